Context: an optimization exercise on an open-source flow, tuned for small area, a short achievable clock period and few clock cycles per item. The choices shown serve that exercise and are no tape-out recipe.
Where RTL was checked, it was by simulation tests only, not by an equivalence proof against the original.
Order is by start time. A run may have started before the one above it ended, and the first run may already hold edits.
Not every run is shown, and edits may drop behaviour that the tests do not exercise.
No functional check of the RTL was part of runs 4 to 7, 10 and 12 to 16.
Power figures rest on the tool's default switching activity, not on a simulated workload. No driver is modelled on the clock port, so clocking that relies on it looks cheaper here than on a real chip.

===== design/flow/config.mk =====
export PLATFORM = sky130hd
export DESIGN_NAME = mesi_engine
export DESIGN_NICKNAME = mesi_engine
export VERILOG_FILES = /design/flow/design.v
export SDC_FILE = /design/flow/constraint.sdc
export NUM_CORES = 4
export LEC_CHECK = 0
export CAP_MARGIN = 20
export CORE_MARGIN = 2
export CORE_UTILIZATION = 40
export SLEW_MARGIN = 20

===== design/flow/constraint.sdc =====
create_clock -name core_clock -period 12.0 [get_ports {clk}]
set_input_delay 2.4000 -clock core_clock [delete_from_list [all_inputs] [get_ports {clk}]]
set_output_delay 2.4000 -clock core_clock [all_outputs]
set_load 0.01 [all_outputs]

===== design/flow/design.v =====
module mesi_engine (
    input  wire        clk,
    input  wire        rst,             
    input  wire        req_valid,
    output wire        req_ready,
    input  wire [1:0]  req_core,
    input  wire        req_write,       
    input  wire [31:0] req_addr,
    output reg         rsp_valid,
    output reg         rsp_hit,
    output reg  [1:0]  rsp_state,       
    output reg         rsp_evict,       
    output reg         rsp_writeback,   
    output reg  [31:0] rsp_victim_addr, 
    output reg         rsp_upgrade,     
    output reg         rsp_provided,    
    output reg  [1:0]  rsp_source,      
    output reg         rsp_snoop_wb,    
    output reg  [1:0]  rsp_inval,       
    output reg  [7:0]  rsp_stall        
);
    localparam TAG_W = 26;
    localparam [1:0] ST_I = 2'b00, ST_S = 2'b01, ST_E = 2'b10, ST_M = 2'b11;
    assign req_ready = 1'b1;
    reg [TAG_W-1:0] tag_q   [0:63];
    reg [1:0]       state_q [0:63];
    reg [5:0]       lru_q   [0:15];
    reg             v1;
    reg [1:0]       c1;
    reg             w1;
    reg [TAG_W-1:0] t1;
    reg [1:0]       s1;
    always @(posedge clk) begin
        v1 <= !rst && req_valid;
        c1 <= req_core;
        w1 <= req_write;
        t1 <= req_addr[31:6];
        s1 <= req_addr[5:4];
    end
    reg             v2;
    reg [1:0]       c2;
    reg             w2;
    reg [TAG_W-1:0] t2;
    reg [1:0]       s2;
    reg [15:0]      m2;         
    reg [TAG_W-1:0] own2 [0:3]; 
    reg             ss2;        
    reg             st2;        
    reg [TAG_W-1:0] lt [0:15];
    integer i;
    always @* begin
        for (i = 0; i < 16; i = i + 1)
            lt[i] = tag_q[{i[3:2], s1, i[1:0]}];
    end
    always @(posedge clk) begin
        v2  <= !rst && v1;
        c2  <= c1;
        w2  <= w1;
        t2  <= t1;
        s2  <= s1;
        for (i = 0; i < 16; i = i + 1)
            m2[i] <= (lt[i] == t1);
        for (i = 0; i < 4; i = i + 1)
            own2[i] <= lt[{c1, i[1:0]}];
        ss2 <= (s1 == s2);
        st2 <= (t1 == t2);
    end
    reg        lw_v;
    reg [1:0]  lw_c;
    reg [1:0]  lw_w;
    reg [1:0]  st   [0:15];    
    reg [15:0] vm;             
    reg [1:0]  pst  [0:3];     
    reg        hit;
    reg [1:0]  hit_way;
    reg [1:0]  hit_state;
    reg        found_inv;
    reg [1:0]  victim;
    reg [1:0]  victim_state;
    reg [5:0]  lru;
    reg        provided;
    reg [1:0]  source;
    reg        snoop_wb;
    reg [1:0]  copies;
    reg [1:0]  new_state;
    reg [1:0]  touch_way;
    reg [7:0]  stall;
    reg        upgrade;
    reg [1:0]  nst  [0:15];    
    reg [5:0]  nlru;
    integer c, w;
    always @* begin
        for (i = 0; i < 16; i = i + 1) begin
            st[i] = state_q[{i[3:2], s2, i[1:0]}];
            vm[i] = (st[i] != ST_I) &&
                    ((lw_v && ss2 && lw_c == i[3:2] && lw_w == i[1:0]) ? st2 : m2[i]);
        end
        for (c = 0; c < 4; c = c + 1) begin
            pst[c] = ST_I;
            for (w = 0; w < 4; w = w + 1)
                if (vm[c*4+w])
                    pst[c] = pst[c] | st[c*4+w];
        end
        hit       = 1'b0;
        hit_way   = 2'd0;
        for (w = 0; w < 4; w = w + 1)
            if (vm[{c2, w[1:0]}]) begin
                hit     = 1'b1;
                hit_way = hit_way | w[1:0];
            end
        hit_state = pst[c2];
        lru = lru_q[{c2, s2}];
        found_inv = 1'b0;
        victim    = 2'd0;
        for (w = 3; w >= 0; w = w - 1)
            if (st[{c2, w[1:0]}] == ST_I) begin
                found_inv = 1'b1;
                victim    = w[1:0];
            end
        if (!found_inv) begin
            if (!lru[0] && !lru[1] && !lru[2])     victim = 2'd0;
            else if (lru[0] && !lru[3] && !lru[4]) victim = 2'd1;
            else if (lru[1] && lru[3] && !lru[5])  victim = 2'd2;
            else                                   victim = 2'd3;
        end
        victim_state = st[{c2, victim}];
        provided = 1'b0;
        source   = 2'd0;
        snoop_wb = 1'b0;
        copies   = 2'd0;
        if (!hit) begin
            for (c = 0; c < 4; c = c + 1) begin
                if (c != c2 && pst[c] != ST_I) begin
                    copies = copies + 2'd1;
                    if (pst[c] == ST_M)
                        snoop_wb = 1'b1;
                    if (!provided && (!w2 || pst[c] == ST_M)) begin
                        provided = 1'b1;
                        source   = c[1:0];
                    end
                end
            end
        end
        upgrade = hit && w2 && hit_state == ST_S;
        if (hit) begin
            new_state = w2 ? ST_M : hit_state;
            touch_way = hit_way;
            stall     = 8'd0;
        end else begin
            new_state = w2 ? ST_M : (provided ? ST_S : ST_E);
            touch_way = victim;
            stall     = (victim_state == ST_M ? 8'd100 : 8'd0) +
                        (provided ? 8'd8 : 8'd100);
        end
        for (i = 0; i < 16; i = i + 1) begin
            nst[i] = st[i];
            if (i[3:2] == c2) begin
                if (i[1:0] == touch_way)
                    nst[i] = new_state;
            end else if (vm[i]) begin
                if (!hit)
                    nst[i] = w2 ? ST_I : ST_S;    
                else if (upgrade)
                    nst[i] = ST_I;                
            end
        end
        nlru = lru;
        case (touch_way)
            2'd0: begin nlru[0] = 1'b1; nlru[1] = 1'b1; nlru[2] = 1'b1; end
            2'd1: begin nlru[0] = 1'b0; nlru[3] = 1'b1; nlru[4] = 1'b1; end
            2'd2: begin nlru[1] = 1'b0; nlru[3] = 1'b0; nlru[5] = 1'b1; end
            default: begin nlru[2] = 1'b0; nlru[4] = 1'b0; nlru[5] = 1'b0; end
        endcase
    end
    integer l;
    always @(posedge clk) begin
        if (rst) begin
            for (l = 0; l < 64; l = l + 1)
                state_q[l] <= ST_I;
        end else if (v2) begin
            for (i = 0; i < 16; i = i + 1)
                state_q[{i[3:2], s2, i[1:0]}] <= nst[i];
        end
        if (v2) begin
            lru_q[{c2, s2}] <= nlru;
            if (!hit)
                tag_q[{c2, s2, victim}] <= t2;
        end
        lw_v <= v2 && !hit;
        lw_c <= c2;
        lw_w <= victim;
        rsp_valid       <= !rst && v2;
        rsp_hit         <= hit;
        rsp_state       <= new_state;
        rsp_evict       <= !hit && victim_state != ST_I;
        rsp_writeback   <= !hit && victim_state == ST_M;
        rsp_victim_addr <= {own2[victim], s2, 4'b0000};
        rsp_upgrade     <= upgrade;
        rsp_provided    <= provided;
        rsp_source      <= source;
        rsp_snoop_wb    <= snoop_wb;
        rsp_inval       <= hit ? {1'b0, upgrade} : (w2 ? copies : 2'd0);
        rsp_stall       <= stall;
    end
endmodule

===== design/flow/run.sh =====
#!/bin/bash
# synth_recipe.tcl (not shown) runs the flow's synth.tcl, then flattens the netlist and writes it again
# the make line also repeats each setting of config.mk as NAME=value (left out here)
make -C /OpenROAD-flow-scripts/flow DESIGN_CONFIG=/design/flow/config.mk WORK_HOME=/design/flow/orfs CLKGATE_MAP_FILE= SYNTH_SCRIPT=/design/flow/synth_recipe.tcl finish

==> summary.txt, run 1 <==
Status: complete, no violations
Clock power frac: 40.2%
Yosys warns: 6
Leading area contributor after synthesis: edfxtp_1
Setup TNS: 0 ns
Vias in the first global route: 43550
Reported leakage power: 0.03083 uW
GRT Total Usage: 21.44%
Reg power frac: 51.5%
Crit path launch type: flop
Tightest Pin Transition: 1.301 ns
Initial DRC count: 5645
Post-DRT Antenna Nets: 0
CP required: 12.44 ns
Pwr Total: 16040 uW
DP HPWL: 148.1 mm
Crit Path Class: reg2reg
I/O pin cnt: 92
CTS tree: done
Maximum clock rate: 147.1 MHz
Global-route wire length before repair: 332.8 mm
Share of cells above drive strength 1: 24.53%
Int Power: 12320 uW
Nets@finish: 4703
Drt first pass iters: 5
Initial antenna violation count: 10
Min Clock Period, post-route: 6.796 ns
Top cell type's share of synthesized area: 65.66%
Crit end category: flop
Synth cell types: 99
Row Count: 170
Area of the mapped netlist: 86350 um2
Die W: 468.6 um
Clk buf depth: 3
Post-synth EDFFs: 1888
Final worst-path cycle share: 56.64%
Net Sw Power: 3712 uW
Worst-Skew Late Latency: 0.83 ns
Post-CTS Setup Inserts: 0
Hold Crit Class: reg2reg
Largest net degree at the start of global routing: 86
Mapped Avg Cell Area: 19.12 um2
Hold_buf cts: 0
Fin. max-slew vios: 0
Relative slew margins: 12.74%
Synth top area cells: edfxtp_1 (66%), mux4_2 (15%), dfxtp_1 (5.5%), xor2_1 (2.8%), xnor2_1 (1.7%)
Starting density of the core: 40.23%
DR DRC count: 0
Die Y: 468.6 um
Async SR Flop Fraction: 0%
CTS H-tree depth: 4
Most common cell after layout, fill and taps aside: edfxtp_1
Final Hold Vio Count: 0
Arr. time, crit path: 7.23 ns
CP max-delay cell: nor2_4
Area grow syn2layout: 13.14%
Count of input and output buffers: 80
Non-filler cells, final: 7673
Most frequent cells in the layout: edfxtp_1 (1888), mux4_2 (564), xor2_1 (276)
Flop and latch count out of synthesis: 2125
Clock sink count: 2125
Switching Share: 23.15%
Maximum vdd drop: 0.0001540 V
Num CTS Buffers: 207
CP most frequent cell: buf_4
Setup Skew: 0.05040 ns
Power per Cell Area: 164.2 nW/um2
RSZ-0062 raised after global routing: no
DP Cell Count: 7284
Most used DFF post-synth: edfxtp_1
Total wire length: 237.4 mm
Final setup viols: 0
Root Driver: clkbuf_16
Overflow after GRT: 0
Comb power frac: 8.2%
Clock transition at the registers of the reported paths: 0.06 ns
Core box area: 214600 um2
DR vias: 44450
Post-CTS sizing: 0
Sequential share of the synthesized area: 71.15%
Mapped Cells: 4516
Worst-path cell chain: buf_4 > mux2i_1 > nand3_1 > o21ai_0 > a211oi_1 > o211ai_1 > a21oi_4 > buf_4 > and2_1 > nand2_1 > nor2_4
Placer congestion estimate: 0.9339
Via density: 5.793
Crit Path Max Fanout: 62
Post-DR wirelength/cell: 30.94 um
Max incr delay on CP: 0.96 ns
Max-cap violations: 0
Die ar.: 219600 um2
## metal layers
| layer | track usage (%) | part of all wire, % | wire length (um) |
|---|---|---|---|
| met5 | 0 | 0 | 0 |
| met4 | 6.309 | 3.1 | 7265 |
| met3 | 3.572 | 7.4 | 17670 |
| met2 | 32.39 | 45 | 107900 |
| met1 | 31.96 | 44 | 104600 |
## power by group through the flow
stage | sequential (uW) | clock, uW | combinational (uW)
2_1_floorplan | 8420 | 0 | 738
3_3_place_gp | 8420 | 0 | 1290
3_5_place_dp | 8420 | 0 | 1310
4_1_cts | 8270 | 6540 | 1310
5_1_grt | 8270 | 6830 | 1380
6_report | 8270 | 6450 | 1320
## state kept, by name (all words and copies together), names as in the netlist, 2 cells and up
signal / cells
rsp_source: 2
rsp_state: 2
rsp_inval: 2
s1: 2
s2: 2
t2: 26
c1: 2
rsp_stall: 5
tag_q: 1664
rsp_victim_addr: 28
c2: 2
lru_q: 96
lw_w: 2
own2: 104
m2: 16
lw_c: 2
t1: 26
state_q: 128
## final cells by class
cell class | instances | area, um2
clock inverters | 87 | 809.5
fillers | 18010 | 116900
flip-flops and latches | 2125 | 61530
multi-input cells | 2103 | 24070
clock buffers | 298 | 5932
repair buffers | 192 | 1692
diodes | 4 | 10.01
inverters | 26 | 97.59
well taps | 2838 | 3551
## per-stage QoR
step	hold slack, ns	worst slack (ns)	utilization [%]	cell area [um2]
detailed placement	0.3168	5.192	42.37	90920
global route	0.3419	4.853	45.51	97680
finish	0.3324	5.204	45.52	97690
CTS	0.3370	5.172	45.51	97670
floorplan	0.3096	7.578	-	86360
global placement	0.3182	5.235	42.36	90910
## Yosys cell counts, drive strengths merged, types with 54 or more instances
cell type / count
edfxtp: 1888
mux4: 564
xor2: 276
dfxtp: 237
nor2: 227
xnor2: 172
clkbuf: 147
buf: 120
a21oi: 100
nor4: 96
mux2i: 73
nand2: 70
nand3: 58
nor2b: 54
## worst paths after layout
check | from | to | slack, ns | depth (start not counted)
hold / removal | w1$_DFF_P_ | w2$_DFF_P_ | 0.33 | 0
setup / recovery | s2[0]$_DFF_P_ | tag_q[47][25]$_DFFE_PP_ | 5.20 | 11
hold reg to reg | w1$_DFF_P_ | w2$_DFF_P_ | 0.33 | 0
setup reg to reg | s2[0]$_DFF_P_ | tag_q[47][25]$_DFFE_PP_ | 5.20 | 11
## logic make-up after synthesis
| family | after synthesis | synth area share, % |
|---|---|---|
| flip-flops | 2125 | 71.15 |
| multiplexers | 677 | 16.16 |
| AND/OR/NAND/NOR | 648 | 3.897 |
| XOR/XNOR | 448 | 4.544 |
| AO/OA/AOI/OAI | 309 | 2.536 |
| buffers and inverters | 293 | 1.507 |
| adder cells (fa/ha/maj) | 14 | 0.1913 |
| other | 2 | 0.008698 |
## worst max-delay path: cells and delay by family (launching register included)
kind | cells | cell delay (ns)
simple gates | 4 | 2.24
compound gates | 4 | 1.70
buf+inv | 2 | 1.30
flops | 1 | 0.84
mux | 1 | 0.23
Testbench counts, summed over its fixed seeds: cycles 32,024, items 32,000.
==> run 2: changes to the inputs <==
==> design/flow/flow/run.sh (new file) <==
#!/bin/bash
# Standard synthesis, then the standard layout steps with a tighter setup
# target for the resizer's timing repair (the SDC is unchanged).
set -euo pipefail
bash standard.sh synth > synth.log 2>&1
bash standard.sh SETUP_SLACK_MARGIN=7.5 finish > layout.log 2>&1
==> design/flow/standard.sh (new file) <==
#!/bin/bash
# synth_recipe.tcl (not shown) runs the flow's synth.tcl, then flattens the netlist and writes it again
# the make line also repeats each setting of config.mk as NAME=value (left out here)
make -C /OpenROAD-flow-scripts/flow DESIGN_CONFIG=/design/flow/config.mk WORK_HOME=/design/flow/orfs CLKGATE_MAP_FILE= SYNTH_SCRIPT=/design/flow/synth_recipe.tcl "${@:-finish}"
removed: design/flow/run.sh
==> run 2 against run 1 <==
Effect of this change:
- via count grew 4.4%
- power grew 0.66%
- hold slack is essentially flat
- first-iteration DRC count grew 9.2%
- non-clock buffer count grew 181
- highest routed layer is now met5
- final area grew 3.6%
==> summary.txt, run 2 <==
Status: complete, no violations (unchanged)
Initial DRC count: 6163 (was 5645)
Maximum vdd drop: 0.0001562 V (was 0.0001540 V)
Synth top area cells: edfxtp_1 (66%), mux4_2 (15%), dfxtp_1 (5.5%), xor2_1 (2.8%), xnor2_1 (1.7%) (unchanged)
Reg power frac: 51.2% (was 51.5%)
Vias in the first global route: 45100 (was 43550)
Die Y: 468.6 um (unchanged)
Comb power frac: 8.8% (was 8.2%)
CP max-delay cell: a211oi_1 (was nor2_4)
Min Clock Period, post-route: 4.490 ns (was 6.796 ns)
Crit path max-delay family: compound AO/OA/AOI/OAI gates (was simple AND/OR/NAND/NOR gates)
Count leader, synth: edfxtp_1 (unchanged)
Final setup viols: 0 (unchanged)
Async SR Flop Fraction: 0% (unchanged)
DP HPWL: 148.1 mm (unchanged)
GRT Total Usage: 22.67% (was 21.44%)
Yosys warns: 6 (unchanged)
Crit path buf inv count: 3 (was 2)
RSZ-0062 raised after global routing: yes (was no)
Clock sink count: 2125 (unchanged)
Setup slack at placement: 5.192 ns (unchanged)
Switching Share: 23.38% (was 23.15%)
Count of input and output buffers: 80 (unchanged)
Placer congestion estimate: 0.9339 (unchanged)
Fin. max-slew vios: 0 (unchanged)
Worst Min Path Start: w1$_DFF_P_ (unchanged)
Clock power frac: 40.0% (was 40.2%)
Crit end category: flop (unchanged)
CTS tree: done (unchanged)
Setup TNS: 0 ns (unchanged)
DR DRC count: 0 (unchanged)
Top cell type's share of synthesized area: 65.66% (unchanged)
Post-Route Utilization: 47.16% (was 45.52%)
DR vias: 46390 (was 44450)
FF-to-FF path depth: 12 (was 11)
Sequential share of the synthesized area: 71.15% (unchanged)
Crit path launch type: flop (unchanged)
Worst-Skew Late Latency: 0.84 ns (was 0.83 ns)
DP Cell Count: 7284 (unchanged)
Worst Hold Path EP: w2$_DFF_P_ (unchanged)
Hold Path Stages: 0 (unchanged)
Int Power: 12370 uW (was 12320 uW)
CTS H-tree depth: 4 (unchanged)
Design area: 101200 um2 (was 97690 um2)
Worst setup margin: 7.510 ns (was 5.204 ns)
Placed Area: 90920 um2 (unchanged)
Max-cap violations: 0 (unchanged)
R2r startpoint: s2[0]$_DFF_P_ (unchanged)
Clock transition at the registers of the reported paths: 0.06 ns (about the same)
Clk buf depth: 3 (unchanged)
Num CTS Buffers: 207 (unchanged)
Final worst-path cycle share: 37.42% (was 56.64%)
Leading area contributor after synthesis: edfxtp_1 (unchanged)
Row Count: 170 (unchanged)
Final Hold Vio Count: 0 (unchanged)
Tightest Pin Transition: 1.352 ns (was 1.301 ns)
Crit Path Max Fanout: 62 (unchanged)
Reg2reg end: rsp_victim_addr[18]$_DFF_P_ (was tag_q[47][25]$_DFFE_PP_)
Die W: 468.6 um (unchanged)
Max reg flops: 1664 (unchanged)
Post-DR wirelength/cell: 31.88 um (was 30.94 um)
Root Driver: clkbuf_16 (unchanged)
Area of the mapped netlist: 86350 um2 (unchanged)
Post-DRT Antenna Nets: 0 (unchanged)
CP required: 12.60 ns (was 12.44 ns)
Share of cells above drive strength 1: 29.12% (was 24.53%)
Power per Cell Area: 159.5 nW/um2 (was 164.2 nW/um2)
Total wire length: 251.9 mm (was 237.4 mm)
Largest net degree at the start of global routing: 86 (unchanged)
R2R Setup Slk: 7.51 ns (was 5.20 ns)
Drt first pass iters: 6 (was 5)
I/O pin cnt: 92 (unchanged)
CP most frequent cell: buf_12 (was buf_4)
Nets@finish: 4931 (was 4703)
Net Sw Power: 3774 uW (was 3712 uW)
Post-synth top cells: edfxtp_1 (1888), mux4_2 (564), xor2_1 (276), dfxtp_1 (237), nor2_1 (225) (unchanged)
Maximum clock rate: 222.7 MHz (was 147.1 MHz)
Area grow syn2layout: 17.21% (was 13.14%)
Most frequent cells in the layout: edfxtp_1 (1888), mux4_2 (564), xor2_1 (276) (unchanged)
Synth cell types: 99 (unchanged)
Most used DFF post-synth: edfxtp_1 (unchanged)
Reported leakage power: 0.03225 uW (was 0.03083 uW)
Overflow after GRT: 0 (unchanged)
Relative slew margins: 9.331% (was 12.74%)
Most common cell after layout, fill and taps aside: edfxtp_1 (unchanged)
Via density: 5.871 (was 5.793)
Non-filler cells, final: 7901 (was 7673)
Flop and latch count out of synthesis: 2125 (unchanged)
Arr. time, crit path: 5.09 ns (was 7.23 ns)
Die ar.: 219600 um2 (unchanged)
Initial antenna violation count: 13 (was 10)
Worst-path cell chain: buf_12 > buf_12 > mux4_2 > nor2_2 > o22ai_1 > nor2_1 > a21oi_2 > a21oi_4 > buf_8 > nor2b_1 > a211oi_1 > a21oi_1 (was buf_4 > mux2i_1 > nand3_1 > o21ai_0 > a211oi_1 > o211ai_1 > a21oi_4 > buf_4 > and2_1 > nand2_1 > nor2_4)
Mapped Cells: 4516 (unchanged)
Max incr delay on CP: 1.10 ns (was 0.96 ns)
Global-route wire length before repair: 349.5 mm (was 332.8 mm)
Setup Skew: 0.05811 ns (was 0.05040 ns)
Crit Path Class: reg2reg (unchanged)
Hold Crit Class: reg2reg (unchanged)
Starting density of the core: 40.23% (unchanged)
Post-synth EDFFs: 1888 (unchanged)
Mapped Avg Cell Area: 19.12 um2 (unchanged)
Core box area: 214600 um2 (unchanged)
[run 2: logic make-up after synthesis]
logic type | count (synthesis) | synth area share (%)
compound gates | 309 | 2.536
simple gates | 648 | 3.897
fa+ha+maj | 14 | 0.1913
mux | 677 | 16.16
other cells | 2 | 0.008698
flops | 2125 | 71.15
buf+inv | 293 | 1.507
xor+xnor | 448 | 4.544
[run 2: repair_timing]
| action | 4_1_cts | 5_1_grt |
|---|---|---|
| hold buffers | 0 | 0 |
| pin swaps | 78 | 6 |
| resized for setup | 160 | 49 |
| cloned | 48 | 2 |
| setup buffers | 169 | 8 |
| endpoints found under the setup margin | 1933 | 750 |
[run 2: power groups by stage]
stage / Combinational, uW / Sequential, uW / Clock, uW
after detailed placement: 1310 / 8420 / 0
after global routing: 1480 / 8270 / 6830
after CTS: 1400 / 8260 / 6540
after global placement: 1290 / 8420 / 0
after floorplan: 738 / 8420 / 0
final: 1430 / 8260 / 6460
[run 2: metrics by stage]
step | hold WS (ns) | total power, uW
2_1_floorplan | 0.3096 | 9162
3_3_place_gp | 0.3182 | 9714
5_1_grt | 0.3419 | 16580
3_5_place_dp | 0.3168 | 9733
4_1_cts | 0.3370 | 16200
6_report | 0.3325 | 16140
[run 2: area by class of cell]
class	instances	area (um2)
diodes	4	10.01
clock buffers	298	5932
clock inverters	87	809.5
fillers	17680	113400
inverters	26	106.4
multi-input cells	2150	25080
flip-flops and latches	2125	61530
well taps	2838	3551
repair buffers	373	4194
[run 2: how the worst max path moves through the flow]
stage                   from                           to  slack, ns  cells after the start
2_1_floorplan  s2[0]$_DFF_P_       tag_q[17][0]$_DFFE_PP_       7.58                     16
3_3_place_gp   s2[0]$_DFF_P_       tag_q[55][1]$_DFFE_PP_       5.24                     11
3_5_place_dp   s2[0]$_DFF_P_      tag_q[47][18]$_DFFE_PP_       5.19                     11
4_1_cts        s2[0]$_DFF_P_      tag_q[61][11]$_DFFE_PP_       7.04                     11
5_1_grt        s1[0]$_DFF_P_                m2[3]$_DFF_P_       7.45                      7
6_report       s2[0]$_DFF_P_  rsp_victim_addr[18]$_DFF_P_       7.51                     12
[run 2: metal layers]
layer / share of wire [%] / track usage [%]
met2: 47 / 35.21
met3: 7.9 / 3.870
met5: 0.0028 / 0
met4: 3.4 / 7.142
met1: 42 / 32.69
==> run 3: changes to the inputs <==
--- a/design/flow/flow/run.sh
+++ b/design/flow/flow/run.sh
@@ -4,3 +4,3 @@
 set -euo pipefail
 bash standard.sh synth > synth.log 2>&1
-bash standard.sh SETUP_SLACK_MARGIN=7.5 finish > layout.log 2>&1
+bash standard.sh SETUP_SLACK_MARGIN=8.5 finish > layout.log 2>&1
==> run 3 against run 2 <==
Effect of this change:
- still clean
- clock-buffer cell count is 21 lower
- synthesized cell count stayed put
- combinational power is 35% higher
- synthesized area stayed put
- hold slack better by 0.016 ns
- maximum frequency is 8.4% higher
- clock power is 1% higher
- global-route usage is 3.1 points higher
- die area stayed put
- cell count is 5.2% higher
- highest routed layer unchanged
==> summary.txt, run 3 <==
Hold Crit Class: reg2reg (unchanged)
Post-synth top cells: edfxtp_1 (1888), mux4_2 (564), xor2_1 (276), dfxtp_1 (237), nor2_1 (225) (unchanged)
Worst-Skew Late Latency: 0.89 ns (was 0.84 ns)
Fill cells: 16780 (was 17680)
CP required: 12.73 ns (was 12.60 ns)
Crit Path Class: reg2reg (unchanged)
Overflow after GRT: 0 (unchanged)
Setup TNS: 0 ns (unchanged)
Area of the multi-input gates: 27180 um2 (was 25080 um2)
Clock transition at the registers of the reported paths: 0.06 ns (about the same)
DP Cell Count: 7273 (was 7284)
Arr. time, crit path: 4.88 ns (was 5.09 ns)
Worst setup margin: 7.857 ns (was 7.510 ns)
Top cell type's share of synthesized area: 65.66% (unchanged)
Met1 Track Usage GR: 34.58% (was 32.69%)
Count of input and output buffers: 80 (unchanged)
Yosys warns: 6 (unchanged)
Setup Skew: 0.09875 ns (was 0.05811 ns)
Multiplexer share of the synthesized area: 16.16% (unchanged)
Post-DR wirelength/cell: 34.70 um (was 31.88 um)
Core box area: 214600 um2 (unchanged)
Post-synth EDFFs: 1888 (unchanged)
Fin. max-slew vios: 0 (unchanged)
GRT Total Usage: 25.81% (was 22.67%)
Area of the mapped netlist: 86350 um2 (unchanged)
CTS tree: done (unchanged)
Async SR Flop Fraction: 0% (unchanged)
Global-route wire length before repair: 392.3 mm (was 349.5 mm)
GR Util met3: 5.569% (was 3.870%)
Share of cells above drive strength 1: 40.16% (was 29.12%)
Root Driver: clkbuf_16 (unchanged)
Synth cell types: 99 (unchanged)
I/O pin cnt: 92 (unchanged)
Max reg flops: 1664 (unchanged)
Reported leakage power: 0.03588 uW (was 0.03225 uW)
Main combinational cell family by area after synthesis: multiplexers (unchanged)
Final Hold Vio Count: 0 (unchanged)
Busiest layer in global routing: met2 (unchanged)
Clk buf depth: 3 (unchanged)
Register Area: 61570 um2 (was 61530 um2)
Nets@finish: 5340 (was 4931)
Vias in the first global route: 48940 (was 45100)
Relative slew margins: 20.03% (was 9.331%)
Min Clock Period, post-route: 4.143 ns (was 4.490 ns)
Clock sink count: 2125 (unchanged)
Status: complete, no violations (unchanged)
Die ar.: 219600 um2 (unchanged)
Maximum vdd drop: 0.0001656 V (was 0.0001562 V)
Final setup viols: 0 (unchanged)
Area grow syn2layout: 27.35% (was 17.21%)
Power per Cell Area: 152.4 nW/um2 (was 159.5 nW/um2)
Placer congestion estimate: 0.9300 (was 0.9339)
DR DRC count: 0 (unchanged)
Largest net degree at the start of global routing: 66 (was 86)
RSZ-0062 raised after global routing: yes (unchanged)
Die W: 468.6 um (unchanged)
DP HPWL: 152.0 mm (was 148.1 mm)
Most used DFF post-synth: edfxtp_1 (unchanged)
Xor/xnor share of the synthesized area: 4.544% (unchanged)
Crit path launch type: flop (unchanged)
Via density: 6.038 (was 5.871)
Sequential share of the synthesized area: 71.15% (unchanged)
Initial DRC count: 7117 (was 6163)
Crit Path Max Fanout: 11 (was 62)
Non-filler cells, final: 8313 (was 7901)
Maximum clock rate: 241.4 MHz (was 222.7 MHz)
Most common cell after layout, fill and taps aside: edfxtp_1 (unchanged)
Mapped Cells: 4516 (unchanged)
GR Util met2: 40.92% (was 35.21%)
Post-DRT Antenna Nets: 0 (unchanged)
Num CTS Buffers: 205 (was 207)
Post-synthesis simple-gate area fraction: 3.897% (unchanged)
CTS H-tree depth: 4 (unchanged)
Pwr Total: 16760 uW (was 16140 uW)
Max-cap violations: 0 (unchanged)
Leading area contributor after synthesis: edfxtp_1 (unchanged)
Final worst-path cycle share: 34.52% (was 37.42%)
Synthesized-area fraction occupied by adder cells: 0.1913% (unchanged)
Row Count: 170 (unchanged)
Starting density of the core: 40.23% (unchanged)
Total wire length: 288.5 mm (was 251.9 mm)
Synth top area cells: edfxtp_1 (66%), mux4_2 (15%), dfxtp_1 (5.5%), xor2_1 (2.8%), xnor2_1 (1.7%) (unchanged)
Hold_buf cts: 0 (unchanged)
Die Y: 468.6 um (unchanged)
Most frequent cells in the layout: edfxtp_1 (1888), mux4_2 (564), xor2_1 (276) (unchanged)
Initial antenna violation count: 21 (was 13)
Setup slack at placement: 5.284 ns (was 5.192 ns)
Mapped Avg Cell Area: 19.12 um2 (unchanged)
Count leader, synth: edfxtp_1 (unchanged)
Crit end category: flop (unchanged)
Drt first pass iters: 6 (unchanged)
Post-synthesis compound-gate area fraction: 2.536% (unchanged)
Tightest Pin Transition: 1.200 ns (was 1.352 ns)
Flop and latch count out of synthesis: 2125 (unchanged)
DR vias: 50190 (was 46390)
==> run 3: cells by family (layout without fill, tap and decap cells) <==
family                   after synthesis  count (layout)
XOR/XNOR                             448             448
other                                  2              11
AO/OA/AOI/OAI                        309             310
buffers and inverters                293            1180
flip-flops                          2125            2125
adder cells (fa/ha/maj)               14              14
multiplexers                         677             680
AND/OR/NAND/NOR                      648             707
==> run 3: final timing paths <==
kind,end,slack (ns),from,cells past startpoint
max,rsp_stall[6]$_SDFF_PN0_,7.86,s2[0]$_DFF_P_,20
min,w2$_DFF_P_,0.35,w1$_DFF_P_,0
max reg2reg,rsp_stall[6]$_SDFF_PN0_,7.86,s2[0]$_DFF_P_,20
min reg2reg,w2$_DFF_P_,0.35,w1$_DFF_P_,0
==> run 3: timing repair <==
item                                    CTS  global route
gates resized for setup                 998           198
endpoints found under the hold margin     0             0
setup buffers                           449            82
pin swaps                               220           112
setup endpoints to repair              2175          1979
cloned                                  112             7
==> run 3: critical path: stages (launching register included) <==
cell	delay, ns
dfxtp_4	0.38
buf_12	0.14
buf_12	0.11
buf_16	0.15
mux4_2	0.55
a22oi_2	0.21
nand2_1	0.10
or3_4	0.43
a21boi_4	0.17
o21ai_4	0.17
buf_12	0.14
buf_12	0.10
buf_12	0.12
nor2_4	0.05
a221o_1	0.34
o211ai_1	0.22
a211o_1	0.28
buf_6	0.12
buf_6	0.08
ha_4	0.11
nor2_2	0.03
==> run 3: cell type report <==
| class | instances | area share, % |
|---|---|---|
| Sequential cell | 2125 | 55.99 |
| Tap cell | 2838 | 3.229 |
| Inverter | 26 | 0.1411 |
| Multi-Input combinational cell | 2166 | 24.72 |
| Clock buffer | 277 | 5.172 |
| Clock inverter | 109 | 1.028 |
| Timing Repair Buffer | 767 | 9.702 |
| Timing Repair inverter | 1 | 0.007965 |
| Antenna cell | 4 | 0.009103 |
==> run 3: report_power, final <==
part	switching [uW]	total, uW	internal, uW
combinational	1110	1930	825
sequential	97.6	8280	8190
clock	2890	6540	3650
total	4090	16800	12700
==> run 3: stage by stage <==
stage	area [um2]	hold slack (ns)	utilization, %
6_report	110000	0.3482	51.23
5_1_grt	109900	0.3557	51.23
4_1_cts	108200	0.3551	50.42
3_5_place_dp	91410	0.3261	42.59
3_3_place_gp	91300	0.3200	42.54
2_1_floorplan	87350	0.3096	-
==> run 3: metal layers <==
| metal | routed length, um | up-vias |
|---|---|---|
| met4 | 14670 | 6 |
| met2 | 135800 | 3080 |
| met5 | 41 | - |
| met3 | 28170 | 640 |
| met1 | 109800 | 26680 |
| li1 | - | 19790 |
==> run 4: changes to the inputs <==
--- a/design/flow/design.v
+++ b/design/flow/design.v
@@ -26,4 +26,9 @@
     reg [1:0]       state_q [0:63];
     reg [5:0]       lru_q   [0:15];
+    reg             lw_v;
+    reg [1:0]       lw_c;
+    reg [1:0]       lw_s;
+    reg [1:0]       lw_w;
+    reg [TAG_W-1:0] lw_t;
     reg             v1;
     reg [1:0]       c1;
@@ -46,4 +51,5 @@
     reg [TAG_W-1:0] own2 [0:3]; 
     reg             ss2;        
+    reg [3:0]       c2oh;       
     reg             st2;        
     reg [TAG_W-1:0] lt [0:15];
@@ -60,13 +66,12 @@
         s2  <= s1;
         for (i = 0; i < 16; i = i + 1)
-            m2[i] <= (lt[i] == t1);
+            m2[i] <= (lw_v && lw_s == s1 && lw_c == i[3:2] && lw_w == i[1:0]) ?
+                     (lw_t == t1) : (lt[i] == t1);
         for (i = 0; i < 4; i = i + 1)
             own2[i] <= lt[{c1, i[1:0]}];
         ss2 <= (s1 == s2);
+        c2oh <= 4'b0001 << c1;
         st2 <= (t1 == t2);
     end
-    reg        lw_v;
-    reg [1:0]  lw_c;
-    reg [1:0]  lw_w;
     reg [1:0]  st   [0:15];    
     reg [15:0] vm;             
@@ -79,4 +84,7 @@
     reg [1:0]  victim_state;
     reg [5:0]  lru;
+    reg [3:0]  vic [0:3];
+    reg [3:0]  vic_oh;
+    reg [TAG_W-1:0] vtag;
     reg        provided;
     reg [1:0]  source;
@@ -110,19 +118,27 @@
             end
         hit_state = pst[c2];
+        for (c = 0; c < 4; c = c + 1) begin
+            lru = lru_q[{c[1:0], s2}];
+            if (st[c*4+0] == ST_I)      vic[c] = 4'b0001;
+            else if (st[c*4+1] == ST_I) vic[c] = 4'b0010;
+            else if (st[c*4+2] == ST_I) vic[c] = 4'b0100;
+            else if (st[c*4+3] == ST_I) vic[c] = 4'b1000;
+            else vic[c] = {lru[2] & lru[4] & lru[5],
+                           lru[1] & lru[3] & !lru[5],
+                           lru[0] & !lru[3] & !lru[4],
+                           !lru[0] & !lru[1] & !lru[2]};
+        end
+        vic_oh = 4'b0000;
+        for (c = 0; c < 4; c = c + 1)
+            if (c2oh[c]) vic_oh = vic_oh | vic[c];
+        victim = {vic_oh[3] | vic_oh[2], vic_oh[3] | vic_oh[1]};
+        victim_state = ST_I;
+        vtag = {TAG_W{1'b0}};
+        for (w = 0; w < 4; w = w + 1)
+            if (vic_oh[w]) begin
+                victim_state = victim_state | st[{c2, w[1:0]}];
+                vtag = vtag | own2[w];
+            end
         lru = lru_q[{c2, s2}];
-        found_inv = 1'b0;
-        victim    = 2'd0;
-        for (w = 3; w >= 0; w = w - 1)
-            if (st[{c2, w[1:0]}] == ST_I) begin
-                found_inv = 1'b1;
-                victim    = w[1:0];
-            end
-        if (!found_inv) begin
-            if (!lru[0] && !lru[1] && !lru[2])     victim = 2'd0;
-            else if (lru[0] && !lru[3] && !lru[4]) victim = 2'd1;
-            else if (lru[1] && lru[3] && !lru[5])  victim = 2'd2;
-            else                                   victim = 2'd3;
-        end
-        victim_state = st[{c2, victim}];
         provided = 1'b0;
         source   = 2'd0;
@@ -184,10 +200,12 @@
         if (v2) begin
             lru_q[{c2, s2}] <= nlru;
-            if (!hit)
-                tag_q[{c2, s2, victim}] <= t2;
-        end
-        lw_v <= v2 && !hit;
+        end
+        lw_v <= !rst && v2 && !hit;
         lw_c <= c2;
+        lw_s <= s2;
         lw_w <= victim;
+        lw_t <= t2;
+        if (lw_v)
+            tag_q[{lw_c, lw_s, lw_w}] <= lw_t;
         rsp_valid       <= !rst && v2;
         rsp_hit         <= hit;
@@ -195,5 +213,5 @@
         rsp_evict       <= !hit && victim_state != ST_I;
         rsp_writeback   <= !hit && victim_state == ST_M;
-        rsp_victim_addr <= {own2[victim], s2, 4'b0000};
+        rsp_victim_addr <= {vtag, s2, 4'b0000};
         rsp_upgrade     <= upgrade;
         rsp_provided    <= provided;
==> run 4 against run 3 <==
Effect of this change:
- still clean on timing, DRC and antenna
- maximum frequency grew 0.68%
- global-route usage shrank 2.0 points
- clock power grew 4.6%
- clock skew shrank 0.028 ns
- non-clock buffer count shrank 365
- highest routed layer unchanged
==> summary.txt, run 4 <==
Status: complete, no violations (unchanged)
Worst Min Path Start: w1$_DFF_P_ (unchanged)
Max reg flops: 1664 (unchanged)
Die Y: 469.8 um (was 468.6 um)
Mapped Avg Cell Area: 19.07 um2 (was 19.12 um2)
Main combinational cell family by area after synthesis: multiplexers (unchanged)
CTS H-tree depth: 4 (unchanged)
Synth cell types: 93 (was 99)
FF-to-FF path depth: 15 (was 20)
DR DRC count: 0 (unchanged)
Maximum clock rate: 243.0 MHz (was 241.4 MHz)
Arr. time, crit path: 4.64 ns (was 4.88 ns)
Synthesized-area fraction occupied by adder cells: 0.1759% (was 0.1913%)
Area of the mapped netlist: 86790 um2 (was 86350 um2)
Comb power frac: 9.3% (was 11.5%)
Share of cells above drive strength 1: 33.84% (was 40.16%)
Die ar.: 220700 um2 (was 219600 um2)
Count of input and output buffers: 80 (unchanged)
Non-filler cells, final: 7954 (was 8313)
Most used DFF post-synth: edfxtp_1 (unchanged)
Area grow syn2layout: 18.88% (was 27.35%)
Largest net degree at the start of global routing: 92 (was 66)
Nets@finish: 4965 (was 5340)
Post-DRT Antenna Nets: 0 (unchanged)
Sequential share of the synthesized area: 71.48% (was 71.15%)
Drt first pass iters: 10 (was 6)
Relative slew margins: 22.64% (was 20.03%)
Overflow after GRT: 0 (unchanged)
Worst-path cell chain: buf_4 > buf_16 > mux4_2 > or2_4 > a32o_1 > a221oi_2 > and4_4 > inv_4 > o21a_4 > ha_4 > buf_12 > buf_6 > nor2_4 > nand2_8 > nor2_4 (was buf_12 > buf_12 > buf_16 > mux4_2 > a22oi_2 > nand2_1 > or3_4 > a21boi_4 > o21ai_4 > buf_12 > buf_12 > buf_12 > nor2_4 > a221o_1 > o211ai_1 > a211o_1 > buf_6 > buf_6 > ha_4 > nor2_2)
Int Power: 12760 uW (was 12660 uW)
Crit path launch type: flop (unchanged)
Switching Share: 23.82% (was 24.44%)
Top cell type's share of synthesized area: 65.32% (was 65.66%)
Num CTS Buffers: 218 (was 205)
Hold Path Stages: 0 (unchanged)
CP most frequent cell: nor2_4 (was buf_12)
Post-synth EDFFs: 1888 (unchanged)
R2R Setup Slk: 7.88 ns (was 7.86 ns)
Starting density of the core: 40.36% (was 40.23%)
Initial DRC count: 6560 (was 7117)
Clock transition at the registers of the reported paths: 0.06 ns (about the same)
Post-synthesis simple-gate area fraction: 3.962% (was 3.897%)
Xor/xnor share of the synthesized area: 4.804% (was 4.544%)
CTS tree: done (unchanged)
Post-synthesis compound-gate area fraction: 2.996% (was 2.536%)
DP Cell Count: 7339 (was 7273)
Row Count: 170 (unchanged)
Worst-Skew Late Latency: 0.87 ns (was 0.89 ns)
Hold Crit Class: reg2reg (unchanged)
Placer congestion estimate: 0.9277 (was 0.9300)
Count leader, synth: edfxtp_1 (unchanged)
Total wire length: 269.1 mm (was 288.5 mm)
Design area: 103200 um2 (was 110000 um2)
Pwr Total: 16740 uW (was 16760 uW)
Mapped Cells: 4550 (was 4516)
Leading area contributor after synthesis: edfxtp_1 (unchanged)
Die W: 469.8 um (was 468.6 um)
DR vias: 47570 (was 50190)
Via density: 5.980 (was 6.038)
Flop and latch count out of synthesis: 2155 (was 2125)
Reg2reg end: lru_q[13][5]$_DFFE_PP_ (was rsp_stall[6]$_SDFF_PN0_)
Most frequent cells in the layout: edfxtp_1 (1888), mux4_2 (584), xor2_1 (323) (was edfxtp_1 (1888), mux4_2 (564), xor2_1 (276))
Core box area: 215000 um2 (was 214600 um2)
Maximum vdd drop: 0.0001297 V (was 0.0001656 V)
Placed Area: 92060 um2 (was 91410 um2)
Max incr delay on CP: 0.59 ns (was 0.55 ns)
Vias in the first global route: 46070 (was 48940)
Post-synth top cells: edfxtp_1 (1888), mux4_2 (583), xor2_1 (323), nor2_1 (268), dfxtp_1 (267) (was edfxtp_1 (1888), mux4_2 (564), xor2_1 (276), dfxtp_1 (237), nor2_1 (225))
Net Sw Power: 3989 uW (was 4094 uW)
Yosys warns: 7 (was 6)
Final worst-path cycle share: 34.29% (was 34.52%)
Worst Hold Path EP: w2$_DFF_P_ (unchanged)
Final setup viols: 0 (unchanged)
Clock power frac: 40.9% (was 39.0%)
Initial antenna violation count: 15 (was 21)
Tightest Pin Transition: 1.160 ns (was 1.200 ns)
Setup Skew: 0.07032 ns (was 0.09875 ns)
Global-route wire length before repair: 368.9 mm (was 392.3 mm)
Reported leakage power: 0.03284 uW (was 0.03588 uW)
Min Clock Period, post-route: 4.115 ns (was 4.143 ns)
Multiplexer share of the synthesized area: 15.18% (was 16.16%)
CP max-delay cell: mux4_2 (unchanged)
R2r startpoint: s2[0]$_DFF_P_ (unchanged)
CP required: 12.52 ns (was 12.73 ns)
Root Driver: clkbuf_16 (unchanged)
Setup TNS: 0 ns (unchanged)
RSZ-0062 raised after global routing: yes (unchanged)
Most common cell after layout, fill and taps aside: edfxtp_1 (unchanged)
Synth top area cells: edfxtp_1 (65%), mux4_2 (15%), dfxtp_1 (6.2%), xor2_1 (3.3%), xnor2_1 (1.5%) (was edfxtp_1 (66%), mux4_2 (15%), dfxtp_1 (5.5%), xor2_1 (2.8%), xnor2_1 (1.7%))
Final Hold Vio Count: 0 (unchanged)
Async SR Flop Fraction: 0% (unchanged)
Crit Path Max Fanout: 11 (unchanged)
Power per Cell Area: 162.3 nW/um2 (was 152.4 nW/um2)
DP HPWL: 157.8 mm (was 152.0 mm)
Max-cap violations: 0 (unchanged)
I/O pin cnt: 92 (unchanged)
Crit Path Class: reg2reg (unchanged)
Reg power frac: 49.9% (was 49.4%)
Clk buf depth: 3 (unchanged)
Crit end category: flop (unchanged)
Post-DR wirelength/cell: 33.83 um (was 34.70 um)
Fin. max-slew vios: 0 (unchanged)
GRT Total Usage: 23.82% (was 25.81%)
Clock sink count: 2155 (was 2125)
-- run 4: power groups by stage --
stage,Combinational (uW),Sequential (uW),Clock [uW]
6_report,1550,8350,6840
5_1_grt,1590,8350,7200
4_1_cts,1460,8340,6940
3_5_place_dp,1280,8510,0
3_3_place_gp,1270,8510,0
2_1_floorplan,706,8510,0
-- run 4: worst max path at each step --
stage	startpoint	endpoint	slack (ns)	cells after the start
after floorplan	s2[0]$_DFF_P_	state_q[4][1]$_SDFFCE_PN0P_	8.13	19
after CTS	s2[0]$_DFF_P_	state_q[13][0]$_SDFFCE_PN0P_	7.99	16
after detailed placement	s2[1]$_DFF_P_	state_q[4][4]$_SDFFCE_PN0P_	5.72	13
final	s2[0]$_DFF_P_	lru_q[13][5]$_DFFE_PP_	7.88	15
after global placement	s2[1]$_DFF_P_	state_q[4][5]$_SDFFCE_PN0P_	5.87	13
after global routing	s2[0]$_DFF_P_	lru_q[15][5]$_DFFE_PP_	7.86	15
-- run 4: logic make-up after synthesis --
logic type | Yosys count
other | 2
buffers and inverters | 281
and+or+nand+nor | 699
DFF | 2155
AOI/OAI and AO/OA | 338
xor gates and xnor gates | 476
adders and majority gates | 13
muxes | 586
-- run 4: layout make-up --
| cell class | instances | area [um2] |
|---|---|---|
| diodes | 6 | 15.01 |
| clock buffers | 313 | 6280 |
| clock inverters | 99 | 978.4 |
| fillers | 17650 | 111900 |
| inverters | 13 | 66.31 |
| multi-input cells | 2127 | 25610 |
| flip-flops and latches | 2155 | 62160 |
| well taps | 2838 | 3551 |
| repair buffers | 402 | 4507 |
| repair inverters | 1 | 7.507 |
-- run 4: worst max-delay path, delay by kind of cell (launching register included) --
kind                     cells  cell delay, ns
buffers and inverters        5            0.66
flip-flops                   1            0.41
multiplexers                 1            0.59
adder cells (fa/ha/maj)      1            0.21
AO/OA/AOI/OAI                3            0.76
AND/OR/NAND/NOR              5            1.14
-- run 4: timing repair --
item,4_1_cts,5_1_grt
pin swaps,94,95
resized for setup,443,201
setup buffers,105,56
hold buffers,0,0
cloned,23,3
setup endpoints to repair,610,404
-- run 4: routing by layer --
metal,track usage (%),up-vias,wire [um]
met5,0,-,21
met2,37.70,2537,126600
met4,10.03,4,13080
met3,4.568,538,24560
met1,32.35,25390,104800
li1,-,19100,-
-- run 4: metrics by stage --
| step | worst slack (ns) | hold WS, ns | util, % |
|---|---|---|---|
| 6_report | 7.885 | 0.3469 | 47.98 |
| 5_1_grt | 7.856 | 0.3635 | 47.97 |
| 4_1_cts | 7.994 | 0.3539 | 47.23 |
| 3_5_place_dp | 5.715 | 0.3341 | 42.81 |
| 3_3_place_gp | 5.867 | 0.3183 | 42.71 |
| 2_1_floorplan | 8.128 | 0.3096 | - |
==> run 5: changes to the inputs <==
--- a/design/flow/design.v
+++ b/design/flow/design.v
@@ -53,4 +53,6 @@
     reg [3:0]       c2oh;       
     reg             st2;        
+    reg [1:0]       sq2  [0:15]; 
+    reg [5:0]       lq2  [0:3];  
     reg [TAG_W-1:0] lt [0:15];
     integer i;
@@ -100,5 +102,5 @@
     always @* begin
         for (i = 0; i < 16; i = i + 1) begin
-            st[i] = state_q[{i[3:2], s2, i[1:0]}];
+            st[i] = sq2[i];
             vm[i] = (st[i] != ST_I) &&
                     ((lw_v && ss2 && lw_c == i[3:2] && lw_w == i[1:0]) ? st2 : m2[i]);
@@ -119,5 +121,5 @@
         hit_state = pst[c2];
         for (c = 0; c < 4; c = c + 1) begin
-            lru = lru_q[{c[1:0], s2}];
+            lru = lq2[c];
             if (st[c*4+0] == ST_I)      vic[c] = 4'b0001;
             else if (st[c*4+1] == ST_I) vic[c] = 4'b0010;
@@ -140,5 +142,7 @@
                 vtag = vtag | own2[w];
             end
-        lru = lru_q[{c2, s2}];
+        lru = 6'd0;
+        for (c = 0; c < 4; c = c + 1)
+            if (c2oh[c]) lru = lru | lq2[c];
         provided = 1'b0;
         source   = 2'd0;
@@ -221,3 +225,9 @@
         rsp_stall       <= stall;
     end
+    always @(posedge clk) begin
+        for (i = 0; i < 16; i = i + 1)
+            sq2[i] <= (v2 && s1 == s2) ? nst[i] : state_q[{i[3:2], s1, i[1:0]}];
+        for (c = 0; c < 4; c = c + 1)
+            lq2[c] <= (v2 && s1 == s2 && c2 == c[1:0]) ? nlru : lru_q[{c[1:0], s1}];
+    end
 endmodule
==> run 5 against run 4 <==
Effect of this change:
- core utilization increased by 0.067 points
- clock skew increased by 0.031 ns
- via count increased by 2.0%
- largest cell class unchanged
- critical path type unchanged
- critical endpoint is now state_q[12][1]$_SDFFCE_PN0P_
- sequential power increased by 2%
- non-clock buffer count increased by 12
==> summary.txt, run 5 <==
Die W: 472.1 um (was 469.8 um)
Share of cells above drive strength 1: 33.49% (was 33.84%)
DR DRC count: 0 (unchanged)
Crit path launch type: flop (unchanged)
Nets@finish: 5071 (was 4965)
Worst Setup EP: state_q[12][1]$_SDFFCE_PN0P_ (was lru_q[13][5]$_DFFE_PP_)
Die ar.: 222900 um2 (was 220700 um2)
Relative slew margins: 24.79% (was 22.64%)
Power per Cell Area: 163.2 nW/um2 (was 162.3 nW/um2)
Maximum clock rate: 250.3 MHz (was 243.0 MHz)
Design area: 104500 um2 (was 103200 um2)
Switching Share: 24.07% (was 23.82%)
CTS H-tree depth: 4 (unchanged)
RSZ-0062 raised after global routing: yes (unchanged)
Synth top area cells: edfxtp_1 (65%), mux4_2 (15%), dfxtp_1 (6.8%), xor2_1 (3.2%), xnor2_1 (1.5%) (was edfxtp_1 (65%), mux4_2 (15%), dfxtp_1 (6.2%), xor2_1 (3.3%), xnor2_1 (1.5%))
R2r startpoint: s2[0]$_DFF_P_ (unchanged)
CP required: 12.51 ns (was 12.52 ns)
Worst-Skew Late Latency: 0.88 ns (was 0.87 ns)
Global-route wire length before repair: 369.9 mm (was 368.9 mm)
Starting density of the core: 40.28% (was 40.36%)
Reported leakage power: 0.03346 uW (was 0.03284 uW)
Status: complete, no violations (unchanged)
Most used DFF post-synth: edfxtp_1 (unchanged)
Core box area: 217600 um2 (was 215000 um2)
Mapped Cells: 4660 (was 4550)
Crit Path Class: reg2reg (unchanged)
Non-filler cells, final: 8073 (was 7954)
Arr. time, crit path: 4.51 ns (was 4.64 ns)
Yosys warns: 9 (was 7)
Count of input and output buffers: 80 (unchanged)
Crit end category: flop (unchanged)
Post-DR wirelength/cell: 33.31 um (was 33.83 um)
Pwr Total: 17060 uW (was 16740 uW)
Clock sink count: 2187 (was 2155)
Num CTS Buffers: 217 (was 218)
Clk buf depth: 3 (unchanged)
Post-DRT Antenna Nets: 0 (unchanged)
Initial antenna violation count: 10 (was 15)
Tightest Pin Transition: 1.125 ns (was 1.160 ns)
Die Y: 472.1 um (was 469.8 um)
Synth cell types: 85 (was 93)
FF-to-FF path depth: 17 (was 15)
Via density: 6.010 (was 5.980)
DP Cell Count: 7485 (was 7339)
Row Count: 171 (was 170)
Total wire length: 268.9 mm (was 269.1 mm)
Largest net degree at the start of global routing: 89 (was 92)
Placer congestion estimate: 0.9359 (was 0.9277)
Most frequent cells in the layout: edfxtp_1 (1888), mux4_2 (584), xor2_1 (325) (was edfxtp_1 (1888), mux4_2 (584), xor2_1 (323))
Top cell type's share of synthesized area: 64.68% (was 65.32%)
Fin. max-slew vios: 0 (unchanged)
Area grow syn2layout: 19.26% (was 18.88%)
Max-cap violations: 0 (unchanged)
Mapped Avg Cell Area: 18.81 um2 (was 19.07 um2)
Maximum vdd drop: 0.0001624 V (was 0.0001297 V)
Hold Crit Class: reg2reg (unchanged)
Final worst-path cycle share: 33.29% (was 34.29%)
Most common cell after layout, fill and taps aside: edfxtp_1 (unchanged)
Min Clock Period, post-route: 3.995 ns (was 4.115 ns)
Hold Path Stages: 0 (unchanged)
Count leader, synth: edfxtp_1 (unchanged)
Max reg flops: 1664 (unchanged)
CTS tree: done (unchanged)
Drt first pass iters: 6 (was 10)
Placed Area: 92960 um2 (was 92060 um2)
Sequential share of the synthesized area: 71.51% (was 71.48%)
Async SR Flop Fraction: 0% (unchanged)
Setup Skew: 0.1018 ns (was 0.07032 ns)
Comb power frac: 9.5% (was 9.3%)
Overflow after GRT: 0 (unchanged)
Net Sw Power: 4107 uW (was 3989 uW)
I/O pin cnt: 92 (unchanged)
Reg2reg end: state_q[12][1]$_SDFFCE_PN0P_ (was lru_q[13][5]$_DFFE_PP_)
Root Driver: clkbuf_16 (unchanged)
Hold_buf cts: 0 (unchanged)
Final setup viols: 0 (unchanged)
Leading area contributor after synthesis: edfxtp_1 (unchanged)
Vias in the first global route: 47340 (was 46070)
R2R Setup Slk: 8.01 ns (was 7.88 ns)
Clock power frac: 40.6% (was 40.9%)
Clock transition at the registers of the reported paths: 0.06 ns (about the same)
Reg power frac: 49.9% (about the same)
Int Power: 12960 uW (was 12760 uW)
Post-synth top cells: edfxtp_1 (1888), mux4_2 (584), xor2_1 (325), dfxtp_1 (299), clkbuf_1 (183) (was edfxtp_1 (1888), mux4_2 (583), xor2_1 (323), nor2_1 (268), dfxtp_1 (267))
Post-Route Utilization: 48.05% (was 47.98%)
Post-synth EDFFs: 1888 (unchanged)
Flop and latch count out of synthesis: 2187 (was 2155)
Crit path launch: s2[0]$_DFF_P_ (unchanged)
Crit Path Max Fanout: 8 (was 11)
Setup TNS: 0 ns (unchanged)
Initial DRC count: 6009 (was 6560)
Area of the mapped netlist: 87660 um2 (was 86790 um2)
DP HPWL: 161.9 mm (was 157.8 mm)
GRT Total Usage: 23.61% (was 23.82%)
Final Hold Vio Count: 0 (unchanged)
DR vias: 48520 (was 47570)
[run 5: cell types whose count changed in the layout (fill, tap and decap cells not counted), moves of 25 or more]
| cell | delta |
|---|---|
| nand2_1 | +53 |
| a222oi_1 | -26 |
| nor2b_1 | -28 |
| a21oi_1 | -52 |
| o22ai_2 | +39 |
| dfxtp_1 | +25 |
| a22oi_1 | +44 |
| nor2_4 | -82 |
[run 5: cells by family (layout without fill, tap and decap cells)]
kind of cell / Yosys count / in the layout / share of synthesized area [%]
adder cells (fa/ha/maj): 13 / 13 / 0.1770
AO/OA/AOI/OAI: 406 / 407 / 3.226
XOR/XNOR: 476 / 476 / 4.756
other: 2 / 9 / 0.008568
buffers and inverters: 301 / 848 / 1.336
flip-flops: 2187 / 2187 / 71.51
AND/OR/NAND/NOR: 677 / 680 / 3.813
multiplexers: 598 / 599 / 15.18
[run 5: area by class of cell]
type | instances | area (um2)
clock buffers | 300 | 6105
clock inverters | 113 | 1303
fillers | 17750 | 113100
multi-input cells | 2182 | 26140
inverters | 21 | 100.1
flip-flops and latches | 2187 | 62820
well taps | 2854 | 3571
diodes | 2 | 5.005
repair buffers | 414 | 4509
[run 5: timing repair]
action	4_1_cts	5_1_grt
pin swaps	97	72
cloned	14	5
gates resized for setup	532	199
endpoints found under the hold margin	0	0
endpoints found under the setup margin	513	426
setup buffers	116	34
[run 5: per-stage QoR]
step                setup WS [ns]  hold slack (ns)
floorplan                   8.397           0.3096
global placement            6.797           0.3236
detailed placement          6.765           0.3183
CTS                         8.060           0.3422
global route                7.914           0.3435
finish                      8.005           0.3364
[run 5: how the worst min path moves through the flow]
stage | start | slack [ns] | end
2_1_floorplan | w1$_DFF_P_ | 0.31 | w2$_DFF_P_
3_3_place_gp | w1$_DFF_P_ | 0.32 | w2$_DFF_P_
3_5_place_dp | w1$_DFF_P_ | 0.32 | w2$_DFF_P_
4_1_cts | w1$_DFF_P_ | 0.34 | w2$_DFF_P_
5_1_grt | w1$_DFF_P_ | 0.34 | w2$_DFF_P_
6_report | w1$_DFF_P_ | 0.34 | w2$_DFF_P_
[run 5: critical path, stage by stage (launching register included)]
cell and delay, ns:
dfxtp_4 0.40, buf_12 0.14, buf_6 0.10, mux4_2 0.55
a31oi_4 0.19, nor4_2 0.05, or4_4 0.57, buf_12 0.15
or2_4 0.27, a21oi_4 0.19, buf_6 0.14, buf_4 0.11
ha_4 0.27, buf_6 0.14, nand2_4 0.04, o211ai_1 0.10
buf_4 0.18, o22ai_1 0.09
[run 5: power by group through the flow]
stage / Sequential, uW / Combinational, uW / Clock, uW
floorplan: 8660 / 697 / 0
global placement: 8660 / 1310 / 0
detailed placement: 8660 / 1320 / 0
CTS: 8500 / 1520 / 7020
global route: 8510 / 1680 / 7320
finish: 8510 / 1630 / 6930
[run 5: metal layers]
layer / track usage (%) / vias to the layer above / share of wire, %
met2: 36.49 / 2549 / 46
met1: 33.30 / 25940 / 40
met5: 0 / - / 0
met4: 9.051 / 0 / 4.2
met3: 4.396 / 413 / 9.2
li1: - / 19620 / -
==> run 6: changes to the inputs <==
--- a/design/flow/design.v
+++ b/design/flow/design.v
@@ -23,7 +23,7 @@
     localparam [1:0] ST_I = 2'b00, ST_S = 2'b01, ST_E = 2'b10, ST_M = 2'b11;
     assign req_ready = 1'b1;
-    reg [TAG_W-1:0] tag_q   [0:63];
-    reg [1:0]       state_q [0:63];
-    reg [5:0]       lru_q   [0:15];
+    reg [TAG_W*64-1:0] tag_q;
+    reg [2*64-1:0]     state_q;
+    reg [6*16-1:0]     lru_q;
     reg             lw_v;
     reg [1:0]       lw_c;
@@ -56,8 +56,13 @@
     reg [5:0]       lq2  [0:3];  
     reg [TAG_W-1:0] lt [0:15];
-    integer i;
+    integer i, k;
     always @* begin
         for (i = 0; i < 16; i = i + 1)
-            lt[i] = tag_q[{i[3:2], s1, i[1:0]}];
+        begin
+            lt[i] = {TAG_W{1'b0}};
+            for (k = 0; k < 4; k = k + 1)
+                if (s1 == k[1:0])
+                    lt[i] = tag_q[{i[3:2], k[1:0], i[1:0]}*TAG_W +: TAG_W];
+        end
     end
     always @(posedge clk) begin
@@ -197,11 +202,15 @@
         if (rst) begin
             for (l = 0; l < 64; l = l + 1)
-                state_q[l] <= ST_I;
+                state_q[l*2 +: 2] <= ST_I;
         end else if (v2) begin
             for (i = 0; i < 16; i = i + 1)
-                state_q[{i[3:2], s2, i[1:0]}] <= nst[i];
+                for (k = 0; k < 4; k = k + 1)
+                    if (s2 == k[1:0])
+                        state_q[{i[3:2], k[1:0], i[1:0]}*2 +: 2] <= nst[i];
         end
         if (v2) begin
-            lru_q[{c2, s2}] <= nlru;
+            for (k = 0; k < 16; k = k + 1)
+                if ({c2, s2} == k[3:0])
+                    lru_q[k*6 +: 6] <= nlru;
         end
         lw_v <= !rst && v2 && !hit;
@@ -211,5 +220,7 @@
         lw_t <= t2;
         if (lw_v)
-            tag_q[{lw_c, lw_s, lw_w}] <= lw_t;
+            for (k = 0; k < 64; k = k + 1)
+                if ({lw_c, lw_s, lw_w} == k[5:0])
+                    tag_q[k*TAG_W +: TAG_W] <= lw_t;
         rsp_valid       <= !rst && v2;
         rsp_hit         <= hit;
@@ -225,9 +236,25 @@
         rsp_stall       <= stall;
     end
+    reg [1:0] sr [0:15];
+    reg [5:0] lr [0:3];
+    always @* begin
+        for (i = 0; i < 16; i = i + 1) begin
+            sr[i] = ST_I;
+            for (k = 0; k < 4; k = k + 1)
+                if (s1 == k[1:0])
+                    sr[i] = state_q[{i[3:2], k[1:0], i[1:0]}*2 +: 2];
+        end
+        for (c = 0; c < 4; c = c + 1) begin
+            lr[c] = 6'd0;
+            for (k = 0; k < 4; k = k + 1)
+                if (s1 == k[1:0])
+                    lr[c] = lru_q[{c[1:0], k[1:0]}*6 +: 6];
+        end
+    end
     always @(posedge clk) begin
         for (i = 0; i < 16; i = i + 1)
-            sq2[i] <= (v2 && s1 == s2) ? nst[i] : state_q[{i[3:2], s1, i[1:0]}];
+            sq2[i] <= (v2 && s1 == s2) ? nst[i] : sr[i];
         for (c = 0; c < 4; c = c + 1)
-            lq2[c] <= (v2 && s1 == s2 && c2 == c[1:0]) ? nlru : lru_q[{c[1:0], s1}];
+            lq2[c] <= (v2 && s1 == s2 && c2 == c[1:0]) ? nlru : lr[c];
     end
 endmodule
==> design/flow/flow/run.sh (replaced) <==
#!/bin/bash
# Standard synthesis, then the standard layout steps with a tighter setup
# target for the resizer's timing repair (the SDC is unchanged) and a
# clock tree without dummy loads.
set -euo pipefail
bash standard.sh synth > synth.log 2>&1
bash standard.sh SETUP_SLACK_MARGIN=8.5 \
  "CTS_ARGS=-sink_clustering_enable -repair_clock_nets -dont_use_dummy_load" \
  finish > layout.log 2>&1
==> run 6 against run 5 <==
Effect of this change:
- hold slack lost 0.027 ns
- highest routed layer is now met5
- combinational power is 28% lower
- core utilization fell by 1.2 points
- sequential power is 0.5% lower
- clock skew grew 0.026 ns
- flip-flop and latch count up 24
- still clean on timing, DRC and antenna
- power shrank 8.8%
==> summary.txt, run 6 <==
Min Clock Period, post-route: 3.912 ns (was 3.995 ns)
Worst setup margin: 8.088 ns (was 8.005 ns)
Drt first pass iters: 8 (was 6)
Count of input and output buffers: 80 (unchanged)
Crit path launch: lw_w[1]$_DFF_P_ (was s2[0]$_DFF_P_)
Max-cap violations: 0 (unchanged)
Die W: 474.3 um (was 472.1 um)
FF-to-FF path depth: 16 (was 17)
Hold_buf cts: 0 (unchanged)
Synth top area cells: edfxtp_1 (60%), mux4_2 (15%), dfxtp_1 (10%), xor2_1 (3.1%), xnor2_1 (1.6%) (was edfxtp_1 (65%), mux4_2 (15%), dfxtp_1 (6.8%), xor2_1 (3.2%), xnor2_1 (1.5%))
Count leader, synth: edfxtp_1 (unchanged)
Placer congestion estimate: 0.9251 (was 0.9359)
Setup Skew: 0.1277 ns (was 0.1018 ns)
Area of the mapped netlist: 88470 um2 (was 87660 um2)
Nets@finish: 5268 (was 5071)
Num CTS Buffers: 224 (was 217)
Reported leakage power: 0.03250 uW (was 0.03346 uW)
Clock sink count: 2211 (was 2187)
Initial DRC count: 6682 (was 6009)
Leading area contributor after synthesis: edfxtp_1 (unchanged)
Pwr Total: 15560 uW (was 17060 uW)
Most common cell after layout, fill and taps aside: edfxtp_1 (unchanged)
Clk buf depth: 3 (unchanged)
Via density: 6.138 (was 6.010)
Maximum clock rate: 255.6 MHz (was 250.3 MHz)
DR DRC count: 0 (unchanged)
Post-DR wirelength/cell: 33.71 um (was 33.31 um)
Worst Setup EP: state_q[78]$_SDFFE_PP0P_ (was state_q[12][1]$_SDFFCE_PN0P_)
Crit path launch type: flop (unchanged)
Worst-Skew Late Latency: 0.88 ns (about the same)
R2r startpoint: lw_w[1]$_DFF_P_ (was s2[0]$_DFF_P_)
Final Hold Vio Count: 0 (unchanged)
Overflow after GRT: 0 (unchanged)
Arr. time, crit path: 4.51 ns (about the same)
Status: complete, no violations (unchanged)
GRT Total Usage: 24.14% (was 23.61%)
DP HPWL: 167.7 mm (was 161.9 mm)
Core box area: 219700 um2 (was 217600 um2)
Setup slack at placement: 6.310 ns (was 6.765 ns)
Reg2reg end: state_q[78]$_SDFFE_PP0P_ (was state_q[12][1]$_SDFFCE_PN0P_)
Crit end category: flop (unchanged)
Initial antenna violation count: 14 (was 10)
Crit Path Max Fanout: 7 (was 8)
Design area: 102900 um2 (was 104500 um2)
Reg power frac: 54.4% (was 49.9%)
Clock transition at the registers of the reported paths: 0.06 ns (about the same)
Most frequent cells in the layout: edfxtp_1 (1760), mux4_2 (585), dfxtp_1 (351) (was edfxtp_1 (1888), mux4_2 (584), xor2_1 (325))
Placed Area: 93470 um2 (was 92960 um2)
DR vias: 50200 (was 48520)
Sequential share of the synthesized area: 69.94% (was 71.51%)
Power per Cell Area: 151.3 nW/um2 (was 163.2 nW/um2)
Mapped Cells: 4909 (was 4660)
Global-route wire length before repair: 380.7 mm (was 369.9 mm)
Row Count: 172 (was 171)
CP required: 12.60 ns (was 12.51 ns)
Area grow syn2layout: 16.27% (was 19.26%)
Largest net degree at the start of global routing: 114 (was 89)
Post-synth EDFFs: 1760 (was 1888)
Share of cells above drive strength 1: 30.71% (was 33.49%)
Setup TNS: 0 ns (unchanged)
Hold Crit Class: reg2reg (unchanged)
Maximum vdd drop: 0.0001374 V (was 0.0001624 V)
Fin. max-slew vios: 0 (unchanged)
I/O pin cnt: 92 (unchanged)
Final worst-path cycle share: 32.60% (was 33.29%)
Clock power frac: 38.0% (was 40.6%)
Most used DFF post-synth: edfxtp_1 (unchanged)
Relative slew margins: 21.41% (was 24.79%)
Mapped Avg Cell Area: 18.02 um2 (was 18.81 um2)
Int Power: 12040 uW (was 12960 uW)
Worst hold slack: 0.3096 ns (was 0.3364 ns)
Flop and latch count out of synthesis: 2211 (was 2187)
Switching Share: 22.62% (was 24.07%)
Max reg flops: 1664 (unchanged)
Die ar.: 225000 um2 (was 222900 um2)
Yosys warns: 11 (was 9)
CTS H-tree depth: 4 (unchanged)
Comb power frac: 7.6% (was 9.5%)
Root Driver: clkbuf_16 (unchanged)
Die Y: 474.3 um (was 472.1 um)
Top cell type's share of synthesized area: 59.74% (was 64.68%)
RSZ-0062 raised after global routing: yes (unchanged)
Synth cell types: 97 (was 85)
Starting density of the core: 40.26% (was 40.28%)
Post-synth top cells: edfxtp_1 (1760), mux4_2 (585), dfxtp_1 (451), xor2_1 (318), nor2_1 (273) (was edfxtp_1 (1888), mux4_2 (584), xor2_1 (325), dfxtp_1 (299), clkbuf_1 (183))
Vias in the first global route: 48690 (was 47340)
Post-DRT Antenna Nets: 0 (unchanged)
Crit Path Class: reg2reg (unchanged)
Total wire length: 275.7 mm (was 268.9 mm)
Net Sw Power: 3520 uW (was 4107 uW)
Async SR Flop Fraction: 0% (unchanged)
R2R Setup Slk: 8.09 ns (was 8.01 ns)
CTS tree: done (unchanged)
Tightest Pin Transition: 1.179 ns (was 1.125 ns)
Final setup viols: 0 (unchanged)
[run 6: cell types whose count changed in the layout (fill, tap and decap cells not counted), moves of 35 or more]
cell,change
o22ai_2,-36
clkinv_2,-46
edfxtp_1,-128
dfxtp_1,+140
clkbuf_1,-49
clkbuf_8,-35
a311oi_1,+66
nor2_1,+93
[run 6: stage by stage]
| stage | utilization (%) | cells |
|---|---|---|
| after floorplan | - | 4914 |
| after global placement | 42.51 | 7774 |
| after detailed placement | 42.54 | 7778 |
| after CTS | 46.23 | 8118 |
| after global routing | 46.81 | 8175 |
| final | 46.82 | 8178 |
[run 6: cells by family (layout without fill, tap and decap cells)]
logic type                 after synthesis  in the layout  share of synthesized area, %
adders and majority gates               15             15                        0.2008
and+or+nand+nor                        760            763                         4.231
DFF                                   2211           2211                         69.94
muxes                                  627            630                         15.39
xor gates and xnor gates               476            476                         4.712
AOI/OAI and AO/OA                      474            477                         3.980
buffers and inverters                  344            638                         1.532
other                                    2             10                      0.008489
[run 6: final cells by class]
cell class,instances,area [um2]
Antenna cell,3,7.507
Clock buffer,224,5605
Fill cell,18420,116900
Inverter,25,113.9
Multi-Input combinational cell,2368,27480
Sequential cell,2211,62050
Tap cell,2958,3701
Timing Repair Buffer,389,3908
[run 6: layer usage]
metal / vias up / GRT usage (%) / share of wire (%) / routed length [um]
met5: - / 0 / 0.020 / 55
met4: 8 / 10.04 / 5.0 / 13800
met3: 570 / 4.431 / 8.6 / 23700
met2: 2681 / 37.17 / 46 / 126200
met1: 26750 / 33.80 / 41 / 111900
li1: 20190 / - / - / -
[run 6: worst min path at each step]
stage | end | slack, ns | depth (start not counted) | from
floorplan | w2$_DFF_P_ | 0.31 | 0 | w1$_DFF_P_
global placement | w2$_DFF_P_ | 0.32 | 0 | w1$_DFF_P_
detailed placement | w2$_DFF_P_ | 0.32 | 0 | w1$_DFF_P_
CTS | lw_t[4]$_DFF_P_ | 0.32 | 0 | t2[4]$_DFF_P_
global route | lw_t[4]$_DFF_P_ | 0.32 | 0 | t2[4]$_DFF_P_
finish | lw_t[4]$_DFF_P_ | 0.31 | 0 | t2[4]$_DFF_P_
[run 6: critical path: stages, from the launching register on]
cell and delay (ns):
dfxtp_4 0.37, or2_4 0.33, o21ai_4 0.29, a21oi_4 0.11, mux4_2 0.47, or3b_4 0.44, nor2_4 0.22, inv_8 0.06
o21a_4 0.22, inv_4 0.09, ha_4 0.19, nor3b_2 0.05, a41o_1 0.22, a21o_1 0.20, a221oi_4 0.20, buf_6 0.16
a211oi_2 0.06
[run 6: power groups by stage]
stage	registers [uW]	clock network [uW]	logic [uW]
final	8470	5910	1180
after global routing	8470	6260	1220
after CTS	8470	5980	1130
after detailed placement	8630	0	1040
after global placement	8630	0	1030
after floorplan	8600	0	587
[run 6: timing repair]
| item | CTS | global route |
|---|---|---|
| gates cloned | 15 | 2 |
| pin swaps | 97 | 74 |
| endpoints found under the setup margin | 440 | 320 |
| resized for setup | 538 | 148 |
| setup buffers | 101 | 53 |
==> run 7: changes to the inputs <==
==> design/flow/flow/run.sh (replaced) <==
#!/bin/bash
# Standard synthesis, then the standard layout steps with a tighter setup
# target for the resizer's timing repair (the SDC is unchanged).
set -euo pipefail
bash standard.sh synth > synth.log 2>&1
bash standard.sh SETUP_SLACK_MARGIN=8.5 finish > layout.log 2>&1
==> run 7 against run 6 <==
Effect of this change:
- maximum frequency rose by 1.2%
- clock-buffer cell count rose by 86
- first-iteration DRC count rose by 4.2%
- largest cell class unchanged
- critical endpoint unchanged
- hold slack improved by 0.017 ns
- sequential power barely moved
==> summary.txt, run 7 <==
Status: complete, no violations (unchanged)
Crit path launch type: flop (unchanged)
Maximum vdd drop: 0.0001499 V (was 0.0001374 V)
Worst hold slack: 0.3269 ns (was 0.3096 ns)
Area grow syn2layout: 18.27% (was 16.27%)
Total wire length: 276.5 mm (was 275.7 mm)
Fin. max-slew vios: 0 (unchanged)
Clock transition at the registers of the reported paths: 0.06 ns (about the same)
Area of the multi-input gates: 27520 um2 (was 27480 um2)
DP HPWL: 167.7 mm (unchanged)
Die W: 474.3 um (unchanged)
DR vias: 50360 (was 50200)
Synth top area cells: edfxtp_1 (60%), mux4_2 (15%), dfxtp_1 (10%), xor2_1 (3.1%), xnor2_1 (1.6%) (unchanged)
Hold Crit Class: reg2reg (unchanged)
I/O pin cnt: 92 (unchanged)
Flop and latch count out of synthesis: 2211 (unchanged)
Tightest Pin Transition: 1.288 ns (was 1.179 ns)
CP required: 12.65 ns (was 12.60 ns)
Synth cell types: 97 (unchanged)
Global-route wire length before repair: 382.9 mm (was 380.7 mm)
CTS H-tree depth: 4 (unchanged)
Most common cell after layout, fill and taps aside: edfxtp_1 (unchanged)
GRT Total Usage: 24.25% (was 24.14%)
Arr. time, crit path: 4.51 ns (about the same)
Row Count: 172 (unchanged)
Post-synth top cells: edfxtp_1 (1760), mux4_2 (585), dfxtp_1 (451), xor2_1 (318), nor2_1 (273) (unchanged)
Net Sw Power: 3912 uW (was 3520 uW)
RSZ-0062 raised after global routing: yes (unchanged)
Overflow after GRT: 0 (unchanged)
Maximum clock rate: 258.6 MHz (was 255.6 MHz)
Setup slack at placement: 6.310 ns (unchanged)
Pwr Total: 16720 uW (was 15560 uW)
Crit Path Class: reg2reg (unchanged)
DR DRC count: 0 (unchanged)
Starting density of the core: 40.26% (unchanged)
Placer congestion estimate: 0.9251 (unchanged)
Post-DRT Antenna Nets: 0 (unchanged)
Hold_buf cts: 0 (unchanged)
Count leader, synth: edfxtp_1 (unchanged)
Post-synth EDFFs: 1760 (unchanged)
Switching Share: 23.40% (was 22.62%)
Final Hold Vio Count: 0 (unchanged)
Worst setup margin: 8.133 ns (was 8.088 ns)
Top cell type's share of synthesized area: 59.74% (unchanged)
Core box area: 219700 um2 (unchanged)
Largest net degree at the start of global routing: 114 (unchanged)
Root Driver: clkbuf_16 (unchanged)
Share of cells above drive strength 1: 32.07% (was 30.71%)
Initial antenna violation count: 12 (was 14)
Mapped Avg Cell Area: 18.02 um2 (unchanged)
Comb power frac: 7.0% (was 7.6%)
Count of input and output buffers: 80 (unchanged)
Setup Skew: 0.08366 ns (was 0.1277 ns)
Mapped Cells: 4909 (unchanged)
Register Area: 62050 um2 (unchanged)
Int Power: 12810 uW (was 12040 uW)
Reported leakage power: 0.03333 uW (was 0.03250 uW)
Final worst-path cycle share: 32.22% (was 32.60%)
Fill cells: 18320 (was 18420)
Relative slew margins: 14.14% (was 21.41%)
Max incr delay on CP: 0.47 ns (about the same)
Drt first pass iters: 10 (was 8)
Max-cap violations: 0 (unchanged)
R2R Setup Slk: 8.13 ns (was 8.09 ns)
Most frequent cells in the layout: edfxtp_1 (1760), mux4_2 (585), dfxtp_1 (351) (unchanged)
Power per Cell Area: 159.8 nW/um2 (was 151.3 nW/um2)
Initial DRC count: 6965 (was 6682)
Via density: 6.021 (was 6.138)
Async SR Flop Fraction: 0% (unchanged)
Crit Path Max Fanout: 7 (unchanged)
Crit path buf inv count: 3 (unchanged)
Clock sink count: 2211 (unchanged)
Clk buf depth: 3 (unchanged)
Max reg flops: 1664 (unchanged)
Crit end category: flop (unchanged)
Die Y: 474.3 um (unchanged)
Setup TNS: 0 ns (unchanged)
Clock power frac: 42.3% (was 38.0%)
Num CTS Buffers: 224 (unchanged)
Worst-Skew Late Latency: 0.88 ns (about the same)
Area of the mapped netlist: 88470 um2 (unchanged)
Sequential share of the synthesized area: 69.94% (unchanged)
Post-Route Utilization: 47.62% (was 46.82%)
Nets@finish: 5251 (was 5268)
Final setup viols: 0 (unchanged)
Min Clock Period, post-route: 3.867 ns (was 3.912 ns)
CP max-delay cell: mux4_2 (unchanged)
Yosys warns: 11 (unchanged)
CTS tree: done (unchanged)
Post-DR wirelength/cell: 33.06 um (was 33.71 um)
Most used DFF post-synth: edfxtp_1 (unchanged)
Die ar.: 225000 um2 (unchanged)
Leading area contributor after synthesis: edfxtp_1 (unchanged)
Worst-path cell chain: or2_4 > o21ai_4 > a21oi_4 > mux4_2 > or3b_4 > nor2_4 > inv_8 > o21a_4 > inv_4 > ha_4 > nor3b_2 > a41o_1 > a21o_1 > a221oi_4 > buf_6 > a211oi_2 (unchanged)
Vias in the first global route: 49000 (was 48690)
Crit path max-delay family: compound AO/OA/AOI/OAI gates (unchanged)
Reg power frac: 50.7% (was 54.4%)
## run 7: what timing repair did
action	in CTS	in global routing
pin swaps	112	61
setup endpoints to repair	438	307
resized for setup	577	108
gates cloned	14	1
setup buffers	110	28
## run 7: path summary, 6_finish.rpt
kind                                      start                       end  depth (start not counted)
worst min register to register       w1$_DFF_P_                w2$_DFF_P_                          0
worst min-delay path                 w1$_DFF_P_                w2$_DFF_P_                          0
worst max-delay path            lw_w[1]$_DFF_P_  state_q[78]$_SDFFE_PP0P_                         16
worst max register to register  lw_w[1]$_DFF_P_  state_q[78]$_SDFFE_PP0P_                         16
## run 7: final cells by class
class / instances / share of cell area, %
Clock buffer: 310 / 6.110
Inverter: 25 / 0.1088
Multi-Input combinational cell: 2367 / 26.30
Sequential cell: 2211 / 59.30
Tap cell: 2958 / 3.537
Timing Repair Buffer: 373 / 3.526
Clock inverter: 115 / 1.112
Antenna cell: 4 / 0.009566
## run 7: metal layers
metal  up-vias  global-route usage, %  share of wire, %
met5         -                      0             0.016
met4         6                  10.25               4.8
met3       559                  4.419               8.4
met2      2626                  37.26                46
met1     26800                  33.97                41
li1      20360                      -                 -
## run 7: cell families after synthesis
| family | Yosys count | share of synthesized area (%) |
|---|---|---|
| XOR/XNOR | 476 | 4.712 |
| other | 2 | 0.008489 |
| adder cells (fa/ha/maj) | 15 | 0.2008 |
| flip-flops | 2211 | 69.94 |
| AO/OA/AOI/OAI | 474 | 3.980 |
| multiplexers | 627 | 15.39 |
| buffers and inverters | 344 | 1.532 |
| AND/OR/NAND/NOR | 760 | 4.231 |
## run 7: worst reg2reg max path, stage by stage, from the launching register on
cell,delay (ns)
dfxtp_4,0.38
or2_4,0.34
o21ai_4,0.28
a21oi_4,0.10
mux4_2,0.47
or3b_4,0.43
nor2_4,0.21
inv_8,0.06
o21a_4,0.22
inv_4,0.08
ha_4,0.17
nor3b_2,0.05
a41o_1,0.22
a21o_1,0.21
a221oi_4,0.20
buf_6,0.17
a211oi_2,0.07
## run 7: power by group through the flow
stage / logic (uW) / clock network (uW) / registers (uW)
finish: 1170 / 7080 / 8470
global route: 1210 / 7470 / 8470
CTS: 1140 / 7170 / 8460
detailed placement: 1040 / 0 / 8630
global placement: 1030 / 0 / 8630
floorplan: 587 / 0 / 8600
## run 7: stage by stage
stage | instance area [um2] | cells
2_1_floorplan | 88620 | 4914
3_3_place_gp | 93410 | 7774
6_report | 104600 | 8363
3_5_place_dp | 93470 | 7778
5_1_grt | 104600 | 8361
4_1_cts | 103800 | 8327
==> run 8: changes to the inputs <==
--- a/design/flow/design.v
+++ b/design/flow/design.v
@@ -26,8 +26,6 @@
     reg [2*64-1:0]     state_q;
     reg [6*16-1:0]     lru_q;
-    reg             lw_v;
-    reg [1:0]       lw_c;
+    reg [15:0]      lw_oh;      
     reg [1:0]       lw_s;
-    reg [1:0]       lw_w;
     reg [TAG_W-1:0] lw_t;
     reg             v1;
@@ -73,5 +71,5 @@
         s2  <= s1;
         for (i = 0; i < 16; i = i + 1)
-            m2[i] <= (lw_v && lw_s == s1 && lw_c == i[3:2] && lw_w == i[1:0]) ?
+            m2[i] <= (lw_oh[i] && lw_s == s1) ?
                      (lw_t == t1) : (lt[i] == t1);
         for (i = 0; i < 4; i = i + 1)
@@ -84,20 +82,26 @@
     reg [15:0] vm;             
     reg [1:0]  pst  [0:3];     
+    reg [3:0]  pv;             
+    reg [3:0]  pm;             
+    reg [3:0]  pp;             
+    reg [3:0]  own_vm;         
     reg        hit;
-    reg [1:0]  hit_way;
     reg [1:0]  hit_state;
-    reg        found_inv;
-    reg [1:0]  victim;
-    reg [1:0]  victim_state;
     reg [5:0]  lru;
     reg [3:0]  vic [0:3];
     reg [3:0]  vic_oh;
+    reg [1:0]  victim;
+    reg        victim_valid;
+    reg        victim_m;
     reg [TAG_W-1:0] vtag;
+    reg [3:0]  sup;            
     reg        provided;
     reg [1:0]  source;
+    reg        any_peer;
     reg        snoop_wb;
     reg [1:0]  copies;
+    reg [1:0]  miss_state;
     reg [1:0]  new_state;
-    reg [1:0]  touch_way;
+    reg [3:0]  touch_oh;
     reg [7:0]  stall;
     reg        upgrade;
@@ -108,6 +112,5 @@
         for (i = 0; i < 16; i = i + 1) begin
             st[i] = sq2[i];
-            vm[i] = (st[i] != ST_I) &&
-                    ((lw_v && ss2 && lw_c == i[3:2] && lw_w == i[1:0]) ? st2 : m2[i]);
+            vm[i] = (st[i] != ST_I) && ((ss2 && lw_oh[i]) ? st2 : m2[i]);
         end
         for (c = 0; c < 4; c = c + 1) begin
@@ -116,13 +119,16 @@
                 if (vm[c*4+w])
                     pst[c] = pst[c] | st[c*4+w];
-        end
-        hit       = 1'b0;
-        hit_way   = 2'd0;
-        for (w = 0; w < 4; w = w + 1)
-            if (vm[{c2, w[1:0]}]) begin
-                hit     = 1'b1;
-                hit_way = hit_way | w[1:0];
-            end
-        hit_state = pst[c2];
+            pv[c] = vm[c*4] | vm[c*4+1] | vm[c*4+2] | vm[c*4+3];
+            pp[c] = pv[c] && !c2oh[c];
+            pm[c] = pp[c] && pst[c] == ST_M;
+        end
+        own_vm = 4'b0000;
+        hit_state = ST_I;
+        for (c = 0; c < 4; c = c + 1)
+            if (c2oh[c]) begin
+                own_vm    = own_vm | vm[c*4 +: 4];
+                hit_state = hit_state | pst[c];
+            end
+        hit = |own_vm;
         for (c = 0; c < 4; c = c + 1) begin
             lru = lq2[c];
@@ -137,64 +143,59 @@
         end
         vic_oh = 4'b0000;
+        lru = 6'd0;
         for (c = 0; c < 4; c = c + 1)
-            if (c2oh[c]) vic_oh = vic_oh | vic[c];
+            if (c2oh[c]) begin
+                vic_oh = vic_oh | vic[c];
+                lru    = lru | lq2[c];
+            end
         victim = {vic_oh[3] | vic_oh[2], vic_oh[3] | vic_oh[1]};
-        victim_state = ST_I;
+        victim_valid = 1'b0;
+        victim_m     = 1'b0;
         vtag = {TAG_W{1'b0}};
         for (w = 0; w < 4; w = w + 1)
-            if (vic_oh[w]) begin
-                victim_state = victim_state | st[{c2, w[1:0]}];
-                vtag = vtag | own2[w];
-            end
-        lru = 6'd0;
-        for (c = 0; c < 4; c = c + 1)
-            if (c2oh[c]) lru = lru | lq2[c];
-        provided = 1'b0;
-        source   = 2'd0;
-        snoop_wb = 1'b0;
-        copies   = 2'd0;
-        if (!hit) begin
-            for (c = 0; c < 4; c = c + 1) begin
-                if (c != c2 && pst[c] != ST_I) begin
-                    copies = copies + 2'd1;
-                    if (pst[c] == ST_M)
-                        snoop_wb = 1'b1;
-                    if (!provided && (!w2 || pst[c] == ST_M)) begin
-                        provided = 1'b1;
-                        source   = c[1:0];
-                    end
-                end
-            end
-        end
+            if (vic_oh[w]) vtag = vtag | own2[w];
+        for (i = 0; i < 16; i = i + 1)
+            if (c2oh[i/4] && vic_oh[i%4]) begin
+                victim_valid = victim_valid | (st[i] != ST_I);
+                victim_m     = victim_m | (st[i] == ST_M);
+            end
+        any_peer = |pp;
+        sup      = w2 ? pm : pp;
+        provided = !hit && |sup;
+        source   = sup[0] ? 2'd0 : sup[1] ? 2'd1 : sup[2] ? 2'd2 : 2'd3;
+        snoop_wb = !hit && |pm;
+        case (pp)
+            4'b0000:                                     copies = 2'd0;
+            4'b0001, 4'b0010, 4'b0100, 4'b1000:          copies = 2'd1;
+            4'b0111, 4'b1011, 4'b1101, 4'b1110, 4'b1111: copies = 2'd3;
+            default:                                     copies = 2'd2;
+        endcase
         upgrade = hit && w2 && hit_state == ST_S;
-        if (hit) begin
-            new_state = w2 ? ST_M : hit_state;
-            touch_way = hit_way;
-            stall     = 8'd0;
-        end else begin
-            new_state = w2 ? ST_M : (provided ? ST_S : ST_E);
-            touch_way = victim;
-            stall     = (victim_state == ST_M ? 8'd100 : 8'd0) +
-                        (provided ? 8'd8 : 8'd100);
-        end
+        miss_state = w2 ? ST_M : (any_peer ? ST_S : ST_E);
+        new_state  = hit ? (w2 ? ST_M : hit_state) : miss_state;
+        touch_oh   = hit ? own_vm : vic_oh;
+        case ({hit, victim_m, |sup})
+            3'b000:  stall = 8'd100;
+            3'b001:  stall = 8'd8;
+            3'b010:  stall = 8'd200;
+            3'b011:  stall = 8'd108;
+            default: stall = 8'd0;
+        endcase
         for (i = 0; i < 16; i = i + 1) begin
             nst[i] = st[i];
-            if (i[3:2] == c2) begin
-                if (i[1:0] == touch_way)
-                    nst[i] = new_state;
+            if (c2oh[i/4]) begin
+                if (vm[i])
+                    nst[i] = w2 ? ST_M : st[i];
+                else if (!hit && vic_oh[i%4])
+                    nst[i] = miss_state;
             end else if (vm[i]) begin
-                if (!hit)
-                    nst[i] = w2 ? ST_I : ST_S;    
-                else if (upgrade)
-                    nst[i] = ST_I;                
+                nst[i] = w2 ? ST_I : ST_S;
             end
         end
         nlru = lru;
-        case (touch_way)
-            2'd0: begin nlru[0] = 1'b1; nlru[1] = 1'b1; nlru[2] = 1'b1; end
-            2'd1: begin nlru[0] = 1'b0; nlru[3] = 1'b1; nlru[4] = 1'b1; end
-            2'd2: begin nlru[1] = 1'b0; nlru[3] = 1'b0; nlru[5] = 1'b1; end
-            default: begin nlru[2] = 1'b0; nlru[4] = 1'b0; nlru[5] = 1'b0; end
-        endcase
+        if (touch_oh[0]) begin nlru[0] = 1'b1; nlru[1] = 1'b1; nlru[2] = 1'b1; end
+        if (touch_oh[1]) begin nlru[0] = 1'b0; nlru[3] = 1'b1; nlru[4] = 1'b1; end
+        if (touch_oh[2]) begin nlru[1] = 1'b0; nlru[3] = 1'b0; nlru[5] = 1'b1; end
+        if (touch_oh[3]) begin nlru[2] = 1'b0; nlru[4] = 1'b0; nlru[5] = 1'b0; end
     end
     integer l;
@@ -214,18 +215,17 @@
                     lru_q[k*6 +: 6] <= nlru;
         end
-        lw_v <= !rst && v2 && !hit;
-        lw_c <= c2;
+        for (i = 0; i < 16; i = i + 1)
+            lw_oh[i] <= !rst && v2 && !hit && c2oh[i/4] && vic_oh[i%4];
         lw_s <= s2;
-        lw_w <= victim;
         lw_t <= t2;
-        if (lw_v)
-            for (k = 0; k < 64; k = k + 1)
-                if ({lw_c, lw_s, lw_w} == k[5:0])
-                    tag_q[k*TAG_W +: TAG_W] <= lw_t;
+        for (i = 0; i < 16; i = i + 1)
+            for (k = 0; k < 4; k = k + 1)
+                if (lw_oh[i] && lw_s == k[1:0])
+                    tag_q[{i[3:2], k[1:0], i[1:0]}*TAG_W +: TAG_W] <= lw_t;
         rsp_valid       <= !rst && v2;
         rsp_hit         <= hit;
         rsp_state       <= new_state;
-        rsp_evict       <= !hit && victim_state != ST_I;
-        rsp_writeback   <= !hit && victim_state == ST_M;
+        rsp_evict       <= !hit && victim_valid;
+        rsp_writeback   <= !hit && victim_m;
         rsp_victim_addr <= {vtag, s2, 4'b0000};
         rsp_upgrade     <= upgrade;
==> run 8 against run 7 <==
Effect of this change:
- still clean on timing, DRC and antenna
- die area decreased by 0.34%
- global-route usage down 1.6 points
- clock skew fell by 0.0059 ns
- maximum frequency shrank 1.5%
- critical endpoint is now rsp_victim_addr[4]
- largest cell class unchanged
- highest routed layer unchanged
==> summary.txt, run 8 <==
Status: complete, no violations (unchanged)
R2r startpoint: sq2[14][1]$_DFF_P_ (was lw_w[1]$_DFF_P_)
Flop and latch count out of synthesis: 2221 (was 2211)
Clk buf depth: 3 (unchanged)
Reg2reg end: rsp_victim_addr[29]$_DFF_P_ (was state_q[78]$_SDFFE_PP0P_)
Most frequent cells in the layout: edfxtp_1 (1760), mux4_2 (576), dfxtp_1 (364) (was edfxtp_1 (1760), mux4_2 (585), dfxtp_1 (351))
DP HPWL: 155.7 mm (was 167.7 mm)
Root Driver: clkbuf_16 (unchanged)
CTS H-tree depth: 4 (unchanged)
Synth top area cells: edfxtp_1 (60%), mux4_2 (15%), dfxtp_1 (10%), xnor2_1 (3.1%), xor2_1 (1.6%) (was edfxtp_1 (60%), mux4_2 (15%), dfxtp_1 (10%), xor2_1 (3.1%), xnor2_1 (1.6%))
CP required: 9.60 ns (was 12.65 ns)
Total wire length: 256.4 mm (was 276.5 mm)
Placed Area: 92730 um2 (was 93470 um2)
Worst setup margin: 8.074 ns (was 8.133 ns)
CP max-delay cell: dfxtp_4 (was mux4_2)
RSZ-0062 raised after global routing: yes (unchanged)
Setup TNS: 0 ns (unchanged)
Most common cell after layout, fill and taps aside: edfxtp_1 (unchanged)
Arr. time, crit path: 1.53 ns (was 4.51 ns)
Sequential share of the synthesized area: 70.41% (was 69.94%)
Final worst-path cycle share: 32.72% (was 32.22%)
Drt first pass iters: 6 (was 10)
Initial antenna violation count: 14 (was 12)
Global-route wire length before repair: 358.9 mm (was 382.9 mm)
Most used DFF post-synth: edfxtp_1 (unchanged)
Crit Path Class: reg2out (was reg2reg)
Worst Setup EP: rsp_victim_addr[4] (was state_q[78]$_SDFFE_PP0P_)
Final setup viols: 0 (unchanged)
Die Y: 473.5 um (was 474.3 um)
Core box area: 219300 um2 (was 219700 um2)
Mapped Cells: 4891 (was 4909)
Max-cap violations: 0 (unchanged)
Crit end category: output pin (was flop)
Fill cells: 18560 (was 18320)
Power per Cell Area: 162.5 nW/um2 (was 159.8 nW/um2)
Mapped Avg Cell Area: 18.03 um2 (was 18.02 um2)
Pwr Total: 16390 uW (was 16720 uW)
Share of cells above drive strength 1: 26.07% (was 32.07%)
Worst-path cell chain: buf_12 > buf_8 (was or2_4 > o21ai_4 > a21oi_4 > mux4_2 > or3b_4 > nor2_4 > inv_8 > o21a_4 > inv_4 > ha_4 > nor3b_2 > a41o_1 > a21o_1 > a221oi_4 > buf_6 > a211oi_2)
Worst hold slack: 0.3317 ns (was 0.3269 ns)
Overflow after GRT: 0 (unchanged)
Async SR Flop Fraction: 0% (unchanged)
Starting density of the core: 40.21% (was 40.26%)
Row Count: 172 (unchanged)
Clock transition at the registers of the reported paths: 0.06 ns (about the same)
R2R Setup Slk: 8.41 ns (was 8.13 ns)
Clock sink count: 2221 (was 2211)
Setup slack at placement: 6.732 ns (was 6.310 ns)
Die ar.: 224200 um2 (was 225000 um2)
GRT Total Usage: 22.61% (was 24.25%)
Crit path launch: lw_s[0]$_DFF_P_ (was lw_w[1]$_DFF_P_)
Tightest Pin Transition: 1.233 ns (was 1.288 ns)
Hold Crit Class: reg2reg (unchanged)
Worst-Skew Late Latency: 0.90 ns (was 0.88 ns)
Relative slew margins: 17.78% (was 14.14%)
Fin. max-slew vios: 0 (unchanged)
FF-to-FF path depth: 7 (was 16)
Die W: 473.5 um (was 474.3 um)
Nets@finish: 5120 (was 5251)
Reported leakage power: 0.03238 uW (was 0.03333 uW)
Max incr delay on CP: 0.35 ns (was 0.47 ns)
Top cell type's share of synthesized area: 59.94% (was 59.74%)
Via density: 5.925 (was 6.021)
Post-synth top cells: edfxtp_1 (1760), mux4_2 (576), dfxtp_1 (461), xnor2_1 (309), clkbuf_1 (199) (was edfxtp_1 (1760), mux4_2 (585), dfxtp_1 (451), xor2_1 (318), nor2_1 (273))
Vias in the first global route: 47130 (was 49000)
DR DRC count: 0 (unchanged)
Crit Path Max Fanout: 2 (was 7)
Leading area contributor after synthesis: edfxtp_1 (unchanged)
Maximum vdd drop: 0.0001277 V (was 0.0001499 V)
Area grow syn2layout: 14.40% (was 18.27%)
DR vias: 48280 (was 50360)
Hold_buf cts: 0 (unchanged)
Post-DRT Antenna Nets: 0 (unchanged)
Post-synth EDFFs: 1760 (unchanged)
Post-DR wirelength/cell: 31.47 um (was 33.06 um)
Num CTS Buffers: 225 (was 224)
Maximum clock rate: 254.7 MHz (was 258.6 MHz)
Placer congestion estimate: 0.9494 (was 0.9251)
Synth cell types: 82 (was 97)
Count of input and output buffers: 79 (was 80)
Design area: 100900 um2 (was 104600 um2)
I/O pin cnt: 92 (unchanged)
Max reg flops: 1664 (unchanged)
Final Hold Vio Count: 0 (unchanged)
CTS tree: done (unchanged)
Area of the mapped netlist: 88170 um2 (was 88470 um2)
Yosys warns: 11 (unchanged)
Largest net degree at the start of global routing: 94 (was 114)
Min Clock Period, post-route: 3.926 ns (was 3.867 ns)
Setup Skew: 0.07774 ns (was 0.08366 ns)
Count leader, synth: edfxtp_1 (unchanged)
Initial DRC count: 6710 (was 6965)
Crit path launch type: flop (unchanged)
-- run 8: cell count changes after synthesis, sizes merged, moves of 42 or more --
cell,delta
and2,+42
a21oi,+92
o21ai,+48
a22oi,+54
xnor2,+151
xor2,-153
nor2,-130
a311oi,-70
-- run 8: layout make-up --
class                      instances  area, um2  area share (%)
clock inverter                   120       1130           1.120
clock buffer                     298       6138           6.086
tap                             2871       3592           3.561
antenna                            8      20.02         0.01985
timing repair buffer             268       2624           2.601
multi-input combinational       2347      25080           24.87
inverter                          16      60.06         0.05954
sequential                      2221      62220           61.69
-- run 8: logic make-up after synthesis --
family / synth area share (%)
adders and majority gates: 0.04258
other: 0.008518
buffers and inverters: 1.554
xor gates and xnor gates: 4.708
DFF: 70.41
and+or+nand+nor: 3.932
AOI/OAI and AO/OA: 4.267
muxes: 15.08
-- run 8: what timing repair did --
item	in CTS	in global routing
setup endpoints to repair	466	273
gates cloned	10	0
setup buffers	13	4
gates resized for setup	288	69
pin swaps	4	2
-- run 8: routing by layer --
layer | wire, um | GRT usage (%) | vias to the layer above
met3 | 18900 | 3.135 | 422
met1 | 107100 | 32.14 | 25780
met4 | 11060 | 9.251 | 4
met5 | 22 | 0 | -
met2 | 119300 | 35.13 | 2125
li1 | - | - | 19950
-- run 8: worst min path at each step --
stage	start	to	slack (ns)	cells past startpoint
floorplan	w1$_DFF_P_	w2$_DFF_P_	0.31	0
global placement	w1$_DFF_P_	w2$_DFF_P_	0.32	0
detailed placement	w1$_DFF_P_	w2$_DFF_P_	0.32	0
CTS	t2[8]$_DFF_P_	lw_t[8]$_DFF_P_	0.33	0
global route	w1$_DFF_P_	w2$_DFF_P_	0.34	0
finish	t2[7]$_DFF_P_	lw_t[7]$_DFF_P_	0.33	0
-- run 8: worst max-delay path, delay by kind of cell, from the launching register on --
family   cells  cell delay [ns]
buf+inv      2             0.27
flops        1             0.35
-- run 8: where the power goes --
group,switching [uW],leakage [uW],internal (uW)
clock network,3010,0.00356,3850
logic,683,0.00918,396
registers,64.2,0.0196,8390
-- run 8: metrics by stage --
| step | utilization, % | instances |
|---|---|---|
| finish | 46.00 | 8149 |
| global route | 45.99 | 8143 |
| CTS | 45.86 | 8137 |
| detailed placement | 42.29 | 7696 |
| global placement | 42.28 | 7695 |
| floorplan | - | 4897 |
Testbench counts for the RTL of run 8, summed over its fixed seeds: cycles 32,024, items 32,000.
==> run 9: changes to the inputs <==
--- a/design/flow/config.mk
+++ b/design/flow/config.mk
@@ -8,4 +8,4 @@
 export CAP_MARGIN = 20
 export CORE_MARGIN = 2
-export CORE_UTILIZATION = 40
+export CORE_UTILIZATION = 60
 export SLEW_MARGIN = 20
==> run 9 against run 8 <==
Effect of this change:
- combinational power about the same
- power is 0.37% higher
- critical path depth stayed put
- sequential share of layout area up 0.64 points
- register-to-register slack improved by 0.04 ns
- global-route usage grew 12 points
- critical endpoint is now rsp_victim_addr[5]
==> summary.txt, run 9 <==
Status: complete, no violations (unchanged)
Num CTS Buffers: 216 (was 225)
Synth cell types: 82 (unchanged)
Max-cap violations: 0 (unchanged)
R2R Setup Slk: 8.45 ns (was 8.41 ns)
Fill cells: 9538 (was 18560)
Most used DFF post-synth: edfxtp_1 (unchanged)
Critical Path Stages: 2 (unchanged)
Metal-1 WL: 100.7 mm (was 107.1 mm)
CTS tree: done (unchanged)
Overflow after GRT: 0 (unchanged)
Clk buf depth: 3 (unchanged)
Setup Skew: 0.04629 ns (was 0.07774 ns)
Crit path buf inv count: 2 (unchanged)
Int Power: 12780 uW (was 12640 uW)
Placer congestion estimate: 0.9711 (was 0.9494)
CP required: 9.60 ns (about the same)
Clock sink count: 2221 (unchanged)
Fin. max-slew vios: 0 (unchanged)
Net Sw Power: 3670 uW (was 3756 uW)
Reg power frac: 51.7% (was 51.6%)
Area of the mapped netlist: 88170 um2 (unchanged)
Starting density of the core: 60.50% (was 40.21%)
Arr. time, crit path: 1.41 ns (was 1.53 ns)
Max reg flops: 1664 (unchanged)
Sequential share of the synthesized area: 70.41% (unchanged)
Main combinational cell family by area after synthesis: multiplexers (unchanged)
CP max-delay cell: dfxtp_4 (unchanged)
Synth top area cells: edfxtp_1 (60%), mux4_2 (15%), dfxtp_1 (10%), xnor2_1 (3.1%), xor2_1 (1.6%) (unchanged)
Reg2reg end: sq2[6][1]$_DFF_P_ (was rsp_victim_addr[29]$_DFF_P_)
Via density: 6.839 (was 5.925)
Final worst-path cycle share: 31.79% (was 32.72%)
Crit Path Class: reg2out (unchanged)
Flop and latch count out of synthesis: 2221 (unchanged)
Final setup viols: 0 (unchanged)
Most common cell after layout, fill and taps aside: edfxtp_1 (unchanged)
Multiplexer share of the synthesized area: 15.08% (unchanged)
Mapped Avg Cell Area: 18.03 um2 (unchanged)
Xor/xnor share of the synthesized area: 4.708% (unchanged)
Vias in the first global route: 47460 (was 47130)
Area grow syn2layout: 13.29% (was 14.40%)
Hold_buf cts: 0 (unchanged)
Share of cells above drive strength 1: 26.41% (was 26.07%)
Crit path launch: rsp_victim_addr[5]$_DFF_P_ (was lw_s[0]$_DFF_P_)
Total wire length: 262.7 mm (was 256.4 mm)
Max incr delay on CP: 0.35 ns (about the same)
DR DRC count: 0 (unchanged)
R2r startpoint: ss2$_DFF_P_ (was sq2[14][1]$_DFF_P_)
Post-synth top cells: edfxtp_1 (1760), mux4_2 (576), dfxtp_1 (461), xnor2_1 (309), clkbuf_1 (199) (unchanged)
Post-synthesis simple-gate area fraction: 3.932% (unchanged)
Async SR Flop Fraction: 0% (unchanged)
Pwr Total: 16450 uW (was 16390 uW)
Post-DRT Antenna Nets: 0 (unchanged)
Row Count: 140 (was 172)
Crit Path Max Fanout: 2 (unchanged)
Top Layer Used: met5 (unchanged)
Largest net degree at the start of global routing: 97 (was 94)
Root Driver: clkbuf_16 (unchanged)
Post-synthesis compound-gate area fraction: 4.267% (unchanged)
Wire length on met3: 28.63 mm (was 18.90 mm)
Maximum vdd drop: 0.0001759 V (was 0.0001277 V)
DR vias: 49150 (was 48280)
Synthesized-area fraction occupied by adder cells: 0.04257% (unchanged)
Min Clock Period, post-route: 3.814 ns (was 3.926 ns)
Initial DRC count: 6349 (was 6710)
Final Hold Vio Count: 0 (unchanged)
Comb power frac: 6.5% (was 6.6%)
Setup TNS: 0 ns (unchanged)
Global-route wire length before repair: 365.6 mm (was 358.9 mm)
Most frequent cells in the layout: edfxtp_1 (1760), mux4_2 (576), dfxtp_1 (362) (was edfxtp_1 (1760), mux4_2 (576), dfxtp_1 (364))
Crit path launch type: flop (unchanged)
I/O pin cnt: 92 (unchanged)
DP HPWL: 161.6 mm (was 155.7 mm)
GRT Total Usage: 35.09% (was 22.61%)
Die W: 387.3 um (was 473.5 um)
Die ar.: 150000 um2 (was 224200 um2)
Count of input and output buffers: 79 (unchanged)
Top cell type's share of synthesized area: 59.94% (unchanged)
Routed length on met2: 120.9 mm (was 119.3 mm)
Hold Crit Class: reg2reg (unchanged)
Clock transition at the registers of the reported paths: 0.06 ns (about the same)
Worst Setup EP: rsp_victim_addr[5] (was rsp_victim_addr[4])
Switching Share: 22.31% (was 22.92%)
Count leader, synth: edfxtp_1 (unchanged)
RSZ-0062 raised after global routing: yes (unchanged)
Reported leakage power: 0.03242 uW (was 0.03238 uW)
Maximum clock rate: 262.2 MHz (was 254.7 MHz)
Nets@finish: 5117 (was 5120)
FF-to-FF path depth: 9 (was 7)
Post-synth EDFFs: 1760 (unchanged)
Drt first pass iters: 5 (was 6)
Die Y: 387.3 um (was 473.5 um)
Worst-Skew Late Latency: 0.83 ns (was 0.90 ns)
Worst-path cell chain: buf_12 > buf_6 (was buf_12 > buf_8)
Clock power frac: 41.9% (was 41.8%)
CTS H-tree depth: 4 (unchanged)
Yosys warns: 11 (unchanged)
Power per Cell Area: 164.7 nW/um2 (was 162.5 nW/um2)
Core box area: 145700 um2 (was 219300 um2)
Initial antenna violation count: 20 (was 14)
Relative slew margins: 29.95% (was 17.78%)
Crit end category: output pin (unchanged)
Mapped Cells: 4891 (unchanged)
Tightest Pin Transition: 1.043 ns (was 1.233 ns)
Crit path max-delay family: flip-flops (unchanged)
Leading area contributor after synthesis: edfxtp_1 (unchanged)
Post-DR wirelength/cell: 36.55 um (was 31.47 um)
run 9: cell families (layout without fill, tap and decap cells):
kind of cell / count (synthesis) / count (layout)
simple gates: 685 / 685
compound gates: 570 / 572
buf+inv: 331 / 699
mux: 605 / 605
flops: 2221 / 2221
fa+ha+maj: 3 / 3
xor+xnor: 474 / 474
other cells: 2 / 11
run 9: how the worst min path moves through the flow:
| stage | from | end | slack [ns] | cells past startpoint |
|---|---|---|---|---|
| 2_1_floorplan | w1$_DFF_P_ | w2$_DFF_P_ | 0.31 | 0 |
| 3_3_place_gp | w1$_DFF_P_ | w2$_DFF_P_ | 0.32 | 0 |
| 3_5_place_dp | w1$_DFF_P_ | w2$_DFF_P_ | 0.32 | 0 |
| 4_1_cts | w1$_DFF_P_ | w2$_DFF_P_ | 0.34 | 0 |
| 5_1_grt | w1$_DFF_P_ | w2$_DFF_P_ | 0.34 | 0 |
| 6_report | w1$_DFF_P_ | w2$_DFF_P_ | 0.34 | 0 |
run 9: layout make-up:
cell class | count | area (um2) | area share [%]
flip-flops and latches | 2221 | 62250 | 62.32
multi-input cells | 2347 | 25190 | 25.21
clock buffers | 298 | 6222 | 6.229
repair buffers | 274 | 2676 | 2.679
well taps | 1917 | 2399 | 2.401
clock inverters | 111 | 1087 | 1.088
inverters | 16 | 60.06 | 0.06012
diodes | 3 | 7.507 | 0.007515
run 9: stage by stage:
| step | std cells | hold WS (ns) | utilization [%] | area (um2) | setup WS (ns) |
|---|---|---|---|---|---|
| floorplan | 4897 | 0.3096 | - | 88190 | 8.529 |
| global placement | 6749 | 0.3177 | 62.82 | 91550 | 7.102 |
| detailed placement | 6749 | 0.3150 | 62.82 | 91550 | 7.104 |
| CTS | 7183 | 0.3364 | 68.36 | 99630 | 8.149 |
| global route | 7184 | 0.3417 | 68.54 | 99880 | 8.138 |
| finish | 7187 | 0.3368 | 68.54 | 99890 | 8.186 |
run 9: timing repair:
action,4_1_cts,5_1_grt
setup buffers,19,0
pin swaps,7,3
setup endpoints to repair,404,208
resized for setup,345,64
endpoints found under the hold margin,0,0
cloned,6,1
run 9: worst register-to-register path, cell delays in order, from the launching register on:
cell       delay [ns]
dfxtp_1          0.33
buf_6            0.18
and3_1           0.32
o21ai_2          0.34
o2111ai_1        0.29
nor4_4           0.49
and2_2           0.40
mux2_2           0.39
nor3_2           0.38
o31ai_1          0.23
run 9: power groups by stage:
stage	logic, uW	clock network, uW	registers [uW]
floorplan	579	0	8630
global placement	994	0	8650
detailed placement	1000	0	8650
CTS	1040	6940	8490
global route	1100	7240	8500
finish	1070	6890	8500
run 9: per-layer routing:
metal	up-vias	GRT usage, %
li1	19940	-
met1	25720	49.47
met2	2993	53.18
met3	499	8.558
met4	6	14.58
met5	-	0
==> run 10: changes to the inputs <==
--- a/design/flow/design.v
+++ b/design/flow/design.v
@@ -47,5 +47,5 @@
     reg [1:0]       s2;
     reg [15:0]      m2;         
-    reg [TAG_W-1:0] own2 [0:3]; 
+    reg [TAG_W-1:0] vt2;        
     reg             ss2;        
     reg [3:0]       c2oh;       
@@ -73,6 +73,4 @@
             m2[i] <= (lw_oh[i] && lw_s == s1) ?
                      (lw_t == t1) : (lt[i] == t1);
-        for (i = 0; i < 4; i = i + 1)
-            own2[i] <= lt[{c1, i[1:0]}];
         ss2 <= (s1 == s2);
         c2oh <= 4'b0001 << c1;
@@ -152,7 +150,5 @@
         victim_valid = 1'b0;
         victim_m     = 1'b0;
-        vtag = {TAG_W{1'b0}};
-        for (w = 0; w < 4; w = w + 1)
-            if (vic_oh[w]) vtag = vtag | own2[w];
+        vtag = vt2;
         for (i = 0; i < 16; i = i + 1)
             if (c2oh[i/4] && vic_oh[i%4]) begin
@@ -252,5 +248,34 @@
         end
     end
-    always @(posedge clk) begin
+    reg [5:0]       lr_own;
+    reg [3:0]       lru_oh [0:4];
+    reg [3:0]       vsel;
+    reg [TAG_W-1:0] vt;
+    reg [5:0]       um;
+    integer t;
+    always @* begin
+        lr_own = 6'd0;
+        for (c = 0; c < 4; c = c + 1)
+            if (c1 == c[1:0]) lr_own = lr_own | lr[c];
+        for (t = 0; t < 5; t = t + 1) begin
+            um = lr_own;
+            if (t == 0) begin um[0] = 1'b1; um[1] = 1'b1; um[2] = 1'b1; end
+            if (t == 1) begin um[0] = 1'b0; um[3] = 1'b1; um[4] = 1'b1; end
+            if (t == 2) begin um[1] = 1'b0; um[3] = 1'b0; um[5] = 1'b1; end
+            if (t == 3) begin um[2] = 1'b0; um[4] = 1'b0; um[5] = 1'b0; end
+            lru_oh[t] = {um[2] & um[4] & um[5],
+                         um[1] & um[3] & !um[5],
+                         um[0] & !um[3] & !um[4],
+                         !um[0] & !um[1] & !um[2]};
+        end
+        if (v2 && c1 == c2 && s1 == s2)
+            vsel = ({4{touch_oh[0]}} & lru_oh[0]) | ({4{touch_oh[1]}} & lru_oh[1]) |
+                   ({4{touch_oh[2]}} & lru_oh[2]) | ({4{touch_oh[3]}} & lru_oh[3]);
+        else
+            vsel = lru_oh[4];
+        vt = lt[{c1, vsel[3] | vsel[2], vsel[3] | vsel[1]}];
+    end
+    always @(posedge clk) begin
+        vt2 <= vt;
         for (i = 0; i < 16; i = i + 1)
             sq2[i] <= (v2 && s1 == s2) ? nst[i] : sr[i];
==> design/flow/flow/run.sh (replaced) <==
#!/bin/bash
# Standard synthesis, then the standard layout steps with a tighter setup
# target for the resizer's timing repair (the SDC is unchanged) and larger
# clock-tree sink clusters without dummy loads.
set -euo pipefail
bash standard.sh synth > synth.log 2>&1
bash standard.sh SETUP_SLACK_MARGIN=8.5 \
  "CTS_ARGS=-sink_clustering_enable -repair_clock_nets -dont_use_dummy_load -sink_clustering_size 30 -sink_clustering_max_diameter 60" \
  finish > layout.log 2>&1
==> run 10 against run 9 <==
Effect of this change:
- still clean on timing, DRC and antenna
- routed wire length increased by 9.7%
- sequential share of layout area decreased by 1.5 points
- combinational power increased by 36%
- register-to-register slack got worse by 0.31 ns
- synthesized cell count increased by 7.0%
- global-route usage increased by 3.1 points
- maximum frequency decreased by 1.3%
- setup slack got worse by 0.050 ns
- first-iteration DRC count increased by 33%
- clock skew increased by 0.044 ns
- critical path depth increased by 11
- critical endpoint is now vt2[17]$_DFF_P_
==> summary.txt, run 10 <==
Nets@finish: 5538 (was 5117)
Vias in the first global route: 49570 (was 47460)
Yosys warns: 11 (unchanged)
Tightest Pin Transition: 1.177 ns (was 1.043 ns)
Core box area: 145700 um2 (unchanged)
I/O pin cnt: 92 (unchanged)
Count leader, synth: edfxtp_1 (unchanged)
Final worst-path cycle share: 32.20% (was 31.79%)
Initial antenna violation count: 12 (was 20)
Setup TNS: 0 ns (unchanged)
DP HPWL: 169.4 mm (was 161.6 mm)
Crit path launch: s1[1]$_DFF_P_ (was rsp_victim_addr[5]$_DFF_P_)
Post-synthesis compound-gate area fraction: 4.974% (was 4.267%)
Mapped Cells: 5234 (was 4891)
Arr. time, crit path: 4.48 ns (was 1.41 ns)
Most common cell after layout, fill and taps aside: edfxtp_1 (unchanged)
Worst setup margin: 8.136 ns (was 8.186 ns)
Clock sink count: 2143 (was 2221)
Max-cap violations: 0 (unchanged)
Clk buf depth: 3 (unchanged)
Share of cells above drive strength 1: 28.13% (was 26.41%)
Final Hold Vio Count: 0 (unchanged)
Crit path buf inv count: 4 (was 2)
Num CTS Buffers: 139 (was 216)
R2R Setup Slk: 8.14 ns (was 8.45 ns)
Die Y: 387.4 um (was 387.3 um)
CP most frequent cell: mux4_2
Max incr delay on CP: 0.57 ns (was 0.35 ns)
Most used DFF post-synth: edfxtp_1 (unchanged)
Crit end category: flop (was output pin)
Worst hold slack: 0.3411 ns (was 0.3368 ns)
Post-synth top cells: edfxtp_1 (1760), mux4_2 (506), dfxtp_1 (383), xnor2_1 (309), nand2_1 (284) (was edfxtp_1 (1760), mux4_2 (576), dfxtp_1 (461), xnor2_1 (309), clkbuf_1 (199))
Crit path max-delay family: multiplexers (was flip-flops)
CP max-delay cell: mux4_2 (was dfxtp_4)
Hold Crit Class: reg2reg (unchanged)
Via density: 7.106 (was 6.839)
Starting density of the core: 60.52% (was 60.50%)
Worst Setup EP: vt2[17]$_DFF_P_ (was rsp_victim_addr[5])
Worst Min Path Start: vt2[20]$_DFF_P_ (was w1$_DFF_P_)
Final setup viols: 0 (unchanged)
Synth top area cells: edfxtp_1 (60%), mux4_2 (13%), dfxtp_1 (8.7%), xnor2_1 (3.1%), xor2_1 (1.7%) (was edfxtp_1 (60%), mux4_2 (15%), dfxtp_1 (10%), xnor2_1 (3.1%), xor2_1 (1.6%))
Max reg flops: 1664 (unchanged)
CP required: 12.62 ns (was 9.60 ns)
Placer congestion estimate: 0.9643 (was 0.9711)
Crit path launch type: flop (unchanged)
FF-to-FF path depth: 13 (was 9)
Min Clock Period, post-route: 3.864 ns (was 3.814 ns)
Reported leakage power: 0.03204 uW (was 0.03242 uW)
CTS H-tree depth: 4 (unchanged)
Design area: 99880 um2 (was 99890 um2)
Area of the mapped netlist: 88200 um2 (was 88170 um2)
Post-synthesis simple-gate area fraction: 5.290% (was 3.932%)
Crit Path Max Fanout: 10 (was 2)
Fin. max-slew vios: 0 (unchanged)
Largest net degree at the start of global routing: 98 (was 97)
Count of input and output buffers: 79 (unchanged)
Post-DR wirelength/cell: 38.86 um (was 36.55 um)
Sequential share of the synthesized area: 68.61% (was 70.41%)
Multiplexer share of the synthesized area: 14.49% (was 15.08%)
Main combinational cell family by area after synthesis: multiplexers (unchanged)
Maximum clock rate: 258.8 MHz (was 262.2 MHz)
Setup slack at placement: 5.794 ns (was 7.104 ns)
DR vias: 52700 (was 49150)
Setup Skew: 0.09050 ns (was 0.04629 ns)
Most frequent cells in the layout: edfxtp_1 (1760), mux4_2 (506), xnor2_1 (309) (was edfxtp_1 (1760), mux4_2 (576), dfxtp_1 (362))
Root Driver: clkbuf_16 (unchanged)
Total wire length: 288.2 mm (was 262.7 mm)
Placed Area: 91440 um2 (was 91550 um2)
GRT Total Usage: 38.16% (was 35.09%)
Initial DRC count: 8427 (was 6349)
Die W: 387.4 um (was 387.3 um)
Relative slew margins: 20.73% (was 29.95%)
Clock transition at the registers of the reported paths: 0.08 ns (was 0.06 ns)
Die ar.: 150100 um2 (was 150000 um2)
RSZ-0062 raised after global routing: yes (unchanged)
Post-DRT Antenna Nets: 0 (unchanged)
Mapped Avg Cell Area: 16.85 um2 (was 18.03 um2)
Maximum vdd drop: 0.0001565 V (was 0.0001759 V)
Worst-Skew Late Latency: 0.80 ns (was 0.83 ns)
Drt first pass iters: 8 (was 5)
Worst-path cell chain: buf_16 > mux4_2 > mux4_2 > inv_2 > nand2b_1 > o32a_4 > nand2_8 > buf_8 > buf_12 > mux2i_1 > o21ai_0 > a21oi_1 > a41oi_2 (was buf_12 > buf_6)
Status: complete, no violations (unchanged)
Top cell type's share of synthesized area: 59.92% (was 59.94%)
Critical Path Stages: 13 (was 2)
Overflow after GRT: 0 (unchanged)
Post-synth EDFFs: 1760 (unchanged)
Area grow syn2layout: 13.24% (was 13.29%)
Global-route wire length before repair: 394.4 mm (was 365.6 mm)
Synthesized-area fraction occupied by adder cells: 0.04256% (was 0.04257%)
Crit Path Class: reg2reg (was reg2out)
Power per Cell Area: 140.2 nW/um2 (was 164.7 nW/um2)
Synth cell types: 86 (was 82)
CTS tree: done (unchanged)
DR DRC count: 0 (unchanged)
Async SR Flop Fraction: 0% (unchanged)
Row Count: 140 (unchanged)
Leading area contributor after synthesis: edfxtp_1 (unchanged)
Reg2reg end: vt2[17]$_DFF_P_ (was sq2[6][1]$_DFF_P_)
R2r startpoint: s1[1]$_DFF_P_ (was ss2$_DFF_P_)
Xor/xnor share of the synthesized area: 4.727% (was 4.708%)
Flop and latch count out of synthesis: 2143 (was 2221)
-- run 10: changes by cell type after synthesis, sizes merged, moves of 45 or more --
cell,previous run,this run
buf,116,162
a211oi,20,69
mux2i,3,76
mux4,576,506
dfxtp,461,383
a21oi,123,196
nand3,32,77
nand2,164,288
-- run 10: area by class of cell --
| class | instances | area [um2] |
|---|---|---|
| multi-input cells | 2734 | 27880 |
| flip-flops and latches | 2143 | 60720 |
| well taps | 1917 | 2399 |
| fillers | 9689 | 45860 |
| diodes | 5 | 12.51 |
| repair buffers | 462 | 5323 |
| inverters | 17 | 67.56 |
| clock buffers | 139 | 3478 |
-- run 10: stage by stage --
step	cells	total power, uW	utilization (%)
6_report	7417	14010	68.53
5_1_grt	7412	14300	68.52
4_1_cts	7376	13950	67.94
3_5_place_dp	7062	9519	62.74
3_3_place_gp	7059	9511	62.69
2_1_floorplan	5240	8983	-
-- run 10: power breakdown --
group / internal [uW] / total, uW / switching, uW
Clock: 2050 / 4360 / 2300
Combinational: 545 / 1450 / 908
Sequential: 8110 / 8200 / 84.3
Total: 10700 / 14000 / 3300
-- run 10: worst min path at each step --
stage / slack [ns] / cells after the start / end
after floorplan: 0.31 / 0 / rsp_victim_addr[10]$_DFF_P_
after global placement: 0.32 / 0 / rsp_victim_addr[26]$_DFF_P_
after detailed placement: 0.31 / 0 / w2$_DFF_P_
after CTS: 0.34 / 0 / rsp_victim_addr[26]$_DFF_P_
after global routing: 0.35 / 0 / rsp_victim_addr[26]$_DFF_P_
final: 0.34 / 0 / rsp_victim_addr[26]$_DFF_P_
-- run 10: cells by family (layout without fill, tap and decap cells) --
group | after synthesis | after routing
AO/OA/AOI/OAI | 662 | 662
AND/OR/NAND/NOR | 937 | 948
adder cells (fa/ha/maj) | 3 | 3
XOR/XNOR | 476 | 476
buffers and inverters | 374 | 618
other | 2 | 13
multiplexers | 637 | 637
flip-flops | 2143 | 2143
-- run 10: per-layer routing --
metal / GRT usage [%] / share of wire [%] / vias up
li1: - / - / 21020
met1: 55.95 / 38 / 27370
met2: 54.86 / 44 / 3727
met3: 10.62 / 13 / 580
met4: 14.96 / 4.7 / 8
met5: 0 / 0.017 / -
-- run 10: timing repair --
item,in CTS,in global routing
hold buffers,0,0
gates cloned,37,6
pin swaps,72,54
setup buffers,138,29
setup endpoints to repair,332,209
gates resized for setup,677,126
==> run 11: changes to the inputs <==
--- a/design/flow/design.v
+++ b/design/flow/design.v
@@ -47,5 +47,5 @@
     reg [1:0]       s2;
     reg [15:0]      m2;         
-    reg [TAG_W-1:0] vt2;        
+    reg [TAG_W-1:0] own2 [0:3]; 
     reg             ss2;        
     reg [3:0]       c2oh;       
@@ -73,4 +73,6 @@
             m2[i] <= (lw_oh[i] && lw_s == s1) ?
                      (lw_t == t1) : (lt[i] == t1);
+        for (i = 0; i < 4; i = i + 1)
+            own2[i] <= lt[{c1, i[1:0]}];
         ss2 <= (s1 == s2);
         c2oh <= 4'b0001 << c1;
@@ -150,5 +152,7 @@
         victim_valid = 1'b0;
         victim_m     = 1'b0;
-        vtag = vt2;
+        vtag = {TAG_W{1'b0}};
+        for (w = 0; w < 4; w = w + 1)
+            if (vic_oh[w]) vtag = vtag | own2[w];
         for (i = 0; i < 16; i = i + 1)
             if (c2oh[i/4] && vic_oh[i%4]) begin
@@ -248,34 +252,5 @@
         end
     end
-    reg [5:0]       lr_own;
-    reg [3:0]       lru_oh [0:4];
-    reg [3:0]       vsel;
-    reg [TAG_W-1:0] vt;
-    reg [5:0]       um;
-    integer t;
-    always @* begin
-        lr_own = 6'd0;
-        for (c = 0; c < 4; c = c + 1)
-            if (c1 == c[1:0]) lr_own = lr_own | lr[c];
-        for (t = 0; t < 5; t = t + 1) begin
-            um = lr_own;
-            if (t == 0) begin um[0] = 1'b1; um[1] = 1'b1; um[2] = 1'b1; end
-            if (t == 1) begin um[0] = 1'b0; um[3] = 1'b1; um[4] = 1'b1; end
-            if (t == 2) begin um[1] = 1'b0; um[3] = 1'b0; um[5] = 1'b1; end
-            if (t == 3) begin um[2] = 1'b0; um[4] = 1'b0; um[5] = 1'b0; end
-            lru_oh[t] = {um[2] & um[4] & um[5],
-                         um[1] & um[3] & !um[5],
-                         um[0] & !um[3] & !um[4],
-                         !um[0] & !um[1] & !um[2]};
-        end
-        if (v2 && c1 == c2 && s1 == s2)
-            vsel = ({4{touch_oh[0]}} & lru_oh[0]) | ({4{touch_oh[1]}} & lru_oh[1]) |
-                   ({4{touch_oh[2]}} & lru_oh[2]) | ({4{touch_oh[3]}} & lru_oh[3]);
-        else
-            vsel = lru_oh[4];
-        vt = lt[{c1, vsel[3] | vsel[2], vsel[3] | vsel[1]}];
-    end
-    always @(posedge clk) begin
-        vt2 <= vt;
+    always @(posedge clk) begin
         for (i = 0; i < 16; i = i + 1)
             sq2[i] <= (v2 && s1 == s2) ? nst[i] : sr[i];
--- a/design/flow/flow/run.sh
+++ b/design/flow/flow/run.sh
@@ -6,4 +6,4 @@
 bash standard.sh synth > synth.log 2>&1
 bash standard.sh SETUP_SLACK_MARGIN=8.5 \
-  "CTS_ARGS=-sink_clustering_enable -repair_clock_nets -dont_use_dummy_load -sink_clustering_size 30 -sink_clustering_max_diameter 60" \
+  "CTS_ARGS=-sink_clustering_enable -repair_clock_nets -dont_use_dummy_load -sink_clustering_size 30 -sink_clustering_max_diameter 80" \
   finish > layout.log 2>&1
==> run 11 against run 10 <==
Effect of this change:
- still clean on timing, DRC and antenna
- via count down 8.8%
- highest routed layer unchanged
- combinational power down 26%
- core utilization down 3.3 points
- die area about the same
- synthesized cell count down 6.6%
- clock power down 15%
- cell count down 7.1%
- maximum frequency up 4.4%
- final area down 4.8%
- routed wire length down 9.8%
- register-to-register slack better by 0.30 ns
- critical endpoint is now rsp_victim_addr[5]
==> summary.txt, run 11 <==
Status: complete, no violations (unchanged)
Row Count: 140 (unchanged)
Top cell type's share of synthesized area: 59.94% (was 59.92%)
CTS tree: done (unchanged)
Maximum vdd drop: 0.0001627 V (was 0.0001565 V)
CP required: 9.60 ns (was 12.62 ns)
Post-DRT Antenna Nets: 0 (unchanged)
Reg2reg end: rsp_victim_addr[28]$_DFF_P_ (was vt2[17]$_DFF_P_)
Most used DFF post-synth: edfxtp_1 (unchanged)
Fin. max-slew vios: 0 (unchanged)
Multiplexer share of the synthesized area: 15.08% (was 14.49%)
Via density: 6.974 (was 7.106)
Post-synth top cells: edfxtp_1 (1760), mux4_2 (576), dfxtp_1 (461), xnor2_1 (309), clkbuf_1 (199) (was edfxtp_1 (1760), mux4_2 (506), dfxtp_1 (383), xnor2_1 (309), nand2_1 (284))
Count leader, synth: edfxtp_1 (unchanged)
Crit path launch type: flop (unchanged)
Area grow syn2layout: 7.867% (was 13.24%)
Drt first pass iters: 7 (was 8)
Nets@finish: 5006 (was 5538)
Post-synth EDFFs: 1760 (unchanged)
Overflow after GRT: 0 (unchanged)
Worst-Skew Late Latency: 0.77 ns (was 0.80 ns)
DP HPWL: 161.6 mm (was 169.4 mm)
Reg power frac: 63.9% (was 58.5%)
Worst hold slack: 0.3346 ns (was 0.3411 ns)
Share of cells above drive strength 1: 23.47% (was 28.13%)
Root Driver: clkbuf_16 (unchanged)
Switching Share: 22.62% (was 23.54%)
Worst Min Path Start: t2[0]$_DFF_P_ (was vt2[20]$_DFF_P_)
Relative slew margins: 28.60% (was 20.73%)
Setup TNS: 0 ns (unchanged)
Arr. time, crit path: 1.30 ns (was 4.48 ns)
Hold Crit Class: reg2reg (unchanged)
R2R Setup Slk: 8.44 ns (was 8.14 ns)
Final Hold Vio Count: 0 (unchanged)
Tightest Pin Transition: 1.071 ns (was 1.177 ns)
Starting density of the core: 60.50% (was 60.52%)
Final setup viols: 0 (unchanged)
Count of input and output buffers: 79 (unchanged)
Sequential share of the synthesized area: 70.41% (was 68.61%)
Most frequent cells in the layout: edfxtp_1 (1760), mux4_2 (576), dfxtp_1 (362) (was edfxtp_1 (1760), mux4_2 (506), xnor2_1 (309))
Setup Skew: 0.1101 ns (was 0.09050 ns)
DR vias: 48040 (was 52700)
Area of the mapped netlist: 88170 um2 (was 88200 um2)
Mapped Avg Cell Area: 18.03 um2 (was 16.85 um2)
DR DRC count: 0 (unchanged)
Final worst-path cycle share: 30.86% (was 32.20%)
GRT Total Usage: 34.53% (was 38.16%)
Synthesized-area fraction occupied by adder cells: 0.04257% (was 0.04256%)
Clk buf depth: 3 (unchanged)
Hold Path Stages: 0 (unchanged)
Crit Path Class: reg2out (was reg2reg)
Leading area contributor after synthesis: edfxtp_1 (unchanged)
Post-synthesis compound-gate area fraction: 4.267% (was 4.974%)
Net Sw Power: 3003 uW (was 3297 uW)
Crit end category: output pin (was flop)
Synth top area cells: edfxtp_1 (60%), mux4_2 (15%), dfxtp_1 (10%), xnor2_1 (3.1%), xor2_1 (1.6%) (was edfxtp_1 (60%), mux4_2 (13%), dfxtp_1 (8.7%), xnor2_1 (3.1%), xor2_1 (1.7%))
Placer congestion estimate: 0.9711 (was 0.9643)
Synth cell types: 82 (was 86)
Max reg flops: 1664 (unchanged)
Total wire length: 259.8 mm (was 288.2 mm)
Maximum clock rate: 270.1 MHz (was 258.8 MHz)
Post-DR wirelength/cell: 37.72 um (was 38.86 um)
Flop and latch count out of synthesis: 2221 (was 2143)
Initial antenna violation count: 17 (was 12)
Core box area: 145700 um2 (unchanged)
Worst-path cell chain: buf_12 > buf_6 (was buf_16 > mux4_2 > mux4_2 > inv_2 > nand2b_1 > o32a_4 > nand2_8 > buf_8 > buf_12 > mux2i_1 > o21ai_0 > a21oi_1 > a41oi_2)
Clock sink count: 2221 (was 2143)
Die W: 387.3 um (was 387.4 um)
Global-route wire length before repair: 359.5 mm (was 394.4 mm)
Crit Path Max Fanout: 2 (was 10)
Mapped Cells: 4891 (was 5234)
Hold_buf cts: 0 (unchanged)
Reported leakage power: 0.03010 uW (was 0.03204 uW)
Min Clock Period, post-route: 3.703 ns (was 3.864 ns)
Max incr delay on CP: 0.35 ns (was 0.57 ns)
Die ar.: 150000 um2 (was 150100 um2)
FF-to-FF path depth: 7 (was 13)
Num CTS Buffers: 100 (was 139)
Max-cap violations: 0 (unchanged)
Int Power: 10270 uW (was 10710 uW)
Comb power frac: 8.1% (was 10.4%)
Initial DRC count: 6427 (was 8427)
Main combinational cell family by area after synthesis: multiplexers (unchanged)
RSZ-0062 raised after global routing: yes (unchanged)
Vias in the first global route: 45960 (was 49570)
I/O pin cnt: 92 (unchanged)
Clock transition at the registers of the reported paths: 0.11 ns (was 0.08 ns)
Yosys warns: 11 (unchanged)
R2r startpoint: sq2[0][1]$_DFF_P_ (was s1[1]$_DFF_P_)
Xor/xnor share of the synthesized area: 4.708% (was 4.727%)
Async SR Flop Fraction: 0% (unchanged)
Power per Cell Area: 139.6 nW/um2 (was 140.2 nW/um2)
Post-synthesis simple-gate area fraction: 3.932% (was 5.290%)
CP max-delay cell: dfxtp_4 (was mux4_2)
Die Y: 387.3 um (was 387.4 um)
Fill cells: 9984 (was 9689)
Worst Hold Path EP: lw_t[0]$_DFF_P_ (was rsp_victim_addr[26]$_DFF_P_)
Clock power frac: 28.0% (was 31.1%)
CTS H-tree depth: 3 (was 4)
Most common cell after layout, fill and taps aside: edfxtp_1 (unchanged)
Largest net degree at the start of global routing: 94 (was 98)
-- run 11: per-layer routing --
layer / part of all wire (%) / wire length [um] / global-route usage [%]
met1: 39 / 100100 / 49.57
met2: 46 / 120000 / 52.76
met3: 11 / 27710 / 7.201
met4: 4.6 / 11970 / 13.44
met5: 0.0038 / 10 / 0
-- run 11: through the flow --
stage               util [%]  cell area (um2)  cells  power [uW]  setup WS [ns]
detailed placement     62.82            91550   6749        9654          7.104
finish                 65.26            95110   6889       13270          8.297
global placement       62.82            91550   6749        9645          7.102
CTS                    65.08            94850   6877       13280          8.271
global route           65.24            95080   6880       13590          8.273
floorplan                  -            88190   4897        9209          8.529
-- run 11: final cells by class --
class	count	area [um2]	area share [%]
diodes	9	22.52	0.02368
clock buffers	100	2502	2.631
inverters	16	60.06	0.06315
flip-flops and latches	2221	62250	65.46
well taps	1917	2399	2.522
multi-input cells	2348	25170	26.47
repair buffers	278	2699	2.838
-- run 11: cell families (layout without fill, tap and decap cells) --
family / count (synthesis) / count (layout)
fa+ha+maj: 3 / 3
compound gates: 570 / 572
simple gates: 685 / 686
mux: 605 / 605
xor+xnor: 474 / 474
buf+inv: 331 / 394
other cells: 2 / 17
flops: 2221 / 2221
-- run 11: power groups by stage --
stage               clock network [uW]  registers, uW  logic, uW
finish                            3720           8480       1070
CTS                               3760           8480       1050
global route                      3990           8490       1110
detailed placement                   0           8650       1000
floorplan                            0           8630        579
global placement                     0           8650        994
-- run 11: worst max path at each step --
stage                                     startpoint                        to  slack, ns  cells after the start
after detailed placement               s1[0]$_DFF_P_            m2[15]$_DFF_P_       7.10                      7
after global placement                 s1[0]$_DFF_P_            m2[15]$_DFF_P_       7.10                      7
after floorplan                                  rst  state_q[24]$_SDFFE_PP0P_       8.53                      6
after CTS                 rsp_victim_addr[5]$_DFF_P_        rsp_victim_addr[5]       8.27                      2
after global routing      rsp_victim_addr[5]$_DFF_P_        rsp_victim_addr[5]       8.27                      2
final                     rsp_victim_addr[5]$_DFF_P_        rsp_victim_addr[5]       8.30                      2
-- run 11: what timing repair did --
| item | in CTS | in global routing |
|---|---|---|
| resized for setup | 350 | 51 |
| endpoints found under the setup margin | 403 | 218 |
| pin swaps | 6 | 4 |
| gates cloned | 7 | 2 |
| setup buffers | 21 | 1 |
-- run 11: worst max-delay path, delay by kind of cell (launching register included) --
family	cells	cell delay, ns
flip-flops	1	0.35
buffers and inverters	2	0.25
Testbench counts for the RTL of run 11, summed over its fixed seeds: cycles 32,024, items 32,000.
==> run 12: changes to the inputs <==
--- a/design/flow/design.v
+++ b/design/flow/design.v
@@ -27,6 +27,4 @@
     reg [6*16-1:0]     lru_q;
     reg [15:0]      lw_oh;      
-    reg [1:0]       lw_s;
-    reg [TAG_W-1:0] lw_t;
     reg             v1;
     reg [1:0]       c1;
@@ -47,5 +45,5 @@
     reg [1:0]       s2;
     reg [15:0]      m2;         
-    reg [TAG_W-1:0] own2 [0:3]; 
+    reg [TAG_W-1:0] vt2;        
     reg             ss2;        
     reg [3:0]       c2oh;       
@@ -71,8 +69,5 @@
         s2  <= s1;
         for (i = 0; i < 16; i = i + 1)
-            m2[i] <= (lw_oh[i] && lw_s == s1) ?
-                     (lw_t == t1) : (lt[i] == t1);
-        for (i = 0; i < 4; i = i + 1)
-            own2[i] <= lt[{c1, i[1:0]}];
+            m2[i] <= (lt[i] == t1);
         ss2 <= (s1 == s2);
         c2oh <= 4'b0001 << c1;
@@ -152,7 +147,5 @@
         victim_valid = 1'b0;
         victim_m     = 1'b0;
-        vtag = {TAG_W{1'b0}};
-        for (w = 0; w < 4; w = w + 1)
-            if (vic_oh[w]) vtag = vtag | own2[w];
+        vtag = vt2;
         for (i = 0; i < 16; i = i + 1)
             if (c2oh[i/4] && vic_oh[i%4]) begin
@@ -217,10 +210,8 @@
         for (i = 0; i < 16; i = i + 1)
             lw_oh[i] <= !rst && v2 && !hit && c2oh[i/4] && vic_oh[i%4];
-        lw_s <= s2;
-        lw_t <= t2;
-        for (i = 0; i < 16; i = i + 1)
-            for (k = 0; k < 4; k = k + 1)
-                if (lw_oh[i] && lw_s == k[1:0])
-                    tag_q[{i[3:2], k[1:0], i[1:0]}*TAG_W +: TAG_W] <= lw_t;
+        for (i = 0; i < 16; i = i + 1)
+            for (k = 0; k < 4; k = k + 1)
+                if (v2 && !hit && c2oh[i/4] && vic_oh[i%4] && s2 == k[1:0])
+                    tag_q[{i[3:2], k[1:0], i[1:0]}*TAG_W +: TAG_W] <= t2;
         rsp_valid       <= !rst && v2;
         rsp_hit         <= hit;
@@ -252,5 +243,34 @@
         end
     end
-    always @(posedge clk) begin
+    reg [5:0]       lr_own;
+    reg [3:0]       lru_oh [0:4];
+    reg [3:0]       vsel;
+    reg [TAG_W-1:0] vt;
+    reg [5:0]       um;
+    integer t;
+    always @* begin
+        lr_own = 6'd0;
+        for (c = 0; c < 4; c = c + 1)
+            if (c1 == c[1:0]) lr_own = lr_own | lr[c];
+        for (t = 0; t < 5; t = t + 1) begin
+            um = lr_own;
+            if (t == 0) begin um[0] = 1'b1; um[1] = 1'b1; um[2] = 1'b1; end
+            if (t == 1) begin um[0] = 1'b0; um[3] = 1'b1; um[4] = 1'b1; end
+            if (t == 2) begin um[1] = 1'b0; um[3] = 1'b0; um[5] = 1'b1; end
+            if (t == 3) begin um[2] = 1'b0; um[4] = 1'b0; um[5] = 1'b0; end
+            lru_oh[t] = {um[2] & um[4] & um[5],
+                         um[1] & um[3] & !um[5],
+                         um[0] & !um[3] & !um[4],
+                         !um[0] & !um[1] & !um[2]};
+        end
+        if (v2 && c1 == c2 && s1 == s2)
+            vsel = ({4{touch_oh[0]}} & lru_oh[0]) | ({4{touch_oh[1]}} & lru_oh[1]) |
+                   ({4{touch_oh[2]}} & lru_oh[2]) | ({4{touch_oh[3]}} & lru_oh[3]);
+        else
+            vsel = lru_oh[4];
+        vt = lt[{c1, vsel[3] | vsel[2], vsel[3] | vsel[1]}];
+    end
+    always @(posedge clk) begin
+        vt2 <= vt;
         for (i = 0; i < 16; i = i + 1)
             sq2[i] <= (v2 && s1 == s2) ? nst[i] : sr[i];
==> run 12 against run 11 <==
Effect of this change:
- cell count grew 4.4%
- die area shrank 2.4%
- core utilization up 3.1 points
- hold slack got worse by 0.021 ns
- synthesized area decreased by 2.5%
- sequential power is 4.4% lower
- first-iteration DRC count grew 11%
- via count rose by 5.1%
- combinational power grew 26%
==> summary.txt, run 12 <==
Row Count: 138 (was 140)
Largest net degree at the start of global routing: 120 (was 94)
DP HPWL: 161.2 mm (was 161.6 mm)
RSZ-0062 raised after global routing: yes (unchanged)
Area grow syn2layout: 12.82% (was 7.867%)
Min Clock Period, post-route: 4.231 ns (was 3.703 ns)
Overflow after GRT: 0 (unchanged)
Die W: 382.6 um (was 387.3 um)
Final worst-path cycle share: 35.26% (was 30.86%)
Int Power: 10020 uW (was 10270 uW)
Via density: 7.023 (was 6.974)
DR DRC count: 0 (unchanged)
CTS tree: done (unchanged)
Power per Cell Area: 135.2 nW/um2 (was 139.6 nW/um2)
Max-cap violations: 0 (unchanged)
Mapped Avg Cell Area: 17.09 um2 (was 18.03 um2)
Most frequent cells in the layout: edfxtp_1 (1760), mux4_2 (479), xor2_1 (274) (was edfxtp_1 (1760), mux4_2 (576), dfxtp_1 (362))
Max reg flops: 1664 (unchanged)
Clock power frac: 27.9% (was 28.0%)
GRT Total Usage: 37.02% (was 34.53%)
Die ar.: 146400 um2 (was 150000 um2)
Crit path launch type: flop (unchanged)
Root Driver: clkbuf_16 (unchanged)
Synth cell types: 99 (was 82)
Num CTS Buffers: 100 (unchanged)
Top cell type's share of synthesized area: 61.46% (was 59.94%)
Arr. time, crit path: 4.87 ns (was 1.30 ns)
Comb power frac: 10.3% (was 8.1%)
Fill cells: 9445 (was 9984)
Post-DRT Antenna Nets: 0 (unchanged)
Placer congestion estimate: 0.9839 (was 0.9711)
Maximum clock rate: 236.3 MHz (was 270.1 MHz)
CTS H-tree depth: 3 (unchanged)
Drt first pass iters: 6 (was 7)
Synth top area cells: edfxtp_1 (61%), mux4_2 (13%), dfxtp_1 (8.3%), xor2_1 (2.8%), xnor2_1 (1.7%) (was edfxtp_1 (60%), mux4_2 (15%), dfxtp_1 (10%), xnor2_1 (3.1%), xor2_1 (1.6%))
Setup TNS: 0 ns (unchanged)
FF-to-FF path depth: 13 (was 7)
Core box area: 141900 um2 (was 145700 um2)
Count of input and output buffers: 79 (unchanged)
Post-synth EDFFs: 1760 (unchanged)
Clk buf depth: 3 (unchanged)
R2r startpoint: sq2[7][0]$_DFF_P_ (was sq2[0][1]$_DFF_P_)
Reported leakage power: 0.03105 uW (was 0.03010 uW)
DR vias: 50490 (was 48040)
Async SR Flop Fraction: 0% (unchanged)
Yosys warns: 11 (unchanged)
Share of cells above drive strength 1: 28.77% (was 23.47%)
Crit end category: flop (was output pin)
Reg power frac: 61.8% (was 63.9%)
Starting density of the core: 60.58% (was 60.50%)
Area of the mapped netlist: 85990 um2 (was 88170 um2)
Reg2reg end: vt2[13]$_DFF_P_ (was rsp_victim_addr[28]$_DFF_P_)
Final setup viols: 0 (unchanged)
R2R Setup Slk: 7.77 ns (was 8.44 ns)
Count leader, synth: edfxtp_1 (unchanged)
Post-synth top cells: edfxtp_1 (1760), mux4_2 (479), dfxtp_1 (357), nand2_1 (283), nor2_1 (280) (was edfxtp_1 (1760), mux4_2 (576), dfxtp_1 (461), xnor2_1 (309), clkbuf_1 (199))
Hold_buf cts: 0 (unchanged)
Area of the multi-input gates: 26360 um2 (was 25170 um2)
Hold Crit Class: reg2reg (unchanged)
Most used DFF post-synth: edfxtp_1 (unchanged)
Worst setup margin: 7.769 ns (was 8.297 ns)
Worst Setup EP: vt2[13]$_DFF_P_ (was rsp_victim_addr[5])
Crit path launch: sq2[7][0]$_DFF_P_ (was rsp_victim_addr[5]$_DFF_P_)
Register Area: 60130 um2 (was 62250 um2)
Initial antenna violation count: 17 (unchanged)
Leading area contributor after synthesis: edfxtp_1 (unchanged)
Status: complete, no violations (unchanged)
Relative slew margins: 22.07% (was 28.60%)
Clock transition at the registers of the reported paths: 0.11 ns (about the same)
Final Hold Vio Count: 0 (unchanged)
Sequential share of the synthesized area: 69.77% (was 70.41%)
Flop and latch count out of synthesis: 2117 (was 2221)
Mapped Cells: 5031 (was 4891)
Crit Path Max Fanout: 25 (was 2)
Clock sink count: 2117 (was 2221)
CP required: 12.64 ns (was 9.60 ns)
Worst-Skew Late Latency: 0.78 ns (was 0.77 ns)
Worst hold slack: 0.3136 ns (was 0.3346 ns)
Fin. max-slew vios: 0 (unchanged)
I/O pin cnt: 92 (unchanged)
Switching Share: 23.59% (was 22.62%)
Tightest Pin Transition: 1.169 ns (was 1.071 ns)
Initial DRC count: 7130 (was 6427)
Nets@finish: 5341 (was 5006)
Post-DR wirelength/cell: 37.99 um (was 37.72 um)
Most common cell after layout, fill and taps aside: edfxtp_1 (unchanged)
Setup Skew: 0.1062 ns (was 0.1101 ns)
Setup slack at placement: 5.722 ns (was 7.104 ns)
DP Cell Count: 6867 (was 6749)
Total wire length: 273.2 mm (was 259.8 mm)
Crit Path Class: reg2reg (was reg2out)
Vias in the first global route: 47590 (was 45960)
Maximum vdd drop: 0.0001360 V (was 0.0001627 V)
Global-route wire length before repair: 372.9 mm (was 359.5 mm)
Net Sw Power: 3094 uW (was 3003 uW)
Non-filler cells, final: 7190 (was 6889)
Die Y: 382.6 um (was 387.3 um)
## run 12: cell count changes after synthesis, moves of 74 or more
cell | previous run | this run
nor2_1 | 145 | 280
xnor2_1 | 309 | 171
mux4_2 | 576 | 479
dfxtp_1 | 461 | 357
a211oi_1 | 19 | 93
xor2_1 | 165 | 276
nand2_1 | 162 | 283
## run 12: per-stage QoR
stage	util, %	area (um2)	total power [uW]
4_1_cts	67.46	95750	13060
3_5_place_dp	63.09	89550	9366
6_report	68.35	97010	13110
5_1_grt	68.35	97010	13400
3_3_place_gp	63.09	89540	9358
2_1_floorplan	-	86080	8855
## run 12: worst max-delay path: stages (launching register included)
cell and delay [ns]:
dfxtp_1 0.42, or2_2 0.36, a41o_1 0.26, a22oi_1 0.28
o311ai_1 0.16, buf_4 0.21, a21o_1 0.23, o2111ai_2 0.44
nand2_4 0.27, nor3_4 0.25, buf_8 0.31, nand3_1 0.28
nand4_1 0.33, o32a_1 0.31
## run 12: cell type report
cell class                 instances  area share (%)
tap                             1890           2.438
sequential                      2117           61.98
inverter                          18         0.09544
multi-input combinational       2575           27.17
clock buffer                     100           2.579
timing repair buffer             488           5.729
antenna                            2        0.005159
## run 12: power groups by stage
| stage | Clock (uW) | Sequential, uW | Combinational, uW |
|---|---|---|---|
| finish | 3650 | 8110 | 1350 |
| global route | 3910 | 8110 | 1380 |
| CTS | 3680 | 8100 | 1280 |
| detailed placement | 0 | 8270 | 1100 |
| global placement | 0 | 8270 | 1090 |
| floorplan | 0 | 8260 | 592 |
## run 12: per-layer routing
metal | GRT usage [%] | up-vias | share of wire (%)
li1 | - | 20270 | -
met4 | 17.09 | 10 | 6.0
met2 | 58.29 | 3299 | 47
met1 | 50.98 | 26270 | 36
met3 | 6.573 | 651 | 10
met5 | 0.5291 | - | 0.056
## run 12: repair_timing
| action | CTS | global route |
|---|---|---|
| cloned | 32 | 7 |
| pin swaps | 109 | 74 |
| gates resized for setup | 588 | 142 |
| endpoints found under the setup margin | 1933 | 1256 |
| endpoints found under the hold margin | 0 | 0 |
| setup buffers | 135 | 47 |
## run 12: cells by family (layout without fill, tap and decap cells)
| group | count (synthesis) | after routing | share of synthesized area [%] |
|---|---|---|---|
| xor gates and xnor gates | 447 | 447 | 4.553 |
| DFF | 2117 | 2117 | 69.77 |
| and+or+nand+nor | 911 | 911 | 4.944 |
| other | 2 | 10 | 0.008734 |
| buffers and inverters | 345 | 606 | 1.714 |
| adders and majority gates | 3 | 3 | 0.04366 |
| muxes | 556 | 556 | 13.52 |
| AOI/OAI and AO/OA | 650 | 650 | 5.438 |
## run 12: worst min path at each step
stage | startpoint | end | slack (ns) | depth (start not counted)
2_1_floorplan | vt2[4]$_DFF_P_ | rsp_victim_addr[10]$_DFF_P_ | 0.31 | 0
3_5_place_dp | w1$_DFF_P_ | w2$_DFF_P_ | 0.31 | 0
4_1_cts | vt2[4]$_DFF_P_ | rsp_victim_addr[10]$_DFF_P_ | 0.31 | 0
3_3_place_gp | vt2[11]$_DFF_P_ | rsp_victim_addr[17]$_DFF_P_ | 0.31 | 0
5_1_grt | vt2[4]$_DFF_P_ | rsp_victim_addr[10]$_DFF_P_ | 0.31 | 0
6_report | vt2[4]$_DFF_P_ | rsp_victim_addr[10]$_DFF_P_ | 0.31 | 0
==> run 13: changes to the inputs <==
--- a/design/flow/design.v
+++ b/design/flow/design.v
@@ -45,5 +45,5 @@
     reg [1:0]       s2;
     reg [15:0]      m2;         
-    reg [TAG_W-1:0] vt2;        
+    reg [TAG_W-1:0] own2 [0:3]; 
     reg             ss2;        
     reg [3:0]       c2oh;       
@@ -70,4 +70,6 @@
         for (i = 0; i < 16; i = i + 1)
             m2[i] <= (lt[i] == t1);
+        for (i = 0; i < 4; i = i + 1)
+            own2[i] <= lt[{c1, i[1:0]}];
         ss2 <= (s1 == s2);
         c2oh <= 4'b0001 << c1;
@@ -147,5 +149,7 @@
         victim_valid = 1'b0;
         victim_m     = 1'b0;
-        vtag = vt2;
+        vtag = {TAG_W{1'b0}};
+        for (w = 0; w < 4; w = w + 1)
+            if (vic_oh[w]) vtag = vtag | own2[w];
         for (i = 0; i < 16; i = i + 1)
             if (c2oh[i/4] && vic_oh[i%4]) begin
@@ -243,34 +247,5 @@
         end
     end
-    reg [5:0]       lr_own;
-    reg [3:0]       lru_oh [0:4];
-    reg [3:0]       vsel;
-    reg [TAG_W-1:0] vt;
-    reg [5:0]       um;
-    integer t;
-    always @* begin
-        lr_own = 6'd0;
-        for (c = 0; c < 4; c = c + 1)
-            if (c1 == c[1:0]) lr_own = lr_own | lr[c];
-        for (t = 0; t < 5; t = t + 1) begin
-            um = lr_own;
-            if (t == 0) begin um[0] = 1'b1; um[1] = 1'b1; um[2] = 1'b1; end
-            if (t == 1) begin um[0] = 1'b0; um[3] = 1'b1; um[4] = 1'b1; end
-            if (t == 2) begin um[1] = 1'b0; um[3] = 1'b0; um[5] = 1'b1; end
-            if (t == 3) begin um[2] = 1'b0; um[4] = 1'b0; um[5] = 1'b0; end
-            lru_oh[t] = {um[2] & um[4] & um[5],
-                         um[1] & um[3] & !um[5],
-                         um[0] & !um[3] & !um[4],
-                         !um[0] & !um[1] & !um[2]};
-        end
-        if (v2 && c1 == c2 && s1 == s2)
-            vsel = ({4{touch_oh[0]}} & lru_oh[0]) | ({4{touch_oh[1]}} & lru_oh[1]) |
-                   ({4{touch_oh[2]}} & lru_oh[2]) | ({4{touch_oh[3]}} & lru_oh[3]);
-        else
-            vsel = lru_oh[4];
-        vt = lt[{c1, vsel[3] | vsel[2], vsel[3] | vsel[1]}];
-    end
-    always @(posedge clk) begin
-        vt2 <= vt;
+    always @(posedge clk) begin
         for (i = 0; i < 16; i = i + 1)
             sq2[i] <= (v2 && s1 == s2) ? nst[i] : sr[i];
==> run 13 against run 12 <==
Effect of this change:
- core utilization down 1.8 points
- critical path depth down 12
- power up 0.28%
- flip-flop and latch count up 78
- final area down 0.42%
- maximum frequency up 15%
- synthesized area up 1.8%
- combinational power down 21%
- largest cell class unchanged
==> summary.txt, run 13 <==
Core box area: 145200 um2 (was 141900 um2)
CP max-delay cell: dfxtp_4 (was o2111ai_2)
GRT Total Usage: 35.98% (was 37.02%)
Num CTS Buffers: 101 (was 100)
Total wire length: 266.8 mm (was 273.2 mm)
Post-DRT Antenna Nets: 0 (unchanged)
Flop and latch count out of synthesis: 2195 (was 2117)
Hold Crit Class: reg2reg (unchanged)
CTS H-tree depth: 3 (unchanged)
Drt first pass iters: 6 (unchanged)
Final setup viols: 0 (unchanged)
Worst-path cell chain: buf_6 (was or2_2 > a41o_1 > a22oi_1 > o311ai_1 > buf_4 > a21o_1 > o2111ai_2 > nand2_4 > nor3_4 > buf_8 > nand3_1 > nand4_1 > o32a_1)
Status: complete, no violations (unchanged)
Count of input and output buffers: 79 (unchanged)
Power per Cell Area: 136.1 nW/um2 (was 135.2 nW/um2)
Crit Path Class: reg2out (was reg2reg)
Post-synth top cells: edfxtp_1 (1760), mux4_2 (576), dfxtp_1 (435), xor2_1 (274), nor2_1 (224) (was edfxtp_1 (1760), mux4_2 (479), dfxtp_1 (357), nand2_1 (283), nor2_1 (280))
Initial DRC count: 6820 (was 7130)
Largest net degree at the start of global routing: 116 (was 120)
Arr. time, crit path: 1.28 ns (was 4.87 ns)
Clock sink count: 2195 (was 2117)
Async SR Flop Fraction: 0% (unchanged)
Placer congestion estimate: 0.9695 (was 0.9839)
Crit Path Max Fanout: 1 (was 25)
Most used DFF post-synth: edfxtp_1 (unchanged)
Via density: 7.087 (was 7.023)
Setup TNS: 0 ns (unchanged)
Synth top area cells: edfxtp_1 (60%), mux4_2 (15%), dfxtp_1 (9.9%), xor2_1 (2.7%), xnor2_1 (1.7%) (was edfxtp_1 (61%), mux4_2 (13%), dfxtp_1 (8.3%), xor2_1 (2.8%), xnor2_1 (1.7%))
Most common cell after layout, fill and taps aside: edfxtp_1 (unchanged)
Maximum clock rate: 271.5 MHz (was 236.3 MHz)
Die Y: 385.9 um (was 382.6 um)
Post-synthesis simple-gate area fraction: 4.592% (was 4.944%)
CTS tree: done (unchanged)
Relative slew margins: 20.88% (was 22.07%)
Yosys warns: 11 (unchanged)
Area of the mapped netlist: 87530 um2 (was 85990 um2)
Leading area contributor after synthesis: edfxtp_1 (unchanged)
Max incr delay on CP: 0.41 ns (was 0.44 ns)
Mapped Avg Cell Area: 17.96 um2 (was 17.09 um2)
Synthesized-area fraction occupied by adder cells: 0.04289% (was 0.04365%)
Fin. max-slew vios: 0 (unchanged)
CP required: 9.60 ns (was 12.64 ns)
Nets@finish: 5082 (was 5341)
Worst hold slack: 0.3427 ns (was 0.3136 ns)
Max reg flops: 1664 (unchanged)
Crit path buf inv count: 1 (was 2)
Synth cell types: 78 (was 99)
Most frequent cells in the layout: edfxtp_1 (1760), mux4_2 (576), dfxtp_1 (354) (was edfxtp_1 (1760), mux4_2 (479), xor2_1 (274))
Initial antenna violation count: 12 (was 17)
Area grow syn2layout: 10.37% (was 12.82%)
Root Driver: clkbuf_16 (unchanged)
Reported leakage power: 0.03027 uW (was 0.03105 uW)
Die W: 385.9 um (was 382.6 um)
Overflow after GRT: 0 (unchanged)
Crit path max-delay family: flip-flops (was compound AO/OA/AOI/OAI gates)
DR vias: 49330 (was 50490)
Top cell type's share of synthesized area: 60.38% (was 61.46%)
Final worst-path cycle share: 30.70% (was 35.26%)
Crit path launch type: flop (unchanged)
Setup Skew: 0.1346 ns (was 0.1062 ns)
Count leader, synth: edfxtp_1 (unchanged)
Worst-Skew Late Latency: 0.79 ns (was 0.78 ns)
Sequential share of the synthesized area: 70.33% (was 69.77%)
Vias in the first global route: 46630 (was 47590)
Die ar.: 149000 um2 (was 146400 um2)
DR DRC count: 0 (unchanged)
Tightest Pin Transition: 1.187 ns (was 1.169 ns)
Crit end category: output pin (was flop)
Maximum vdd drop: 0.0001293 V (was 0.0001360 V)
Share of cells above drive strength 1: 25.56% (was 28.77%)
Post-synth EDFFs: 1760 (unchanged)
Main combinational cell family by area after synthesis: multiplexers (unchanged)
Final Hold Vio Count: 0 (unchanged)
Min Clock Period, post-route: 3.684 ns (was 4.231 ns)
Clock transition at the registers of the reported paths: 0.11 ns (about the same)
Post-synthesis compound-gate area fraction: 3.821% (was 5.438%)
Mapped Cells: 4874 (was 5031)
RSZ-0062 raised after global routing: yes (unchanged)
DP HPWL: 155.1 mm (was 161.2 mm)
Clk buf depth: 3 (unchanged)
Multiplexer share of the synthesized area: 15.20% (was 13.52%)
I/O pin cnt: 92 (unchanged)
Xor/xnor share of the synthesized area: 4.453% (was 4.553%)
Post-DR wirelength/cell: 38.32 um (was 37.99 um)
Global-route wire length before repair: 366.4 mm (was 372.9 mm)
Row Count: 140 (was 138)
Starting density of the core: 60.27% (was 60.58%)
Max-cap violations: 0 (unchanged)
==> run 13: cell count changes after synthesis, moves of 16 or more <==
| cell | delta |
|---|---|
| mux4_2 | +97 |
| mux2i_1 | -18 |
| or2_2 | -16 |
| a211oi_1 | -44 |
| nand3b_1 | +29 |
| nand2_1 | -144 |
| dfxtp_1 | +78 |
| nor2_1 | -56 |
| a21oi_1 | -64 |
| o31ai_1 | +17 |
| mux2_2 | -16 |
| or3_1 | +29 |
| o21ai_0 | +24 |
| a22o_1 | -53 |
==> run 13: per-stage QoR <==
step | setup WS, ns | util (%) | total power [uW] | instance area [um2] | instances
2_1_floorplan | 8.430 | - | 9091 | 87550 | 4880
3_3_place_gp | 7.066 | 62.67 | 9522 | 91000 | 6679
3_5_place_dp | 7.004 | 62.79 | 9531 | 91180 | 6686
4_1_cts | 8.310 | 66.21 | 13150 | 96150 | 6944
5_1_grt | 8.309 | 66.52 | 13460 | 96590 | 6956
6_report | 8.316 | 66.53 | 13150 | 96610 | 6961
==> run 13: routing by layer <==
layer	up-vias	GRT usage, %	wire [um]	part of all wire, %
met5	-	0	46	0.017
met2	3049	54.51	122800	46
met4	8	16.71	15080	5.7
met3	563	6.992	27930	10
li1	19710	-	-	-
met1	26010	51.15	100900	38
==> run 13: cell families (layout without fill, tap and decap cells) <==
logic type      count (synthesis)  in the layout
compound gates                492            492
xor+xnor                      445            445
fa+ha+maj                       3              3
buf+inv                       335            450
simple gates                  796            840
mux                           606            606
other cells                     2             13
flops                        2195           2195
==> run 13: timing repair <==
action | 4_1_cts | 5_1_grt
setup endpoints to repair | 2026 | 1459
cloned | 47 | 2
hold buffers | 0 | 0
hold endpoints to repair | 0 | 0
pin swaps | 58 | 4
gates resized for setup | 360 | 66
setup buffers | 110 | 5
==> run 13: final cells by class <==
| class | count | area, um2 |
|---|---|---|
| timing repair buffer | 336 | 3950 |
| antenna | 5 | 12.51 |
| inverter | 13 | 48.80 |
| clock buffer | 101 | 2527 |
| tap | 1917 | 2399 |
| fill | 9762 | 48610 |
| sequential | 2195 | 61690 |
| multi-input combinational | 2394 | 25980 |
==> run 13: where the power goes <==
| part | leakage (uW) | internal, uW | total [uW] | switching (uW) |
|---|---|---|---|---|
| Clock | 0.00124 | 1500 | 3720 | 2220 |
| Sequential | 0.0194 | 8290 | 8370 | 78.2 |
| Combinational | 0.00962 | 377 | 1060 | 680 |
| Total | 0.0303 | 10200 | 13100 | 2980 |
==> run 13: final timing paths <==
path,start,end,slack (ns),depth (start not counted)
worst min register to register,w1$_DFF_P_,w2$_DFF_P_,0.34,0
worst min-delay path,w1$_DFF_P_,w2$_DFF_P_,0.34,0
worst max-delay path,rsp_victim_addr[27]$_DFF_P_,rsp_victim_addr[27],8.32,1
worst max register to register,s2[1]$_DFF_P_,tag_q[1522]$_DFFE_PP_,8.38,3
==> run 14: changes to the inputs <==
--- a/design/flow/flow/run.sh
+++ b/design/flow/flow/run.sh
@@ -5,5 +5,5 @@
 set -euo pipefail
 bash standard.sh synth > synth.log 2>&1
-bash standard.sh SETUP_SLACK_MARGIN=8.5 \
+bash standard.sh SETUP_SLACK_MARGIN=8.3 \
   "CTS_ARGS=-sink_clustering_enable -repair_clock_nets -dont_use_dummy_load -sink_clustering_size 30 -sink_clustering_max_diameter 80" \
   finish > layout.log 2>&1
==> run 14 against run 13 <==
Effect of this change:
- highest routed layer unchanged
- still clean on timing, DRC and antenna
- synthesized cell count stayed put
- maximum frequency is 2.4% lower
- sequential share of layout area is 0.38 points higher
==> summary.txt, run 14 <==
Crit Path Max Fanout: 13 (was 1)
Arr. time, crit path: 4.15 ns (was 1.28 ns)
Top cell type's share of synthesized area: 60.38% (unchanged)
Final worst-path cycle share: 31.46% (was 30.70%)
CP required: 12.38 ns (was 9.60 ns)
CP max-delay cell: nand3_1 (was dfxtp_4)
Drt first pass iters: 6 (unchanged)
Most frequent cells in the layout: edfxtp_1 (1760), mux4_2 (576), dfxtp_1 (368) (was edfxtp_1 (1760), mux4_2 (576), dfxtp_1 (354))
Maximum clock rate: 264.9 MHz (was 271.5 MHz)
Worst-path cell chain: nor2b_1 > nand3_1 > nor2_4 (was buf_6)
Flop and latch count out of synthesis: 2195 (unchanged)
Vias in the first global route: 46600 (was 46630)
Final setup viols: 0 (unchanged)
Max incr delay on CP: 0.96 ns (was 0.41 ns)
Async SR Flop Fraction: 0% (unchanged)
Post-DRT Antenna Nets: 0 (unchanged)
Relative slew margins: 17.77% (was 20.88%)
Row Count: 140 (unchanged)
Post-DR wirelength/cell: 38.23 um (was 38.32 um)
Hold Crit Class: reg2reg (unchanged)
Starting density of the core: 60.27% (unchanged)
Yosys warns: 11 (unchanged)
Max reg flops: 1664 (unchanged)
Clock power frac: 28.4% (was 28.3%)
Overflow after GRT: 0 (unchanged)
Clk buf depth: 3 (unchanged)
Synth cell types: 78 (unchanged)
Final Hold Vio Count: 0 (unchanged)
Crit path launch type: flop (unchanged)
Switching Share: 22.64% (was 22.67%)
Crit Path Class: reg2reg (was reg2out)
Net Sw Power: 2971 uW (was 2980 uW)
Die W: 385.9 um (unchanged)
Initial antenna violation count: 12 (unchanged)
Largest net degree at the start of global routing: 116 (unchanged)
Int Power: 10150 uW (was 10170 uW)
Share of cells above drive strength 1: 24.61% (was 25.56%)
Area grow syn2layout: 9.678% (was 10.37%)
Fin. max-slew vios: 0 (unchanged)
Most common cell after layout, fill and taps aside: edfxtp_1 (unchanged)
Leading area contributor after synthesis: edfxtp_1 (unchanged)
Initial DRC count: 6535 (was 6820)
Max-cap violations: 0 (unchanged)
GRT Total Usage: 35.88% (was 35.98%)
Nets@finish: 5069 (was 5082)
Most used DFF post-synth: edfxtp_1 (unchanged)
Worst setup margin: 8.225 ns (was 8.316 ns)
Tightest Pin Transition: 1.230 ns (was 1.187 ns)
DR vias: 49090 (was 49330)
Num CTS Buffers: 101 (unchanged)
Sequential share of the synthesized area: 70.33% (unchanged)
Clock sink count: 2195 (unchanged)
R2R Setup Slk: 8.22 ns (was 8.38 ns)
DP Cell Count: 6686 (unchanged)
Count leader, synth: edfxtp_1 (unchanged)
Area of the multi-input gates: 25840 um2 (was 25980 um2)
Root Driver: clkbuf_16 (unchanged)
Min Clock Period, post-route: 3.775 ns (was 3.684 ns)
Register Area: 61670 um2 (was 61690 um2)
I/O pin cnt: 92 (unchanged)
Clock transition at the registers of the reported paths: 0.12 ns (was 0.11 ns)
Reported leakage power: 0.03006 uW (was 0.03027 uW)
Total wire length: 265.5 mm (was 266.8 mm)
Status: complete, no violations (unchanged)
Setup slack at placement: 7.004 ns (unchanged)
CTS tree: done (unchanged)
Reg power frac: 63.8% (was 63.6%)
Count of input and output buffers: 79 (unchanged)
Mapped Cells: 4874 (unchanged)
Core box area: 145200 um2 (unchanged)
Post-synth top cells: edfxtp_1 (1760), mux4_2 (576), dfxtp_1 (435), xor2_1 (274), nor2_1 (224) (unchanged)
Via density: 7.068 (was 7.087)
DP HPWL: 155.1 mm (unchanged)
Non-filler cells, final: 6945 (was 6961)
Setup Skew: 0.1284 ns (was 0.1346 ns)
Post-synth EDFFs: 1760 (unchanged)
Placer congestion estimate: 0.9695 (unchanged)
Global-route wire length before repair: 365.3 mm (was 366.4 mm)
Synth top area cells: edfxtp_1 (60%), mux4_2 (15%), dfxtp_1 (9.9%), xor2_1 (2.7%), xnor2_1 (1.7%) (unchanged)
Comb power frac: 7.9% (was 8.0%)
DR DRC count: 0 (unchanged)
Crit end category: flop (was output pin)
Worst-Skew Late Latency: 0.78 ns (was 0.79 ns)
Power per Cell Area: 136.7 nW/um2 (was 136.1 nW/um2)
Die Y: 385.9 um (unchanged)
CTS H-tree depth: 3 (unchanged)
Maximum vdd drop: 0.0001285 V (was 0.0001293 V)
Area of the mapped netlist: 87530 um2 (unchanged)
RSZ-0062 raised after global routing: yes (unchanged)
Die ar.: 149000 um2 (unchanged)
Mapped Avg Cell Area: 17.96 um2 (unchanged)
Setup TNS: 0 ns (unchanged)
Fill cells: 9859 (was 9762)
run 14: cell types whose count changed in the layout (fill, tap and decap cells not counted), moves of 4 or more:
cell / delta
buf_6: -18
buf_12: -17
dfxtp_1: +14
dfxtp_2: -13
buf_2: +8
clkdlybuf4s15_1: +7
buf_4: +6
nor2_4: -6
clkdlybuf4s15_2: +4
run 14: worst paths after layout:
| path | start | end | cells past startpoint |
|---|---|---|---|
| setup / recovery | s2[0]$_DFF_P_ | tag_q[569]$_DFFE_PP_ | 3 |
| hold / removal | w1$_DFF_P_ | w2$_DFF_P_ | 0 |
| setup reg to reg | s2[0]$_DFF_P_ | tag_q[569]$_DFFE_PP_ | 3 |
| hold reg to reg | w1$_DFF_P_ | w2$_DFF_P_ | 0 |
run 14: repair_timing:
item                                    4_1_cts  5_1_grt
pin swaps                                    56        2
endpoints found under the setup margin     1968     1413
setup buffers                                97        2
hold buffers                                  0        0
gates resized for setup                     277       37
cloned                                       47        0
run 14: per-layer routing:
metal | track usage [%] | vias up | wire (um)
li1 | - | 19670 | -
met1 | 50.61 | 25860 | 100000
met2 | 54.72 | 2988 | 122100
met3 | 7.145 | 566 | 28100
met4 | 16.52 | 10 | 15180
met5 | 0 | - | 58
run 14: layout make-up:
cell class | count | area share [%]
Sequential cell | 2195 | 64.24
Multi-Input combinational cell | 2394 | 26.92
Timing Repair Buffer | 323 | 3.657
Clock buffer | 101 | 2.633
Tap cell | 1917 | 2.499
Inverter | 13 | 0.05083
Antenna cell | 2 | 0.005213
run 14: power groups by stage:
stage / Sequential [uW] / Combinational [uW] / Clock [uW]
floorplan: 8530 / 559 / 0
global placement: 8540 / 986 / 0
detailed placement: 8540 / 993 / 0
CTS: 8360 / 1020 / 3760
global route: 8370 / 1070 / 3990
finish: 8370 / 1030 / 3720
run 14: worst max-delay path, delay by kind of cell (launching register included):
| family | cells | cell delay [ns] |
|---|---|---|
| flops | 1 | 0.79 |
| simple gates | 3 | 2.56 |
run 14: kinds of logic (layout without fill, tap and decap cells):
logic type                 Yosys count  in the layout  synth area share [%]
AOI/OAI and AO/OA                  492            492                 3.821
xor gates and xnor gates           445            445                 4.453
adders and majority gates            3              3               0.04289
buffers and inverters              335            437                 1.547
DFF                               2195           2195                 70.33
muxes                              606            606                 15.20
other                                2             10              0.008580
and+or+nand+nor                    796            840                 4.592
run 14: stage by stage:
stage	area [um2]	utilization [%]	hold slack [ns]	total power, uW
6_report	96000	66.11	0.3422	13120
5_1_grt	95990	66.10	0.3483	13430
4_1_cts	95720	65.92	0.3471	13140
3_5_place_dp	91180	62.79	0.3272	9531
3_3_place_gp	91000	62.67	0.3183	9522
2_1_floorplan	87550	-	0.3096	9091
==> run 15: changes to the inputs <==
--- a/design/flow/flow/run.sh
+++ b/design/flow/flow/run.sh
@@ -5,5 +5,5 @@
 set -euo pipefail
 bash standard.sh synth > synth.log 2>&1
-bash standard.sh SETUP_SLACK_MARGIN=8.3 \
+bash standard.sh SETUP_SLACK_MARGIN=8.15 \
   "CTS_ARGS=-sink_clustering_enable -repair_clock_nets -dont_use_dummy_load -sink_clustering_size 30 -sink_clustering_max_diameter 80" \
   finish > layout.log 2>&1
==> run 15 against run 14 <==
Effect of this change:
- the layout now fails its checks (max-capacitance violations, max-slew violations)
- sequential share of layout area grew 0.13 points
- synthesized cell count is the same
- power barely moved
- via count shrank 0.69%
- flip-flop and latch count stayed put
- clock-buffer cell count did not move
- global-route usage fell by 0.70 points
- clock power about the same
- clock skew up 0.0042 ns
- critical path type unchanged
- largest power group unchanged
==> summary.txt, run 15 <==
Setup Skew: 0.1326 ns (was 0.1284 ns)
Count leader, synth: edfxtp_1 (unchanged)
Maximum clock rate: 243.7 MHz (was 264.9 MHz)
Non-filler cells, final: 6929 (was 6945)
Share of cells above drive strength 1: 23.33% (was 24.61%)
Clock sink count: 2195 (unchanged)
Final worst-path cycle share: 34.20% (was 31.46%)
Initial antenna violation count: 16 (was 12)
Post-synth EDFFs: 1760 (unchanged)
Most used DFF post-synth: edfxtp_1 (unchanged)
Crit end category: flop (unchanged)
Flop and latch count out of synthesis: 2195 (unchanged)
Mapped Cells: 4874 (unchanged)
DP Cell Count: 6686 (unchanged)
Vias in the first global route: 46010 (was 46600)
Placer congestion estimate: 0.9695 (unchanged)
I/O pin cnt: 92 (unchanged)
Final Hold Vio Count: 0 (unchanged)
Post-DRT Antenna Nets: 0 (unchanged)
DR DRC count: 0 (unchanged)
Max-cap violations: 1 (was 0)
CP required: 12.40 ns (was 12.38 ns)
Max reg flops: 1664 (unchanged)
Reported leakage power: 0.03002 uW (was 0.03006 uW)
CTS tree: done (unchanged)
Crit Path Max Fanout: 13 (unchanged)
Nets@finish: 5053 (was 5069)
Worst hold slack: 0.3420 ns (was 0.3422 ns)
Setup TNS: 0 ns (unchanged)
Overflow after GRT: 0 (unchanged)
Power per Cell Area: 137.0 nW/um2 (was 136.7 nW/um2)
Relative slew margins: -1.962% (was 17.77%)
Drt first pass iters: 8 (was 6)
Tightest Pin Transition: 1.525 ns (was 1.230 ns)
Hold Crit Class: reg2reg (unchanged)
Crit path launch type: flop (unchanged)
Row Count: 140 (unchanged)
Count of input and output buffers: 79 (unchanged)
Global-route wire length before repair: 359.3 mm (was 365.3 mm)
Fin. max-slew vios: 7 (was 0)
Mapped Avg Cell Area: 17.96 um2 (unchanged)
Clock transition at the registers of the reported paths: 0.11 ns (was 0.12 ns)
Yosys warns: 11 (unchanged)
Clk buf depth: 3 (unchanged)
Maximum vdd drop: 0.0001289 V (was 0.0001285 V)
Starting density of the core: 60.27% (unchanged)
Top cell type's share of synthesized area: 60.38% (unchanged)
DR vias: 48750 (was 49090)
Die W: 385.9 um (unchanged)
Via density: 7.035 (was 7.068)
Sequential share of the synthesized area: 70.33% (unchanged)
Worst-Skew Late Latency: 0.79 ns (was 0.78 ns)
Area of the mapped netlist: 87530 um2 (unchanged)
Fill cells: 9879 (was 9859)
Post-synth top cells: edfxtp_1 (1760), mux4_2 (576), dfxtp_1 (435), xor2_1 (274), nor2_1 (224) (unchanged)
Final setup viols: 0 (unchanged)
Synth cell types: 78 (unchanged)
Largest net degree at the start of global routing: 116 (unchanged)
Arr. time, crit path: 4.51 ns (was 4.15 ns)
Die ar.: 149000 um2 (unchanged)
Leading area contributor after synthesis: edfxtp_1 (unchanged)
Most common cell after layout, fill and taps aside: edfxtp_1 (unchanged)
Min Clock Period, post-route: 4.104 ns (was 3.775 ns)
Worst setup margin: 7.896 ns (was 8.225 ns)
Core box area: 145200 um2 (unchanged)
Crit Path Class: reg2reg (unchanged)
Setup slack at placement: 7.004 ns (unchanged)
Initial DRC count: 6741 (was 6535)
Area grow syn2layout: 9.422% (was 9.678%)
DP HPWL: 155.1 mm (unchanged)
Post-DR wirelength/cell: 37.76 um (was 38.23 um)
Pwr Total: 13120 uW (about the same)
Most frequent cells in the layout: edfxtp_1 (1760), mux4_2 (576), dfxtp_1 (375) (was edfxtp_1 (1760), mux4_2 (576), dfxtp_1 (368))
Hold_buf cts: 0 (unchanged)
CTS H-tree depth: 3 (unchanged)
Die Y: 385.9 um (unchanged)
Status: finished with violations (was complete, no violations)
SO Faults: max-capacitance violations, max-slew violations
RSZ-0062 raised after global routing: yes (unchanged)
Num CTS Buffers: 101 (unchanged)
Synth top area cells: edfxtp_1 (60%), mux4_2 (15%), dfxtp_1 (9.9%), xor2_1 (2.7%), xnor2_1 (1.7%) (unchanged)
GRT Total Usage: 35.18% (was 35.88%)
Root Driver: clkbuf_16 (unchanged)
Total wire length: 261.6 mm (was 265.5 mm)
Async SR Flop Fraction: 0% (unchanged)
[run 15: cell count changes in the layout (fill, tap and decap cells not counted), moves of 4 or more]
| cell | before | now |
|---|---|---|
| buf_12 | 48 | 43 |
| buf_8 | 10 | 5 |
| dfxtp_1 | 368 | 375 |
| nor2_4 | 103 | 95 |
| dlygate4sd2_1 | 2 | 44 |
| dfxtp_4 | 10 | 6 |
| buf_6 | 22 | 14 |
| buf_2 | 32 | 1 |
| clkdlybuf4s15_1 | 7 | 1 |
[run 15: cell type report]
type,count,area [um2],area share (%)
clock buffer,101,2527,2.639
sequential,2195,61650,64.37
timing repair buffer,313,3437,3.589
inverter,13,48.80,0.05095
antenna,2,5.005,0.005226
multi-input combinational,2388,25710,26.84
tap,1917,2399,2.504
[run 15: path summary, 6_finish.rpt]
| path | from | cells after the start | slack (ns) | end |
|---|---|---|---|---|
| max | s2[1]$_DFF_P_ | 3 | 7.90 | tag_q[658]$_DFFE_PP_ |
| min | w1$_DFF_P_ | 0 | 0.34 | w2$_DFF_P_ |
| max reg2reg | s2[1]$_DFF_P_ | 3 | 7.90 | tag_q[658]$_DFFE_PP_ |
| min reg2reg | w1$_DFF_P_ | 0 | 0.34 | w2$_DFF_P_ |
[run 15: worst max-delay path, stage by stage, from the launching register on]
cell	delay (ns)
dfxtp_1	0.75
nor2b_1	0.69
nand3_1	1.02
nor2_2	1.29
[run 15: power breakdown]
group          leakage, uW  switching, uW  internal (uW)
sequential          0.0194           79.0           8290
combinational      0.00938            665            362
clock              0.00124           2220           1500
total               0.0300           2970          10200
[run 15: what timing repair did]
action / 4_1_cts / 5_1_grt
hold endpoints to repair: 0 / 0
pin swaps: 38 / 15
gates resized for setup: 118 / 31
setup endpoints to repair: 1851 / 1340
setup buffers: 59 / 30
gates cloned: 36 / 4
[run 15: logic make-up after synthesis]
kind of cell | synth area share (%)
AO/OA/AOI/OAI | 3.821
XOR/XNOR | 4.453
adder cells (fa/ha/maj) | 0.04289
buffers and inverters | 1.547
flip-flops | 70.33
multiplexers | 15.20
other | 0.008580
AND/OR/NAND/NOR | 4.592
[run 15: metal layers]
| layer | share of wire (%) | wire length (um) | GRT usage [%] |
|---|---|---|---|
| met1 | 38 | 99680 | 50.02 |
| met2 | 47 | 121900 | 54.08 |
| met3 | 10 | 26450 | 6.603 |
| met4 | 5.2 | 13520 | 15.03 |
| met5 | 0.022 | 57 | 0 |
[run 15: metrics by stage]
stage	cell area, um2	util, %
global placement	91000	62.67
floorplan	87550	-
finish	95770	65.95
CTS	94960	65.40
global route	95770	65.95
detailed placement	91180	62.79
==> run 16: changes to the inputs <==
--- a/design/flow/design.v
+++ b/design/flow/design.v
@@ -50,5 +50,5 @@
     reg             st2;        
     reg [1:0]       sq2  [0:15]; 
-    reg [5:0]       lq2  [0:3];  
+    reg [5:0]       lo2;         
     reg [TAG_W-1:0] lt [0:15];
     integer i, k;
@@ -86,5 +86,5 @@
     reg [1:0]  hit_state;
     reg [5:0]  lru;
-    reg [3:0]  vic [0:3];
+    reg [1:0]  ost  [0:3];     
     reg [3:0]  vic_oh;
     reg [1:0]  victim;
@@ -128,22 +128,18 @@
             end
         hit = |own_vm;
-        for (c = 0; c < 4; c = c + 1) begin
-            lru = lq2[c];
-            if (st[c*4+0] == ST_I)      vic[c] = 4'b0001;
-            else if (st[c*4+1] == ST_I) vic[c] = 4'b0010;
-            else if (st[c*4+2] == ST_I) vic[c] = 4'b0100;
-            else if (st[c*4+3] == ST_I) vic[c] = 4'b1000;
-            else vic[c] = {lru[2] & lru[4] & lru[5],
-                           lru[1] & lru[3] & !lru[5],
-                           lru[0] & !lru[3] & !lru[4],
-                           !lru[0] & !lru[1] & !lru[2]};
-        end
-        vic_oh = 4'b0000;
-        lru = 6'd0;
-        for (c = 0; c < 4; c = c + 1)
-            if (c2oh[c]) begin
-                vic_oh = vic_oh | vic[c];
-                lru    = lru | lq2[c];
-            end
+        for (w = 0; w < 4; w = w + 1) begin
+            ost[w] = ST_I;
+            for (c = 0; c < 4; c = c + 1)
+                if (c2oh[c]) ost[w] = ost[w] | st[c*4+w];
+        end
+        lru = lo2;
+        if (ost[0] == ST_I)      vic_oh = 4'b0001;
+        else if (ost[1] == ST_I) vic_oh = 4'b0010;
+        else if (ost[2] == ST_I) vic_oh = 4'b0100;
+        else if (ost[3] == ST_I) vic_oh = 4'b1000;
+        else vic_oh = {lru[2] & lru[4] & lru[5],
+                       lru[1] & lru[3] & !lru[5],
+                       lru[0] & !lru[3] & !lru[4],
+                       !lru[0] & !lru[1] & !lru[2]};
         victim = {vic_oh[3] | vic_oh[2], vic_oh[3] | vic_oh[1]};
         victim_valid = 1'b0;
@@ -232,5 +228,5 @@
     end
     reg [1:0] sr [0:15];
-    reg [5:0] lr [0:3];
+    reg [5:0] lr;
     always @* begin
         for (i = 0; i < 16; i = i + 1) begin
@@ -240,16 +236,13 @@
                     sr[i] = state_q[{i[3:2], k[1:0], i[1:0]}*2 +: 2];
         end
-        for (c = 0; c < 4; c = c + 1) begin
-            lr[c] = 6'd0;
-            for (k = 0; k < 4; k = k + 1)
-                if (s1 == k[1:0])
-                    lr[c] = lru_q[{c[1:0], k[1:0]}*6 +: 6];
-        end
+        lr = 6'd0;
+        for (k = 0; k < 16; k = k + 1)
+            if ({c1, s1} == k[3:0])
+                lr = lru_q[k*6 +: 6];
     end
     always @(posedge clk) begin
         for (i = 0; i < 16; i = i + 1)
             sq2[i] <= (v2 && s1 == s2) ? nst[i] : sr[i];
-        for (c = 0; c < 4; c = c + 1)
-            lq2[c] <= (v2 && s1 == s2 && c2 == c[1:0]) ? nlru : lr[c];
+        lo2 <= (v2 && s1 == s2 && c1 == c2) ? nlru : lr;
     end
 endmodule
--- a/design/flow/flow/run.sh
+++ b/design/flow/flow/run.sh
@@ -5,5 +5,5 @@
 set -euo pipefail
 bash standard.sh synth > synth.log 2>&1
-bash standard.sh SETUP_SLACK_MARGIN=8.15 \
+bash standard.sh SETUP_SLACK_MARGIN=8.5 \
   "CTS_ARGS=-sink_clustering_enable -repair_clock_nets -dont_use_dummy_load -sink_clustering_size 30 -sink_clustering_max_diameter 80" \
   finish > layout.log 2>&1
==> run 16 against run 15 <==
Effect of this change:
- now clean on timing, DRC and antenna
- via count down 1.2%
- routed wire length is 1.0% lower
- synthesized cell count shrank 1.3%
- die area fell by 1.3%
- maximum frequency is 14% higher
- critical path depth up 4
- first-iteration DRC count shrank 4.2%
- critical endpoint is now rsp_victim_addr[10]$_DFF_P_
- largest cell class unchanged
==> summary.txt, run 16 <==
Num CTS Buffers: 100 (was 101)
Most used DFF post-synth: edfxtp_1 (unchanged)
Max reg flops: 1664 (unchanged)
DR DRC count: 0 (unchanged)
Hold Crit Class: reg2reg (unchanged)
Maximum vdd drop: 0.0001760 V (was 0.0001289 V)
Crit Path Max Fanout: 38 (was 13)
Area of the mapped netlist: 86420 um2 (was 87530 um2)
Die Y: 383.5 um (was 385.9 um)
Drt first pass iters: 9 (was 8)
Placer congestion estimate: 0.9592 (was 0.9695)
Worst hold slack: 0.3314 ns (was 0.3420 ns)
CP max-delay cell: a222oi_1 (was nor2_2)
Sequential share of the synthesized area: 70.82% (was 70.33%)
GRT Total Usage: 35.35% (was 35.18%)
Post-DRT Antenna Nets: 0 (unchanged)
Top cell type's share of synthesized area: 61.16% (was 60.38%)
Overflow after GRT: 0 (unchanged)
Crit end category: flop (unchanged)
Largest net degree at the start of global routing: 66 (was 116)
Post-synth EDFFs: 1760 (unchanged)
Crit path max-delay family: compound AO/OA/AOI/OAI gates (was simple AND/OR/NAND/NOR gates)
Synth cell types: 82 (was 78)
Count of input and output buffers: 79 (unchanged)
Setup Skew: 0.1095 ns (was 0.1326 ns)
Fin. max-slew vios: 0 (was 7)
Root Driver: clkbuf_16 (unchanged)
DR vias: 48170 (was 48750)
Core box area: 143300 um2 (was 145200 um2)
CTS H-tree depth: 3 (unchanged)
Row Count: 139 (was 140)
CP required: 12.48 ns (was 12.40 ns)
Leading area contributor after synthesis: edfxtp_1 (unchanged)
Final Hold Vio Count: 0 (unchanged)
Nets@finish: 5028 (was 5053)
Mapped Avg Cell Area: 17.97 um2 (was 17.96 um2)
Arr. time, crit path: 4.09 ns (was 4.51 ns)
Power per Cell Area: 136.9 nW/um2 (was 137.0 nW/um2)
Final setup viols: 0 (unchanged)
I/O pin cnt: 92 (unchanged)
Initial DRC count: 6458 (was 6741)
Fill cells: 9680 (was 9879)
Async SR Flop Fraction: 0% (unchanged)
Post-Route Utilization: 66.47% (was 65.95%)
Vias in the first global route: 45880 (was 46010)
Setup TNS: 0 ns (unchanged)
Clock transition at the registers of the reported paths: 0.10 ns (was 0.11 ns)
Tightest Pin Transition: 1.274 ns (was 1.525 ns)
Die W: 383.5 um (was 385.9 um)
Max incr delay on CP: 1.14 ns (was 1.29 ns)
Reported leakage power: 0.03008 uW (was 0.03002 uW)
Final worst-path cycle share: 30.07% (was 34.20%)
RSZ-0062 raised after global routing: yes (unchanged)
Reg power frac: 63.7% (was 63.8%)
Net Sw Power: 2944 uW (was 2967 uW)
Area grow syn2layout: 10.24% (was 9.422%)
Worst-path cell chain: buf_6 > o21a_1 > or4_4 > a41o_1 > buf_6 > a222oi_1 > nand2_1 (was nor2b_1 > nand3_1 > nor2_2)
Crit path launch type: flop (unchanged)
Via density: 6.990 (was 7.035)
Initial antenna violation count: 12 (was 16)
Min Clock Period, post-route: 3.608 ns (was 4.104 ns)
Crit path buf inv count: 2 (was 0)
Mapped Cells: 4809 (was 4874)
Int Power: 10090 uW (was 10150 uW)
Flop and latch count out of synthesis: 2177 (was 2195)
DP HPWL: 154.4 mm (was 155.1 mm)
Clock power frac: 28.3% (was 28.4%)
Status: complete, no violations (was finished with violations)
Most common cell after layout, fill and taps aside: edfxtp_1 (unchanged)
Die ar.: 147100 um2 (was 149000 um2)
Clock sink count: 2177 (was 2195)
CP most frequent cell: buf_6
Clk buf depth: 3 (unchanged)
Switching Share: 22.58% (was 22.62%)
Total wire length: 259.0 mm (was 261.6 mm)
Most frequent cells in the layout: edfxtp_1 (1760), mux4_2 (561), dfxtp_1 (340) (was edfxtp_1 (1760), mux4_2 (576), dfxtp_1 (375))
Crit Path Class: reg2reg (unchanged)
Share of cells above drive strength 1: 25.02% (was 23.33%)
Count leader, synth: edfxtp_1 (unchanged)
Post-DR wirelength/cell: 37.59 um (was 37.76 um)
Synth top area cells: edfxtp_1 (61%), mux4_2 (15%), dfxtp_1 (9.7%), xor2_1 (2.8%), xnor2_1 (1.7%) (was edfxtp_1 (60%), mux4_2 (15%), dfxtp_1 (9.9%), xor2_1 (2.7%), xnor2_1 (1.7%))
Worst-Skew Late Latency: 0.78 ns (was 0.79 ns)
Comb power frac: 8.0% (was 7.8%)
Yosys warns: 9 (was 11)
CTS tree: done (unchanged)
Relative slew margins: 15.08% (was -1.962%)
Starting density of the core: 60.30% (was 60.27%)
Global-route wire length before repair: 358.8 mm (was 359.3 mm)
Max-cap violations: 0 (was 1)
Maximum clock rate: 277.1 MHz (was 243.7 MHz)
Post-synth top cells: edfxtp_1 (1760), mux4_2 (561), dfxtp_1 (417), xor2_1 (278), nand2_1 (232) (was edfxtp_1 (1760), mux4_2 (576), dfxtp_1 (435), xor2_1 (274), nor2_1 (224))
## run 16: changes by cell type in the layout (fill, tap and decap cells not counted), moves of 28 or more
cell,change
nand2_1,+81
nor2_1,-67
a22oi_1,-58
nand3b_1,-29
dfxtp_1,-35
dlygate4sd2_1,-44
o21ai_0,+49
a211oi_1,-28
a21oi_1,+40
## run 16: cells by family after synthesis
logic type | Yosys count | synth area share, %
buffers and inverters | 334 | 1.554
AOI/OAI and AO/OA | 529 | 4.077
and+or+nand+nor | 732 | 4.057
muxes | 584 | 14.90
xor gates and xnor gates | 448 | 4.541
DFF | 2177 | 70.82
adders and majority gates | 3 | 0.04344
other | 2 | 0.008690
## run 16: timing repair
item	in CTS	in global routing
pin swaps	72	4
setup buffers	102	5
cloned	40	2
hold buffers	0	0
gates resized for setup	350	58
setup endpoints to repair	2092	684
## run 16: final timing paths
check	from	end	slack [ns]	depth (start not counted)
setup / recovery	c2oh[1]$_SDFF_PP0_	rsp_victim_addr[10]$_DFF_P_	8.39	7
hold / removal	w1$_DFF_P_	w2$_DFF_P_	0.33	0
hold reg to reg	w1$_DFF_P_	w2$_DFF_P_	0.33	0
setup reg to reg	c2oh[1]$_SDFF_PP0_	rsp_victim_addr[10]$_DFF_P_	8.39	7
## run 16: area by class of cell
class	instances	area, um2	area share [%]
antenna	3	7.507	0.007881
inverter	29	115.1	0.1208
timing repair buffer	338	3840	4.031
multi-input combinational	2341	25110	26.36
sequential	2177	61310	64.36
clock buffer	100	2502	2.627
tap	1903	2381	2.499
## run 16: stage by stage
| step | cell area (um2) | worst slack [ns] | instances | power, uW |
|---|---|---|---|---|
| floorplan | 86440 | 8.312 | 4815 | 9022 |
| global placement | 90000 | 6.994 | 6631 | 9461 |
| detailed placement | 90120 | 6.937 | 6636 | 9470 |
| CTS | 94870 | 8.344 | 6878 | 13050 |
| global route | 95260 | 8.349 | 6888 | 13350 |
| finish | 95260 | 8.392 | 6891 | 13040 |
## run 16: power by group through the flow
| stage | Combinational [uW] | Clock [uW] | Sequential [uW] |
|---|---|---|---|
| floorplan | 554 | 0 | 8470 |
| global placement | 987 | 0 | 8470 |
| detailed placement | 994 | 0 | 8480 |
| CTS | 1020 | 3730 | 8300 |
| global route | 1090 | 3950 | 8310 |
| finish | 1050 | 3690 | 8310 |
## run 16: routing by layer
metal  vias to the layer above  wire length (um)  track usage, %
met1                     25520             98380           50.18
met5                         -                74               0
met3                       455             26970           7.632
met2                      2773            122500           54.86
li1                      19420                 -               -
met4                        10             11060           12.73
==> run 17: changes to the inputs <==
--- a/design/flow/design.v
+++ b/design/flow/design.v
@@ -48,4 +48,6 @@
     reg             ss2;        
     reg [3:0]       c2oh;       
+    reg [3:0]       s2oh;       
+    reg [15:0]      cs2oh;      
     reg             st2;        
     reg [1:0]       sq2  [0:15]; 
@@ -74,4 +76,6 @@
         ss2 <= (s1 == s2);
         c2oh <= 4'b0001 << c1;
+        s2oh <= (!rst && v1) ? 4'b0001 << s1 : 4'b0000;
+        cs2oh <= (!rst && v1) ? 16'd1 << {c1, s1} : 16'd0;
         st2 <= (t1 == t2);
     end
@@ -197,20 +201,18 @@
             for (l = 0; l < 64; l = l + 1)
                 state_q[l*2 +: 2] <= ST_I;
-        end else if (v2) begin
+        end else begin
             for (i = 0; i < 16; i = i + 1)
                 for (k = 0; k < 4; k = k + 1)
-                    if (s2 == k[1:0])
+                    if (s2oh[k])
                         state_q[{i[3:2], k[1:0], i[1:0]}*2 +: 2] <= nst[i];
         end
-        if (v2) begin
-            for (k = 0; k < 16; k = k + 1)
-                if ({c2, s2} == k[3:0])
-                    lru_q[k*6 +: 6] <= nlru;
-        end
+        for (k = 0; k < 16; k = k + 1)
+            if (cs2oh[k])
+                lru_q[k*6 +: 6] <= nlru;
         for (i = 0; i < 16; i = i + 1)
             lw_oh[i] <= !rst && v2 && !hit && c2oh[i/4] && vic_oh[i%4];
         for (i = 0; i < 16; i = i + 1)
             for (k = 0; k < 4; k = k + 1)
-                if (v2 && !hit && c2oh[i/4] && vic_oh[i%4] && s2 == k[1:0])
+                if (!hit && cs2oh[{i[3:2], k[1:0]}] && vic_oh[i%4])
                     tag_q[{i[3:2], k[1:0], i[1:0]}*TAG_W +: TAG_W] <= t2;
         rsp_valid       <= !rst && v2;
==> run 17 against run 16 <==
Effect of this change:
- die area rose by 0.87%
- synthesized area is 0.88% higher
- final area decreased by 1.2%
- power grew 0.66%
- global-route usage decreased by 0.064 points
- clock-buffer cell count decreased by 2
- critical path type is now reg2out
- largest power group unchanged
==> summary.txt, run 17 <==
Max-cap violations: 0 (unchanged)
Worst-path cell chain: buf_6 (was buf_6 > o21a_1 > or4_4 > a41o_1 > buf_6 > a222oi_1 > nand2_1)
DR DRC count: 0 (unchanged)
Crit path buf inv count: 1 (was 2)
Clk buf depth: 3 (unchanged)
Largest net degree at the start of global routing: 111 (was 66)
Area of the mapped netlist: 87180 um2 (was 86420 um2)
Max reg flops: 1664 (unchanged)
Setup Skew: 0.1044 ns (was 0.1095 ns)
Most used DFF post-synth: edfxtp_1 (unchanged)
Total wire length: 264.5 mm (was 259.0 mm)
Clock transition at the registers of the reported paths: 0.11 ns (was 0.10 ns)
CTS H-tree depth: 3 (unchanged)
Synth top area cells: edfxtp_1 (61%), mux4_2 (14%), dfxtp_1 (10%), xor2_1 (2.8%), xnor2_1 (1.7%) (was edfxtp_1 (61%), mux4_2 (15%), dfxtp_1 (9.7%), xor2_1 (2.8%), xnor2_1 (1.7%))
Sequential share of the synthesized area: 70.66% (was 70.82%)
Maximum vdd drop: 0.0001357 V (was 0.0001760 V)
Fin. max-slew vios: 0 (unchanged)
Max incr delay on CP: 0.40 ns (was 1.14 ns)
Most frequent cells in the layout: edfxtp_1 (1760), mux4_2 (556), dfxtp_1 (354) (was edfxtp_1 (1760), mux4_2 (561), dfxtp_1 (340))
DP Cell Count: 6671 (was 6636)
Most common cell after layout, fill and taps aside: edfxtp_1 (unchanged)
Post-synth EDFFs: 1760 (unchanged)
Async SR Flop Fraction: 0% (unchanged)
Crit path launch type: flop (unchanged)
Num CTS Buffers: 98 (was 100)
Worst-Skew Late Latency: 0.77 ns (was 0.78 ns)
Power per Cell Area: 139.5 nW/um2 (was 136.9 nW/um2)
I/O pin cnt: 92 (unchanged)
Arr. time, crit path: 1.27 ns (was 4.09 ns)
Drt first pass iters: 9 (unchanged)
Root Driver: clkbuf_16 (unchanged)
Flop and latch count out of synthesis: 2197 (was 2177)
Initial DRC count: 7092 (was 6458)
Hold Crit Class: reg2reg (unchanged)
Status: complete, no violations (unchanged)
Global-route wire length before repair: 359.8 mm (was 358.8 mm)
Register Area: 61730 um2 (was 61310 um2)
Min Clock Period, post-route: 3.674 ns (was 3.608 ns)
RSZ-0062 raised after global routing: yes (unchanged)
Maximum clock rate: 272.2 MHz (was 277.1 MHz)
Nets@finish: 4967 (was 5028)
Leading area contributor after synthesis: edfxtp_1 (unchanged)
Row Count: 139 (unchanged)
Reported leakage power: 0.02969 uW (was 0.03008 uW)
GRT Total Usage: 35.28% (was 35.35%)
DP HPWL: 157.2 mm (was 154.4 mm)
Initial antenna violation count: 21 (was 12)
Crit path max-delay family: flip-flops (was compound AO/OA/AOI/OAI gates)
Mapped Avg Cell Area: 18.00 um2 (was 17.97 um2)
Clock sink count: 2197 (was 2177)
Post-synth top cells: edfxtp_1 (1760), mux4_2 (556), dfxtp_1 (437), xor2_1 (277), nand2_1 (193) (was edfxtp_1 (1760), mux4_2 (561), dfxtp_1 (417), xor2_1 (278), nand2_1 (232))
Mapped Cells: 4842 (was 4809)
Area of the multi-input gates: 24790 um2 (was 25110 um2)
Die ar.: 148400 um2 (was 147100 um2)
CP required: 9.60 ns (was 12.48 ns)
Count of input and output buffers: 79 (unchanged)
Fill cells: 9781 (was 9680)
Placer congestion estimate: 0.9528 (was 0.9592)
Top cell type's share of synthesized area: 60.63% (was 61.16%)
Share of cells above drive strength 1: 22.44% (was 25.02%)
Tightest Pin Transition: 1.436 ns (was 1.274 ns)
Post-DRT Antenna Nets: 0 (unchanged)
Non-filler cells, final: 6838 (was 6891)
CTS tree: done (unchanged)
Area grow syn2layout: 7.914% (was 10.24%)
Relative slew margins: 4.158% (was 15.08%)
DR vias: 48610 (was 48170)
Post-DR wirelength/cell: 38.68 um (was 37.59 um)
Crit end category: output pin (was flop)
Yosys warns: 9 (unchanged)
Die Y: 385.2 um (was 383.5 um)
Final Hold Vio Count: 0 (unchanged)
Core box area: 143800 um2 (was 143300 um2)
Via density: 7.109 (was 6.990)
Starting density of the core: 60.61% (was 60.30%)
Final worst-path cycle share: 30.62% (was 30.07%)
Crit Path Max Fanout: 1 (was 38)
Synth cell types: 84 (was 82)
Final setup viols: 0 (unchanged)
Setup TNS: 0 ns (unchanged)
CP max-delay cell: dfxtp_4 (was a222oi_1)
Crit Path Class: reg2out (was reg2reg)
Vias in the first global route: 45490 (was 45880)
Die W: 385.2 um (was 383.5 um)
Count leader, synth: edfxtp_1 (unchanged)
Overflow after GRT: 0 (unchanged)
## run 17: cell count changes in the layout (fill, tap and decap cells not counted), moves of 16 or more
cell,previous run,this run
a21oi_1,115,71
buf_12,67,15
o41ai_1,6,22
nand2_1,218,188
and2_4,0,65
o32ai_1,15,48
o21ai_0,135,80
nor2_1,93,166
buf_4,155,112
nor2_4,95,2
and2_1,3,21
inv_1,26,50
a211oi_1,19,54
## run 17: through the flow
step / hold WS (ns) / total power [uW] / instance area [um2] / setup WS (ns) / util, %
finish: 0.3438 / 13120 / 94080 / 8.326 / 65.41
detailed placement: 0.3193 / 9542 / 90350 / 7.043 / 62.81
global route: 0.3474 / 13420 / 94050 / 8.284 / 65.39
floorplan: 0.3096 / 9098 / 87200 / 8.661 / -
CTS: 0.3440 / 13120 / 93610 / 8.296 / 65.08
global placement: 0.3154 / 9535 / 90340 / 7.078 / 62.81
## run 17: kinds of logic (layout without fill, tap and decap cells)
kind of cell	count (synthesis)	in the layout	share of synthesized area [%]
AO/OA/AOI/OAI	492	492	4.083
XOR/XNOR	447	447	4.491
adder cells (fa/ha/maj)	3	3	0.04306
buffers and inverters	351	398	1.661
flip-flops	2197	2197	70.66
multiplexers	577	577	14.63
other	2	19	0.008615
AND/OR/NAND/NOR	773	802	4.422
## run 17: cell type report
type	count	area share, %
well taps	1903	2.531
inverters	60	0.2554
flip-flops and latches	2197	65.62
diodes	11	0.02926
clock buffers	98	2.607
repair buffers	240	2.605
multi-input cells	2329	26.35
## run 17: power by group
group	switching, uW	leakage, uW	internal, uW
clock network	2230	0.00121	1460
logic	665	0.00908	374
registers	99.2	0.0194	8300
## run 17: what timing repair did
item,CTS,global route
gates resized for setup,367,88
cloned,17,16
setup buffers,20,4
pin swaps,13,10
hold buffers,0,0
endpoints found under the setup margin,2063,977
## run 17: per-layer routing
layer  up-vias  GRT usage (%)  part of all wire, %
li1      19400              -                    -
met1     25690          50.89                   38
met2      3026          53.77                   46
met3       486          7.127                   11
met4        12          13.81                  4.7
met5         -              0                0.029
## run 17: path summary, 6_finish.rpt
check	start	endpoint	slack, ns	depth (start not counted)
setup / recovery	rsp_victim_addr[10]$_DFF_P_	rsp_victim_addr[10]	8.33	1
hold / removal	w1$_DFF_P_	w2$_DFF_P_	0.34	0
setup reg to reg	m2[6]$_DFF_P_	tag_q[49]$_DFFE_PP_	8.49	7
hold reg to reg	w1$_DFF_P_	w2$_DFF_P_	0.34	0
Testbench counts for the RTL of run 17, summed over its fixed seeds: cycles 32,024, items 32,000.
==> run 18: changes to the inputs <==
--- a/design/flow/flow/run.sh
+++ b/design/flow/flow/run.sh
@@ -6,4 +6,4 @@
 bash standard.sh synth > synth.log 2>&1
 bash standard.sh SETUP_SLACK_MARGIN=8.5 \
-  "CTS_ARGS=-sink_clustering_enable -repair_clock_nets -dont_use_dummy_load -sink_clustering_size 30 -sink_clustering_max_diameter 80" \
+  "CTS_ARGS=-sink_clustering_enable -repair_clock_nets -dont_use_dummy_load -sink_clustering_size 30 -sink_clustering_max_diameter 100" \
   finish > layout.log 2>&1
==> run 18 against run 17 <==
Effect of this change:
- still clean
- clock power is 6.5% lower
- clock skew decreased by 0.037 ns
- final area down 0.53%
- first-iteration DRC count grew 3.6%
- sequential power about the same
- routed wire length down 1.1%
- clock-buffer cell count decreased by 15
- critical path type unchanged
- largest power group unchanged
==> summary.txt, run 18 <==
Status: complete, no violations (unchanged)
Int Power: 9923 uW (was 10130 uW)
Placed Area: 90350 um2 (unchanged)
Post-DRT Antenna Nets: 0 (unchanged)
Most common cell after layout, fill and taps aside: edfxtp_1 (unchanged)
Final Hold Vio Count: 0 (unchanged)
Setup Skew: 0.06733 ns (was 0.1044 ns)
Flop and latch count out of synthesis: 2197 (unchanged)
Total wire length: 261.5 mm (was 264.5 mm)
Reported leakage power: 0.02948 uW (was 0.02969 uW)
Clock transition at the registers of the reported paths: 0.12 ns (was 0.11 ns)
Crit Path Max Fanout: 1 (unchanged)
Initial DRC count: 7350 (was 7092)
Top cell type's share of synthesized area: 60.63% (unchanged)
Placer congestion estimate: 0.9528 (unchanged)
Final worst-path cycle share: 30.54% (was 30.62%)
Drt first pass iters: 6 (was 9)
DR vias: 48130 (was 48610)
Clock sink count: 2197 (unchanged)
Crit end category: output pin (unchanged)
Worst hold slack: 0.3449 ns (was 0.3438 ns)
Fin. max-slew vios: 0 (unchanged)
Share of cells above drive strength 1: 22.17% (was 22.44%)
CTS H-tree depth: 3 (unchanged)
Root Driver: clkbuf_16 (unchanged)
Maximum clock rate: 272.9 MHz (was 272.2 MHz)
Setup TNS: 0 ns (unchanged)
CP max-delay cell: dfxtp_4 (unchanged)
Final setup viols: 0 (unchanged)
Mapped Cells: 4842 (unchanged)
Vias in the first global route: 45650 (was 45490)
Count of input and output buffers: 79 (unchanged)
Yosys warns: 9 (unchanged)
Synth cell types: 84 (unchanged)
Largest net degree at the start of global routing: 111 (unchanged)
DP HPWL: 157.2 mm (unchanged)
Core box area: 143800 um2 (unchanged)
Area grow syn2layout: 7.341% (was 7.914%)
Overflow after GRT: 0 (unchanged)
CTS tree: done (unchanged)
RSZ-0062 raised after global routing: yes (unchanged)
Design area: 93580 um2 (was 94080 um2)
Hold_buf cts: 0 (unchanged)
Clk buf depth: 3 (unchanged)
Clock power frac: 26.8% (was 28.1%)
Leading area contributor after synthesis: edfxtp_1 (unchanged)
Most frequent cells in the layout: edfxtp_1 (1760), mux4_2 (556), dfxtp_1 (352) (was edfxtp_1 (1760), mux4_2 (556), dfxtp_1 (354))
Starting density of the core: 60.61% (unchanged)
Mapped Avg Cell Area: 18.00 um2 (unchanged)
Post-synth top cells: edfxtp_1 (1760), mux4_2 (556), dfxtp_1 (437), xor2_1 (277), nand2_1 (193) (unchanged)
Worst-path cell chain: buf_6 (unchanged)
Die ar.: 148400 um2 (unchanged)
Via density: 7.057 (was 7.109)
Reg power frac: 65.2% (was 64.0%)
Max-cap violations: 0 (unchanged)
DR DRC count: 0 (unchanged)
Pwr Total: 12880 uW (was 13120 uW)
Num CTS Buffers: 83 (was 98)
Global-route wire length before repair: 361.7 mm (was 359.8 mm)
Initial antenna violation count: 17 (was 21)
Net Sw Power: 2958 uW (was 2991 uW)
Max incr delay on CP: 0.41 ns (was 0.40 ns)
Maximum vdd drop: 0.0001181 V (was 0.0001357 V)
Die Y: 385.2 um (unchanged)
Worst-Skew Late Latency: 0.75 ns (was 0.77 ns)
GRT Total Usage: 35.50% (was 35.28%)
Post-DR wirelength/cell: 38.35 um (was 38.68 um)
Crit path buf inv count: 1 (unchanged)
I/O pin cnt: 92 (unchanged)
Power per Cell Area: 137.7 nW/um2 (was 139.5 nW/um2)
Crit Path Class: reg2out (unchanged)
Post-synth EDFFs: 1760 (unchanged)
Count leader, synth: edfxtp_1 (unchanged)
Area of the mapped netlist: 87180 um2 (unchanged)
Min Clock Period, post-route: 3.665 ns (was 3.674 ns)
Nets@finish: 4954 (was 4967)
Tightest Pin Transition: 1.278 ns (was 1.436 ns)
Sequential share of the synthesized area: 70.66% (unchanged)
Row Count: 139 (unchanged)
R2R Setup Slk: 8.53 ns (was 8.49 ns)
Comb power frac: 8.0% (was 7.9%)
Synth top area cells: edfxtp_1 (61%), mux4_2 (14%), dfxtp_1 (10%), xor2_1 (2.8%), xnor2_1 (1.7%) (unchanged)
Die W: 385.2 um (unchanged)
Async SR Flop Fraction: 0% (unchanged)
Crit path launch type: flop (unchanged)
Crit path max-delay family: flip-flops (unchanged)
Switching Share: 22.96% (was 22.79%)
CP required: 9.60 ns (about the same)
Hold Crit Class: reg2reg (unchanged)
Max reg flops: 1664 (unchanged)
Relative slew margins: 14.71% (was 4.158%)
Arr. time, crit path: 1.26 ns (was 1.27 ns)
Most used DFF post-synth: edfxtp_1 (unchanged)
## run 18: cell counts after synthesis
No cell type changed its count.
## run 18: power groups by stage
stage | logic (uW) | clock network [uW] | registers (uW)
3_3_place_gp | 971 | 0 | 8560
5_1_grt | 1070 | 3710 | 8400
4_1_cts | 1010 | 3470 | 8390
2_1_floorplan | 560 | 0 | 8540
3_5_place_dp | 978 | 0 | 8560
6_report | 1030 | 3450 | 8400
## run 18: path summary, 6_finish.rpt
check                                                  from                  end  cells past startpoint
worst max-delay path            rsp_victim_addr[22]$_DFF_P_  rsp_victim_addr[22]                      1
worst min-delay path                             w1$_DFF_P_           w2$_DFF_P_                      0
worst max register to register                s1[0]$_DFF_P_        m2[9]$_DFF_P_                      8
worst min register to register                   w1$_DFF_P_           w2$_DFF_P_                      0
## run 18: what timing repair did
action | 4_1_cts | 5_1_grt
pin swaps | 25 | 4
gates cloned | 33 | 1
hold endpoints to repair | 0 | 0
setup buffers | 21 | 4
endpoints found under the setup margin | 2065 | 1177
resized for setup | 373 | 71
## run 18: cell families after synthesis
| family | share of synthesized area (%) |
|---|---|
| xor+xnor | 4.491 |
| simple gates | 4.422 |
| flops | 70.66 |
| fa+ha+maj | 0.04306 |
| buf+inv | 1.661 |
| compound gates | 4.083 |
| mux | 14.63 |
| other cells | 0.008615 |
## run 18: layout make-up
cell class	count	area, um2
Sequential cell	2197	61730
Antenna cell	5	12.51
Multi-Input combinational cell	2329	24760
Fill cell	9826	50250
Tap cell	1903	2381
Clock buffer	83	2077
Timing Repair inverter	1	5.005
Inverter	60	240.2
Timing Repair Buffer	241	2367
## run 18: through the flow
stage / setup slack, ns / util, % / instances
final: 8.335 / 65.06 / 6819
after CTS: 8.318 / 64.85 / 6808
after detailed placement: 7.043 / 62.81 / 6671
after floorplan: 8.661 / - / 4848
after global routing: 8.317 / 65.05 / 6815
after global placement: 7.078 / 62.81 / 6671
## run 18: per-layer routing
metal | GRT usage (%) | wire length, um | part of all wire [%]
met4 | 14.14 | 12000 | 4.6
met2 | 54.10 | 120200 | 46
met5 | 0 | 0 | 0
met1 | 51.21 | 100300 | 38
met3 | 7.013 | 29030 | 11
==> run 19: changes to the inputs <==
==> design/flow/flow/run.sh (replaced) <==
#!/bin/bash
# Standard synthesis, then the standard layout steps with a tighter setup
# target for the resizer's timing repair (the SDC is unchanged) and larger
# clock-tree sink clusters without dummy loads.
set -euo pipefail
bash standard.sh synth > synth.log 2>&1
bash standard.sh SETUP_SLACK_MARGIN=8.35 \
  "CTS_ARGS=-sink_clustering_enable -repair_clock_nets -dont_use_dummy_load -sink_clustering_size 30 -sink_clustering_max_diameter 80" \
  finish > layout.log 2>&1
==> run 19 against run 18 <==
Effect of this change:
- critical path type unchanged
- combinational power about the same
- sequential share of layout area about the same
- register-to-register slack lost 0.18 ns
- via count fell by 0.87%
- die area did not move
- clock-buffer cell count grew 15
- global-route usage fell by 0.99 points
- non-clock buffer count fell by 1
- setup slack worse by 0.017 ns
==> summary.txt, run 19 <==
Status: complete, no violations (unchanged)
Most frequent cells in the layout: edfxtp_1 (1760), mux4_2 (556), dfxtp_1 (359) (was edfxtp_1 (1760), mux4_2 (556), dfxtp_1 (352))
Max reg flops: 1664 (unchanged)
Core box area: 143800 um2 (unchanged)
DR DRC count: 0 (unchanged)
CP max-delay cell: dfxtp_4 (unchanged)
Final Hold Vio Count: 0 (unchanged)
Crit Path Max Fanout: 1 (unchanged)
Worst-Skew Late Latency: 0.77 ns (was 0.75 ns)
Vias in the first global route: 45050 (was 45650)
Die ar.: 148400 um2 (unchanged)
Most used DFF post-synth: edfxtp_1 (unchanged)
Placed Area: 90350 um2 (unchanged)
Nets@finish: 4938 (was 4954)
Reported leakage power: 0.02947 uW (was 0.02948 uW)
RSZ-0062 raised after global routing: yes (unchanged)
Area of the mapped netlist: 87180 um2 (unchanged)
Mapped Avg Cell Area: 18.00 um2 (unchanged)
Crit path max-delay family: flip-flops (unchanged)
Clock transition at the registers of the reported paths: 0.11 ns (was 0.12 ns)
I/O pin cnt: 92 (unchanged)
Post-DRT Antenna Nets: 0 (unchanged)
Die W: 385.2 um (unchanged)
Starting density of the core: 60.61% (unchanged)
Leading area contributor after synthesis: edfxtp_1 (unchanged)
DR vias: 47710 (was 48130)
Count of input and output buffers: 79 (unchanged)
Pwr Total: 13110 uW (was 12880 uW)
CP required: 9.60 ns (about the same)
Tightest Pin Transition: 1.151 ns (was 1.278 ns)
Root Driver: clkbuf_16 (unchanged)
Post-synth EDFFs: 1760 (unchanged)
Setup Skew: 0.1017 ns (was 0.06733 ns)
Row Count: 139 (unchanged)
Placer congestion estimate: 0.9528 (unchanged)
GRT Total Usage: 34.51% (was 35.50%)
Max incr delay on CP: 0.41 ns (about the same)
Arr. time, crit path: 1.28 ns (was 1.26 ns)
Hold Crit Class: reg2reg (unchanged)
Max-cap violations: 0 (unchanged)
Maximum clock rate: 271.6 MHz (was 272.9 MHz)
Initial antenna violation count: 15 (was 17)
Post-Route Utilization: 65.03% (was 65.06%)
Drt first pass iters: 12 (was 6)
CTS H-tree depth: 3 (unchanged)
Relative slew margins: 23.24% (was 14.71%)
Initial DRC count: 6842 (was 7350)
Total wire length: 254.6 mm (was 261.5 mm)
Most common cell after layout, fill and taps aside: edfxtp_1 (unchanged)
Num CTS Buffers: 98 (was 83)
Crit Path Class: reg2out (unchanged)
Post-DR wirelength/cell: 37.43 um (was 38.35 um)
Final setup viols: 0 (unchanged)
Flop and latch count out of synthesis: 2197 (unchanged)
Post-synth top cells: edfxtp_1 (1760), mux4_2 (556), dfxtp_1 (437), xor2_1 (277), nand2_1 (193) (unchanged)
Design area: 93530 um2 (was 93580 um2)
Maximum vdd drop: 0.0001360 V (was 0.0001181 V)
Clk buf depth: 3 (unchanged)
Synth top area cells: edfxtp_1 (61%), mux4_2 (14%), dfxtp_1 (10%), xor2_1 (2.8%), xnor2_1 (1.7%) (unchanged)
Top cell type's share of synthesized area: 60.63% (unchanged)
Mapped Cells: 4842 (unchanged)
Hold_buf cts: 0 (unchanged)
Fin. max-slew vios: 0 (unchanged)
Crit end category: output pin (unchanged)
Overflow after GRT: 0 (unchanged)
DP Cell Count: 6671 (unchanged)
Crit path launch type: flop (unchanged)
Crit path buf inv count: 1 (unchanged)
Die Y: 385.2 um (unchanged)
Area grow syn2layout: 7.288% (was 7.341%)
Clock sink count: 2197 (unchanged)
Count leader, synth: edfxtp_1 (unchanged)
Final worst-path cycle share: 30.68% (was 30.54%)
Synth cell types: 84 (unchanged)
Setup TNS: 0 ns (unchanged)
Power per Cell Area: 140.2 nW/um2 (was 137.7 nW/um2)
DP HPWL: 157.2 mm (unchanged)
Min Clock Period, post-route: 3.682 ns (was 3.665 ns)
Async SR Flop Fraction: 0% (unchanged)
Worst-path cell chain: buf_6 (unchanged)
Share of cells above drive strength 1: 21.51% (was 22.17%)
Non-filler cells, final: 6804 (was 6819)
CTS tree: done (unchanged)
Global-route wire length before repair: 353.6 mm (was 361.7 mm)
Largest net degree at the start of global routing: 111 (unchanged)
Sequential share of the synthesized area: 70.66% (unchanged)
Via density: 7.011 (was 7.057)
Yosys warns: 9 (unchanged)
run 19: path summary, 6_finish.rpt:
check,depth (start not counted),start,slack [ns],endpoint
worst max-delay path,1,rsp_victim_addr[23]$_DFF_P_,8.32,rsp_victim_addr[23]
worst min-delay path,0,w1$_DFF_P_,0.34,w2$_DFF_P_
worst max register to register,8,m2[6]$_DFF_P_,8.35,tag_q[1203]$_DFFE_PP_
worst min register to register,0,w1$_DFF_P_,0.34,w2$_DFF_P_
run 19: metrics by stage:
stage	setup slack, ns	hold WS (ns)
global route	8.282	0.3473
detailed placement	7.043	0.3193
floorplan	8.661	0.3096
global placement	7.078	0.3154
CTS	8.296	0.3440
finish	8.318	0.3422
run 19: what timing repair did:
action,CTS,global route
setup buffers,11,13
endpoints found under the setup margin,2043,486
cloned,3,1
resized for setup,309,55
pin swaps,2,3
run 19: final cells by class:
class | instances | area (um2)
antenna | 6 | 15.01
tap | 1903 | 2381
inverter | 60 | 240.2
sequential | 2197 | 61720
clock buffer | 98 | 2452
fill | 9822 | 50300
multi-input combinational | 2300 | 24440
timing repair buffer | 240 | 2278
run 19: metal layers:
| layer | global-route usage, % | vias to the layer above | share of wire (%) |
|---|---|---|---|
| met2 | 52.53 | 2584 | 46 |
| met1 | 50.13 | 25370 | 39 |
| met4 | 12.80 | 10 | 4.6 |
| met5 | 0 | - | 0.024 |
| li1 | - | 19300 | - |
| met3 | 7.009 | 442 | 9.9 |
run 19: kinds of logic after synthesis:
family	share of synthesized area, %
other	0.008615
muxes	14.63
DFF	70.66
and+or+nand+nor	4.422
buffers and inverters	1.661
adders and majority gates	0.04306
AOI/OAI and AO/OA	4.083
xor gates and xnor gates	4.491
run 19: where the power goes:
| part | internal, uW | switching, uW |
|---|---|---|
| registers | 8300 | 99.9 |
| logic | 371 | 657 |
| clock network | 1460 | 2230 |
| total | 10100 | 2980 |
==> run 20: changes to the inputs <==
==> design/flow/flow/run.sh (replaced) <==
#!/bin/bash
# Standard synthesis, then the standard layout steps with a tighter setup
# target for the resizer's timing repair (the SDC is unchanged) and larger
# clock-tree sink clusters without dummy loads.
set -euo pipefail
bash standard.sh synth > synth.log 2>&1
bash standard.sh SETUP_SLACK_MARGIN=8.5 \
  "CTS_ARGS=-sink_clustering_enable -repair_clock_nets -dont_use_dummy_load -sink_clustering_size 30 -sink_clustering_max_diameter 100" \
  finish > layout.log 2>&1
--- a/design/flow/config.mk
+++ b/design/flow/config.mk
@@ -8,4 +8,5 @@
 export CAP_MARGIN = 20
 export CORE_MARGIN = 2
-export CORE_UTILIZATION = 60
+export CORE_UTILIZATION = 70
+export PLACE_DENSITY = 0.75
 export SLEW_MARGIN = 20
==> run 20 against run 19 <==
Effect of this change:
- setup slack improved by 0.049 ns
- critical path depth did not move
- synthesized area did not move
- critical path type unchanged
- combinational power barely moved
- clock power fell by 7.3%
- sequential share of layout area rose by 0.16 points
- still clean
- hold slack improved by 0.0061 ns
- final area fell by 0.24%
- clock-buffer cell count fell by 15
- global-route usage rose by 5.5 points
- first-iteration DRC count rose by 36%
==> summary.txt, run 20 <==
Hold Crit Class: reg2reg (unchanged)
DP HPWL: 154.3 mm (was 157.2 mm)
Leading area contributor after synthesis: edfxtp_1 (unchanged)
Count leader, synth: edfxtp_1 (unchanged)
Critical Path Stages: 1 (unchanged)
Crit Path Max Fanout: 1 (unchanged)
Clk buf depth: 3 (unchanged)
Maximum vdd drop: 0.0001841 V (was 0.0001360 V)
DR DRC count: 0 (unchanged)
RSZ-0062 raised after global routing: yes (unchanged)
Worst hold slack: 0.3482 ns (was 0.3422 ns)
Fin. max-slew vios: 0 (unchanged)
Setup Skew: 0.06842 ns (was 0.1017 ns)
Total wire length: 253.4 mm (was 254.6 mm)
Die W: 356.9 um (was 385.2 um)
Synth cell types: 84 (unchanged)
Worst-Skew Late Latency: 0.75 ns (was 0.77 ns)
Initial antenna violation count: 14 (was 15)
Flop and latch count out of synthesis: 2197 (unchanged)
Top cell type's share of synthesized area: 60.63% (unchanged)
Setup TNS: 0 ns (unchanged)
Worst-path cell chain: buf_6 (unchanged)
Max-cap violations: 0 (unchanged)
Crit end category: output pin (unchanged)
Crit Path Class: reg2out (unchanged)
Overflow after GRT: 0 (unchanged)
Row Count: 129 (was 139)
Mapped Avg Cell Area: 18.00 um2 (unchanged)
Mapped Cells: 4842 (unchanged)
Max reg flops: 1664 (unchanged)
Drt first pass iters: 10 (was 12)
Arr. time, crit path: 1.23 ns (was 1.28 ns)
Die ar.: 127400 um2 (was 148400 um2)
Crit path buf inv count: 1 (unchanged)
Nets@finish: 4959 (was 4938)
Non-filler cells, final: 6561 (was 6804)
Share of cells above drive strength 1: 21.85% (was 21.51%)
CTS H-tree depth: 3 (unchanged)
Most frequent cells in the layout: edfxtp_1 (1760), mux4_2 (556), dfxtp_1 (356) (was edfxtp_1 (1760), mux4_2 (556), dfxtp_1 (359))
Sequential share of the synthesized area: 70.66% (unchanged)
Post-DRT Antenna Nets: 0 (unchanged)
Post-synth top cells: edfxtp_1 (1760), mux4_2 (556), dfxtp_1 (437), xor2_1 (277), nand2_1 (193) (unchanged)
DR vias: 49340 (was 47710)
Count of input and output buffers: 79 (unchanged)
Initial DRC count: 9286 (was 6842)
Area of the multi-input gates: 24640 um2 (was 24440 um2)
Via density: 7.520 (was 7.011)
Design area: 93310 um2 (was 93530 um2)
Placer congestion estimate: 0.9314 (was 0.9528)
Vias in the first global route: 46790 (was 45050)
Reported leakage power: 0.02951 uW (was 0.02947 uW)
FF-to-FF path depth: 7 (was 8)
Hold Path Stages: 0 (unchanged)
Power per Cell Area: 137.7 nW/um2 (was 140.2 nW/um2)
Post-synth EDFFs: 1760 (unchanged)
Num CTS Buffers: 83 (was 98)
Final setup viols: 0 (unchanged)
Final worst-path cycle share: 30.28% (was 30.68%)
Post-DR wirelength/cell: 38.62 um (was 37.43 um)
CP required: 9.60 ns (about the same)
Status: complete, no violations (unchanged)
Area grow syn2layout: 7.034% (was 7.288%)
Final Hold Vio Count: 0 (unchanged)
Register Area: 61730 um2 (was 61720 um2)
I/O pin cnt: 92 (unchanged)
Die Y: 356.9 um (was 385.2 um)
Crit path max-delay family: flip-flops (unchanged)
CP max-delay cell: dfxtp_4 (unchanged)
Largest net degree at the start of global routing: 91 (was 111)
Global-route wire length before repair: 351.3 mm (was 353.6 mm)
DP Cell Count: 6418 (was 6671)
Fill cells: 7073 (was 9822)
Synth top area cells: edfxtp_1 (61%), mux4_2 (14%), dfxtp_1 (10%), xor2_1 (2.8%), xnor2_1 (1.7%) (unchanged)
Min Clock Period, post-route: 3.633 ns (was 3.682 ns)
Tightest Pin Transition: 1.193 ns (was 1.151 ns)
Core box area: 123600 um2 (was 143800 um2)
Clock sink count: 2197 (unchanged)
Async SR Flop Fraction: 0% (unchanged)
Maximum clock rate: 275.3 MHz (was 271.6 MHz)
CTS tree: done (unchanged)
Area of the mapped netlist: 87180 um2 (unchanged)
Max incr delay on CP: 0.38 ns (was 0.41 ns)
Crit path launch type: flop (unchanged)
Starting density of the core: 70.51% (was 60.61%)
Yosys warns: 9 (unchanged)
Relative slew margins: 20.38% (was 23.24%)
GRT Total Usage: 40.06% (was 34.51%)
Root Driver: clkbuf_16 (unchanged)
Most used DFF post-synth: edfxtp_1 (unchanged)
Most common cell after layout, fill and taps aside: edfxtp_1 (unchanged)
Clock transition at the registers of the reported paths: 0.11 ns (about the same)
Placed Area: 90080 um2 (was 90350 um2)
run 20: cell counts after synthesis:
Identical to the previous run, type by type.
run 20: cell families after synthesis:
kind of cell,count (synthesis),share of synthesized area [%]
adders and majority gates,3,0.04306
AOI/OAI and AO/OA,492,4.083
muxes,577,14.63
other,2,0.008615
and+or+nand+nor,773,4.422
xor gates and xnor gates,447,4.491
DFF,2197,70.66
buffers and inverters,351,1.661
run 20: timing repair:
item | 4_1_cts | 5_1_grt
endpoints found under the setup margin | 2045 | 1431
cloned | 18 | 1
hold buffers | 0 | 0
pin swaps | 15 | 1
resized for setup | 357 | 67
setup buffers | 25 | 8
endpoints found under the hold margin | 0 | 0
run 20: path summary, 6_finish.rpt:
path | to | from | slack (ns)
setup / recovery | rsp_victim_addr[7] | rsp_victim_addr[7]$_DFF_P_ | 8.37
hold / removal | w2$_DFF_P_ | w1$_DFF_P_ | 0.35
setup reg to reg | m2[4]$_DFF_P_ | s1[1]$_DFF_P_ | 8.47
hold reg to reg | w2$_DFF_P_ | w1$_DFF_P_ | 0.35
run 20: worst reg2reg max path: cells and delay by family, from the launching register on:
family	cells	cell delay, ns
multiplexers	1	0.66
XOR/XNOR	1	0.22
flip-flops	1	0.57
AND/OR/NAND/NOR	3	1.23
buffers and inverters	2	0.72
run 20: report_power, final:
part           switching, uW  internal, uW
logic                    652           376
clock network           2170          1250
registers                106          8300
run 20: area by class of cell:
cell class,count,share of cell area [%]
multi-input combinational,2314,26.41
antenna,8,0.02145
tap,1637,2.195
sequential,2197,66.15
timing repair inverter,1,0.005364
clock buffer,83,2.226
timing repair buffer,261,2.727
inverter,60,0.2615
run 20: stage by stage:
| stage | utilization (%) | worst slack [ns] | total power, uW |
|---|---|---|---|
| after global placement | 72.86 | 7.149 | 9509 |
| after CTS | 75.18 | 8.347 | 12790 |
| final | 75.47 | 8.367 | 12850 |
| after global routing | 75.45 | 8.325 | 13100 |
| after floorplan | - | 8.661 | 9098 |
| after detailed placement | 72.86 | 7.094 | 9523 |
run 20: per-layer routing:
metal / vias to the layer above / wire, um / GRT usage [%]
li1: 19360 / - / -
met1: 25370 / 88150 / 55.75
met2: 3959 / 116800 / 61.05
met3: 643 / 33640 / 9.969
met4: 8 / 14770 / 18.68
met5: - / 55 / 0
==> run 21: changes to the inputs <==
--- a/design/flow/flow/run.sh
+++ b/design/flow/flow/run.sh
@@ -6,4 +6,4 @@
 bash standard.sh synth > synth.log 2>&1
 bash standard.sh SETUP_SLACK_MARGIN=8.5 \
-  "CTS_ARGS=-sink_clustering_enable -repair_clock_nets -dont_use_dummy_load -sink_clustering_size 30 -sink_clustering_max_diameter 100" \
+  "CTS_ARGS=-sink_clustering_enable -repair_clock_nets -dont_use_dummy_load -sink_clustering_size 30 -sink_clustering_max_diameter 150" \
   finish > layout.log 2>&1
--- a/design/flow/config.mk
+++ b/design/flow/config.mk
@@ -8,5 +8,4 @@
 export CAP_MARGIN = 20
 export CORE_MARGIN = 2
-export CORE_UTILIZATION = 70
-export PLACE_DENSITY = 0.75
+export CORE_UTILIZATION = 60
 export SLEW_MARGIN = 20
==> run 21 against run 20 <==
Effect of this change:
- highest routed layer unchanged
- setup slack worse by 0.0012 ns
- hold slack worse by 0.0024 ns
- routed wire length is 3.3% higher
- sequential power hardly changed
- flip-flop and latch count stayed put
- synthesized cell count stayed put
- still clean on timing, DRC and antenna
- critical endpoint is now rsp_victim_addr[22]
- cell count is 4.0% higher
- sequential share of layout area is 0.20 points lower
==> summary.txt, run 21 <==
Status: complete, no violations (unchanged)
Overflow after GRT: 0 (unchanged)
Count leader, synth: edfxtp_1 (unchanged)
Area grow syn2layout: 7.374% (was 7.034%)
Root Driver: clkbuf_16 (unchanged)
Crit end category: output pin (unchanged)
Crit Path Max Fanout: 1 (unchanged)
Post-synth EDFFs: 1760 (unchanged)
Most used DFF post-synth: edfxtp_1 (unchanged)
Relative slew margins: 16.86% (was 20.38%)
Setup slack at placement: 7.043 ns (was 7.094 ns)
DR vias: 48090 (was 49340)
Most common cell after layout, fill and taps aside: edfxtp_1 (unchanged)
Vias in the first global route: 45620 (was 46790)
Design area: 93600 um2 (was 93310 um2)
Max reg flops: 1664 (unchanged)
Sequential share of the synthesized area: 70.66% (unchanged)
Power per Cell Area: 137.5 nW/um2 (was 137.7 nW/um2)
Arr. time, crit path: 1.23 ns (about the same)
GRT Total Usage: 35.58% (was 40.06%)
Num CTS Buffers: 83 (unchanged)
Clock transition at the registers of the reported paths: 0.12 ns (was 0.11 ns)
Die Y: 385.2 um (was 356.9 um)
Die W: 385.2 um (was 356.9 um)
Final setup viols: 0 (unchanged)
Crit path max-delay family: flip-flops (unchanged)
Crit path launch type: flop (unchanged)
Leading area contributor after synthesis: edfxtp_1 (unchanged)
Max-cap violations: 0 (unchanged)
Post-DR wirelength/cell: 38.38 um (was 38.62 um)
Final Hold Vio Count: 0 (unchanged)
Largest net degree at the start of global routing: 111 (was 91)
Post-DRT Antenna Nets: 0 (unchanged)
Synth cell types: 84 (unchanged)
Worst setup margin: 8.366 ns (was 8.367 ns)
DP Cell Count: 6671 (was 6418)
Reported leakage power: 0.02952 uW (was 0.02951 uW)
Final worst-path cycle share: 30.29% (was 30.28%)
Crit Path Class: reg2out (unchanged)
DP HPWL: 157.2 mm (was 154.3 mm)
RSZ-0062 raised after global routing: yes (unchanged)
Yosys warns: 9 (unchanged)
Placer congestion estimate: 0.9528 (was 0.9314)
Count of input and output buffers: 79 (unchanged)
Post-synth top cells: edfxtp_1 (1760), mux4_2 (556), dfxtp_1 (437), xor2_1 (277), nand2_1 (193) (unchanged)
Top cell type's share of synthesized area: 60.63% (unchanged)
Fill cells: 9833 (was 7073)
Initial DRC count: 7144 (was 9286)
Maximum vdd drop: 0.0001494 V (was 0.0001841 V)
Flop and latch count out of synthesis: 2197 (unchanged)
Drt first pass iters: 9 (was 10)
DR DRC count: 0 (unchanged)
CTS H-tree depth: 3 (unchanged)
Row Count: 139 (was 129)
Max incr delay on CP: 0.41 ns (was 0.38 ns)
Nets@finish: 4950 (was 4959)
Crit path buf inv count: 1 (unchanged)
Min Clock Period, post-route: 3.634 ns (was 3.633 ns)
Area of the mapped netlist: 87180 um2 (unchanged)
Worst-Skew Late Latency: 0.76 ns (was 0.75 ns)
Async SR Flop Fraction: 0% (unchanged)
CTS tree: done (unchanged)
Total wire length: 261.8 mm (was 253.4 mm)
Worst-path cell chain: buf_6 (unchanged)
Starting density of the core: 60.61% (was 70.51%)
CP required: 9.60 ns (about the same)
Via density: 7.050 (was 7.520)
Hold Crit Class: reg2reg (unchanged)
Setup TNS: 0 ns (unchanged)
Synth top area cells: edfxtp_1 (61%), mux4_2 (14%), dfxtp_1 (10%), xor2_1 (2.8%), xnor2_1 (1.7%) (unchanged)
Maximum clock rate: 275.2 MHz (was 275.3 MHz)
Global-route wire length before repair: 362.3 mm (was 351.3 mm)
Share of cells above drive strength 1: 22.27% (was 21.85%)
Core box area: 143800 um2 (was 123600 um2)
Setup Skew: 0.06775 ns (was 0.06842 ns)
I/O pin cnt: 92 (unchanged)
Initial antenna violation count: 18 (was 14)
Non-filler cells, final: 6821 (was 6561)
Clock sink count: 2197 (unchanged)
CP max-delay cell: dfxtp_4 (unchanged)
Mapped Avg Cell Area: 18.00 um2 (unchanged)
Clk buf depth: 3 (unchanged)
Mapped Cells: 4842 (unchanged)
Die ar.: 148400 um2 (was 127400 um2)
Tightest Pin Transition: 1.247 ns (was 1.193 ns)
Most frequent cells in the layout: edfxtp_1 (1760), mux4_2 (556), dfxtp_1 (351) (was edfxtp_1 (1760), mux4_2 (556), dfxtp_1 (356))
Placed Area: 90350 um2 (was 90080 um2)
Fin. max-slew vios: 0 (unchanged)
[run 21: cell counts after synthesis]
No cell type changed its count.
[run 21: area by class of cell]
type,instances,area (um2),area share (%)
clock buffers,83,2077,2.219
repair buffers,239,2382,2.545
diodes,11,27.53,0.02941
well taps,1903,2381,2.544
flip-flops and latches,2197,61740,65.95
multi-input cells,2328,24760,26.45
inverters,60,244.0,0.2607
[run 21: logic make-up after synthesis]
group                    share of synthesized area [%]
adder cells (fa/ha/maj)                        0.04306
multiplexers                                     14.63
flip-flops                                       70.66
AND/OR/NAND/NOR                                  4.422
XOR/XNOR                                         4.491
other                                         0.008615
buffers and inverters                            1.661
AO/OA/AOI/OAI                                    4.083
[run 21: routing by layer]
layer	share of wire [%]	GRT usage (%)	wire length, um
met2	46	54.65	121500
met5	0.016	0	43
met1	38	51.01	100300
met3	11	7.175	27920
met4	4.6	13.74	12030
[run 21: where the power goes]
part	internal (uW)	switching, uW	leakage [uW]
registers	8300	98.6	0.0194
logic	374	663	0.00909
clock network	1250	2180	0.00102
total	9920	2950	0.0295
[run 21: timing repair]
action | in CTS | in global routing
setup endpoints to repair | 2065 | 1115
setup buffers | 19 | 4
pin swaps | 26 | 4
gates cloned | 32 | 0
hold buffers | 0 | 0
resized for setup | 381 | 78
[run 21: path summary, 6_finish.rpt]
kind	start	end	slack, ns	depth (start not counted)
worst min register to register	w1$_DFF_P_	w2$_DFF_P_	0.35	0
worst min-delay path	w1$_DFF_P_	w2$_DFF_P_	0.35	0
worst max register to register	s1[0]$_DFF_P_	m2[9]$_DFF_P_	8.52	8
worst max-delay path	rsp_victim_addr[22]$_DFF_P_	rsp_victim_addr[22]	8.37	1
[run 21: stage by stage]
| stage | utilization [%] | hold WS (ns) | power (uW) |
|---|---|---|---|
| after CTS | 64.86 | 0.3470 | 12870 |
| after detailed placement | 62.81 | 0.3193 | 9542 |
| final | 65.08 | 0.3459 | 12870 |
| after floorplan | - | 0.3096 | 9098 |
| after global placement | 62.81 | 0.3154 | 9535 |
| after global routing | 65.06 | 0.3483 | 13160 |
==> run 22: changes to the inputs <==
--- a/design/flow/flow/run.sh
+++ b/design/flow/flow/run.sh
@@ -6,4 +6,4 @@
 bash standard.sh synth > synth.log 2>&1
 bash standard.sh SETUP_SLACK_MARGIN=8.5 \
-  "CTS_ARGS=-sink_clustering_enable -repair_clock_nets -dont_use_dummy_load -sink_clustering_size 30 -sink_clustering_max_diameter 150" \
+  "CTS_ARGS=-sink_clustering_enable -repair_clock_nets -dont_use_dummy_load -sink_clustering_size 30 -sink_clustering_max_diameter 200" \
   finish > layout.log 2>&1
==> run 22 against run 21 <==
Effect of this change:
- clock skew unchanged
- register-to-register slack about the same
- flip-flop and latch count unchanged
- cell count unchanged
- clock power about the same
- setup slack unchanged
- non-clock buffer count unchanged
- core utilization unchanged
- routed wire length unchanged
- clock-buffer cell count unchanged
- critical endpoint unchanged
- largest cell class unchanged
- highest routed layer unchanged
==> summary.txt, run 22 <==
Comb power frac: 8.1% (about the same)
Synthesized-area fraction occupied by adder cells: 0.04306% (unchanged)
Int Power: 9925 uW (unchanged)
Crit Path Class: reg2out (unchanged)
Post-synthesis compound-gate area fraction: 4.083% (unchanged)
Setup TNS: 0 ns (unchanged)
Net Sw Power: 2946 uW (unchanged)
Maximum vdd drop: 0.0001494 V (unchanged)
Overflow after GRT: 0 (unchanged)
Crit path buf inv count: 1 (unchanged)
Setup Skew: 0.06775 ns (unchanged)
Starting density of the core: 60.61% (unchanged)
Clock power frac: 26.7% (about the same)
Status: complete, no violations (unchanged)
RSZ-0062 raised after global routing: yes (unchanged)
Non-filler cells, final: 6821 (unchanged)
Die W: 385.2 um (unchanged)
DR vias: 48090 (unchanged)
Max incr delay on CP: 0.41 ns (about the same)
Clk buf depth: 3 (unchanged)
R2R Setup Slk: 8.52 ns (about the same)
Hold_buf cts: 0 (unchanged)
Crit path max-delay family: flip-flops (unchanged)
Mapped Cells: 4842 (unchanged)
CP required: 9.60 ns (about the same)
Worst Setup EP: rsp_victim_addr[22] (unchanged)
Arr. time, crit path: 1.23 ns (about the same)
Critical Path Stages: 1 (unchanged)
Post-Route Utilization: 65.08% (unchanged)
Largest net degree at the start of global routing: 111 (unchanged)
CP max-delay cell: dfxtp_4 (unchanged)
Post-synthesis simple-gate area fraction: 4.422% (unchanged)
Synth cell types: 84 (unchanged)
Hold Crit Class: reg2reg (unchanged)
Most common cell after layout, fill and taps aside: edfxtp_1 (unchanged)
Num CTS Buffers: 83 (unchanged)
Row Count: 139 (unchanged)
Xor/xnor share of the synthesized area: 4.491% (unchanged)
Post-synth top cells: edfxtp_1 (1760), mux4_2 (556), dfxtp_1 (437), xor2_1 (277), nand2_1 (193) (unchanged)
Share of cells above drive strength 1: 22.27% (unchanged)
Async SR Flop Fraction: 0% (unchanged)
Clock transition at the registers of the reported paths: 0.12 ns (about the same)
Setup slack at placement: 7.043 ns (unchanged)
Fill cells: 9833 (unchanged)
Worst setup margin: 8.366 ns (unchanged)
Core box area: 143800 um2 (unchanged)
Max reg flops: 1664 (unchanged)
Final worst-path cycle share: 30.29% (unchanged)
Vias in the first global route: 45620 (unchanged)
DR DRC count: 0 (unchanged)
Placer congestion estimate: 0.9528 (unchanged)
Hold Path Stages: 0 (unchanged)
GRT Total Usage: 35.58% (unchanged)
Clock sink count: 2197 (unchanged)
Relative slew margins: 16.86% (unchanged)
Crit end category: output pin (unchanged)
Post-DR wirelength/cell: 38.38 um (unchanged)
Min Clock Period, post-route: 3.634 ns (unchanged)
I/O pin cnt: 92 (unchanged)
Most frequent cells in the layout: edfxtp_1 (1760), mux4_2 (556), dfxtp_1 (351) (unchanged)
Root Driver: clkbuf_16 (unchanged)
Reported leakage power: 0.02952 uW (unchanged)
Sequential share of the synthesized area: 70.66% (unchanged)
FF-to-FF path depth: 8 (unchanged)
Die Y: 385.2 um (unchanged)
Nets@finish: 4950 (unchanged)
Flop and latch count out of synthesis: 2197 (unchanged)
CTS H-tree depth: 3 (unchanged)
Total wire length: 261.8 mm (unchanged)
Yosys warns: 9 (unchanged)
Leading area contributor after synthesis: edfxtp_1 (unchanged)
Most used DFF post-synth: edfxtp_1 (unchanged)
Final Hold Vio Count: 0 (unchanged)
Count of input and output buffers: 79 (unchanged)
Multiplexer share of the synthesized area: 14.63% (unchanged)
Initial DRC count: 7144 (unchanged)
Reg2reg end: m2[9]$_DFF_P_ (unchanged)
Global-route wire length before repair: 362.3 mm (unchanged)
Via density: 7.050 (unchanged)
Drt first pass iters: 9 (unchanged)
Main combinational cell family by area after synthesis: multiplexers (unchanged)
Crit Path Max Fanout: 1 (unchanged)
Post-DRT Antenna Nets: 0 (unchanged)
Top cell type's share of synthesized area: 60.63% (unchanged)
Power per Cell Area: 137.5 nW/um2 (unchanged)
Mapped Avg Cell Area: 18.00 um2 (unchanged)
Switching Share: 22.89% (unchanged)
DP HPWL: 157.2 mm (unchanged)
Count leader, synth: edfxtp_1 (unchanged)
Area of the mapped netlist: 87180 um2 (unchanged)
Post-synth EDFFs: 1760 (unchanged)
Crit path launch: rsp_victim_addr[22]$_DFF_P_ (unchanged)
CTS tree: done (unchanged)
Die ar.: 148400 um2 (unchanged)
Reg power frac: 65.2% (about the same)
Tightest Pin Transition: 1.247 ns (unchanged)
R2r startpoint: s1[0]$_DFF_P_ (unchanged)
Worst-Skew Late Latency: 0.76 ns (about the same)
Final setup viols: 0 (unchanged)
Max-cap violations: 0 (unchanged)
Worst-path cell chain: buf_6 (unchanged)
Fin. max-slew vios: 0 (unchanged)
Maximum clock rate: 275.2 MHz (unchanged)
Synth top area cells: edfxtp_1 (61%), mux4_2 (14%), dfxtp_1 (10%), xor2_1 (2.8%), xnor2_1 (1.7%) (unchanged)
Area grow syn2layout: 7.374% (unchanged)
Crit path launch type: flop (unchanged)
DP Cell Count: 6671 (unchanged)
Initial antenna violation count: 18 (unchanged)
run 22: cell counts after synthesis:
No cell type changed its count.
run 22: power by group through the flow:
stage | Clock, uW | Sequential, uW | Combinational [uW]
after detailed placement | 0 | 8560 | 978
after global routing | 3690 | 8400 | 1080
final | 3440 | 8400 | 1040
after floorplan | 0 | 8540 | 560
after global placement | 0 | 8560 | 971
after CTS | 3470 | 8390 | 1010
run 22: layer usage:
metal | track usage [%] | vias to the layer above | part of all wire (%)
met5 | 0 | - | 0.016
met4 | 13.74 | 6 | 4.6
met3 | 7.175 | 443 | 11
met2 | 54.65 | 2894 | 46
met1 | 51.01 | 25390 | 38
li1 | - | 19350 | -
run 22: worst min-delay path by stage:
stage | start | end | slack, ns
floorplan | w1$_DFF_P_ | w2$_DFF_P_ | 0.31
global placement | w1$_DFF_P_ | w2$_DFF_P_ | 0.32
detailed placement | w1$_DFF_P_ | w2$_DFF_P_ | 0.32
CTS | w1$_DFF_P_ | w2$_DFF_P_ | 0.35
global route | w1$_DFF_P_ | w2$_DFF_P_ | 0.35
finish | w1$_DFF_P_ | w2$_DFF_P_ | 0.35
run 22: repair_timing:
item                                     CTS  global route
gates resized for setup                  381            78
pin swaps                                 26             4
endpoints found under the hold margin      0             0
setup buffers                             19             4
cloned                                    32             0
endpoints found under the setup margin  2065          1115
run 22: through the flow:
stage | power [uW] | hold slack (ns) | cell area [um2]
6_report | 12870 | 0.3459 | 93600
5_1_grt | 13160 | 0.3483 | 93580
4_1_cts | 12870 | 0.3470 | 93280
3_5_place_dp | 9542 | 0.3193 | 90350
3_3_place_gp | 9535 | 0.3154 | 90340
2_1_floorplan | 9098 | 0.3096 | 87200
run 22: cell type report:
cell class	instances	area, um2	share of cell area [%]
sequential	2197	61740	65.95
timing repair buffer	239	2382	2.545
antenna	11	27.53	0.02941
clock buffer	83	2077	2.219
tap	1903	2381	2.544
multi-input combinational	2328	24760	26.45
inverter	60	244.0	0.2607
run 22: cell families (layout without fill, tap and decap cells):
| logic type | Yosys count | in the layout |
|---|---|---|
| multiplexers | 577 | 577 |
| adder cells (fa/ha/maj) | 3 | 3 |
| AO/OA/AOI/OAI | 492 | 492 |
| AND/OR/NAND/NOR | 773 | 801 |
| buffers and inverters | 351 | 382 |
| XOR/XNOR | 447 | 447 |
| flip-flops | 2197 | 2197 |
| other | 2 | 19 |
==> run 23: changes to the inputs <==
==> design/flow/flow/run.sh (replaced) <==
#!/bin/bash
# Standard synthesis, then the standard layout steps with a tighter setup
# target for the resizer's timing repair (the SDC is unchanged) and larger
# clock-tree sink clusters without dummy loads.
set -euo pipefail
bash standard.sh synth > synth.log 2>&1
bash standard.sh SETUP_SLACK_MARGIN=8.4 \
  "CTS_ARGS=-sink_clustering_enable -repair_clock_nets -dont_use_dummy_load -sink_clustering_size 30 -sink_clustering_max_diameter 150" \
  finish > layout.log 2>&1
==> run 23 against run 22 <==
Effect of this change:
- flip-flop and latch count did not move
- clock-buffer cell count unchanged
- hold slack about the same
- die area did not move
- clock skew up 0.0037 ns
- non-clock buffer count grew 1
- setup slack worse by 0.019 ns
- core utilization is 0.079 points lower
- synthesized area stayed put
- critical endpoint is now state_q[10]$_SDFFE_PP0P_
- synthesized cell count unchanged
- register-to-register slack worse by 0.16 ns
- sequential power barely moved
==> summary.txt, run 23 <==
DR DRC count: 0 (unchanged)
RSZ-0062 raised after global routing: yes (unchanged)
Clk buf depth: 3 (unchanged)
Crit Path Class: in2reg (was reg2out)
Arr. time, crit path: 4.29 ns (was 1.23 ns)
I/O pin cnt: 92 (unchanged)
CP required: 12.64 ns (was 9.60 ns)
Root Driver: clkbuf_16 (unchanged)
Synth cell types: 84 (unchanged)
Flop and latch count out of synthesis: 2197 (unchanged)
Crit Path Max Fanout: 29 (was 1)
Crit end category: flop (was output pin)
GRT Total Usage: 34.89% (was 35.58%)
Crit path launch type: primary input (was flop)
Top cell type's share of synthesized area: 60.63% (unchanged)
Hold Crit Class: reg2reg (unchanged)
Placer congestion estimate: 0.9528 (unchanged)
Post-DR wirelength/cell: 38.17 um (was 38.38 um)
Tightest Pin Transition: 1.319 ns (was 1.247 ns)
Count of input and output buffers: 79 (unchanged)
Min Clock Period, post-route: 3.653 ns (was 3.634 ns)
Max-cap violations: 0 (unchanged)
Area grow syn2layout: 7.244% (was 7.374%)
Async SR Flop Fraction: 0% (unchanged)
Yosys warns: 9 (unchanged)
Status: complete, no violations (unchanged)
Main combinational cell family by area after synthesis: multiplexers (unchanged)
Drt first pass iters: 8 (was 9)
Reported leakage power: 0.02944 uW (was 0.02952 uW)
Vias in the first global route: 45250 (was 45620)
Worst hold slack: 0.3456 ns (was 0.3459 ns)
Pwr Total: 12860 uW (was 12870 uW)
Relative slew margins: 12.10% (was 16.86%)
Mapped Cells: 4842 (unchanged)
Mapped Avg Cell Area: 18.00 um2 (unchanged)
Die ar.: 148400 um2 (unchanged)
Initial DRC count: 6991 (was 7144)
Setup Skew: 0.07144 ns (was 0.06775 ns)
Overflow after GRT: 0 (unchanged)
Core box area: 143800 um2 (unchanged)
Clock transition at the registers of the reported paths: 0.11 ns (was 0.12 ns)
Most frequent cells in the layout: edfxtp_1 (1760), mux4_2 (556), dfxtp_1 (353) (was edfxtp_1 (1760), mux4_2 (556), dfxtp_1 (351))
Synthesized-area fraction occupied by adder cells: 0.04306% (unchanged)
Most used DFF post-synth: edfxtp_1 (unchanged)
Final worst-path cycle share: 30.44% (was 30.29%)
Via density: 7.037 (was 7.050)
Die W: 385.2 um (unchanged)
Most common cell after layout, fill and taps aside: edfxtp_1 (unchanged)
Final setup viols: 0 (unchanged)
Total wire length: 260.1 mm (was 261.8 mm)
Post-synthesis compound-gate area fraction: 4.083% (unchanged)
Row Count: 139 (unchanged)
Post-synth EDFFs: 1760 (unchanged)
Power per Cell Area: 137.6 nW/um2 (was 137.5 nW/um2)
Post-synthesis simple-gate area fraction: 4.422% (unchanged)
CTS tree: done (unchanged)
Die Y: 385.2 um (unchanged)
Starting density of the core: 60.61% (unchanged)
Largest net degree at the start of global routing: 111 (unchanged)
CTS H-tree depth: 3 (unchanged)
Max reg flops: 1664 (unchanged)
Multiplexer share of the synthesized area: 14.63% (unchanged)
Worst-Skew Late Latency: 0.75 ns (was 0.76 ns)
Setup TNS: 0 ns (unchanged)
Synth top area cells: edfxtp_1 (61%), mux4_2 (14%), dfxtp_1 (10%), xor2_1 (2.8%), xnor2_1 (1.7%) (unchanged)
Maximum vdd drop: 0.0001495 V (was 0.0001494 V)
DR vias: 47940 (was 48090)
Xor/xnor share of the synthesized area: 4.491% (unchanged)
Final Hold Vio Count: 0 (unchanged)
Sequential share of the synthesized area: 70.66% (unchanged)
Post-DRT Antenna Nets: 0 (unchanged)
Num CTS Buffers: 83 (unchanged)
Share of cells above drive strength 1: 21.83% (was 22.27%)
DP HPWL: 157.2 mm (unchanged)
Area of the mapped netlist: 87180 um2 (unchanged)
Initial antenna violation count: 20 (was 18)
Count leader, synth: edfxtp_1 (unchanged)
Leading area contributor after synthesis: edfxtp_1 (unchanged)
Maximum clock rate: 273.8 MHz (was 275.2 MHz)
Nets@finish: 4945 (was 4950)
Global-route wire length before repair: 356.4 mm (was 362.3 mm)
Fin. max-slew vios: 0 (unchanged)
Post-synth top cells: edfxtp_1 (1760), mux4_2 (556), dfxtp_1 (437), xor2_1 (277), nand2_1 (193) (unchanged)
Clock sink count: 2197 (unchanged)
==> run 23: cell type report <==
type | instances | area [um2]
Timing Repair Buffer | 240 | 2397
Tap cell | 1903 | 2381
Fill cell | 9839 | 50340
Multi-Input combinational cell | 2322 | 24640
Inverter | 60 | 240.2
Clock buffer | 83 | 2077
Antenna cell | 8 | 20.02
Sequential cell | 2197 | 61730
==> run 23: what timing repair did <==
| item | 4_1_cts | 5_1_grt |
|---|---|---|
| hold buffers | 0 | 0 |
| gates resized for setup | 342 | 73 |
| setup endpoints to repair | 2052 | 1053 |
| endpoints found under the hold margin | 0 | 0 |
| cloned | 16 | 10 |
| pin swaps | 15 | 4 |
| setup buffers | 13 | 11 |
==> run 23: power by group <==
part           switching [uW]  leakage (uW)  internal, uW  total [uW]
combinational             658       0.00900           374        1030
clock                    2180       0.00102          1250        3430
sequential                100        0.0194          8300        8400
==> run 23: metal layers <==
metal  vias to the layer above  GRT usage (%)  wire [um]
li1                      19340              -          -
met1                     25310          50.82     100500
met2                      2831          53.22     120300
met3                       452          6.198      26990
met4                        10          13.78      12220
met5                         -              0         61
==> run 23: worst paths after layout <==
| kind | start | end | slack (ns) | cells past startpoint |
|---|---|---|---|---|
| worst max-delay path | rst | state_q[10]$_SDFFE_PP0P_ | 8.35 | 5 |
| worst min-delay path | w1$_DFF_P_ | w2$_DFF_P_ | 0.35 | 0 |
| worst max register to register | ss2$_DFF_P_ | tag_q[1597]$_DFFE_PP_ | 8.36 | 7 |
| worst min register to register | w1$_DFF_P_ | w2$_DFF_P_ | 0.35 | 0 |
==> run 23: kinds of logic (layout without fill, tap and decap cells) <==
logic type,count (synthesis),after routing
AO/OA/AOI/OAI,492,492
XOR/XNOR,447,447
adder cells (fa/ha/maj),3,3
buffers and inverters,351,383
flip-flops,2197,2197
multiplexers,577,577
other,2,16
AND/OR/NAND/NOR,773,795
==> run 23: metrics by stage <==
| stage | cells | utilization (%) | cell area (um2) | setup slack (ns) |
|---|---|---|---|---|
| floorplan | 4848 | - | 87200 | 8.661 |
| finish | 6813 | 65.00 | 93490 | 8.347 |
| detailed placement | 6671 | 62.81 | 90350 | 7.043 |
| CTS | 6783 | 64.68 | 93030 | 8.340 |
| global route | 6808 | 64.99 | 93480 | 8.274 |
| global placement | 6671 | 62.81 | 90340 | 7.078 |
==> run 23: worst max-delay path, stage by stage <==
cell and delay, ns:
buf_4 0.24, clkinvlp_4 0.51, nand2_1 0.80, nor2_1 0.08
a32o_1 0.24
==> run 24: changes to the inputs <==
==> design/flow/flow/run.sh (replaced) <==
#!/bin/bash
# Standard synthesis, then the standard layout steps with a tighter setup
# target for the resizer's timing repair (the SDC is unchanged) and larger
# clock-tree sink clusters without dummy loads.
set -euo pipefail
bash standard.sh synth > synth.log 2>&1
bash standard.sh SETUP_SLACK_MARGIN=8.5 \
  "CTS_ARGS=-sink_clustering_enable -repair_clock_nets -dont_use_dummy_load -sink_clustering_size 25 -sink_clustering_max_diameter 150" \
  finish > layout.log 2>&1
==> run 24 against run 23 <==
Effect of this change:
- sequential share of layout area down 0.33 points
- synthesized area is the same
- sequential power is essentially flat
- largest power group unchanged
- clock skew shrank 0.025 ns
- still clean
- critical path depth fell by 4
- clock-buffer cell count rose by 14
- global-route usage rose by 0.91 points
- combinational power hardly changed
- hold slack better by 0.0061 ns
- highest routed layer unchanged
- final area grew 0.51%
- via count up 1.0%
==> summary.txt, run 24 <==
Reported leakage power: 0.02967 uW (was 0.02944 uW)
Worst Setup EP: rsp_victim_addr[22] (was state_q[10]$_SDFFE_PP0P_)
Setup slack at placement: 7.043 ns (unchanged)
Yosys warns: 9 (unchanged)
Initial DRC count: 7025 (was 6991)
I/O pin cnt: 92 (unchanged)
Die W: 385.2 um (unchanged)
Overflow after GRT: 0 (unchanged)
Crit end category: output pin (was flop)
Fin. max-slew vios: 0 (unchanged)
Final Hold Vio Count: 0 (unchanged)
FF-to-FF path depth: 10 (was 7)
Most common cell after layout, fill and taps aside: edfxtp_1 (unchanged)
Crit Path Class: reg2out (was in2reg)
Die Y: 385.2 um (unchanged)
Crit path max-delay family: flip-flops (was simple AND/OR/NAND/NOR gates)
Num CTS Buffers: 97 (was 83)
Power per Cell Area: 139.5 nW/um2 (was 137.6 nW/um2)
R2R Setup Slk: 8.55 ns (was 8.36 ns)
Final setup viols: 0 (unchanged)
Met1 Track Usage GR: 51.38% (was 50.82%)
GR Util met2: 55.31% (was 53.22%)
Most frequent cells in the layout: edfxtp_1 (1760), mux4_2 (556), dfxtp_1 (353) (unchanged)
Via density: 7.088 (was 7.037)
Root Driver: clkbuf_16 (unchanged)
Hold_buf cts: 0 (unchanged)
Post-DRT Antenna Nets: 0 (unchanged)
DR vias: 48440 (was 47940)
Maximum vdd drop: 0.0001593 V (was 0.0001495 V)
Crit path buf inv count: 1 (was 2)
CP max-delay cell: dfxtp_4 (was nand2_1)
Placer congestion estimate: 0.9528 (unchanged)
Max incr delay on CP: 0.40 ns (was 0.80 ns)
Clk buf depth: 3 (unchanged)
Leading area contributor after synthesis: edfxtp_1 (unchanged)
Async SR Flop Fraction: 0% (unchanged)
Top cell type's share of synthesized area: 60.63% (unchanged)
Crit path launch type: flop (was primary input)
GRT Total Usage: 35.80% (was 34.89%)
Worst setup margin: 8.359 ns (was 8.347 ns)
Max-cap violations: 0 (unchanged)
Relative slew margins: 13.61% (was 12.10%)
Initial antenna violation count: 16 (was 20)
Synth top area cells: edfxtp_1 (61%), mux4_2 (14%), dfxtp_1 (10%), xor2_1 (2.8%), xnor2_1 (1.7%) (unchanged)
Area grow syn2layout: 7.789% (was 7.244%)
CP required: 9.60 ns (was 12.64 ns)
Final worst-path cycle share: 30.34% (was 30.44%)
Clock sink count: 2197 (unchanged)
Drt first pass iters: 6 (was 8)
Mapped Avg Cell Area: 18.00 um2 (unchanged)
DP HPWL: 157.2 mm (unchanged)
Largest net degree at the start of global routing: 111 (unchanged)
Max reg flops: 1664 (unchanged)
Fill cells: 9804 (was 9839)
Starting density of the core: 60.61% (unchanged)
Sequential share of the synthesized area: 70.66% (unchanged)
Flop and latch count out of synthesis: 2197 (unchanged)
Reg2reg end: state_q[121]$_SDFFE_PP0P_ (was tag_q[1597]$_DFFE_PP_)
Hold Crit Class: reg2reg (unchanged)
Count leader, synth: edfxtp_1 (unchanged)
Total wire length: 263.4 mm (was 260.1 mm)
Global-route wire length before repair: 364.4 mm (was 356.4 mm)
Area of the multi-input gates: 24780 um2 (was 24640 um2)
Worst-path cell chain: buf_6 (was buf_4 > clkinvlp_4 > nand2_1 > nor2_1 > a32o_1)
Register Area: 61730 um2 (unchanged)
CTS tree: done (unchanged)
Die ar.: 148400 um2 (unchanged)
Most used DFF post-synth: edfxtp_1 (unchanged)
Nets@finish: 4967 (was 4945)
Worst hold slack: 0.3516 ns (was 0.3456 ns)
Area of the mapped netlist: 87180 um2 (unchanged)
RSZ-0062 raised after global routing: yes (unchanged)
DR DRC count: 0 (unchanged)
Status: complete, no violations (unchanged)
Core box area: 143800 um2 (unchanged)
Vias in the first global route: 45800 (was 45250)
Critical Path Stages: 1 (was 5)
Row Count: 139 (unchanged)
Crit path launch: rsp_victim_addr[22]$_DFF_P_ (was rst)
Synth cell types: 84 (unchanged)
Crit Path Max Fanout: 1 (was 29)
Post-synth top cells: edfxtp_1 (1760), mux4_2 (556), dfxtp_1 (437), xor2_1 (277), nand2_1 (193) (unchanged)
Min Clock Period, post-route: 3.641 ns (was 3.653 ns)
Worst-Skew Late Latency: 0.75 ns (about the same)
Busiest layer in global routing: met2 (unchanged)
GR Util met3: 6.952% (was 6.198%)
Count of input and output buffers: 79 (unchanged)
Maximum clock rate: 274.7 MHz (was 273.8 MHz)
Clock transition at the registers of the reported paths: 0.10 ns (was 0.11 ns)
Post-synth EDFFs: 1760 (unchanged)
CTS H-tree depth: 3 (unchanged)
Tightest Pin Transition: 1.296 ns (was 1.319 ns)
Share of cells above drive strength 1: 22.36% (was 21.83%)
R2r startpoint: m2[6]$_DFF_P_ (was ss2$_DFF_P_)
Arr. time, crit path: 1.24 ns (was 4.29 ns)
Post-DR wirelength/cell: 38.54 um (was 38.17 um)
Mapped Cells: 4842 (unchanged)
Setup TNS: 0 ns (unchanged)
Setup Skew: 0.04616 ns (was 0.07144 ns)
==> run 24: cell counts after synthesis <==
Identical to the previous run, type by type.
==> run 24: how the worst min path moves through the flow <==
| stage | end | startpoint | depth (start not counted) |
|---|---|---|---|
| 2_1_floorplan | w2$_DFF_P_ | w1$_DFF_P_ | 0 |
| 3_3_place_gp | w2$_DFF_P_ | w1$_DFF_P_ | 0 |
| 3_5_place_dp | w2$_DFF_P_ | w1$_DFF_P_ | 0 |
| 4_1_cts | w2$_DFF_P_ | w1$_DFF_P_ | 0 |
| 5_1_grt | w2$_DFF_P_ | w1$_DFF_P_ | 0 |
| 6_report | w2$_DFF_P_ | w1$_DFF_P_ | 0 |
==> run 24: where the power goes <==
group / total (uW) / internal [uW] / switching [uW]
sequential: 8400 / 8300 / 99.7
clock: 3680 / 1450 / 2230
combinational: 1030 / 373 / 662
==> run 24: routing by layer <==
| layer | up-vias | part of all wire [%] |
|---|---|---|
| li1 | 19380 | - |
| met2 | 2978 | 46 |
| met3 | 450 | 11 |
| met5 | - | 0.020 |
| met1 | 25620 | 38 |
| met4 | 8 | 4.4 |
==> run 24: per-stage QoR <==
stage / cells / total power (uW) / instance area, um2 / util, %
after global routing: 6828 / 13410 / 93950 / 65.32
final: 6834 / 13110 / 93970 / 65.33
after global placement: 6671 / 9535 / 90340 / 62.81
after CTS: 6820 / 13100 / 93620 / 65.09
after detailed placement: 6671 / 9542 / 90350 / 62.81
after floorplan: 4848 / 9098 / 87200 / -
==> run 24: cell type report <==
class | count | area share (%)
Inverter | 60 | 0.2557
Clock buffer | 97 | 2.583
Antenna cell | 7 | 0.01864
Multi-Input combinational cell | 2329 | 26.37
Tap cell | 1903 | 2.534
Sequential cell | 2197 | 65.70
Timing Repair inverter | 1 | 0.005326
Timing Repair Buffer | 240 | 2.534
==> run 24: logic make-up after synthesis <==
| group | after synthesis | share of synthesized area [%] |
|---|---|---|
| XOR/XNOR | 447 | 4.491 |
| buffers and inverters | 351 | 1.661 |
| AO/OA/AOI/OAI | 492 | 4.083 |
| multiplexers | 577 | 14.63 |
| AND/OR/NAND/NOR | 773 | 4.422 |
| other | 2 | 0.008615 |
| adder cells (fa/ha/maj) | 3 | 0.04306 |
| flip-flops | 2197 | 70.66 |
==> run 24: timing repair <==
item	CTS	global route
setup buffers	19	5
resized for setup	376	72
cloned	33	1
endpoints found under the setup margin	2068	956
pin swaps	26	4
==> run 25: changes to the inputs <==
==> design/flow/flow/run.sh (replaced) <==
#!/bin/bash
# Standard synthesis; standard placement; then each output port's
# flip-flop is moved next to its port buffer and the placement legalized;
# then the standard steps from clock-tree synthesis on. The resizer's
# timing repair aims at a tighter setup target (the SDC is unchanged) and
# the clock tree uses larger sink clusters without dummy loads.
set -euo pipefail
KNOBS=(SETUP_SLACK_MARGIN=8.5
  "CTS_ARGS=-sink_clustering_enable -repair_clock_nets -dont_use_dummy_load -sink_clustering_size 30 -sink_clustering_max_diameter 150")
bash standard.sh synth > synth.log 2>&1
bash standard.sh "${KNOBS[@]}" place > place.log 2>&1
PLACE_ODB=orfs/results/$FLOW_PLATFORM/mesi_engine/base/3_place.odb \
  openroad -no_init -exit flow/pull_outputs.tcl > pull_outputs.log 2>&1
bash standard.sh "${KNOBS[@]}" finish > layout.log 2>&1
==> design/flow/flow/pull_outputs.tcl (new file) <==
# Move each flip-flop that drives an output port's buffer next to that
# buffer, then legalize the placement. Reads and rewrites 3_place.odb.
set odb $::env(PLACE_ODB)
read_db $odb
set block [ord::get_db_block]
set moved 0
foreach bterm [$block getBTerms] {
  if {[$bterm getIoType] != "OUTPUT"} { continue }
  set net [$bterm getNet]
  if {$net == "NULL"} { continue }
  set drv [$net getFirstOutput]
  if {$drv == "NULL"} { continue }
  set buf [$drv getInst]
  set innet "NULL"
  foreach it [$buf getITerms] {
    if {[$it isInputSignal]} { set innet [$it getNet] }
  }
  if {$innet == "NULL"} { continue }
  set src [$innet getFirstOutput]
  if {$src == "NULL"} { continue }
  set ff [$src getInst]
  if {![string match "*df*" [[$ff getMaster] getName]]} { continue }
  # only flops whose output feeds nothing but this buffer
  if {[llength [$innet getITerms]] != 2} { continue }
  set loc [$buf getLocation]
  $ff setLocation [lindex $loc 0] [lindex $loc 1]
  incr moved
}
puts "moved $moved output flip-flops"
detailed_placement
check_placement
write_db $odb
==> run 25 against run 24 <==
Effect of this change:
- power is 1.8% lower
- combinational power hardly changed
- core utilization is 0.23 points lower
- clock power is 6.8% lower
- still clean
- synthesized area stayed put
- flip-flop and latch count stayed put
- synthesized cell count stayed put
- critical path depth stayed put
- non-clock buffer count stayed put
==> summary.txt, run 25 <==
DP Cell Count: 6671 (unchanged)
GR Util met3: 6.750% (was 6.952%)
CP required: 9.60 ns (about the same)
Most used DFF post-synth: edfxtp_1 (unchanged)
Hold_buf cts: 0 (unchanged)
Initial DRC count: 7294 (was 7025)
Nets@finish: 4952 (was 4967)
Relative slew margins: 19.42% (was 13.61%)
Busiest layer in global routing: met2 (unchanged)
Worst-path cell chain: buf_2 (was buf_6)
Final Hold Vio Count: 0 (unchanged)
Crit Path Class: reg2out (unchanged)
Die Y: 385.2 um (unchanged)
Maximum vdd drop: 0.0001126 V (was 0.0001593 V)
I/O pin cnt: 92 (unchanged)
Max incr delay on CP: 0.33 ns (was 0.40 ns)
Hold Crit Class: reg2reg (unchanged)
Via density: 7.073 (was 7.088)
Clock sink count: 2197 (unchanged)
Yosys warns: 9 (unchanged)
Fill cells: 9829 (was 9804)
DR vias: 48250 (was 48440)
Leading area contributor after synthesis: edfxtp_1 (unchanged)
Sequential share of the synthesized area: 70.66% (unchanged)
Num CTS Buffers: 83 (was 97)
Max reg flops: 1664 (unchanged)
Starting density of the core: 60.61% (unchanged)
Maximum clock rate: 277.0 MHz (was 274.7 MHz)
Met1 Track Usage GR: 51.56% (was 51.38%)
Async SR Flop Fraction: 0% (unchanged)
Top cell type's share of synthesized area: 60.63% (unchanged)
Total wire length: 262.0 mm (was 263.4 mm)
Worst-Skew Late Latency: 0.77 ns (was 0.75 ns)
CP max-delay cell: dfxtp_1 (was dfxtp_4)
Reported leakage power: 0.02953 uW (was 0.02967 uW)
Core box area: 143800 um2 (unchanged)
CTS tree: done (unchanged)
Count of input and output buffers: 79 (unchanged)
Max-cap violations: 0 (unchanged)
Clock transition at the registers of the reported paths: 0.12 ns (was 0.10 ns)
Crit path max-delay family: flip-flops (unchanged)
Largest net degree at the start of global routing: 111 (unchanged)
Mapped Cells: 4842 (unchanged)
Die ar.: 148400 um2 (unchanged)
Design area: 93640 um2 (was 93970 um2)
Initial antenna violation count: 17 (was 16)
Setup Skew: 0.07700 ns (was 0.04616 ns)
Global-route wire length before repair: 362.9 mm (was 364.4 mm)
Fin. max-slew vios: 0 (unchanged)
Worst setup margin: 8.390 ns (was 8.359 ns)
Overflow after GRT: 0 (unchanged)
Die W: 385.2 um (unchanged)
Count leader, synth: edfxtp_1 (unchanged)
Crit path buf inv count: 1 (unchanged)
Post-DRT Antenna Nets: 0 (unchanged)
RSZ-0062 raised after global routing: yes (unchanged)
Synth top area cells: edfxtp_1 (61%), mux4_2 (14%), dfxtp_1 (10%), xor2_1 (2.8%), xnor2_1 (1.7%) (unchanged)
Synth cell types: 84 (unchanged)
Drt first pass iters: 10 (was 6)
Crit Path Max Fanout: 1 (unchanged)
Crit path launch type: flop (unchanged)
Crit end category: output pin (unchanged)
GRT Total Usage: 35.62% (was 35.80%)
Post-synth top cells: edfxtp_1 (1760), mux4_2 (556), dfxtp_1 (437), xor2_1 (277), nand2_1 (193) (unchanged)
Root Driver: clkbuf_16 (unchanged)
Clk buf depth: 3 (unchanged)
Arr. time, crit path: 1.21 ns (was 1.24 ns)
Flop and latch count out of synthesis: 2197 (unchanged)
Setup TNS: 0 ns (unchanged)
Share of cells above drive strength 1: 22.31% (was 22.36%)
Area grow syn2layout: 7.416% (was 7.789%)
Post-synth EDFFs: 1760 (unchanged)
Min Clock Period, post-route: 3.610 ns (was 3.641 ns)
Setup slack at placement: 7.043 ns (unchanged)
GR Util met2: 54.84% (was 55.31%)
Placed Area: 90350 um2 (unchanged)
Post-Route Utilization: 65.11% (was 65.33%)
Final setup viols: 0 (unchanged)
CTS H-tree depth: 3 (unchanged)
Most frequent cells in the layout: edfxtp_1 (1760), mux4_2 (556), dfxtp_1 (346) (was edfxtp_1 (1760), mux4_2 (556), dfxtp_1 (353))
Row Count: 139 (unchanged)
Final worst-path cycle share: 30.09% (was 30.34%)
DP HPWL: 157.2 mm (unchanged)
DR DRC count: 0 (unchanged)
Vias in the first global route: 45640 (was 45800)
Non-filler cells, final: 6821 (was 6834)
Most common cell after layout, fill and taps aside: edfxtp_1 (unchanged)
Mapped Avg Cell Area: 18.00 um2 (unchanged)
Tightest Pin Transition: 1.207 ns (was 1.296 ns)
Post-DR wirelength/cell: 38.42 um (was 38.54 um)
Area of the mapped netlist: 87180 um2 (unchanged)
Status: complete, no violations (unchanged)
Power per Cell Area: 137.4 nW/um2 (was 139.5 nW/um2)
Placer congestion estimate: 0.9528 (unchanged)
run 25: changes by cell type in the layout (fill, tap and decap cells not counted), moves of 4 or more:
cell       change
clkbuf_16     -14
dfxtp_2       +12
buf_6          +7
dfxtp_1        -7
dfxtp_4        -5
buf_2          -4
buf_4          -4
run 25: worst paths after layout:
check                              startpoint  slack (ns)                    to  cells after the start
setup / recovery  rsp_victim_addr[26]$_DFF_P_        8.39   rsp_victim_addr[26]                      1
hold / removal                     w1$_DFF_P_        0.35            w2$_DFF_P_                      0
setup reg to reg            sq2[7][0]$_DFF_P_        8.53  tag_q[399]$_DFFE_PP_                      8
hold reg to reg                    w1$_DFF_P_        0.35            w2$_DFF_P_                      0
run 25: power breakdown:
part	internal [uW]	switching [uW]
clock network	1250	2180
registers	8300	93.9
logic	373	670
run 25: metrics by stage:
step	total power (uW)	hold WS, ns
2_1_floorplan	9098	0.3096
3_3_place_gp	9535	0.3154
3_5_place_dp	9542	0.3193
4_1_cts	12850	0.3468
5_1_grt	13160	0.3480
6_report	12870	0.3480
run 25: what timing repair did:
| item | in CTS | in global routing |
|---|---|---|
| gates resized for setup | 385 | 75 |
| gates cloned | 32 | 1 |
| pin swaps | 25 | 2 |
| setup buffers | 21 | 3 |
| setup endpoints to repair | 2069 | 1109 |
run 25: layout make-up:
class                      instances  area [um2]  share of cell area, %
multi-input combinational       2328       24760                  26.44
tap                             1903        2381                  2.543
antenna                            9       22.52                0.02405
inverter                          60       240.2                 0.2565
timing repair buffer             240        2432                  2.598
timing repair inverter             1       5.005               0.005345
sequential                      2197       61730                  65.92
clock buffer                      83        2077                  2.218
run 25: layer usage:
layer	part of all wire [%]	vias up	routed length, um
li1	-	19360	-
met1	38	25450	100600
met2	47	2962	121900
met3	11	473	28030
met4	4.4	4	11500
met5	0.0076	-	20
run 25: kinds of logic (layout without fill, tap and decap cells):
kind of cell / after synthesis / in the layout / share of synthesized area, %
AO/OA/AOI/OAI: 492 / 492 / 4.083
XOR/XNOR: 447 / 447 / 4.491
adder cells (fa/ha/maj): 3 / 3 / 0.04306
buffers and inverters: 351 / 384 / 1.661
flip-flops: 2197 / 2197 / 70.66
multiplexers: 577 / 577 / 14.63
other: 2 / 17 / 0.008615
AND/OR/NAND/NOR: 773 / 801 / 4.422
==> run 26: changes to the inputs <==
--- a/design/flow/flow/run.sh
+++ b/design/flow/flow/run.sh
@@ -7,5 +7,5 @@
 set -euo pipefail
 KNOBS=(SETUP_SLACK_MARGIN=8.5
-  "CTS_ARGS=-sink_clustering_enable -repair_clock_nets -dont_use_dummy_load -sink_clustering_size 30 -sink_clustering_max_diameter 150")
+  "CTS_ARGS=-sink_clustering_enable -repair_clock_nets -dont_use_dummy_load -sink_clustering_size 25 -sink_clustering_max_diameter 150")
 bash standard.sh synth > synth.log 2>&1
 bash standard.sh "${KNOBS[@]}" place > place.log 2>&1
==> run 26 against run 25 <==
Effect of this change:
- still clean
- register-to-register slack better by 0.02 ns
- clock-buffer cell count up 14
- final area up 0.29%
- critical endpoint is now rsp_victim_addr[6]
- largest power group unchanged
==> summary.txt, run 26 <==
Status: complete, no violations (unchanged)
Total wire length: 263.1 mm (was 262.0 mm)
Hold_buf cts: 0 (unchanged)
RSZ-0062 raised after global routing: yes (unchanged)
Count leader, synth: edfxtp_1 (unchanged)
CP required: 9.60 ns (about the same)
Area of the mapped netlist: 87180 um2 (unchanged)
Most common cell after layout, fill and taps aside: edfxtp_1 (unchanged)
I/O pin cnt: 92 (unchanged)
Maximum vdd drop: 0.0001422 V (was 0.0001126 V)
Comb power frac: 7.9% (was 8.1%)
Max incr delay on CP: 0.33 ns (about the same)
Crit Path Class: reg2out (unchanged)
Async SR Flop Fraction: 0% (unchanged)
Crit Path Max Fanout: 1 (unchanged)
Global-route wire length before repair: 364.0 mm (was 362.9 mm)
Pwr Total: 13090 uW (was 12870 uW)
DP HPWL: 157.2 mm (unchanged)
Net Sw Power: 2978 uW (was 2944 uW)
Yosys warns: 9 (unchanged)
CP max-delay cell: dfxtp_1 (unchanged)
Int Power: 10110 uW (was 9923 uW)
Num CTS Buffers: 97 (was 83)
Area of the multi-input gates: 24770 um2 (was 24760 um2)
Synth cell types: 84 (unchanged)
Power per Cell Area: 139.4 nW/um2 (was 137.4 nW/um2)
Register Area: 61720 um2 (was 61730 um2)
Crit path launch type: flop (unchanged)
Maximum clock rate: 278.0 MHz (was 277.0 MHz)
Vias in the first global route: 45810 (was 45640)
Worst-Skew Late Latency: 0.76 ns (was 0.77 ns)
Initial antenna violation count: 17 (unchanged)
Clock power frac: 28.0% (was 26.7%)
Die Y: 385.2 um (unchanged)
Leading area contributor after synthesis: edfxtp_1 (unchanged)
Non-filler cells, final: 6828 (was 6821)
Clk buf depth: 3 (unchanged)
Min Clock Period, post-route: 3.597 ns (was 3.610 ns)
CTS tree: done (unchanged)
Design area: 93910 um2 (was 93640 um2)
Worst hold slack: 0.3455 ns (was 0.3480 ns)
DR DRC count: 0 (unchanged)
DP Cell Count: 6671 (unchanged)
Worst-path cell chain: buf_2 (unchanged)
Fin. max-slew vios: 0 (unchanged)
Initial DRC count: 7370 (was 7294)
Max reg flops: 1664 (unchanged)
Post-DRT Antenna Nets: 0 (unchanged)
Overflow after GRT: 0 (unchanged)
GR Util met3: 7.679% (was 6.750%)
Mapped Cells: 4842 (unchanged)
Max-cap violations: 0 (unchanged)
Relative slew margins: 14.43% (was 19.42%)
Synth top area cells: edfxtp_1 (61%), mux4_2 (14%), dfxtp_1 (10%), xor2_1 (2.8%), xnor2_1 (1.7%) (unchanged)
Most used DFF post-synth: edfxtp_1 (unchanged)
Clock sink count: 2197 (unchanged)
Top cell type's share of synthesized area: 60.63% (unchanged)
Fill cells: 9803 (was 9829)
GR Util met2: 54.46% (was 54.84%)
Hold Crit Class: reg2reg (unchanged)
Crit path buf inv count: 1 (unchanged)
Met1 Track Usage GR: 51.33% (was 51.56%)
Clock transition at the registers of the reported paths: 0.10 ns (was 0.12 ns)
R2R Setup Slk: 8.55 ns (was 8.53 ns)
Busiest layer in global routing: met2 (unchanged)
Row Count: 139 (unchanged)
Setup TNS: 0 ns (unchanged)
Die W: 385.2 um (unchanged)
Largest net degree at the start of global routing: 111 (unchanged)
Flop and latch count out of synthesis: 2197 (unchanged)
Mapped Avg Cell Area: 18.00 um2 (unchanged)
Final Hold Vio Count: 0 (unchanged)
Placer congestion estimate: 0.9528 (unchanged)
Arr. time, crit path: 1.20 ns (was 1.21 ns)
Final worst-path cycle share: 29.97% (was 30.09%)
Crit path max-delay family: flip-flops (unchanged)
Starting density of the core: 60.61% (unchanged)
Post-DR wirelength/cell: 38.53 um (was 38.42 um)
Setup Skew: 0.05309 ns (was 0.07700 ns)
Area grow syn2layout: 7.727% (was 7.416%)
CTS H-tree depth: 3 (unchanged)
Via density: 7.074 (was 7.073)
Reported leakage power: 0.02965 uW (was 0.02953 uW)
Root Driver: clkbuf_16 (unchanged)
Nets@finish: 4961 (was 4952)
Crit end category: output pin (unchanged)
Core box area: 143800 um2 (unchanged)
Die ar.: 148400 um2 (unchanged)
Tightest Pin Transition: 1.284 ns (was 1.207 ns)
DR vias: 48300 (was 48250)
Most frequent cells in the layout: edfxtp_1 (1760), mux4_2 (556), dfxtp_1 (349) (was edfxtp_1 (1760), mux4_2 (556), dfxtp_1 (346))
Post-synth EDFFs: 1760 (unchanged)
Placed Area: 90350 um2 (unchanged)
Post-synth top cells: edfxtp_1 (1760), mux4_2 (556), dfxtp_1 (437), xor2_1 (277), nand2_1 (193) (unchanged)
Share of cells above drive strength 1: 22.39% (was 22.31%)
Final setup viols: 0 (unchanged)
GRT Total Usage: 35.76% (was 35.62%)
Reg power frac: 64.1% (was 65.2%)
Count of input and output buffers: 79 (unchanged)
Switching Share: 22.75% (was 22.88%)
Drt first pass iters: 8 (was 10)
Sequential share of the synthesized area: 70.66% (unchanged)
[run 26: cell counts after synthesis]
Identical to the previous run, type by type.
[run 26: cell type report]
class	count	area share (%)
flip-flops and latches	2197	65.72
multi-input cells	2329	26.37
diodes	7	0.01865
repair buffers	235	2.510
inverters	60	0.2558
clock buffers	97	2.585
well taps	1903	2.535
[run 26: metrics by stage]
step / worst slack, ns / util, %
finish: 8.403 / 65.29
floorplan: 8.661 / -
CTS: 8.359 / 65.05
global route: 8.348 / 65.28
global placement: 7.078 / 62.81
detailed placement: 7.043 / 62.81
[run 26: kinds of logic (layout without fill, tap and decap cells)]
group | after synthesis | count (layout) | synth area share, %
other cells | 2 | 15 | 0.008615
simple gates | 773 | 802 | 4.422
mux | 577 | 577 | 14.63
xor+xnor | 447 | 447 | 4.491
fa+ha+maj | 3 | 3 | 0.04306
buf+inv | 351 | 392 | 1.661
compound gates | 492 | 492 | 4.083
flops | 2197 | 2197 | 70.66
[run 26: worst paths after layout]
check                           cells past startpoint                  to                  startpoint
worst max register to register                      8   rsp_evict$_DFF_P_                 ss2$_DFF_P_
worst min-delay path                                0          w2$_DFF_P_                  w1$_DFF_P_
worst max-delay path                                1  rsp_victim_addr[6]  rsp_victim_addr[6]$_DFF_P_
worst min register to register                      0          w2$_DFF_P_                  w1$_DFF_P_
[run 26: what timing repair did]
item	CTS	global route
gates resized for setup	364	85
setup buffers	16	4
cloned	33	0
endpoints found under the setup margin	2065	1127
pin swaps	25	3
[run 26: metal layers]
metal  vias up  share of wire, %
met5         -            0.0099
met4         4               4.9
met3       514                11
met2      2918                46
met1     25490                38
li1      19370                 -
[run 26: power groups by stage]
stage          registers (uW)  logic [uW]  clock network (uW)
2_1_floorplan            8540         560                   0
3_3_place_gp             8560         971                   0
3_5_place_dp             8560         978                   0
4_1_cts                  8380        1010                3700
5_1_grt                  8390        1080                3940
6_report                 8390        1040                3670

## static timing again, ports no longer ideal
Ports are ideal in the flow. The routed layouts listed here were re-timed in OpenROAD. Step 1 (the two cells are an assumption about what drives the block):
set clk [get_ports {clk}]
set_driving_cell -lib_cell sky130_fd_sc_hd__clkbuf_16 $clk
set_driving_cell -lib_cell sky130_fd_sc_hd__buf_2 [delete_from_list [all_inputs] $clk]
Step 2 moves the port delays by t, midway between the first and last clock arrival at a register: inputs arrive t later, outputs are due t later. That takes back most of the time a late clock gives input paths. Slacks: ideal ports / drivers / drivers and shift; pairs: ideal ports / drivers.
run | t (ns) | setup slack, ns | hold WS [ns]
run 1 | 0.890 | 5.204 / 5.204 / 5.204 | 0.332 / 0.332 / 0.332
run 2 | 0.893 | 7.510 / 7.510 / 7.103 | 0.332 / 0.332 / 0.332
run 3 | 0.933 | 7.857 / 7.857 / 7.434 | 0.348 / 0.348 / 0.348
run 4 | 0.925 | 7.885 / 7.885 / 7.613 | 0.347 / 0.347 / 0.347
run 5 | 0.931 | 8.005 / 8.005 / 7.400 | 0.336 / 0.336 / 0.336
run 6 | 0.915 | 8.088 / 8.088 / 7.856 | 0.310 / 0.310 / 0.310
run 7 | 0.927 | 8.133 / 8.133 / 7.862 | 0.327 / 0.327 / 0.327
run 8 | 0.949 | 8.074 / 7.986 / 7.732 | 0.332 / 0.332 / 0.332
run 9 | 0.900 | 8.186 / 8.096 / 7.693 | 0.337 / 0.337 / 0.337
run 10 | 0.839 | 8.135 / 8.135 / 7.960 | 0.341 / 0.341 / 0.341
run 11 | 0.806 | 8.297 / 8.209 / 7.876 | 0.335 / 0.335 / 0.335
run 12 | 0.818 | 7.769 / 7.769 / 7.769 | 0.314 / 0.314 / 0.314
run 13 | 0.809 | 8.316 / 8.232 / 7.914 | 0.343 / 0.343 / 0.343
run 14 | 0.799 | 8.225 / 8.225 / 7.768 | 0.342 / 0.342 / 0.342
run 15 | 0.805 | 7.896 / 7.896 / 7.764 | 0.342 / 0.342 / 0.342
run 16 | 0.811 | 8.392 / 8.307 / 7.877 | 0.331 / 0.331 / 0.331
run 17 | 0.806 | 8.326 / 8.242 / 7.742 | 0.344 / 0.344 / 0.344
run 18 | 0.799 | 8.335 / 8.251 / 7.923 | 0.345 / 0.345 / 0.345
run 19 | 0.807 | 8.318 / 8.234 / 7.712 | 0.342 / 0.342 / 0.342
run 20 | 0.803 | 8.367 / 8.284 / 7.700 | 0.348 / 0.348 / 0.348
run 21 | 0.810 | 8.366 / 8.279 / 7.769 | 0.346 / 0.346 / 0.346
run 22 | 0.810 | 8.366 / 8.279 / 7.769 | 0.346 / 0.346 / 0.346
run 23 | 0.806 | 8.347 / 8.278 / 7.600 | 0.346 / 0.346 / 0.346
run 24 | 0.808 | 8.359 / 8.275 / 7.912 | 0.352 / 0.352 / 0.352
run 25 | 0.816 | 8.390 / 8.306 / 7.890 | 0.348 / 0.348 / 0.348
run 26 | 0.816 | 8.403 / 8.316 / 7.724 | 0.345 / 0.345 / 0.345
For run 23, which loses most, drivers alone change the setup slack by -0.069 ns; drivers and shift together by -0.747 ns.
